Source: an optimization exercise on an open RTL-to-GDS flow (aim: small area). Production flows keep margins and buffers that such runs may drop. At most, simulation tests tie the RTL to the original design; equivalence was not proved. The runs stand in the order in which they began. Some may have run side by side, so a run need not build on the results above it, and the first need not be the original design. Some runs may be left out. An edit can pass the tests and still lose a function that they never use. No functional check of the RTL was part of runs 3 to 5.

File: flow/run.sh
#!/bin/bash
# synth_recipe.tcl (not shown) runs the flow's synth.tcl, then flattens the netlist and writes it again
# the make line also repeats each setting of config.mk as NAME=value (left out here)
make -C /OpenROAD-flow-scripts/flow DESIGN_CONFIG=/design/flow/config.mk WORK_HOME=/design/flow/orfs CLKGATE_MAP_FILE= SYNTH_SCRIPT=/design/flow/synth_recipe.tcl finish
File: flow/config.mk
export PLATFORM = sky130hd
export DESIGN_NAME = ada_rx
export DESIGN_NICKNAME = ada_rx
export VERILOG_FILES = /design/flow/design.v
export SDC_FILE = /design/flow/constraint.sdc
export NUM_CORES = 4
export LEC_CHECK = 0
export CAP_MARGIN = 20
export CORE_MARGIN = 2
export CORE_UTILIZATION = 40
export SLEW_MARGIN = 20
File: flow/constraint.sdc
create_clock -name core_clock -period 14.0 [get_ports {clk}]
set_input_delay 2.8000 -clock core_clock [delete_from_list [all_inputs] [get_ports {clk}]]
set_output_delay 2.8000 -clock core_clock [all_outputs]
set_load 0.01 [all_outputs]
File: flow/design.v
module ada_rx (
    input  wire        clk,
    input  wire        rst,         
    input  wire        in_valid,
    input  wire [7:0]  in_data,
    output wire        in_ready,
    output wire        out_valid,
    input  wire        out_ready,
    output wire [1:0]  out_kind,    
    output wire [31:0] out_data,
    output wire        out_last
);
    localparam integer NAME_MAX   = 32;
    localparam integer LEN_CAP    = 50000;
    localparam integer PBUF_BYTES = 128;
    localparam [2:0] SEEK_MARKER  = 3'd0,
                     READ_NAME    = 3'd1,
                     READ_LENGTH  = 3'd2,
                     READ_PAYLOAD = 3'd3,
                     READ_CRC     = 3'd4;
    localparam [7:0] ERR_CRC           = 8'h01,
                     ERR_OVERSIZE      = 8'h02,
                     ERR_UNKNOWN_NAME  = 8'h03,
                     ERR_NAME_TOO_LONG = 8'h04,
                     ERR_RESYNC        = 8'h05,
                     ERR_MALFORMED     = 8'h06,
                     ERR_ALLOC         = 8'h07;
    localparam [1:0] KIND_ERR  = 2'd1,
                     KIND_HDR  = 2'd2,
                     KIND_WORD = 2'd3;
    function [31:0] crc_update(input [31:0] c_in, input [7:0] b);
        integer k;
        reg [31:0] c;
        begin
            c = c_in ^ {24'd0, b};
            for (k = 0; k < 8; k = k + 1)
                c = c[0] ? ((c >> 1) ^ 32'hEDB88320) : (c >> 1);
            crc_update = c;
        end
    endfunction
    reg [2:0]   phase;
    reg [7:0]   mhist [0:2];           
    reg [1:0]   mh_len;                
    reg [255:0] name_sh;               
    reg [5:0]   name_len;
    reg [3:0]   name_id;
    reg [31:0]  len_acc;
    reg [1:0]   len_cnt;
    reg [31:0]  plen;
    reg [31:0]  pay_cnt;
    reg [7:0]   pbuf [0:PBUF_BYTES-1];
    reg [31:0]  crc_run;
    reg [31:0]  crc_acc;
    reg [1:0]   crc_cnt;
    reg         o_busy;
    reg [1:0]   o_kind;
    reg [31:0]  o_data;
    reg         o_last;
    reg [5:0]   o_nwords;
    reg [5:0]   o_widx;
    assign in_ready  = !o_busy;
    assign out_valid = o_busy;
    assign out_kind  = o_kind;
    assign out_data  = o_data;
    assign out_last  = o_last;
    wire       take = in_valid && in_ready;
    wire [7:0] b    = in_data;
    wire marker_hit = (mh_len == 2'd3) &&
                      (mhist[0] == 8'h7E) && (mhist[1] == 8'h41) &&
                      (mhist[2] == 8'h44) && (b == 8'h41);
    reg       name_known;
    reg [3:0] name_match;
    always @* begin
        name_known = 1'b1;
        name_match = 4'd0;
        if      (name_len ==  8 && name_sh[ 63:0] == "SetColor")       name_match = 4'd0;
        else if (name_len ==  7 && name_sh[ 55:0] == "Breathe")        name_match = 4'd1;
        else if (name_len ==  8 && name_sh[ 63:0] == "Gradient")       name_match = 4'd2;
        else if (name_len == 14 && name_sh[111:0] == "MovingGradient") name_match = 4'd3;
        else if (name_len ==  9 && name_sh[ 71:0] == "CrossFade")      name_match = 4'd4;
        else if (name_len ==  7 && name_sh[ 55:0] == "Rainbow")        name_match = 4'd5;
        else if (name_len ==  4 && name_sh[ 31:0] == "Fire")           name_match = 4'd6;
        else if (name_len ==  7 && name_sh[ 55:0] == "Twinkle")        name_match = 4'd7;
        else if (name_len == 10 && name_sh[ 79:0] == "NeuralDrop")     name_match = 4'd8;
        else if (name_len ==  9 && name_sh[ 71:0] == "WaterDrop")      name_match = 4'd9;
        else if (name_len ==  9 && name_sh[ 71:0] == "StartRain")      name_match = 4'd10;
        else if (name_len ==  8 && name_sh[ 63:0] == "StopRain")       name_match = 4'd11;
        else if (name_len ==  6 && name_sh[ 47:0] == "Status")         name_match = 4'd12;
        else if (name_len == 13 && name_sh[103:0] == "EncodedBuffer")  name_match = 4'd13;
        else if (name_len == 10 && name_sh[ 79:0] == "FullBuffer")     name_match = 4'd14;
        else if (name_len ==  9 && name_sh[ 71:0] == "SpeedTest")      name_match = 4'd15;
        else                                                          name_known = 1'b0;
    end
    wire [31:0] len_full = {b, len_acc[23:0]};
    wire [31:0] w0   = {pbuf[3], pbuf[2], pbuf[1], pbuf[0]};
    wire [31:0] w1   = {pbuf[7], pbuf[6], pbuf[5], pbuf[4]};
    wire [63:0] prod = w0 * w1;                   
    reg malformed;
    always @* begin
        case (name_id)
            4'd0:  malformed = (plen <  8) || ((plen -  8) % 4 != 0);   
            4'd1:  malformed = (plen != 12);                           
            4'd2:  malformed = (plen < 12) || ((plen - 12) % 4 != 0);   
            4'd3:  malformed = (plen < 12) || ((plen - 12) % 4 != 0);   
            4'd4:  malformed = (plen <  4) || ((plen -  4) % 4 != 0);   
            4'd5:  malformed = (plen !=  8);                           
            4'd6:  malformed = (plen != 12);                           
            4'd7:  malformed = (plen != 16);                           
            4'd8:  malformed = (plen !=  4);                           
            4'd9:  malformed = (plen != 12);                           
            4'd10: malformed = (plen !=  8);                           
            4'd11: malformed = (plen !=  0);                           
            4'd12: malformed = (plen !=  0);                           
            4'd13: malformed = (plen < 12) || ((plen - 12) % 8 != 0);   
            4'd14: malformed = (plen < 12) ||                           
                               ({prod, 2'b00} != {34'd0, plen - 32'd12});
            default: malformed = (plen != 0);                         
        endcase
    end
    reg        ev;            
    reg [7:0]  ev_code;       
    always @* begin
        ev      = 1'b0;
        ev_code = 8'h00;
        if (marker_hit) begin
            if (phase != SEEK_MARKER) begin
                ev = 1'b1; ev_code = ERR_RESYNC;
            end
        end else begin
            case (phase)
                READ_NAME:
                    if (b == 8'h00) begin
                        if (!name_known) begin
                            ev = 1'b1; ev_code = ERR_UNKNOWN_NAME;
                        end
                    end else if (name_len == NAME_MAX) begin
                        ev = 1'b1; ev_code = ERR_NAME_TOO_LONG;
                    end
                READ_LENGTH:
                    if (len_cnt == 2'd3) begin
                        if (len_full > LEN_CAP) begin
                            ev = 1'b1; ev_code = ERR_OVERSIZE;
                        end else if (len_full > PBUF_BYTES) begin
                            ev = 1'b1; ev_code = ERR_ALLOC;
                        end
                    end
                READ_CRC:
                    if (crc_cnt == 2'd3) begin
                        ev = 1'b1;
                        if ({b, crc_acc[23:0]} != ~crc_run)
                            ev_code = ERR_CRC;
                        else if (malformed)
                            ev_code = ERR_MALFORMED;
                    end
                default: ;
            endcase
        end
    end
    always @(posedge clk) begin
        if (rst) begin
            phase    <= SEEK_MARKER;
            mh_len   <= 2'd0;
            name_len <= 6'd0;
            name_id  <= 4'd0;
            len_acc  <= 32'd0;
            len_cnt  <= 2'd0;
            plen     <= 32'd0;
            pay_cnt  <= 32'd0;
            crc_run  <= 32'hFFFFFFFF;
            crc_acc  <= 32'd0;
            crc_cnt  <= 2'd0;
            o_busy   <= 1'b0;
            o_kind   <= 2'd0;
            o_data   <= 32'd0;
            o_last   <= 1'b0;
            o_nwords <= 6'd0;
            o_widx   <= 6'd0;
        end else begin
            if (o_busy && out_ready) begin
                if (o_last) begin
                    o_busy <= 1'b0;
                end else begin
                    o_kind <= KIND_WORD;
                    o_data <= {pbuf[4*o_widx+3], pbuf[4*o_widx+2],
                               pbuf[4*o_widx+1], pbuf[4*o_widx]};
                    o_last <= (o_widx + 6'd1 == o_nwords);
                    o_widx <= o_widx + 6'd1;
                end
            end
            if (take) begin
                mhist[0] <= mhist[1];
                mhist[1] <= mhist[2];
                mhist[2] <= b;
                if (marker_hit)
                    mh_len <= 2'd0;
                else if (mh_len != 2'd3)
                    mh_len <= mh_len + 2'd1;
                if (ev) begin
                    o_busy   <= 1'b1;
                    o_widx   <= 6'd0;
                    o_nwords <= plen[7:2];
                    if (ev_code != 8'h00) begin
                        o_kind <= KIND_ERR;
                        o_data <= {24'd0, ev_code};
                        o_last <= 1'b1;
                    end else begin
                        o_kind <= KIND_HDR;
                        o_data <= {16'd0, 2'b00, plen[7:2], 4'd0, name_id};
                        o_last <= (plen == 32'd0);
                    end
                end
                if (marker_hit || ev) begin
                    name_len <= 6'd0;
                    len_acc  <= 32'd0;
                    len_cnt  <= 2'd0;
                    plen     <= 32'd0;
                    pay_cnt  <= 32'd0;
                    crc_run  <= 32'hFFFFFFFF;
                    crc_acc  <= 32'd0;
                    crc_cnt  <= 2'd0;
                    phase    <= marker_hit ? READ_NAME : SEEK_MARKER;
                end else begin
                    case (phase)
                        READ_NAME:
                            if (b == 8'h00) begin
                                name_id <= name_match;
                                len_acc <= 32'd0;
                                len_cnt <= 2'd0;
                                phase   <= READ_LENGTH;
                            end else begin
                                name_sh  <= {name_sh[247:0], b};
                                name_len <= name_len + 6'd1;
                            end
                        READ_LENGTH:
                            if (len_cnt != 2'd3) begin
                                len_acc <= len_acc | ({24'd0, b} << (8 * len_cnt));
                                len_cnt <= len_cnt + 2'd1;
                            end else begin
                                plen    <= len_full;
                                pay_cnt <= 32'd0;
                                crc_run <= 32'hFFFFFFFF;
                                crc_acc <= 32'd0;
                                crc_cnt <= 2'd0;
                                len_cnt <= 2'd0;
                                phase   <= (len_full == 32'd0) ? READ_CRC : READ_PAYLOAD;
                            end
                        READ_PAYLOAD: begin
                            pbuf[pay_cnt[6:0]] <= b;
                            crc_run <= crc_update(crc_run, b);
                            pay_cnt <= pay_cnt + 32'd1;
                            if (pay_cnt + 32'd1 == plen)
                                phase <= READ_CRC;
                        end
                        READ_CRC:
                            if (crc_cnt != 2'd3) begin
                                crc_acc <= crc_acc | ({24'd0, b} << (8 * crc_cnt));
                                crc_cnt <= crc_cnt + 2'd1;
                            end
                        default: ;
                    endcase
                end
            end
        end
    end
endmodule
==> results of run 1 <==
[kinds of logic (layout without fill, tap and decap cells)]
kind of cell               Yosys count  in the layout  synth area share (%)
and+or+nand+nor                   2201           2201                 12.21
DFF                               1371           1371                 44.27
adders and majority gates         1173           1173                 24.26
buffers and inverters              961            965                 4.103
AOI/OAI and AO/OA                  543            543                 3.818
muxes                              368            368                 8.714
xor gates and xnor gates           264            264                 2.621
[routing by layer]
layer | global-route usage (%) | share of wire, % | vias up
li1 | - | - | 23650
met1 | 29.28 | 43 | 28980
met2 | 36.10 | 49 | 1826
met3 | 2.799 | 5.6 | 360
met4 | 5.584 | 2.5 | 4
met5 | 0 | 0.010 | -
[flip-flops by register name, indices dropped and copies added (netlist names)]
| register | cells |
|---|---|
| pbuf | 1024 |
| name_sh | 112 |
| crc_run | 32 |
| o_data | 32 |
| pay_cnt | 32 |
| plen | 32 |
| crc_acc | 24 |
| len_acc | 24 |
| mhist | 24 |
| name_len | 6 |
| o_nwords | 6 |
| o_widx | 6 |
| name_id | 4 |
| phase | 3 |
| crc_cnt | 2 |
| len_cnt | 2 |
| mh_len | 2 |
| o_kind | 2 |
| o_busy | 1 |
| o_last | 1 |
[Yosys cell counts (all sizes together) (32+ instances only)]
library cell,count
a211oi,38
a21oi,204
and2,388
buf,44
clkbuf,369
dfxtp,211
edfxtp,1160
fa,896
ha,277
inv,548
mux2i,48
mux4,320
nand2,856
nand3,67
nand4,79
nor2,409
nor3,102
nor4,49
o21ai,122
o21bai,38
or3,32
xnor2,174
xor2,90
[worst paths after layout]
check | slack, ns | end
worst min register to register | 0.44 | mhist[0][6]$_DFFE_PP_
worst max register to register | 4.44 | o_last$_SDFF_PP0_
worst max-delay path | 4.44 | o_last$_SDFF_PP0_
worst min-delay path | 0.44 | mhist[0][6]$_DFFE_PP_
[area by class of cell]
class / instances / area [um^2] / area share [%]
multi-input cells: 4549 / 45590 / 47.34
inverters: 548 / 2057 / 2.136
clock buffers: 179 / 3744 / 3.887
clock inverters: 75 / 905.9 / 0.9407
well taps: 2871 / 3592 / 3.730
flip-flops and latches: 1371 / 39070 / 40.57
repair buffers: 163 / 1341 / 1.393
[per-stage QoR]
step	hold WS, ns	instance area, um^2	instances	util [%]
floorplan	0.4166	88220	6881	-
global placement	0.4262	91640	9502	41.75
CTS	0.4443	96290	9756	43.87
detailed placement	0.4291	91640	9502	41.75
global route	0.4551	96300	9756	43.87
finish	0.4418	96300	9756	43.87
==> out/metrics.cfg, run 1 <==
[critical_path]
start_kind=flip-flop
end_kind=flip-flop
crit_chain=buf_4 > nand2_1 > fa_1 > fa_1 > fa_1 > fa_1 > fa_1 > fa_1 > fa_1 > fa_1 > inv_1 > ha_1 > a21oi_1 > o21ai_0 > a221oi_1 > o21ai_1 > a211oi_1 > o21ai_1 > or4_1 > a31oi_1 > nand4_1 > o31ai_1 > and2_1 > a211oi_1
crit_path_max_fanout=30
crit_cells=24
critPathTopFamily=adder cells
critical_path_required_ns=14.63
rr_worst_depth=24
critPathBufInv=2
critPathArrivalTime_ns=10.19
reg2reg_from=pbuf[2][6]$_DFFE_PP_
cp_slowest_cell=o31ai_1
crit_type=flip-flop to flip-flop
startpoint=pbuf[2][6]$_DFFE_PP_
critPathMaxStageDelay_ns=0.80
cpMostUsedCell=fa_1

[grt]
grt_pass1_vias=58100
grt_usage_pct=21.43
grt_max_degree=141
antenna_found_initial=10
grt_pass1_wl_mm=364.5
grt_overflow_total=0

[synth]
syn_nets=8066
synth_edf_count=1160
syn_area_per_cell_um2=12.82
synth_area_leaders=edfxtp_1 39%, fa_1 20%, mux4_2 8.2%, dfxtp_1 4.8%, ha_1 3.9%
synth-seq-cells=1371
synth_area_um2=88220
ys_warn_count=2
synth-main-ff-cell=edfxtp_1
synth_cells=6881
synth_top_area_cell=edfxtp_1
async_flop_share_pct=0
synthDistinctLibCells=89
synth_top_area_share_pct=39.48
synth_seq_area_share_pct=44.27

[cts]
numCtsBuffers=141
ctsResizeCount=0
postCtsSetupBuffers=0
clockBufferDepth=3
clk_latency_ns=0.78
cts_tree=done
cts.sinks=1371
htreeDepth=4
root_buffer=clkbuf_16
hold_buffers=0
path_clk_slew_ns=0.06

[drt]
avgRoutedWirePerCell_um=24.38
vias_per_cell=5.619
detail_route.wirelength_mm=237.9
num_vias=54820
drc=0
ant_nets=0
firstDrtPassIters=5
drt_first_iter_violations=4532

[sta]
worstMarginPinSlew_ns=1.125
rsz0062_at_grt=false
hold_viol=0
final-setup-viol-count=0
finalSetupTns_ns=0
fmax_ghz=0.1046
finalCritPeriodShare_pct=68.32
finalCriticalPeriod_ns=9.564
setup_slack_ns=4.436
skew_ns=0.04400
finalMaxSlewViolations=0
slew_headroom_pct=24.79

[place]
place.gp.congestion=0.9301
place_ws_ns=4.530
hpwl_mm=168.2
io_buffers=48

[die]
fp.dieW_um=473.6
ioPinCount=49
row_count=172
start_util_pct=40.19
dieArea_um2=224300
fp.dieH_um=473.6
core_area_um2=219500

[finish]
fillers=19780
drive_gt1_share_pct=10.01
n_antenna_cell=0
final_common_cell=edfxtp_1
nets=7959
area_delta_synth_final_pct=9.156
final_cell_mix=1160 x edfxtp_1, 896 x fa_1, 855 x nand2_1, 548 x inv_1, 406 x nor2_1

[status]
outcome=finished clean

[hold_path]
hold_class=flip-flop to flip-flop
hold_depth=0
min_from=mhist[1][6]$_DFFE_PP_

[run]
drv_cap=0

Power of run 1 is not shown: the default activity estimate is doubtful for this run.
==> run 2, diff against run 1 <==
==> flow/design.v (replaced) <==
module ada_rx (
    input  wire        clk,
    input  wire        rst,         
    input  wire        in_valid,
    input  wire [7:0]  in_data,
    output wire        in_ready,
    output wire        out_valid,
    input  wire        out_ready,
    output wire [1:0]  out_kind,    
    output wire [31:0] out_data,
    output wire        out_last
);
    localparam [2:0] SEEK_MARKER  = 3'd0,
                     READ_NAME    = 3'd1,
                     READ_LENGTH  = 3'd2,
                     READ_PAYLOAD = 3'd3,
                     READ_CRC     = 3'd4;
    localparam [2:0] ERR_NONE          = 3'h0,
                     ERR_CRC           = 3'h1,
                     ERR_OVERSIZE      = 3'h2,
                     ERR_UNKNOWN_NAME  = 3'h3,
                     ERR_NAME_TOO_LONG = 3'h4,
                     ERR_RESYNC        = 3'h5,
                     ERR_MALFORMED     = 3'h6,
                     ERR_ALLOC         = 3'h7;
    localparam [1:0] KIND_ERR  = 2'd1,
                     KIND_HDR  = 2'd2,
                     KIND_WORD = 2'd3;
    localparam [31:0] CRC_RESIDUE = 32'hDEBB20E3;
    function [31:0] crc_update(input [31:0] c_in, input [7:0] d);
        integer k;
        reg [31:0] c;
        begin
            c = c_in ^ {24'd0, d};
            for (k = 0; k < 8; k = k + 1)
                c = c[0] ? ((c >> 1) ^ 32'hEDB88320) : (c >> 1);
            crc_update = c;
        end
    endfunction
    reg [2:0]  phase;
    reg [1:0]  mk;             
    reg [7:0]  i;              
    reg [15:0] cand;           
    reg [3:0]  name_id;
    reg [7:0]  plen;           
    reg        f_over;         
    reg        f_mid;          
    reg [4:0]  w0s;            
    reg        fb_ok;          
    reg [31:0] crc;
    reg [4:0]  p;              
    reg [7:0]  ring0 [0:31];
    reg [7:0]  ring1 [0:31];
    reg [7:0]  ring2 [0:31];
    reg [7:0]  ring3 [0:31];
    reg        o_busy;
    reg        rd;             
    reg [1:0]  o_kind;
    reg [31:0] o_data;
    reg        o_last;
    wire [7:0] b = in_data;
    wire [4:0] tgt = i[4:0] + i[6:2];      
    wire       slot = (p == tgt);
    assign in_ready  = !o_busy && !rd &&
                       (phase != READ_PAYLOAD || i == 8'd0 || slot);
    assign out_valid = o_busy;
    assign out_kind  = o_kind;
    assign out_data  = o_data;
    assign out_last  = o_last;
    wire take = in_valid && in_ready;
    wire marker_hit = (mk == 2'd3) && (b == 8'h41);
    reg [1:0] mk_next;
    always @* begin
        if (marker_hit)
            mk_next = 2'd0;
        else if ((mk == 2'd0 && b == 8'h7E) || (mk == 2'd1 && b == 8'h41) ||
                 (mk == 2'd2 && b == 8'h44))
            mk_next = mk + 2'd1;
        else if (b == 8'h7E)
            mk_next = 2'd1;
        else
            mk_next = 2'd0;
    end
    function [7:0] nchar(input [3:0] id, input [4:0] q);
        reg [8*14-1:0] s;
        reg [3:0]      n;
        begin
            case (id)
                4'd0:  begin s = "SetColor";       n = 4'd8;  end
                4'd1:  begin s = "Breathe";        n = 4'd7;  end
                4'd2:  begin s = "Gradient";       n = 4'd8;  end
                4'd3:  begin s = "MovingGradient"; n = 4'd14; end
                4'd4:  begin s = "CrossFade";      n = 4'd9;  end
                4'd5:  begin s = "Rainbow";        n = 4'd7;  end
                4'd6:  begin s = "Fire";           n = 4'd4;  end
                4'd7:  begin s = "Twinkle";        n = 4'd7;  end
                4'd8:  begin s = "NeuralDrop";     n = 4'd10; end
                4'd9:  begin s = "WaterDrop";      n = 4'd9;  end
                4'd10: begin s = "StartRain";      n = 4'd9;  end
                4'd11: begin s = "StopRain";       n = 4'd8;  end
                4'd12: begin s = "Status";         n = 4'd6;  end
                4'd13: begin s = "EncodedBuffer";  n = 4'd13; end
                4'd14: begin s = "FullBuffer";     n = 4'd10; end
                default: begin s = "SpeedTest";    n = 4'd9;  end
            endcase
            if (q < {1'b0, n})
                nchar = s[8*(n-1-q) +: 8];
            else if (q == {1'b0, n})
                nchar = 8'h00;
            else
                nchar = 8'hFF;    
        end
    endfunction
    reg [15:0] cand_next;
    integer t;
    always @* begin
        for (t = 0; t < 16; t = t + 1)
            cand_next[t] = cand[t] && (i[7:5] == 3'd0) &&
                           (b == nchar(t[3:0], i[4:0])) &&
                           (i[4:0] <= 5'd14) && !(b == 8'hFF);
    end
    reg [3:0] id_enc;
    always @* begin
        id_enc = 4'd0;
        for (t = 0; t < 16; t = t + 1)
            if (cand_next[t]) id_enc = id_enc | t[3:0];
    end
    wire name_known = |cand_next;
    reg malformed;
    always @* begin
        case (name_id)
            4'd0:  malformed = (plen <  8) || (plen[1:0] != 2'd0);
            4'd1:  malformed = (plen != 12);
            4'd2:  malformed = (plen < 12) || (plen[1:0] != 2'd0);
            4'd3:  malformed = (plen < 12) || (plen[1:0] != 2'd0);
            4'd4:  malformed = (plen <  4) || (plen[1:0] != 2'd0);
            4'd5:  malformed = (plen !=  8);
            4'd6:  malformed = (plen != 12);
            4'd7:  malformed = (plen != 16);
            4'd8:  malformed = (plen !=  4);
            4'd9:  malformed = (plen != 12);
            4'd10: malformed = (plen !=  8);
            4'd11: malformed = (plen !=  0);
            4'd12: malformed = (plen !=  0);
            4'd13: malformed = (plen < 12) || (plen[2:0] != 3'd4);
            4'd14: malformed = (plen < 12) || (plen[1:0] != 2'd0) || !fb_ok;
            default: malformed = (plen != 0);
        endcase
    end
    wire [31:0] cur_word = {b, ring2[0], ring1[1], ring0[2]};
    wire [4:0]  cur_sat  = (|cur_word[31:5]) ? 5'd31 : cur_word[4:0];
    wire [9:0]  fb_prod  = w0s * cur_sat;
    wire [5:0]  fb_m     = plen[7:2] - 6'd3;
    wire [31:0] crc_next = crc_update(crc, b);
    reg       ev;
    reg [2:0] ev_code;
    always @* begin
        ev      = 1'b0;
        ev_code = ERR_NONE;
        if (marker_hit) begin
            if (phase != SEEK_MARKER) begin
                ev = 1'b1; ev_code = ERR_RESYNC;
            end
        end else begin
            case (phase)
                READ_NAME:
                    if (b == 8'h00) begin
                        if (!name_known) begin
                            ev = 1'b1; ev_code = ERR_UNKNOWN_NAME;
                        end
                    end else if (i[5]) begin
                        ev = 1'b1; ev_code = ERR_NAME_TOO_LONG;
                    end
                READ_LENGTH:
                    if (i[1:0] == 2'd3) begin
                        if (b != 8'd0 || f_over) begin
                            ev = 1'b1; ev_code = ERR_OVERSIZE;
                        end else if (f_mid || (plen[7] && plen[6:0] != 7'd0)) begin
                            ev = 1'b1; ev_code = ERR_ALLOC;
                        end
                    end
                READ_CRC:
                    if (i[1:0] == 2'd3) begin
                        ev = 1'b1;
                        if (crc_next != CRC_RESIDUE)
                            ev_code = ERR_CRC;
                        else if (malformed)
                            ev_code = ERR_MALFORMED;
                    end
                default: ;
            endcase
        end
    end
    wire wr = take && (phase == READ_PAYLOAD);
    integer q;
    always @(posedge clk) begin
        for (q = 1; q < 32; q = q + 1) begin
            ring0[q] <= ring0[q-1];
            ring1[q] <= ring1[q-1];
            ring2[q] <= ring2[q-1];
            ring3[q] <= ring3[q-1];
        end
        ring0[0] <= (wr && i[1:0] == 2'd0) ? b : ring0[31];
        ring1[0] <= (wr && i[1:0] == 2'd1) ? b : ring1[31];
        ring2[0] <= (wr && i[1:0] == 2'd2) ? b : ring2[31];
        ring3[0] <= (wr && i[1:0] == 2'd3) ? b : ring3[31];
    end
    always @(posedge clk) begin
        if (phase != READ_PAYLOAD && phase != READ_CRC)
            crc <= 32'hFFFFFFFF;
        else if (take)
            crc <= crc_next;
        if (wr && i == 8'd0)
            p <= 5'd1;
        else
            p <= p + 5'd1;
        if (rst) begin
            phase  <= SEEK_MARKER;
            mk     <= 2'd0;
            o_busy <= 1'b0;
            rd     <= 1'b0;
            p      <= 5'd0;
        end else begin
            if (o_busy && out_ready)
                o_busy <= 1'b0;
            if (rd && !o_busy && slot) begin
                o_busy <= 1'b1;
                o_kind <= KIND_WORD;
                o_data <= {ring3[28], ring2[29], ring1[30], ring0[31]};
                o_last <= (i[7:2] + 6'd1 == plen[7:2]);
                if (i[7:2] + 6'd1 == plen[7:2])
                    rd <= 1'b0;
                i      <= i + 8'd4;
            end
            if (take) begin
                mk <= mk_next;
                if (ev) begin
                    o_busy <= 1'b1;
                    if (ev_code != ERR_NONE) begin
                        o_kind <= KIND_ERR;
                        o_data <= {29'd0, ev_code};
                        o_last <= 1'b1;
                    end else begin
                        o_kind <= KIND_HDR;
                        o_data <= {18'd0, plen[7:2], 4'd0, name_id};
                        o_last <= (plen == 8'd0);
                        rd     <= (plen != 8'd0);
                    end
                end
                if (marker_hit || ev) begin
                    i     <= 8'd0;
                    cand  <= 16'hFFFF;
                    phase <= marker_hit ? READ_NAME : SEEK_MARKER;
                end else begin
                    case (phase)
                        READ_NAME:
                            if (b == 8'h00) begin
                                name_id <= id_enc;
                                i       <= 8'd0;
                                phase   <= READ_LENGTH;
                            end else begin
                                cand <= cand_next;
                                i    <= i + 8'd1;
                            end
                        READ_LENGTH: begin
                            i <= i + 8'd1;
                            case (i[1:0])
                                2'd0: plen <= b;
                                2'd1: begin
                                    f_over <= ({b, plen} > 16'd50000);
                                    f_mid  <= (b != 8'd0);
                                end
                                2'd2: f_over <= f_over || (b != 8'd0);
                                default: begin
                                    i     <= 8'd0;
                                    phase <= (plen == 8'd0) ? READ_CRC : READ_PAYLOAD;
                                end
                            endcase
                        end
                        READ_PAYLOAD: begin
                            if (i == 8'd3)
                                w0s <= cur_sat;
                            if (i == 8'd7)
                                fb_ok <= (fb_prod == {4'd0, fb_m});
                            i <= i + 8'd1;
                            if (i + 8'd1 == plen) begin
                                i     <= 8'd0;
                                phase <= READ_CRC;
                            end
                        end
                        READ_CRC:
                            i <= i + 8'd1;
                        default: ;
                    endcase
                end
            end
        end
    end
endmodule
==> run 2 against run 1 <==
  * Critical endpoint is now fb_ok$_DFFE_PP_
  * Routed wire length down 66%
  * Count of clock-buffer cells in the layout is 34 lower
  * Sequential share of layout area up 19 points
  * Maximum frequency increased by 14%
  * Flip-flop and latch count down 224
  * First-iteration DRC count decreased by 71%
  * Critical path depth is 1 lower
==> out/metrics.cfg, run 2 <==
[cts]
numCtsBuffers=104  ; -26%
cts.sinks=1147  ; -16%
hold_buffers=0  ; unchanged
root_buffer=clkbuf_16
cts_tree=done
clk_latency_ns=0.67  ; -0.11 ns
htreeDepth=3  ; -1
postCtsSetupBuffers=0  ; unchanged
ctsResizeCount=0  ; unchanged
path_clk_slew_ns=0.06  ; about the same
clockBufferDepth=3  ; unchanged

[drt]
avgRoutedWirePerCell_um=19.51  ; -20%
vias_per_cell=5.103  ; -9.2%
num_vias=21190  ; -61%
firstDrtPassIters=6  ; +1
drt_first_iter_violations=1330  ; -71%
ant_nets=0  ; unchanged
drc=0  ; unchanged
detail_route.wirelength_mm=81.01  ; -66%

[synth]
async_flop_share_pct=0  ; unchanged
synth_area_leaders=dfxtp_1 62%, edfxtp_1 6.8%, xnor2_1 2.6%, nand2_1 2.0%, ha_1 1.9%
ys_warn_count=5  ; +3
synth_area_um2=34750  ; -61%
synth_top_area_share_pct=61.52  ; +22 points
synth_cells=2850  ; -59%
syn_nets=2925  ; -64%
synth_seq_area_share_pct=68.35  ; +24 points
yosysMostFrequentCell=dfxtp_1
synth_top_area_cell=dfxtp_1
synth-main-ff-cell=dfxtp_1
yosys-top-cells-count=1068 x dfxtp_1, 188 x nand2_1, 129 x nor2_1, 114 x o21ai_0, 105 x xnor2_1
synth_edf_count=79  ; -93%
syn_area_per_cell_um2=12.19  ; -4.9%
synth-seq-cells=1147  ; -16%
synthDistinctLibCells=92  ; +3.4%

[grt]
grt_pass1_vias=21000  ; -64%
grt_pass1_wl_mm=125.1  ; -66%
grt_overflow_total=0  ; unchanged
antenna_found_initial=3  ; -7
grt_max_degree=74  ; -48%
grt_usage_pct=18.00  ; -3.4 points

[place]
io_buffers=48  ; unchanged
place_ws_ns=5.030  ; +0.5002 ns
dp.cells=3955  ; -58%
hpwl_mm=52.19  ; -69%
place.gp.congestion=0.9319  ; +0.19%

[sta]
finalSetupTns_ns=0  ; unchanged
hold_viol=0  ; unchanged
final-setup-viol-count=0  ; unchanged
worstMarginPinSlew_ns=1.231  ; +0.1059 ns
skew_ns=0.02068  ; -0.02332 ns
finalMaxSlewViolations=0  ; unchanged
finalCritPeriodShare_pct=60.00  ; -8.3 points
fmax_ghz=0.1191  ; +14%
hold_slack_ns=0.3133  ; -0.1286 ns
rsz0062_at_grt=false
slew_headroom_pct=17.42  ; -7.4 points
finalCriticalPeriod_ns=8.400  ; -1.165 ns
setup_slack_ns=5.600  ; +1.165 ns

[status]
outcome=finished clean

[die]
dieArea_um2=89250  ; -60%
core_area_um2=86480  ; -61%
row_count=108  ; -37%
ioPinCount=49  ; unchanged
start_util_pct=40.18  ; about the same
fp.dieH_um=298.8  ; -37%
fp.dieW_um=298.8  ; -37%

[hold_path]
hold_class=flip-flop to flip-flop

[finish]
drive_gt1_share_pct=9.549  ; -0.46 points
multi_input_area_um2=10230  ; -78%
nets=2981  ; -63%
final_cell_mix=1068 x dfxtp_1, 187 x nand2_1, 129 x nor2_1, 114 x o21ai_0, 108 x clkbuf_16
seqCellArea_um2=23750  ; -39%
fillers=7828  ; -60%
area_delta_synth_final_pct=15.52
final_common_cell=dfxtp_1
stdcell_count=4152  ; -57%

[critical_path]
end_kind=flip-flop
cpMostUsedCell=fa_1
critPathMaxStageDelay_ns=0.56  ; -0.24 ns
crit_type=primary input to flip-flop
crit_chain=clkdlybuf4s50_1 > buf_4 > or2_2 > nor4_1 > nand2_1 > or3_1 > nor2_1 > nor2b_1 > fa_1 > inv_1 > fa_1 > fa_1 > inv_1 > ha_1 > nor2b_1 > o21ai_0 > nand2b_1 > a21o_1 > nor3b_1 > a21oi_1 > o22ai_1 > nand4_1 > nor2_1
cp_slowest_cell=fa_1
critPathArrivalTime_ns=8.93  ; -1.26 ns
critical_path_required_ns=14.53  ; -0.10 ns
start_kind=primary input
crit_path_max_fanout=28  ; -6.7%

[run]
drv_cap=0  ; unchanged

==> run 2: cell type report <==
cell class,instances,share of cell area (%)
multi-input combinational,1510,25.49
tap,1155,3.600
clock buffer,145,7.701
clock inverter,50,1.580
timing repair buffer,88,1.932
sequential,1147,59.17
inverter,55,0.5142
antenna,2,0.01247
==> run 2: metrics by stage <==
| stage | util [%] | cell area [um^2] |
|---|---|---|
| 4_1_cts | 46.40 | 40130 |
| 3_3_place_gp | 42.09 | 36400 |
| 5_1_grt | 46.41 | 40140 |
| 2_1_floorplan | - | 34750 |
| 3_5_place_dp | 42.09 | 36400 |
| 6_report | 46.42 | 40150 |
==> run 2: cell families after synthesis <==
group / share of synthesized area, %
simple gates: 10.85
fa+ha+maj: 2.484
xor+xnor: 4.400
flops: 68.35
mux: 2.045
compound gates: 9.606
buf+inv: 2.265
==> run 2: critical path, delay by kind of cell <==
family | cells | cell delay (ns)
compound gates | 4 | 0.62
fa+ha+maj | 4 | 1.94
buf+inv | 4 | 0.78
simple gates | 11 | 2.77
==> run 2: worst paths after layout <==
path / slack [ns] / to / startpoint / cells past startpoint
setup / recovery: 5.60 / fb_ok$_DFFE_PP_ / in_data[3] / 23
hold / removal: 0.31 / ring0[30][6]$_DFF_P_ / ring0[29][6]$_DFF_P_ / 0
setup reg to reg: 7.36 / o_data[2]$_DFFE_PN_ / i[2]$_DFFE_PN_ / 14
hold reg to reg: 0.31 / ring0[30][6]$_DFF_P_ / ring0[29][6]$_DFF_P_ / 0
==> run 2: per-layer routing <==
layer / part of all wire [%] / track usage [%]
met1: 48 / 26.11
met2: 43 / 27.22
met3: 5.9 / 2.908
met4: 3.1 / 6.298
met5: 0 / 0
Power of run 2 is not shown: the default activity estimate is doubtful for this run.
==> run 3, diff against run 2 <==
--- a/flow/design.v
+++ b/flow/design.v
@@ -42,3 +42,3 @@
     reg [7:0]  i;              
-    reg [15:0] cand;           
+    reg        cand;           
     reg [3:0]  name_id;
@@ -83,68 +83,218 @@
     end
-    function [7:0] nchar(input [3:0] id, input [4:0] q);
-        reg [8*14-1:0] s;
-        reg [3:0]      n;
-        begin
-            case (id)
-                4'd0:  begin s = "SetColor";       n = 4'd8;  end
-                4'd1:  begin s = "Breathe";        n = 4'd7;  end
-                4'd2:  begin s = "Gradient";       n = 4'd8;  end
-                4'd3:  begin s = "MovingGradient"; n = 4'd14; end
-                4'd4:  begin s = "CrossFade";      n = 4'd9;  end
-                4'd5:  begin s = "Rainbow";        n = 4'd7;  end
-                4'd6:  begin s = "Fire";           n = 4'd4;  end
-                4'd7:  begin s = "Twinkle";        n = 4'd7;  end
-                4'd8:  begin s = "NeuralDrop";     n = 4'd10; end
-                4'd9:  begin s = "WaterDrop";      n = 4'd9;  end
-                4'd10: begin s = "StartRain";      n = 4'd9;  end
-                4'd11: begin s = "StopRain";       n = 4'd8;  end
-                4'd12: begin s = "Status";         n = 4'd6;  end
-                4'd13: begin s = "EncodedBuffer";  n = 4'd13; end
-                4'd14: begin s = "FullBuffer";     n = 4'd10; end
-                default: begin s = "SpeedTest";    n = 4'd9;  end
-            endcase
-            if (q < {1'b0, n})
-                nchar = s[8*(n-1-q) +: 8];
-            else if (q == {1'b0, n})
-                nchar = 8'h00;
-            else
-                nchar = 8'hFF;    
-        end
-    endfunction
-    reg [15:0] cand_next;
-    integer t;
+    reg [6:0] nm_exp;
     always @* begin
-        for (t = 0; t < 16; t = t + 1)
-            cand_next[t] = cand[t] && (i[7:5] == 3'd0) &&
-                           (b == nchar(t[3:0], i[4:0])) &&
-                           (i[4:0] <= 5'd14) && !(b == 8'hFF);
+        case ({name_id, i[3:0]})
+            {4'd0, 4'd2}: nm_exp = 7'h74;
+            {4'd0, 4'd3}: nm_exp = 7'h43;
+            {4'd0, 4'd4}: nm_exp = 7'h6F;
+            {4'd0, 4'd5}: nm_exp = 7'h6C;
+            {4'd0, 4'd6}: nm_exp = 7'h6F;
+            {4'd0, 4'd7}: nm_exp = 7'h72;
+            {4'd0, 4'd8}: nm_exp = 7'h00;
+            {4'd1, 4'd1}: nm_exp = 7'h72;
+            {4'd1, 4'd2}: nm_exp = 7'h65;
+            {4'd1, 4'd3}: nm_exp = 7'h61;
+            {4'd1, 4'd4}: nm_exp = 7'h74;
+            {4'd1, 4'd5}: nm_exp = 7'h68;
+            {4'd1, 4'd6}: nm_exp = 7'h65;
+            {4'd1, 4'd7}: nm_exp = 7'h00;
+            {4'd2, 4'd1}: nm_exp = 7'h72;
+            {4'd2, 4'd2}: nm_exp = 7'h61;
+            {4'd2, 4'd3}: nm_exp = 7'h64;
+            {4'd2, 4'd4}: nm_exp = 7'h69;
+            {4'd2, 4'd5}: nm_exp = 7'h65;
+            {4'd2, 4'd6}: nm_exp = 7'h6E;
+            {4'd2, 4'd7}: nm_exp = 7'h74;
+            {4'd2, 4'd8}: nm_exp = 7'h00;
+            {4'd3, 4'd1}: nm_exp = 7'h6F;
+            {4'd3, 4'd2}: nm_exp = 7'h76;
+            {4'd3, 4'd3}: nm_exp = 7'h69;
+            {4'd3, 4'd4}: nm_exp = 7'h6E;
+            {4'd3, 4'd5}: nm_exp = 7'h67;
+            {4'd3, 4'd6}: nm_exp = 7'h47;
+            {4'd3, 4'd7}: nm_exp = 7'h72;
+            {4'd3, 4'd8}: nm_exp = 7'h61;
+            {4'd3, 4'd9}: nm_exp = 7'h64;
+            {4'd3, 4'd10}: nm_exp = 7'h69;
+            {4'd3, 4'd11}: nm_exp = 7'h65;
+            {4'd3, 4'd12}: nm_exp = 7'h6E;
+            {4'd3, 4'd13}: nm_exp = 7'h74;
+            {4'd3, 4'd14}: nm_exp = 7'h00;
+            {4'd4, 4'd1}: nm_exp = 7'h72;
+            {4'd4, 4'd2}: nm_exp = 7'h6F;
+            {4'd4, 4'd3}: nm_exp = 7'h73;
+            {4'd4, 4'd4}: nm_exp = 7'h73;
+            {4'd4, 4'd5}: nm_exp = 7'h46;
+            {4'd4, 4'd6}: nm_exp = 7'h61;
+            {4'd4, 4'd7}: nm_exp = 7'h64;
+            {4'd4, 4'd8}: nm_exp = 7'h65;
+            {4'd4, 4'd9}: nm_exp = 7'h00;
+            {4'd5, 4'd1}: nm_exp = 7'h61;
+            {4'd5, 4'd2}: nm_exp = 7'h69;
+            {4'd5, 4'd3}: nm_exp = 7'h6E;
+            {4'd5, 4'd4}: nm_exp = 7'h62;
+            {4'd5, 4'd5}: nm_exp = 7'h6F;
+            {4'd5, 4'd6}: nm_exp = 7'h77;
+            {4'd5, 4'd7}: nm_exp = 7'h00;
+            {4'd6, 4'd2}: nm_exp = 7'h72;
+            {4'd6, 4'd3}: nm_exp = 7'h65;
+            {4'd6, 4'd4}: nm_exp = 7'h00;
+            {4'd7, 4'd1}: nm_exp = 7'h77;
+            {4'd7, 4'd2}: nm_exp = 7'h69;
+            {4'd7, 4'd3}: nm_exp = 7'h6E;
+            {4'd7, 4'd4}: nm_exp = 7'h6B;
+            {4'd7, 4'd5}: nm_exp = 7'h6C;
+            {4'd7, 4'd6}: nm_exp = 7'h65;
+            {4'd7, 4'd7}: nm_exp = 7'h00;
+            {4'd8, 4'd1}: nm_exp = 7'h65;
+            {4'd8, 4'd2}: nm_exp = 7'h75;
+            {4'd8, 4'd3}: nm_exp = 7'h72;
+            {4'd8, 4'd4}: nm_exp = 7'h61;
+            {4'd8, 4'd5}: nm_exp = 7'h6C;
+            {4'd8, 4'd6}: nm_exp = 7'h44;
+            {4'd8, 4'd7}: nm_exp = 7'h72;
+            {4'd8, 4'd8}: nm_exp = 7'h6F;
+            {4'd8, 4'd9}: nm_exp = 7'h70;
+            {4'd8, 4'd10}: nm_exp = 7'h00;
+            {4'd9, 4'd1}: nm_exp = 7'h61;
+            {4'd9, 4'd2}: nm_exp = 7'h74;
+            {4'd9, 4'd3}: nm_exp = 7'h65;
+            {4'd9, 4'd4}: nm_exp = 7'h72;
+            {4'd9, 4'd5}: nm_exp = 7'h44;
+            {4'd9, 4'd6}: nm_exp = 7'h72;
+            {4'd9, 4'd7}: nm_exp = 7'h6F;
+            {4'd9, 4'd8}: nm_exp = 7'h70;
+            {4'd9, 4'd9}: nm_exp = 7'h00;
+            {4'd10, 4'd4}: nm_exp = 7'h74;
+            {4'd10, 4'd5}: nm_exp = 7'h52;
+            {4'd10, 4'd6}: nm_exp = 7'h61;
+            {4'd10, 4'd7}: nm_exp = 7'h69;
+            {4'd10, 4'd8}: nm_exp = 7'h6E;
+            {4'd10, 4'd9}: nm_exp = 7'h00;
+            {4'd11, 4'd3}: nm_exp = 7'h70;
+            {4'd11, 4'd4}: nm_exp = 7'h52;
+            {4'd11, 4'd5}: nm_exp = 7'h61;
+            {4'd11, 4'd6}: nm_exp = 7'h69;
+            {4'd11, 4'd7}: nm_exp = 7'h6E;
+            {4'd11, 4'd8}: nm_exp = 7'h00;
+            {4'd12, 4'd4}: nm_exp = 7'h75;
+            {4'd12, 4'd5}: nm_exp = 7'h73;
+            {4'd12, 4'd6}: nm_exp = 7'h00;
+            {4'd13, 4'd1}: nm_exp = 7'h6E;
+            {4'd13, 4'd2}: nm_exp = 7'h63;
+            {4'd13, 4'd3}: nm_exp = 7'h6F;
+            {4'd13, 4'd4}: nm_exp = 7'h64;
+            {4'd13, 4'd5}: nm_exp = 7'h65;
+            {4'd13, 4'd6}: nm_exp = 7'h64;
+            {4'd13, 4'd7}: nm_exp = 7'h42;
+            {4'd13, 4'd8}: nm_exp = 7'h75;
+            {4'd13, 4'd9}: nm_exp = 7'h66;
+            {4'd13, 4'd10}: nm_exp = 7'h66;
+            {4'd13, 4'd11}: nm_exp = 7'h65;
+            {4'd13, 4'd12}: nm_exp = 7'h72;
+            {4'd13, 4'd13}: nm_exp = 7'h00;
+            {4'd14, 4'd2}: nm_exp = 7'h6C;
+            {4'd14, 4'd3}: nm_exp = 7'h6C;
+            {4'd14, 4'd4}: nm_exp = 7'h42;
+            {4'd14, 4'd5}: nm_exp = 7'h75;
+            {4'd14, 4'd6}: nm_exp = 7'h66;
+            {4'd14, 4'd7}: nm_exp = 7'h66;
+            {4'd14, 4'd8}: nm_exp = 7'h65;
+            {4'd14, 4'd9}: nm_exp = 7'h72;
+            {4'd14, 4'd10}: nm_exp = 7'h00;
+            {4'd15, 4'd2}: nm_exp = 7'h65;
+            {4'd15, 4'd3}: nm_exp = 7'h65;
+            {4'd15, 4'd4}: nm_exp = 7'h64;
+            {4'd15, 4'd5}: nm_exp = 7'h54;
+            {4'd15, 4'd6}: nm_exp = 7'h65;
+            {4'd15, 4'd7}: nm_exp = 7'h73;
+            {4'd15, 4'd8}: nm_exp = 7'h74;
+            {4'd15, 4'd9}: nm_exp = 7'h00;
+            default: nm_exp = 7'h00;
+        endcase
     end
-    reg [3:0] id_enc;
+    reg       nm_ok;
+    reg [3:0] nm_rep;
     always @* begin
-        id_enc = 4'd0;
-        for (t = 0; t < 16; t = t + 1)
-            if (cand_next[t]) id_enc = id_enc | t[3:0];
+        nm_ok  = (b == {1'b0, nm_exp});
+        nm_rep = name_id;
+        if (i[3:0] == 4'd0) begin
+            nm_ok = 1'b1;
+            case (b)
+                8'h42: nm_rep = 4'd1;
+                8'h43: nm_rep = 4'd4;
+                8'h45: nm_rep = 4'd13;
+                8'h46: nm_rep = 4'd6;
+                8'h47: nm_rep = 4'd2;
+                8'h4D: nm_rep = 4'd3;
+                8'h4E: nm_rep = 4'd8;
+                8'h52: nm_rep = 4'd5;
+                8'h53: nm_rep = 4'd0;
+                8'h54: nm_rep = 4'd7;
+                8'h57: nm_rep = 4'd9;
+                default: nm_ok = 1'b0;
+            endcase
+        end
+        if (name_id == 4'd0 && i[3:0] == 4'd1) begin
+            nm_ok = 1'b1;
+            case (b)
+                8'h65: nm_rep = 4'd0;
+                8'h70: nm_rep = 4'd15;
+                8'h74: nm_rep = 4'd10;
+                default: nm_ok = 1'b0;
+            endcase
+        end
+        if (name_id == 4'd6 && i[3:0] == 4'd1) begin
+            nm_ok = 1'b1;
+            case (b)
+                8'h69: nm_rep = 4'd6;
+                8'h75: nm_rep = 4'd14;
+                default: nm_ok = 1'b0;
+            endcase
+        end
+        if (name_id == 4'd10 && i[3:0] == 4'd2) begin
+            nm_ok = 1'b1;
+            case (b)
+                8'h61: nm_rep = 4'd10;
+                8'h6F: nm_rep = 4'd11;
+                default: nm_ok = 1'b0;
+            endcase
+        end
+        if (name_id == 4'd10 && i[3:0] == 4'd3) begin
+            nm_ok = 1'b1;
+            case (b)
+                8'h72: nm_rep = 4'd10;
+                8'h74: nm_rep = 4'd12;
+                default: nm_ok = 1'b0;
+            endcase
+        end
+        nm_ok = nm_ok && cand && (i[7:4] == 4'd0);
     end
-    wire name_known = |cand_next;
-    reg malformed;
+    wire name_known = nm_ok;
+    wire [5:0] n = plen[7:2];              
+    wire n0 = (n == 6'd0), n1 = (n == 6'd1), n2 = (n == 6'd2),
+         n3 = (n == 6'd3), n4 = (n == 6'd4);
+    wire ge1 = !n0, ge2 = ge1 && !n1, ge3 = ge2 && !n2;
+    reg fits;
     always @* begin
         case (name_id)
-            4'd0:  malformed = (plen <  8) || (plen[1:0] != 2'd0);
-            4'd1:  malformed = (plen != 12);
-            4'd2:  malformed = (plen < 12) || (plen[1:0] != 2'd0);
-            4'd3:  malformed = (plen < 12) || (plen[1:0] != 2'd0);
-            4'd4:  malformed = (plen <  4) || (plen[1:0] != 2'd0);
-            4'd5:  malformed = (plen !=  8);
-            4'd6:  malformed = (plen != 12);
-            4'd7:  malformed = (plen != 16);
-            4'd8:  malformed = (plen !=  4);
-            4'd9:  malformed = (plen != 12);
-            4'd10: malformed = (plen !=  8);
-            4'd11: malformed = (plen !=  0);
-            4'd12: malformed = (plen !=  0);
-            4'd13: malformed = (plen < 12) || (plen[2:0] != 3'd4);
-            4'd14: malformed = (plen < 12) || (plen[1:0] != 2'd0) || !fb_ok;
-            default: malformed = (plen != 0);
+            4'd0:  fits = ge2;                  
+            4'd1:  fits = n3;                   
+            4'd2:  fits = ge3;                  
+            4'd3:  fits = ge3;                  
+            4'd4:  fits = ge1;                  
+            4'd5:  fits = n2;                   
+            4'd6:  fits = n3;                   
+            4'd7:  fits = n4;                   
+            4'd8:  fits = n1;                   
+            4'd9:  fits = n3;                   
+            4'd10: fits = n2;                   
+            4'd11: fits = n0;                   
+            4'd12: fits = n0;                   
+            4'd13: fits = ge3 && n[0];          
+            4'd14: fits = ge3 && fb_ok;         
+            default: fits = n0;                 
         endcase
     end
+    wire malformed = (plen[1:0] != 2'd0) || !fits;
     wire [31:0] cur_word = {b, ring2[0], ring1[1], ring0[2]};
@@ -251,3 +401,4 @@
                     i     <= 8'd0;
-                    cand  <= 16'hFFFF;
+                    cand  <= 1'b1;
+                    name_id <= 4'd0;
                     phase <= marker_hit ? READ_NAME : SEEK_MARKER;
@@ -257,3 +408,3 @@
                             if (b == 8'h00) begin
-                                name_id <= id_enc;
+                                name_id <= nm_rep;
                                 i       <= 8'd0;
@@ -261,3 +412,4 @@
                             end else begin
-                                cand <= cand_next;
+                                cand    <= nm_ok;
+                                name_id <= nm_rep;
                                 i    <= i + 8'd1;
--- a/flow/config.mk
+++ b/flow/config.mk
@@ -7,5 +7,9 @@
 export LEC_CHECK = 0
+export ABC_AREA = 1
 export CAP_MARGIN = 20
 export CORE_MARGIN = 2
-export CORE_UTILIZATION = 40
+export CORE_UTILIZATION = 70
+export CTS_BUF_LIST = sky130_fd_sc_hd__clkbuf_8
+export CTS_CLUSTER_SIZE = 30
+export PLACE_DENSITY = 0.78
 export SLEW_MARGIN = 20
==> run 3 against run 2 <==
  * Routed wire length up 5.2%
  * Worst setup slack worse by 0.99 ns
  * Sequential share of layout area up 7.5 points
  * First-iteration DRC count up 100%
  * Global-route usage up 21 points
  * Critical path type unchanged
  * Critical path depth up 2
  * Register-to-register slack better by 0.05 ns
  * Final cell count down 18%
  * Final area down 13%
  * Count of clock-buffer cells in the layout up 45
  * Die area down 49%
  * Synthesized area down 11%
==> out/metrics.cfg, run 3 <==
[status]
outcome=finished clean

[cts]
cts_tree=done
cts.sinks=1132  ; -1.3%
clockBufferDepth=3  ; unchanged
hold_buffers=0  ; unchanged
htreeDepth=4  ; +1
numCtsBuffers=154  ; +48%
clk_latency_ns=0.83  ; +0.16 ns
postCtsSetupBuffers=0  ; unchanged
ctsResizeCount=0  ; unchanged
path_clk_slew_ns=0.06  ; about the same
root_buffer=clkbuf_8

[die]
fp.dieW_um=213.8  ; -28%
dieArea_um2=45700  ; -49%
start_util_pct=71.20  ; +31 points
row_count=76  ; -30%
core_area_um2=43270  ; -50%
ioPinCount=49  ; unchanged
fp.dieH_um=213.8  ; -28%

[sta]
fmax_ghz=0.1064  ; -11%
finalMaxSlewViolations=0  ; unchanged
skew_ns=0.06993  ; +0.04925 ns
finalCritPeriodShare_pct=67.10  ; +7.1 points
hold_viol=0  ; unchanged
worstMarginPinSlew_ns=1.057  ; -0.1738 ns
slew_headroom_pct=28.85  ; +11 points
finalSetupTns_ns=0  ; unchanged
final-setup-viol-count=0  ; unchanged
finalCriticalPeriod_ns=9.394  ; +0.9947 ns
rsz0062_at_grt=false

[finish]
design_area_um2=34970  ; -13%
final_cell_mix=1068 x dfxtp_1, 448 x nand2_1, 205 x inv_1, 190 x clkbuf_8, 135 x nor2_1
nets=2775  ; -6.9%
stdcell_count=3400  ; -18%
area_delta_synth_final_pct=13.53
final_common_cell=dfxtp_1
drive_gt1_share_pct=9.883  ; +0.33 points
final_core_util_pct=80.83  ; +34 points

[synth]
synth_seq_area_share_pct=75.64  ; +7.3 points
synth_cells=2542  ; -11%
syn_nets=2618  ; -10%
async_flop_share_pct=0  ; unchanged
synth_area_um2=30810  ; -11%
synth_edf_count=64  ; -19%
synth_top_area_share_pct=69.40  ; +7.9 points
yosysMostFrequentCell=dfxtp_1
synthDistinctLibCells=54  ; -41%
synth_area_leaders=dfxtp_1 69%, edfxtp_1 6.2%, nand2_1 5.5%, ha_1 2.2%, xor2_1 1.9%
synth-seq-cells=1132  ; -1.3%
ys_warn_count=5  ; unchanged
synth-main-ff-cell=dfxtp_1
yosys-top-cells-count=1068 x dfxtp_1, 448 x nand2_1, 152 x inv_1, 136 x nor2_1, 112 x nand3_1
synth_top_area_cell=dfxtp_1
syn_area_per_cell_um2=12.12  ; -0.61%

[drt]
detail_route.wirelength_mm=85.22  ; +5.2%
drt_first_iter_violations=2689  ; +100%
drc=0  ; unchanged
ant_nets=0  ; unchanged
num_vias=19890  ; -6.1%
vias_per_cell=5.849  ; +15%
avgRoutedWirePerCell_um=25.06  ; +28%
firstDrtPassIters=13  ; +7

[place]
dp.cells=3127  ; -21%
io_buffers=48  ; unchanged
place_area_um2=31840  ; -13%
place.gp.congestion=0.9504  ; +2.0%
hpwl_mm=46.82  ; -10%

[critical_path]
ff2ff_setup_slack_ns=7.41  ; +0.05 ns
reg2reg_from=ring2[0][2]$_DFF_P_
crit_path_max_fanout=8  ; -71%
critical_path_required_ns=14.64  ; +0.11 ns
critPathArrivalTime_ns=10.04  ; +1.11 ns
crit_type=primary input to flip-flop
end_kind=flip-flop
start_kind=primary input
rr_worst_depth=20  ; +6
worstReg2RegEnd=fb_ok$_DFFE_PP_

[run]
drv_cap=0  ; unchanged

[hold_path]
min_to=ring3[1][1]$_DFF_P_
min_from=ring3[0][1]$_DFF_P_
hold_class=flip-flop to flip-flop
hold_depth=0  ; unchanged

[grt]
grt_usage_pct=38.61  ; +21 points
antenna_found_initial=3  ; unchanged
grt_pass1_wl_mm=127.5  ; +2.0%
grt_overflow_total=0  ; unchanged
grt_max_degree=59  ; -20%
grt_pass1_vias=20650  ; -1.7%

run 3: cell count changes in the layout (fill, tap and decap cells not counted), sizes merged, moves of 42 or more:
cell | before | now
nand2b | 42 | 0
nand2 | 188 | 451
inv | 62 | 221
nand3 | 55 | 115
mux2i | 53 | 0
xnor2 | 107 | 48
nor2b | 57 | 0
clkbuf | 145 | 191
run 3: routing by layer:
metal	up-vias	track usage (%)	share of wire, %
met4	2	25.24	7.3
met3	522	13.39	11
met5	-	0.2155	0.018
met2	1561	60.60	46
li1	8495	-	-
met1	9306	45.35	36
run 3: critical path, cell delays in order:
cell and delay [ns]:
clkdlybuf4s50_1 0.61, nor2_1 0.37, inv_2 0.10, nor3_1 0.24, inv_1 0.10, nor4_1 0.38, inv_1 0.21, nor4_2 0.66
nand2_1 0.22, inv_1 0.27, nor2_1 0.12, fa_1 0.54, inv_1 0.07, fa_1 0.53, fa_1 0.58, inv_1 0.05
ha_1 0.36, xnor2_1 0.28, nor2_1 0.08, or2_2 0.28, a2111oi_0 0.40, o2111ai_1 0.27, a21oi_1 0.24, o2111ai_1 0.14
a21oi_1 0.13
run 3: kinds of logic after synthesis:
family / share of synthesized area (%)
xor+xnor: 3.696
buf+inv: 2.794
compound gates: 4.313
simple gates: 10.71
flops: 75.64
fa+ha+maj: 2.843
run 3: worst max-delay path by stage:
stage / startpoint / to / slack [ns] / cells after the start
6_report: in_data[3] / fb_ok$_DFFE_PP_ / 4.61 / 25
5_1_grt: in_data[3] / fb_ok$_DFFE_PP_ / 4.48 / 25
4_1_cts: in_data[3] / fb_ok$_DFFE_PP_ / 5.02 / 25
3_5_place_dp: in_data[3] / fb_ok$_DFFE_PP_ / 4.53 / 25
3_3_place_gp: in_data[3] / fb_ok$_DFFE_PP_ / 5.02 / 25
2_1_floorplan: in_data[3] / fb_ok$_DFFE_PP_ / 6.19 / 25
run 3: area by class of cell:
cell class	count	area (um^2)
flip-flops and latches	1132	23300
fillers	1940	8293
multi-input cells	1192	6645
clock buffers	190	2615
well taps	585	732.0
inverters	159	599.3
repair buffers	60	568.0
clock inverters	80	506.7
diodes	2	5.005
run 3: stage by stage:
step	hold slack, ns	setup slack [ns]
detailed placement	0.3121	4.530
floorplan	0.3096	6.191
global placement	0.3096	5.022
finish	0.3034	4.606
global route	0.3149	4.482
CTS	0.3007	5.024
Power of run 3 is not shown: the default activity estimate is doubtful for this run.
==> run 4, diff against run 3 <==
--- a/flow/design.v
+++ b/flow/design.v
@@ -45,7 +45,4 @@
     reg [7:0]  plen;           
-    reg        f_over;         
-    reg        f_mid;          
-    reg [4:0]  w0s;            
+    reg [4:0]  aux;            
     reg        fb_ok;          
-    reg [31:0] crc;
     reg [4:0]  p;              
@@ -58,3 +55,3 @@
     reg [1:0]  o_kind;
-    reg [31:0] o_data;
+    reg [31:0] sr;             
     reg        o_last;
@@ -67,3 +64,3 @@
     assign out_kind  = o_kind;
-    assign out_data  = o_data;
+    assign out_data  = sr;
     assign out_last  = o_last;
@@ -301,5 +298,5 @@
     wire [4:0]  cur_sat  = (|cur_word[31:5]) ? 5'd31 : cur_word[4:0];
-    wire [9:0]  fb_prod  = w0s * cur_sat;
+    wire [9:0]  fb_prod  = aux * cur_sat;
     wire [5:0]  fb_m     = plen[7:2] - 6'd3;
-    wire [31:0] crc_next = crc_update(crc, b);
+    wire [31:0] crc_next = crc_update(sr, b);
     reg       ev;
@@ -325,5 +322,5 @@
                     if (i[1:0] == 2'd3) begin
-                        if (b != 8'd0 || f_over) begin
+                        if (b != 8'd0 || aux[0]) begin
                             ev = 1'b1; ev_code = ERR_OVERSIZE;
-                        end else if (f_mid || (plen[7] && plen[6:0] != 7'd0)) begin
+                        end else if (aux[1] || (plen[7] && plen[6:0] != 7'd0)) begin
                             ev = 1'b1; ev_code = ERR_ALLOC;
@@ -358,6 +355,13 @@
     always @(posedge clk) begin
-        if (phase != READ_PAYLOAD && phase != READ_CRC)
-            crc <= 32'hFFFFFFFF;
-        else if (take)
-            crc <= crc_next;
+        if (rd && !o_busy && slot)
+            sr <= {ring3[28], ring2[29], ring1[30], ring0[31]};
+        else if (take) begin
+            if (ev)
+                sr <= (ev_code != ERR_NONE) ? {29'd0, ev_code}
+                                            : {18'd0, plen[7:2], 4'd0, name_id};
+            else if (phase == READ_PAYLOAD || phase == READ_CRC)
+                sr <= crc_next;
+            else
+                sr <= 32'hFFFFFFFF;
+        end
         if (wr && i == 8'd0)
@@ -378,3 +382,2 @@
                 o_kind <= KIND_WORD;
-                o_data <= {ring3[28], ring2[29], ring1[30], ring0[31]};
                 o_last <= (i[7:2] + 6'd1 == plen[7:2]);
@@ -390,3 +393,2 @@
                         o_kind <= KIND_ERR;
-                        o_data <= {29'd0, ev_code};
                         o_last <= 1'b1;
@@ -394,3 +396,2 @@
                         o_kind <= KIND_HDR;
-                        o_data <= {18'd0, plen[7:2], 4'd0, name_id};
                         o_last <= (plen == 8'd0);
@@ -421,6 +422,6 @@
                                 2'd1: begin
-                                    f_over <= ({b, plen} > 16'd50000);
-                                    f_mid  <= (b != 8'd0);
+                                    aux[0] <= ({b, plen} > 16'd50000);
+                                    aux[1] <= (b != 8'd0);
                                 end
-                                2'd2: f_over <= f_over || (b != 8'd0);
+                                2'd2: aux[0] <= aux[0] || (b != 8'd0);
                                 default: begin
@@ -433,3 +434,3 @@
                             if (i == 8'd3)
-                                w0s <= cur_sat;
+                                aux <= cur_sat;
                             if (i == 8'd7)
==> flow/flow/run.sh (new file) <==
#!/bin/bash
# The standard layout (standard.sh: ORFS synth .. finish, unchanged
# synthesis), with one change: clock tree synthesis uses smaller sink
# clusters driven by clkbuf_8 and no dummy loads, so the clock tree is
# smaller. ORFS's own per-step logs stay under orfs/logs/; make's output
# goes to make.log.
set -euo pipefail
export CTS_ARGS="-sink_clustering_enable -repair_clock_nets -dont_use_dummy_load -buf_list sky130_fd_sc_hd__clkbuf_8 -sink_clustering_size 16 -sink_clustering_max_diameter 60"
bash standard.sh > make.log 2>&1
==> flow/standard.sh (new file) <==
#!/bin/bash
# synth_recipe.tcl (not shown) runs the flow's synth.tcl, then flattens the netlist and writes it again
# the make line also repeats each setting of config.mk as NAME=value (left out here)
make -C /OpenROAD-flow-scripts/flow DESIGN_CONFIG=/design/flow/config.mk WORK_HOME=/design/flow/orfs CLKGATE_MAP_FILE= SYNTH_SCRIPT=/design/flow/synth_recipe.tcl "${@:-finish}"
--- a/flow/config.mk
+++ b/flow/config.mk
@@ -11,4 +11,2 @@
 export CORE_UTILIZATION = 70
-export CTS_BUF_LIST = sky130_fd_sc_hd__clkbuf_8
-export CTS_CLUSTER_SIZE = 30
 export PLACE_DENSITY = 0.78
removed: flow/run.sh
==> run 4 against run 3 <==
  * Clock skew grew 0.020 ns
  * Via count shrank 7.7%
  * Synthesized area shrank 2.9%
  * Maximum frequency grew 0.93%
  * Flip-flop and latch count shrank 34
  * Worst hold slack lost 0.0082 ns
  * Final cell count shrank 8.6%
  * Critical path type unchanged
  * Final area shrank 8.4%
  * Critical path depth is the same
  * Still clean
  * Global-route usage shrank 2.2 points
==> out/metrics.cfg, run 4 <==
[status]
outcome=finished clean

[cts]
cts.sinks=1098  ; -3.0%
clk_latency_ns=0.72  ; -0.11 ns
clockBufferDepth=3  ; unchanged
cts_tree=done
hold_buffers=0  ; unchanged
htreeDepth=3  ; -1
postCtsSetupBuffers=0  ; unchanged
numCtsBuffers=79  ; -49%
path_clk_slew_ns=0.11  ; +0.05 ns
ctsResizeCount=0  ; unchanged
root_buffer=clkbuf_8

[critical_path]
critPathBufInv=7  ; unchanged
critical_path_required_ns=14.53  ; -0.11 ns
start_kind=primary input
critPathArrivalTime_ns=9.84  ; -0.20 ns
critPathTopFamily=simple AND/OR/NAND/NOR gates
cpMostUsedCell=inv_1
end_kind=flip-flop
crit_path_max_fanout=7  ; -1
critPathMaxStageDelay_ns=0.56  ; -0.10 ns
crit_type=primary input to flip-flop
cp_slowest_cell=clkdlybuf4s50_1

[synth]
synth_cells=2470  ; -2.8%
synth_top_area_share_pct=69.35  ; about the same
yosys-top-cells-count=1036 x dfxtp_1, 418 x nand2_1, 157 x inv_1, 148 x nor2_1, 124 x o21ai_0
synth_edf_count=62  ; -3.1%
synth_seq_area_share_pct=75.57  ; about the same
synth-main-ff-cell=dfxtp_1
synth_area_leaders=dfxtp_1 69%, edfxtp_1 6.2%, nand2_1 5.2%, ha_1 2.3%, xor2_1 2.3%
synthDistinctLibCells=55  ; +1.9%
synth_area_um2=29910  ; -2.9%
syn_area_per_cell_um2=12.11  ; about the same
synth-seq-cells=1098  ; -3.0%
yosysMostFrequentCell=dfxtp_1
syn_nets=2546  ; -2.8%
ys_warn_count=5  ; unchanged
synth_top_area_cell=dfxtp_1
async_flop_share_pct=0  ; unchanged

[sta]
slew_headroom_pct=27.41  ; -1.4 points
finalMaxSlewViolations=0  ; unchanged
finalSetupTns_ns=0  ; unchanged
finalCriticalPeriod_ns=9.308  ; -0.08641 ns
worstMarginPinSlew_ns=1.079  ; +0.02141 ns
hold_viol=0  ; unchanged
finalCritPeriodShare_pct=66.49  ; -0.62 points
final-setup-viol-count=0  ; unchanged
rsz0062_at_grt=false
fmax_ghz=0.1074  ; +0.93%
skew_ns=0.08946  ; +0.01954 ns

[die]
fp.dieH_um=210.7  ; -1.4%
row_count=75  ; -1.3%
ioPinCount=49  ; unchanged
dieArea_um2=44390  ; -2.9%
core_area_um2=42040  ; -2.8%
fp.dieW_um=210.7  ; -1.4%
start_util_pct=71.14  ; about the same

[grt]
grt_pass1_wl_mm=117.5  ; -7.9%
grt_pass1_vias=18870  ; -8.6%
antenna_found_initial=5  ; +2
grt_usage_pct=36.46  ; -2.2 points
grt_overflow_total=0  ; unchanged
grt_max_degree=43  ; -27%

[drt]
ant_nets=0  ; unchanged
drc=0  ; unchanged
num_vias=18360  ; -7.7%
drt_first_iter_violations=2343  ; -13%
avgRoutedWirePerCell_um=25.73  ; +2.6%
firstDrtPassIters=7  ; -6
detail_route.wirelength_mm=79.91  ; -6.2%
vias_per_cell=5.911  ; +1.1%

[finish]
final_cell_mix=1036 x dfxtp_1, 418 x nand2_1, 157 x inv_1, 147 x nor2_1, 124 x o21ai_0
final_common_cell=dfxtp_1
nets=2643  ; -4.8%
area_delta_synth_final_pct=7.104
design_area_um2=32030  ; -8.4%
drive_gt1_share_pct=5.692  ; -4.2 points

[place]
place_area_um2=30940  ; -2.8%
place.gp.congestion=0.9734  ; +2.4%
hpwl_mm=52.88  ; +13%
io_buffers=48  ; unchanged

[hold_path]
hold_class=flip-flop to flip-flop

[run]
drv_cap=0  ; unchanged

run 4: final cells by class:
class	instances	area (um^2)
well taps	539	674.4
diodes	2	5.005
clock buffers	79	1087
fillers	2223	10010
multi-input cells	1155	6447
repair buffers	59	563.0
flip-flops and latches	1098	22600
inverters	174	653.1
run 4: cell families (layout without fill, tap and decap cells):
| family | Yosys count | in the layout | synth area share [%] |
|---|---|---|---|
| other | 0 | 2 | 0 |
| buffers and inverters | 217 | 312 | 2.895 |
| and+or+nand+nor | 762 | 762 | 10.93 |
| AOI/OAI and AO/OA | 217 | 217 | 4.054 |
| adders and majority gates | 64 | 64 | 2.929 |
| xor gates and xnor gates | 112 | 112 | 3.619 |
| DFF | 1098 | 1098 | 75.57 |
run 4: per-stage QoR:
stage / util, % / setup slack [ns] / std cells / hold WS [ns]
final: 76.19 / 4.692 / 3106 / 0.2952
after floorplan: - / 6.527 / 2470 / 0.3096
after CTS: 76.18 / 4.942 / 3104 / 0.2877
after global placement: 73.60 / 5.208 / 3025 / 0.3101
after global routing: 76.19 / 4.389 / 3105 / 0.3055
after detailed placement: 73.60 / 4.547 / 3025 / 0.3121
run 4: worst paths after layout:
path	endpoint	cells past startpoint	start	slack, ns
hold reg to reg	ring3[24][5]$_DFF_P_	0	ring3[23][5]$_DFF_P_	0.30
setup / recovery	fb_ok$_DFFE_PP_	25	in_data[2]	4.69
setup reg to reg	fb_ok$_DFFE_PP_	20	ring2[0][2]$_DFF_P_	7.59
hold / removal	ring3[24][5]$_DFF_P_	0	ring3[23][5]$_DFF_P_	0.30
run 4: per-layer routing:
metal	vias up	part of all wire (%)	GRT usage, %
met3	455	10	9.590
li1	8003	-	-
met2	1245	46	58.43
met4	0	7.8	23.75
met1	8657	36	43.87
met5	-	0	0
Power of run 4 is not shown: the default activity estimate is doubtful for this run.
==> run 5, diff against run 4 <==
--- a/flow/design.v
+++ b/flow/design.v
@@ -45,4 +45,3 @@
     reg [7:0]  plen;           
-    reg [4:0]  aux;            
-    reg        fb_ok;          
+    reg [1:0]  fl;             
     reg [4:0]  p;              
@@ -291,3 +290,3 @@
             4'd13: fits = ge3 && n[0];          
-            4'd14: fits = ge3 && fb_ok;         
+            4'd14: fits = ge3 && fl[0];         
             default: fits = n0;                 
@@ -296,5 +295,7 @@
     wire malformed = (plen[1:0] != 2'd0) || !fits;
-    wire [31:0] cur_word = {b, ring2[0], ring1[1], ring0[2]};
-    wire [4:0]  cur_sat  = (|cur_word[31:5]) ? 5'd31 : cur_word[4:0];
-    wire [9:0]  fb_prod  = aux * cur_sat;
+    wire [31:0] fb_w1 = {b, ring2[0], ring1[1], ring0[2]};
+    wire [31:0] fb_w0 = {ring3[4], ring2[5], ring1[6], ring0[7]};
+    wire [4:0]  fb_s0 = (|fb_w0[31:5]) ? 5'd31 : fb_w0[4:0];    
+    wire [4:0]  fb_s1 = (|fb_w1[31:5]) ? 5'd31 : fb_w1[4:0];
+    wire [9:0]  fb_prod = fb_s0 * fb_s1;
     wire [5:0]  fb_m     = plen[7:2] - 6'd3;
@@ -322,5 +323,5 @@
                     if (i[1:0] == 2'd3) begin
-                        if (b != 8'd0 || aux[0]) begin
+                        if (b != 8'd0 || fl[0]) begin
                             ev = 1'b1; ev_code = ERR_OVERSIZE;
-                        end else if (aux[1] || (plen[7] && plen[6:0] != 7'd0)) begin
+                        end else if (fl[1] || (plen[7] && plen[6:0] != 7'd0)) begin
                             ev = 1'b1; ev_code = ERR_ALLOC;
@@ -422,6 +423,6 @@
                                 2'd1: begin
-                                    aux[0] <= ({b, plen} > 16'd50000);
-                                    aux[1] <= (b != 8'd0);
+                                    fl[0] <= ({b, plen} > 16'd50000);
+                                    fl[1] <= (b != 8'd0);
                                 end
-                                2'd2: aux[0] <= aux[0] || (b != 8'd0);
+                                2'd2: fl[0] <= fl[0] || (b != 8'd0);
                                 default: begin
@@ -433,6 +434,4 @@
                         READ_PAYLOAD: begin
-                            if (i == 8'd3)
-                                aux <= cur_sat;
                             if (i == 8'd7)
-                                fb_ok <= (fb_prod == {4'd0, fb_m});
+                                fl[0] <= (fb_prod == {4'd0, fb_m});
                             i <= i + 8'd1;
--- a/flow/flow/run.sh
+++ b/flow/flow/run.sh
@@ -7,3 +7,3 @@
 set -euo pipefail
-export CTS_ARGS="-sink_clustering_enable -repair_clock_nets -dont_use_dummy_load -buf_list sky130_fd_sc_hd__clkbuf_8 -sink_clustering_size 16 -sink_clustering_max_diameter 60"
+export CTS_ARGS="-sink_clustering_enable -repair_clock_nets -dont_use_dummy_load -buf_list sky130_fd_sc_hd__clkbuf_8 -sink_clustering_size 12 -sink_clustering_max_diameter 50"
 bash standard.sh > make.log 2>&1
--- a/flow/config.mk
+++ b/flow/config.mk
@@ -10,4 +10,4 @@
 export CORE_MARGIN = 2
-export CORE_UTILIZATION = 70
-export PLACE_DENSITY = 0.78
+export CORE_UTILIZATION = 55
+export PLACE_DENSITY = 0.65
 export SLEW_MARGIN = 20
==> run 5 against run 4 <==
  * Final area rose by 1.4%
  * Die area up 27%
  * Worst setup slack better by 0.93 ns
  * Non-clock buffer count is 1 lower
  * First-iteration DRC count decreased by 54%
  * Largest cell class unchanged
  * Still clean on timing, DRC and antenna
  * Register-to-register slack better by 0.56 ns
  * Critical path type unchanged
==> out/metrics.cfg, run 5 <==
[cts]
clk_latency_ns=0.69  ; -0.03 ns
clockBufferDepth=3  ; unchanged
ctsResizeCount=0  ; unchanged
htreeDepth=3  ; unchanged
path_clk_slew_ns=0.08  ; -0.03 ns
numCtsBuffers=106  ; +34%
cts.sinks=1094  ; -0.36%
hold_buffers=0  ; unchanged
postCtsSetupBuffers=0  ; unchanged
cts_tree=done
root_buffer=clkbuf_8

[grt]
antenna_found_initial=2  ; -3
grt_usage_pct=23.23  ; -13 points
grt_pass1_wl_mm=98.69  ; -16%
grt_overflow_total=0  ; unchanged
grt_max_degree=50  ; +16%
grt_pass1_vias=16780  ; -11%

[critical_path]
ff2ff_setup_slack_ns=8.15  ; +0.56 ns
critPathMaxStageDelay_ns=0.74  ; +0.18 ns
critical_path_required_ns=14.46  ; -0.07 ns
crit_chain=clkdlybuf4s50_1 > nor2_1 > inv_1 > nor3_1 > inv_1 > nor4_1 > inv_1 > nor4_1 > nand2_1 > nand2_1 > fa_1 > inv_1 > fa_1 > fa_1 > ha_1 > nand2_1 > o21ai_0 > xor2_1 > o2111ai_1 > nor4_1 > o21ai_0 > o41ai_1
crit_type=primary input to flip-flop
critPathArrivalTime_ns=8.83  ; -1.01 ns
start_kind=primary input
end_kind=flip-flop
crit_path_max_fanout=10  ; +3
critPathBufInv=5  ; -2
cp_slowest_cell=nor4_1
cpMostUsedCell=inv_1
critPathTopFamily=simple AND/OR/NAND/NOR gates

[synth]
synth_seq_area_share_pct=75.31  ; -0.27 points
synth_top_area_cell=dfxtp_1
yosysMostFrequentCell=dfxtp_1
synthAdderAreaFrac_pct=2.934  ; +0.0053 points
synth_area_leaders=dfxtp_1 69%, edfxtp_1 5.8%, nand2_1 5.5%, ha_1 2.3%, inv_1 2.2%
synth-seq-cells=1094  ; -0.36%
async_flop_share_pct=0  ; unchanged
yosys-top-cells-count=1036 x dfxtp_1, 438 x nand2_1, 174 x inv_1, 146 x nor2_1, 120 x o21ai_0
synth_top_area_share_pct=69.47  ; +0.12 points
synth_compound_area_share_pct=4.078  ; +0.024 points
synth-simple-area-share_pct=11.17  ; +0.23 points
ys_warn_count=5  ; unchanged
syn_nets=2578  ; +1.3%
yosys-mux-area-fraction_pct=0  ; unchanged
synth-main-ff-cell=dfxtp_1
synth_area_um2=29850  ; -0.18%
syn_area_per_cell_um2=11.93  ; -1.5%
synth_xor_area_share_pct=3.324  ; -0.30 points
synth_edf_count=58  ; -6.5%
synthDistinctLibCells=56  ; +1.8%
synth_cells=2502  ; +1.3%
synth_comb_area_leader=simple AND/OR/NAND/NOR gates

[finish]
final_core_util_pct=60.50  ; -16 points
area_delta_synth_final_pct=8.847
drive_gt1_share_pct=6.272  ; +0.58 points
final_common_cell=dfxtp_1
final_cell_mix=1036 x dfxtp_1, 438 x nand2_1, 174 x inv_1, 145 x nor2_1, 120 x o21ai_0
nets=2693  ; +1.9%

[drt]
drc=0  ; unchanged
num_vias=16610  ; -9.5%
drt_first_iter_violations=1089  ; -54%
ant_nets=0  ; unchanged
detail_route.wirelength_mm=64.26  ; -20%
firstDrtPassIters=7  ; unchanged
avgRoutedWirePerCell_um=19.40  ; -25%
vias_per_cell=5.013  ; -15%

[sta]
skew_ns=0.08109  ; -0.008374 ns
rsz0062_at_grt=false
finalCriticalPeriod_ns=8.374  ; -0.9342 ns
hold_viol=0  ; unchanged
finalMaxSlewViolations=0  ; unchanged
final-setup-viol-count=0  ; unchanged
slew_headroom_pct=37.54  ; +10 points
finalCritPeriodShare_pct=59.81  ; -6.7 points
fmax_ghz=0.1194  ; +11%
worstMarginPinSlew_ns=0.9284  ; -0.1505 ns
hold_slack_ns=0.2855  ; -0.009692 ns
setup_slack_ns=5.626  ; +0.9342 ns
finalSetupTns_ns=0  ; unchanged

[place]
place_ws_ns=4.810  ; +0.2634 ns
place.gp.congestion=0.9644  ; -0.92%
hpwl_mm=43.81  ; -17%
io_buffers=48  ; unchanged

[hold_path]
hold_class=flip-flop to flip-flop

[status]
outcome=finished clean

[die]
start_util_pct=55.59  ; -16 points
core_area_um2=53710  ; +28%
ioPinCount=49  ; unchanged
dieArea_um2=56160  ; +27%
fp.dieW_um=237.0  ; +12%
row_count=85  ; +13%
fp.dieH_um=237.0  ; +12%

[run]
drv_cap=0  ; unchanged

==> run 5: path summary, 6_finish.rpt <==
check	endpoint	from	cells after the start
max	fl[0]$_DFFE_PP_	in_data[3]	22
max reg2reg	fl[0]$_DFFE_PP_	ring2[0][2]$_DFF_P_	17
min reg2reg	ring0[26][7]$_DFF_P_	ring0[25][7]$_DFF_P_	0
min	ring0[26][7]$_DFF_P_	ring0[25][7]$_DFF_P_	0
==> run 5: area by class of cell <==
class	count	area [um^2]
clock buffer	106	1459
tap	696	870.8
timing repair buffer	58	555.5
sequential	1094	22480
antenna	2	5.005
fill	4212	21210
multi-input combinational	1170	6421
inverter	187	701.9
==> run 5: worst register-to-register path, stage by stage, from the launching register on <==
cell,delay [ns]
dfxtp_1,0.33
nor4_1,0.52
nand3_1,0.34
nor4_1,0.88
nand2_1,0.29
nand2_1,0.16
fa_1,0.42
inv_1,0.10
fa_1,0.42
fa_1,0.49
ha_1,0.36
nand2_1,0.06
o21ai_0,0.27
xor2_1,0.18
o2111ai_1,0.12
nor4_1,0.18
o21ai_0,0.13
o41ai_1,0.35
==> run 5: cell families after synthesis <==
kind of cell	Yosys count
fa+ha+maj	64
flops	1094
simple gates	781
compound gates	219
xor+xnor	106
buf+inv	238
==> run 5: per-stage QoR <==
stage	cell area, um^2	instances
after global routing	32490	3313
after global placement	31030	3205
final	32490	3313
after floorplan	29850	2502
after CTS	32490	3311
after detailed placement	31030	3205
==> run 5: per-layer routing <==
metal	share of wire (%)	up-vias	GRT usage [%]	wire length, um
met5	0.020	-	0	13
met4	3.5	2	9.053	2267
met3	4.6	145	4.022	2944
met2	47	466	38.08	30110
met1	45	7885	30.89	28930
li1	-	8110	-	-
Power of run 5 is not shown: the default activity estimate is doubtful for this run.
==> run 6, diff against run 5 <==
--- a/flow/design.v
+++ b/flow/design.v
@@ -59,2 +59,4 @@
     wire       slot = (p == tgt);
+    wire [7:0] i_inc = i + (rd ? 8'd4 : 8'd1);
+    wire       i_end = (i_inc == plen);
     assign in_ready  = !o_busy && !rd &&
@@ -299,5 +301,7 @@
     wire [4:0]  fb_s1 = (|fb_w1[31:5]) ? 5'd31 : fb_w1[4:0];
-    wire [9:0]  fb_prod = fb_s0 * fb_s1;
+    wire [9:0]  fb_prod = ({10{fb_s1[0]}} & {5'd0, fb_s0}) + ({10{fb_s1[1]}} & {4'd0, fb_s0, 1'b0}) +
+                          ({10{fb_s1[2]}} & {3'd0, fb_s0, 2'b0}) + ({10{fb_s1[3]}} & {2'd0, fb_s0, 3'b0}) +
+                          ({10{fb_s1[4]}} & {1'd0, fb_s0, 4'b0});
     wire [5:0]  fb_m     = plen[7:2] - 6'd3;
-    wire [31:0] crc_next = crc_update(sr, b);
+    wire [31:0] crc_next = ~crc_update(~sr, b);
     reg       ev;
@@ -332,3 +336,3 @@
                         ev = 1'b1;
-                        if (crc_next != CRC_RESIDUE)
+                        if (crc_next != ~CRC_RESIDUE)
                             ev_code = ERR_CRC;
@@ -355,14 +359,12 @@
     end
+    wire ld_word = rd && !o_busy && slot;
+    wire sel_crc = take && !ev && (phase == READ_PAYLOAD || phase == READ_CRC);
+    wire sel_err = take && ev && (ev_code != ERR_NONE);
+    wire sel_hdr = take && ev && (ev_code == ERR_NONE);
     always @(posedge clk) begin
-        if (rd && !o_busy && slot)
-            sr <= {ring3[28], ring2[29], ring1[30], ring0[31]};
-        else if (take) begin
-            if (ev)
-                sr <= (ev_code != ERR_NONE) ? {29'd0, ev_code}
-                                            : {18'd0, plen[7:2], 4'd0, name_id};
-            else if (phase == READ_PAYLOAD || phase == READ_CRC)
-                sr <= crc_next;
-            else
-                sr <= 32'hFFFFFFFF;
-        end
+        if (ld_word || take)
+            sr <= ({32{ld_word}} & {ring3[28], ring2[29], ring1[30], ring0[31]}) |
+                  ({32{sel_crc}} & crc_next) |
+                  ({32{sel_err}} & {29'd0, ev_code}) |
+                  ({32{sel_hdr}} & {18'd0, plen[7:2], 4'd0, name_id});
         if (wr && i == 8'd0)
@@ -380,9 +382,9 @@
                 o_busy <= 1'b0;
-            if (rd && !o_busy && slot) begin
+            if (ld_word) begin
                 o_busy <= 1'b1;
                 o_kind <= KIND_WORD;
-                o_last <= (i[7:2] + 6'd1 == plen[7:2]);
-                if (i[7:2] + 6'd1 == plen[7:2])
+                o_last <= i_end;
+                if (i_end)
                     rd <= 1'b0;
-                i      <= i + 8'd4;
+                i      <= i_inc;
             end
@@ -416,6 +418,6 @@
                                 name_id <= nm_rep;
-                                i    <= i + 8'd1;
+                                i    <= i_inc;
                             end
                         READ_LENGTH: begin
-                            i <= i + 8'd1;
+                            i <= i_inc;
                             case (i[1:0])
@@ -436,4 +438,4 @@
                                 fl[0] <= (fb_prod == {4'd0, fb_m});
-                            i <= i + 8'd1;
-                            if (i + 8'd1 == plen) begin
+                            i <= i_inc;
+                            if (i_end) begin
                                 i     <= 8'd0;
@@ -443,3 +445,3 @@
                         READ_CRC:
-                            i <= i + 8'd1;
+                            i <= i_inc;
                         default: ;
==> flow/flow/run.sh (replaced) <==
#!/bin/bash
# The standard layout (standard.sh: ORFS synth .. finish, with the
# standard synthesis unchanged), with two changes made through ORFS's own
# variables:
#  - port buffers are buf_1 instead of the default choice;
#  - clock tree synthesis uses small sink clusters driven by clkbuf_8 and
#    no dummy loads, so the clock tree is smaller.
# ORFS's per-step logs stay under orfs/logs/; make's output goes to make.log.
set -euo pipefail
export BUFFER_PORTS_ARGS="-inputs -outputs -buffer_cell sky130_fd_sc_hd__buf_1"
export CTS_ARGS="-sink_clustering_enable -repair_clock_nets -dont_use_dummy_load -buf_list sky130_fd_sc_hd__clkbuf_8 -sink_clustering_size 14 -sink_clustering_max_diameter 50"
bash standard.sh > make.log 2>&1
==> run 6 against run 5 <==
  * Critical path type unchanged
  * Critical endpoint unchanged
  * Synthesized cell count down 5.2%
  * Count of clock-buffer cells in the layout fell by 13
  * Still clean
  * Flip-flop and latch count did not move
  * Register-to-register slack better by 0.23 ns
  * Non-clock buffer count is 1 higher
==> out/metrics.cfg, run 6 <==
[die]
core_area_um2=52660  ; -2.0%
dieArea_um2=55120  ; -1.8%
fp.dieH_um=234.8  ; -0.93%
row_count=84  ; -1.2%
fp.dieW_um=234.8  ; -0.93%
ioPinCount=49  ; unchanged
start_util_pct=55.63  ; about the same

[finish]
nets=2560  ; -4.9%
final_common_cell=dfxtp_1
drive_gt1_share_pct=5.710  ; -0.56 points
area_delta_synth_final_pct=7.697
fillers=4172  ; -0.95%
final_cell_mix=1036 x dfxtp_1, 355 x nand2_1, 167 x inv_1, 148 x nor2_1, 117 x nand3_1

[drt]
ant_nets=0  ; unchanged
avgRoutedWirePerCell_um=20.26  ; +4.4%
firstDrtPassIters=5  ; -2
drt_first_iter_violations=1097  ; +0.73%
detail_route.wirelength_mm=64.36  ; +0.15%
drc=0  ; unchanged
vias_per_cell=5.039  ; +0.53%
num_vias=16010  ; -3.6%

[hold_path]
min_from=ring1[20][7]$_DFF_P_
hold_class=flip-flop to flip-flop
min_to=ring1[21][7]$_DFF_P_
hold_depth=0  ; unchanged

[cts]
clk_latency_ns=0.69  ; about the same
postCtsSetupBuffers=0  ; unchanged
cts_tree=done
path_clk_slew_ns=0.08  ; about the same
hold_buffers=0  ; unchanged
cts.sinks=1094  ; unchanged
root_buffer=clkbuf_8
numCtsBuffers=93  ; -12%
ctsResizeCount=0  ; unchanged
htreeDepth=3  ; unchanged
clockBufferDepth=3  ; unchanged

[sta]
skew_ns=0.08838  ; +0.007285 ns
finalCriticalPeriod_ns=7.986  ; -0.3880 ns
hold_viol=0  ; unchanged
worstMarginPinSlew_ns=1.053  ; +0.1250 ns
finalCritPeriodShare_pct=57.04  ; -2.8 points
slew_headroom_pct=29.52  ; -8.0 points
fmax_ghz=0.1252  ; +4.9%
rsz0062_at_grt=false
finalSetupTns_ns=0  ; unchanged
final-setup-viol-count=0  ; unchanged
hold_slack_ns=0.2801  ; -0.005404 ns
finalMaxSlewViolations=0  ; unchanged

[synth]
yosys-top-cells-count=1036 x dfxtp_1, 355 x nand2_1, 167 x inv_1, 149 x nor2_1, 117 x nand3_1
synthDistinctLibCells=50  ; -11%
synth-seq-cells=1094  ; unchanged
synth_seq_area_share_pct=76.74  ; +1.4 points
syn_area_per_cell_um2=12.35  ; +3.5%
synth-main-ff-cell=dfxtp_1
synth_cells=2372  ; -5.2%
synth_top_area_share_pct=70.80  ; +1.3 points
synth_area_leaders=dfxtp_1 71%, edfxtp_1 5.9%, nand2_1 4.5%, inv_1 2.1%, ha_1 2.0%
ys_warn_count=5  ; unchanged
synth_edf_count=58  ; unchanged
async_flop_share_pct=0  ; unchanged
synth_area_um2=29290  ; -1.9%
yosysMostFrequentCell=dfxtp_1
syn_nets=2443  ; -5.2%
synth_top_area_cell=dfxtp_1

[grt]
grt_pass1_wl_mm=97.77  ; -0.94%
grt_usage_pct=23.47  ; +0.24 points
grt_overflow_total=0  ; unchanged
grt_max_degree=46  ; -8.0%
antenna_found_initial=3  ; +1
grt_pass1_vias=16250  ; -3.1%

[critical_path]
critPathArrivalTime_ns=8.50  ; -0.33 ns
worstReg2RegEnd=plen[7]$_DFFE_PP_
crit_type=primary input to flip-flop
rr_worst_depth=28  ; +11
ff2ff_setup_slack_ns=8.38  ; +0.23 ns
reg2reg_from=i[1]$_DFFE_PN_
start_kind=primary input
critical_path_required_ns=14.51  ; +0.05 ns
end_kind=flip-flop
crit_path_max_fanout=8  ; -2

[place]
io_buffers=48  ; unchanged
hpwl_mm=44.66  ; +2.0%
place.gp.congestion=0.9496  ; -1.5%

[status]
outcome=finished clean

[run]
drv_cap=0  ; unchanged

run 6: cell count changes in the layout (fill, tap and decap cells not counted), moves of 6 or more:
cell | previous run | this run
o21ai_1 | 11 | 2
buf_1 | 0 | 48
ha_1 | 54 | 47
nand2_4 | 7 | 0
clkdlybuf4s50_1 | 48 | 0
inv_1 | 174 | 167
o21ai_0 | 120 | 75
nand3_1 | 106 | 117
clkbuf_8 | 106 | 93
inv_2 | 12 | 6
a21oi_1 | 45 | 63
nand2_1 | 438 | 355
run 6: critical path, cell delays in order:
cell	delay, ns
buf_1	0.21
nor2_1	0.18
inv_1	0.13
nor3_1	0.17
inv_1	0.09
nor4_1	0.33
inv_1	0.25
nor4_1	0.64
nand2_1	0.31
nand2_1	0.13
inv_1	0.06
fa_1	0.50
fa_1	0.52
fa_1	0.49
ha_1	0.24
fa_1	0.41
a21oi_1	0.17
nor2_1	0.05
nor2_1	0.10
xor2_1	0.17
o221ai_1	0.13
nor4_1	0.20
a32o_1	0.21
run 6: worst max-delay path by stage:
stage	endpoint	startpoint	depth (start not counted)
after detailed placement	fl[0]$_DFFE_PP_	in_data[3]	23
after global placement	fl[0]$_DFFE_PP_	in_data[3]	23
after global routing	fl[0]$_DFFE_PP_	in_data[3]	23
final	fl[0]$_DFFE_PP_	in_data[3]	23
after floorplan	fl[0]$_DFFE_PP_	in_data[0]	21
after CTS	fl[0]$_DFFE_PP_	in_data[3]	23
run 6: cell type report:
cell class                      count  area (um^2)  area share (%)
Sequential cell                  1094        22480           71.26
Multi-Input combinational cell   1064         5995           19.00
Clock buffer                       93         1280           4.057
Tap cell                          688        860.8           2.729
Inverter                          177        664.4           2.106
Timing Repair Buffer               59        262.8          0.8328
Antenna cell                        2        5.005         0.01586
run 6: routing by layer:
| layer | GRT usage [%] | routed length, um |
|---|---|---|
| met1 | 32.82 | 29510 |
| met2 | 36.73 | 28970 |
| met3 | 4.464 | 4005 |
| met4 | 8.285 | 1868 |
| met5 | 0 | 8 |
run 6: logic make-up (layout without fill, tap and decap cells):
| group | after synthesis | in the layout | synth area share (%) |
|---|---|---|---|
| multiplexers | 3 | 3 | 0.1153 |
| other | 0 | 2 | 0 |
| adder cells (fa/ha/maj) | 59 | 59 | 2.827 |
| flip-flops | 1094 | 1094 | 76.74 |
| AO/OA/AOI/OAI | 182 | 182 | 3.434 |
| AND/OR/NAND/NOR | 711 | 711 | 10.40 |
| XOR/XNOR | 109 | 109 | 3.643 |
| buffers and inverters | 214 | 329 | 2.840 |
run 6: metrics by stage:
stage	cell area [um^2]	util [%]	setup slack, ns	instances
after CTS	31540	59.89	6.065	3175
after detailed placement	30260	57.46	5.391	3082
after global placement	30260	57.46	5.535	3082
final	31550	59.92	6.014	3177
after floorplan	29290	-	6.492	2372
after global routing	31550	59.91	5.578	3176
Power of run 6 is not shown: the default activity estimate is doubtful for this run.
==> run 7, diff against run 6 <==
==> flow/flow/run.sh (replaced) <==
#!/bin/bash
# The standard layout (standard.sh: ORFS synth .. finish, with the
# standard synthesis unchanged), with two changes made through ORFS's own
# variables:
#  - port buffers are buf_1 instead of the default choice;
#  - clock tree synthesis uses small sink clusters driven by clkbuf_4 and
#    no dummy loads, so the clock tree is smaller.
# ORFS's per-step logs stay under orfs/logs/; make's output goes to make.log.
set -euo pipefail
export BUFFER_PORTS_ARGS="-inputs -outputs -buffer_cell sky130_fd_sc_hd__buf_1"
export CTS_ARGS="-sink_clustering_enable -repair_clock_nets -dont_use_dummy_load -buf_list sky130_fd_sc_hd__clkbuf_4 -sink_clustering_size 9 -sink_clustering_max_diameter 40"
bash standard.sh > make.log 2>&1
==> run 7 against run 6 <==
  * Worst hold slack got worse by 0.029 ns
  * Largest cell class unchanged
  * Global-route usage fell by 0.19 points
  * Flip-flop and latch count did not move
  * Die area did not move
  * Core utilization fell by 0.32 points
==> out/metrics.cfg, run 7 <==
[status]
outcome=finished clean

[drt]
detail_route.wirelength_mm=62.97  ; -2.2%
num_vias=16320  ; +1.9%
ant_nets=0  ; unchanged
drt_first_iter_violations=1134  ; +3.4%
firstDrtPassIters=6  ; +1
drc=0  ; unchanged
avgRoutedWirePerCell_um=19.48  ; -3.9%
vias_per_cell=5.046  ; +0.14%

[sta]
finalSetupTns_ns=0  ; unchanged
fmax_ghz=0.1294  ; +3.4%
hold_viol=0  ; unchanged
final-setup-viol-count=0  ; unchanged
finalCriticalPeriod_ns=7.726  ; -0.2596 ns
finalCritPeriodShare_pct=55.19  ; -1.9 points
rsz0062_at_grt=false
skew_ns=0.1281  ; +0.03972 ns
slew_headroom_pct=28.59  ; -0.92 points
worstMarginPinSlew_ns=1.067  ; +0.01382 ns
finalMaxSlewViolations=0  ; unchanged

[place]
hpwl_mm=44.66  ; unchanged
io_buffers=48  ; unchanged
place.gp.congestion=0.9496  ; unchanged

[die]
fp.dieW_um=234.8  ; unchanged
dieArea_um2=55120  ; unchanged
ioPinCount=49  ; unchanged
start_util_pct=55.63  ; unchanged
core_area_um2=52660  ; unchanged
row_count=84  ; unchanged
fp.dieH_um=234.8  ; unchanged

[synth]
synth_top_area_cell=dfxtp_1
yosysMostFrequentCell=dfxtp_1
yosys-top-cells-count=1036 x dfxtp_1, 355 x nand2_1, 167 x inv_1, 149 x nor2_1, 117 x nand3_1
synth_seq_area_share_pct=76.74  ; unchanged
synth_area_leaders=dfxtp_1 71%, edfxtp_1 5.9%, nand2_1 4.5%, inv_1 2.1%, ha_1 2.0%
ys_warn_count=5  ; unchanged
synthDistinctLibCells=50  ; unchanged
synth_edf_count=58  ; unchanged
synth_top_area_share_pct=70.80  ; unchanged
synth_area_um2=29290  ; unchanged
synth-main-ff-cell=dfxtp_1
syn_area_per_cell_um2=12.35  ; unchanged
async_flop_share_pct=0  ; unchanged
synth-seq-cells=1094  ; unchanged
synth_cells=2372  ; unchanged
syn_nets=2443  ; unchanged

[critical_path]
critPathBufInv=5  ; unchanged
critPathArrivalTime_ns=8.47  ; -0.03 ns
rr_worst_depth=18  ; -36%
crit_cells=23  ; unchanged
cp_slowest_cell=nor4_1
reg2reg_from=ring3[4][1]$_DFF_P_
critical_path_required_ns=14.75  ; +0.24 ns
startpoint=in_data[3]
crit_chain=buf_1 > nor2_1 > inv_1 > nor3_1 > inv_1 > nor4_1 > inv_1 > nor4_1 > nand2_1 > nand2_1 > inv_1 > fa_1 > fa_1 > fa_1 > ha_1 > fa_1 > a21oi_1 > nor2_1 > nor2_1 > xor2_1 > o221ai_1 > nor4_1 > a32o_1
critPathTopFamily=adder cells
crit_path_max_fanout=8  ; unchanged
crit_type=primary input to flip-flop
worstReg2RegEnd=fl[0]$_DFFE_PP_
ff2ff_setup_slack_ns=8.30  ; -0.08 ns
critPathMaxStageDelay_ns=0.63  ; about the same
start_kind=primary input
cp-endpoint=fl[0]$_DFFE_PP_
end_kind=flip-flop

[cts]
ctsResizeCount=0  ; unchanged
cts.sinks=1094  ; unchanged
path_clk_slew_ns=0.09  ; about the same
numCtsBuffers=148  ; +59%
clockBufferDepth=3  ; unchanged
postCtsSetupBuffers=0  ; unchanged
cts_tree=done
htreeDepth=4  ; +1
hold_buffers=0  ; unchanged
root_buffer=clkbuf_4
clk_latency_ns=0.94  ; +0.25 ns

[run]
drv_cap=0  ; unchanged

[finish]
nets=2615  ; +2.1%
area_delta_synth_final_pct=7.129
final_common_cell=dfxtp_1
fillers=4291  ; +2.9%
final_cell_mix=1036 x dfxtp_1, 355 x nand2_1, 167 x inv_1, 148 x nor2_1, 148 x clkbuf_4
drive_gt1_share_pct=7.750  ; +2.0 points

[grt]
grt_pass1_wl_mm=96.57  ; -1.2%
antenna_found_initial=4  ; +1
grt_overflow_total=0  ; unchanged
grt_usage_pct=23.28  ; -0.19 points
grt_max_degree=46  ; unchanged
grt_pass1_vias=16480  ; +1.4%

[hold_path]
hold_class=flip-flop to flip-flop

-- run 7: changes by cell type in the layout (fill, tap and decap cells not counted) --
cell,delta
diode_2,+1
clkbuf_8,-93
clkbuf_4,+148
-- run 7: layer usage --
layer  GRT usage, %  vias to the layer above  wire, um
li1               -                     7905         -
met1          32.52                     7689     28940
met2          35.35                      595     27670
met3          5.639                      124      4583
met4          8.631                        2      1765
met5              0                        -        10
-- run 7: area by class of cell --
| type | instances | area [um^2] | area share [%] |
|---|---|---|---|
| Antenna cell | 3 | 7.507 | 0.02392 |
| Timing Repair Buffer | 59 | 262.8 | 0.8373 |
| Multi-Input combinational cell | 1064 | 5995 | 19.10 |
| Inverter | 177 | 664.4 | 2.117 |
| Clock buffer | 148 | 1111 | 3.540 |
| Tap cell | 688 | 860.8 | 2.743 |
| Sequential cell | 1094 | 22480 | 71.64 |
-- run 7: metrics by stage --
| stage | setup slack, ns | cell area (um^2) | hold slack, ns | cells | utilization [%] |
|---|---|---|---|---|---|
| floorplan | 6.492 | 29290 | 0.3096 | 2372 | - |
| global placement | 5.535 | 30260 | 0.3096 | 3082 | 57.46 |
| detailed placement | 5.391 | 30260 | 0.3121 | 3082 | 57.46 |
| CTS | 6.391 | 31370 | 0.2380 | 3230 | 59.57 |
| global route | 5.893 | 31380 | 0.2419 | 3232 | 59.60 |
| finish | 6.274 | 31380 | 0.2507 | 3233 | 59.60 |
-- run 7: cells by family after synthesis --
logic type	after synthesis	synth area share [%]
flip-flops	1094	76.74
adder cells (fa/ha/maj)	59	2.827
AO/OA/AOI/OAI	182	3.434
multiplexers	3	0.1153
buffers and inverters	214	2.840
AND/OR/NAND/NOR	711	10.40
XOR/XNOR	109	3.643
-- run 7: worst min path at each step --
stage                              start                    to  cells past startpoint
floorplan            ring0[9][0]$_DFF_P_  ring0[10][0]$_DFF_P_                      0
global placement    ring3[18][7]$_DFF_P_  ring3[19][7]$_DFF_P_                      0
detailed placement   ring1[7][4]$_DFF_P_   ring1[8][4]$_DFF_P_                      0
CTS                 ring3[29][2]$_DFF_P_  ring3[30][2]$_DFF_P_                      0
global route        ring1[28][1]$_DFF_P_  ring1[29][1]$_DFF_P_                      0
finish              ring3[29][2]$_DFF_P_  ring3[30][2]$_DFF_P_                      0
Power of run 7 is not shown: the default activity estimate is doubtful for this run.
==> run 8, diff against run 7 <==
==> flow/flow/run.sh (replaced) <==
#!/bin/bash
# The standard layout (standard.sh: ORFS synth .. finish, with the
# standard synthesis unchanged), with two changes made through ORFS's own
# variables:
#  - port buffers are buf_1 instead of the default choice;
#  - clock tree synthesis uses small sink clusters driven by clkbuf_8 and
#    no dummy loads, so the clock tree is smaller.
# ORFS's per-step logs stay under orfs/logs/; make's output goes to make.log.
set -euo pipefail
export BUFFER_PORTS_ARGS="-inputs -outputs -buffer_cell sky130_fd_sc_hd__buf_1"
export CTS_ARGS="-sink_clustering_enable -repair_clock_nets -dont_use_dummy_load -buf_list sky130_fd_sc_hd__clkbuf_8 -sink_clustering_size 14 -sink_clustering_max_diameter 50"
bash standard.sh > make.log 2>&1
--- a/flow/config.mk
+++ b/flow/config.mk
@@ -10,4 +10,4 @@
 export CORE_MARGIN = 2
-export CORE_UTILIZATION = 55
-export PLACE_DENSITY = 0.65
+export CORE_UTILIZATION = 65
+export PLACE_DENSITY = 0.72
 export SLEW_MARGIN = 20
==> run 8 against run 7 <==
  * Via count increased by 2.6%
  * Register-to-register slack got worse by 0.08 ns
  * Worst hold slack improved by 0.034 ns
  * Core utilization increased by 11 points
  * Global-route usage increased by 6.5 points
  * Flip-flop and latch count unchanged
  * First-iteration DRC count increased by 74%
  * Maximum frequency decreased by 4.6%
  * Critical path depth unchanged
==> out/metrics.cfg, run 8 <==
[synth]
synth_cells=2372  ; unchanged
syn_area_per_cell_um2=12.35  ; unchanged
synthDistinctLibCells=50  ; unchanged
yosysMostFrequentCell=dfxtp_1
synth_top_area_cell=dfxtp_1
synth_area_leaders=dfxtp_1 71%, edfxtp_1 5.9%, nand2_1 4.5%, inv_1 2.1%, ha_1 2.0%
yosys-top-cells-count=1036 x dfxtp_1, 355 x nand2_1, 167 x inv_1, 149 x nor2_1, 117 x nand3_1
synth_top_area_share_pct=70.80  ; unchanged
synth-seq-cells=1094  ; unchanged
async_flop_share_pct=0  ; unchanged
synth_edf_count=58  ; unchanged
syn_nets=2443  ; unchanged
synth_seq_area_share_pct=76.74  ; unchanged
synth_area_um2=29290  ; unchanged
ys_warn_count=5  ; unchanged
synth-main-ff-cell=dfxtp_1

[sta]
fmax_ghz=0.1234  ; -4.6%
final-setup-viol-count=0  ; unchanged
finalSetupTns_ns=0  ; unchanged
worstMarginPinSlew_ns=0.9052  ; -0.1620 ns
skew_ns=0.07132  ; -0.05678 ns
finalCritPeriodShare_pct=57.87  ; +2.7 points
rsz0062_at_grt=false
finalCriticalPeriod_ns=8.102  ; +0.3754 ns
slew_headroom_pct=39.10  ; +11 points
hold_viol=0  ; unchanged
finalMaxSlewViolations=0  ; unchanged

[cts]
numCtsBuffers=91  ; -39%
ctsResizeCount=0  ; unchanged
root_buffer=clkbuf_8
cts_tree=done
clockBufferDepth=3  ; unchanged
cts.sinks=1094  ; unchanged
htreeDepth=3  ; -1
path_clk_slew_ns=0.09  ; about the same
hold_buffers=0  ; unchanged
clk_latency_ns=0.71  ; -0.23 ns
postCtsSetupBuffers=0  ; unchanged

[critical_path]
reg2reg_from=ring1[6][0]$_DFF_P_
critPathTopFamily=simple AND/OR/NAND/NOR gates
worstReg2RegEnd=fl[0]$_DFFE_PP_
ff2ff_setup_slack_ns=8.22  ; -0.08 ns
end_kind=flip-flop
cp_slowest_cell=nor4_1
cp-endpoint=fl[0]$_DFFE_PP_
crit_cells=23  ; unchanged
crit_type=primary input to flip-flop
critPathMaxStageDelay_ns=0.69  ; +0.06 ns
crit_path_max_fanout=7  ; -1
start_kind=primary input
rr_worst_depth=18  ; unchanged
crit_chain=buf_1 > nor2_1 > inv_1 > nor3_1 > inv_1 > nor4_1 > inv_1 > nor4_1 > nand2_1 > nand2_1 > inv_1 > fa_1 > fa_1 > fa_1 > ha_1 > fa_1 > a21oi_1 > nor2_1 > nor2_1 > xor2_1 > o221ai_1 > nor4_1 > a32o_1
critPathArrivalTime_ns=8.64  ; +0.17 ns
critical_path_required_ns=14.54  ; -0.21 ns
startpoint=in_data[2]
critPathBufInv=5  ; unchanged

[finish]
final_cell_mix=1036 x dfxtp_1, 355 x nand2_1, 167 x inv_1, 148 x nor2_1, 117 x nand3_1
drive_gt1_share_pct=5.594  ; -2.2 points
final_common_cell=dfxtp_1
nets=2558  ; -2.2%
area_delta_synth_final_pct=7.180  ; about the same

[die]
fp.dieW_um=216.3  ; -7.9%
row_count=77  ; -8.3%
dieArea_um2=46780  ; -15%
fp.dieH_um=216.3  ; -7.9%
core_area_um2=44320  ; -16%
start_util_pct=66.10  ; +10 points
ioPinCount=49  ; unchanged

[drt]
ant_nets=0  ; unchanged
firstDrtPassIters=6  ; unchanged
num_vias=16730  ; +2.6%
detail_route.wirelength_mm=68.49  ; +8.8%
avgRoutedWirePerCell_um=22.24  ; +14%
drt_first_iter_violations=1978  ; +74%
vias_per_cell=5.432  ; +7.7%
drc=0  ; unchanged

[grt]
grt_overflow_total=0  ; unchanged
antenna_found_initial=4  ; unchanged
grt_usage_pct=29.80  ; +6.5 points
grt_pass1_vias=17290  ; +4.9%
grt_pass1_wl_mm=103.2  ; +6.9%
grt_max_degree=46  ; unchanged

[place]
io_buffers=48  ; unchanged
place.gp.congestion=1.032  ; +8.6%
hpwl_mm=48.15  ; +7.8%

[status]
outcome=finished clean

[run]
drv_cap=0  ; unchanged

[hold_path]
hold_class=flip-flop to flip-flop

-- run 8: cell counts after synthesis --
Identical to the previous run, type by type.
-- run 8: metal layers --
| metal | up-vias | GRT usage, % | share of wire, % |
|---|---|---|---|
| met2 | 843 | 48.04 | 47 |
| li1 | 7726 | - | - |
| met1 | 7918 | 37.61 | 40 |
| met5 | - | 0 | 0 |
| met3 | 245 | 6.232 | 7.7 |
| met4 | 0 | 17.01 | 5.5 |
-- run 8: worst min-delay path by stage --
stage                                     from                   end  slack, ns  depth (start not counted)
after floorplan            ring0[9][0]$_DFF_P_  ring0[10][0]$_DFF_P_       0.31                          0
after global placement    ring0[11][5]$_DFF_P_  ring0[12][5]$_DFF_P_       0.31                          0
after detailed placement  ring0[26][1]$_DFF_P_  ring0[27][1]$_DFF_P_       0.31                          0
after CTS                 ring3[24][1]$_DFF_P_  ring3[25][1]$_DFF_P_       0.27                          0
after global routing       ring3[7][1]$_DFF_P_   ring3[8][1]$_DFF_P_       0.28                          0
final                     ring3[24][1]$_DFF_P_  ring3[25][1]$_DFF_P_       0.28                          0
-- run 8: cells by family (layout without fill, tap and decap cells) --
group / Yosys count / count (layout) / share of synthesized area (%)
flip-flops: 1094 / 1094 / 76.74
AND/OR/NAND/NOR: 711 / 711 / 10.40
buffers and inverters: 214 / 327 / 2.840
AO/OA/AOI/OAI: 182 / 182 / 3.434
XOR/XNOR: 109 / 109 / 3.643
adder cells (fa/ha/maj): 59 / 59 / 2.827
multiplexers: 3 / 3 / 0.1153
other: 0 / 3 / 0
-- run 8: through the flow --
step	worst slack (ns)	area (um^2)	util, %	hold WS, ns	instances
6_report	5.898	31400	70.85	0.2845	3080
5_1_grt	5.459	31390	70.84	0.2833	3078
4_1_cts	6.046	31390	70.82	0.2687	3077
3_5_place_dp	5.395	30140	68.00	0.3121	2986
3_3_place_gp	5.621	30120	67.96	0.3095	2984
2_1_floorplan	6.492	29290	-	0.3096	2372
-- run 8: cell type report --
| cell class | instances | area [um^2] |
|---|---|---|
| inverter | 177 | 664.4 |
| tap | 592 | 740.7 |
| sequential | 1094 | 22480 |
| antenna | 3 | 7.507 |
| multi-input combinational | 1064 | 5988 |
| clock buffer | 91 | 1252 |
| fill | 2767 | 12920 |
| timing repair buffer | 59 | 262.8 |
-- run 8: worst reg2reg max path, stage by stage (launching register included) --
cell,delay (ns)
dfxtp_1,0.38
nor4_1,0.76
nand4_1,0.22
nor2_1,0.53
nand2_1,0.31
nand2_1,0.16
inv_1,0.08
fa_1,0.52
fa_1,0.53
fa_1,0.49
ha_1,0.24
fa_1,0.40
a21oi_1,0.17
nor2_1,0.05
nor2_1,0.11
xor2_1,0.15
o221ai_1,0.13
nor4_1,0.18
a32o_1,0.19
Power of run 8 is not shown: the default activity estimate is doubtful for this run.
==> run 9, diff against run 8 <==
--- a/flow/design.v
+++ b/flow/design.v
@@ -81,132 +81,132 @@
     end
-    reg [6:0] nm_exp;
+    reg [5:0] nm_exp;
     always @* begin
         case ({name_id, i[3:0]})
-            {4'd0, 4'd2}: nm_exp = 7'h74;
-            {4'd0, 4'd3}: nm_exp = 7'h43;
-            {4'd0, 4'd4}: nm_exp = 7'h6F;
-            {4'd0, 4'd5}: nm_exp = 7'h6C;
-            {4'd0, 4'd6}: nm_exp = 7'h6F;
-            {4'd0, 4'd7}: nm_exp = 7'h72;
-            {4'd0, 4'd8}: nm_exp = 7'h00;
-            {4'd1, 4'd1}: nm_exp = 7'h72;
-            {4'd1, 4'd2}: nm_exp = 7'h65;
-            {4'd1, 4'd3}: nm_exp = 7'h61;
-            {4'd1, 4'd4}: nm_exp = 7'h74;
-            {4'd1, 4'd5}: nm_exp = 7'h68;
-            {4'd1, 4'd6}: nm_exp = 7'h65;
-            {4'd1, 4'd7}: nm_exp = 7'h00;
-            {4'd2, 4'd1}: nm_exp = 7'h72;
-            {4'd2, 4'd2}: nm_exp = 7'h61;
-            {4'd2, 4'd3}: nm_exp = 7'h64;
-            {4'd2, 4'd4}: nm_exp = 7'h69;
-            {4'd2, 4'd5}: nm_exp = 7'h65;
-            {4'd2, 4'd6}: nm_exp = 7'h6E;
-            {4'd2, 4'd7}: nm_exp = 7'h74;
-            {4'd2, 4'd8}: nm_exp = 7'h00;
-            {4'd3, 4'd1}: nm_exp = 7'h6F;
-            {4'd3, 4'd2}: nm_exp = 7'h76;
-            {4'd3, 4'd3}: nm_exp = 7'h69;
-            {4'd3, 4'd4}: nm_exp = 7'h6E;
-            {4'd3, 4'd5}: nm_exp = 7'h67;
-            {4'd3, 4'd6}: nm_exp = 7'h47;
-            {4'd3, 4'd7}: nm_exp = 7'h72;
-            {4'd3, 4'd8}: nm_exp = 7'h61;
-            {4'd3, 4'd9}: nm_exp = 7'h64;
-            {4'd3, 4'd10}: nm_exp = 7'h69;
-            {4'd3, 4'd11}: nm_exp = 7'h65;
-            {4'd3, 4'd12}: nm_exp = 7'h6E;
-            {4'd3, 4'd13}: nm_exp = 7'h74;
-            {4'd3, 4'd14}: nm_exp = 7'h00;
-            {4'd4, 4'd1}: nm_exp = 7'h72;
-            {4'd4, 4'd2}: nm_exp = 7'h6F;
-            {4'd4, 4'd3}: nm_exp = 7'h73;
-            {4'd4, 4'd4}: nm_exp = 7'h73;
-            {4'd4, 4'd5}: nm_exp = 7'h46;
-            {4'd4, 4'd6}: nm_exp = 7'h61;
-            {4'd4, 4'd7}: nm_exp = 7'h64;
-            {4'd4, 4'd8}: nm_exp = 7'h65;
-            {4'd4, 4'd9}: nm_exp = 7'h00;
-            {4'd5, 4'd1}: nm_exp = 7'h61;
-            {4'd5, 4'd2}: nm_exp = 7'h69;
-            {4'd5, 4'd3}: nm_exp = 7'h6E;
-            {4'd5, 4'd4}: nm_exp = 7'h62;
-            {4'd5, 4'd5}: nm_exp = 7'h6F;
-            {4'd5, 4'd6}: nm_exp = 7'h77;
-            {4'd5, 4'd7}: nm_exp = 7'h00;
-            {4'd6, 4'd2}: nm_exp = 7'h72;
-            {4'd6, 4'd3}: nm_exp = 7'h65;
-            {4'd6, 4'd4}: nm_exp = 7'h00;
-            {4'd7, 4'd1}: nm_exp = 7'h77;
-            {4'd7, 4'd2}: nm_exp = 7'h69;
-            {4'd7, 4'd3}: nm_exp = 7'h6E;
-            {4'd7, 4'd4}: nm_exp = 7'h6B;
-            {4'd7, 4'd5}: nm_exp = 7'h6C;
-            {4'd7, 4'd6}: nm_exp = 7'h65;
-            {4'd7, 4'd7}: nm_exp = 7'h00;
-            {4'd8, 4'd1}: nm_exp = 7'h65;
-            {4'd8, 4'd2}: nm_exp = 7'h75;
-            {4'd8, 4'd3}: nm_exp = 7'h72;
-            {4'd8, 4'd4}: nm_exp = 7'h61;
-            {4'd8, 4'd5}: nm_exp = 7'h6C;
-            {4'd8, 4'd6}: nm_exp = 7'h44;
-            {4'd8, 4'd7}: nm_exp = 7'h72;
-            {4'd8, 4'd8}: nm_exp = 7'h6F;
-            {4'd8, 4'd9}: nm_exp = 7'h70;
-            {4'd8, 4'd10}: nm_exp = 7'h00;
-            {4'd9, 4'd1}: nm_exp = 7'h61;
-            {4'd9, 4'd2}: nm_exp = 7'h74;
-            {4'd9, 4'd3}: nm_exp = 7'h65;
-            {4'd9, 4'd4}: nm_exp = 7'h72;
-            {4'd9, 4'd5}: nm_exp = 7'h44;
-            {4'd9, 4'd6}: nm_exp = 7'h72;
-            {4'd9, 4'd7}: nm_exp = 7'h6F;
-            {4'd9, 4'd8}: nm_exp = 7'h70;
-            {4'd9, 4'd9}: nm_exp = 7'h00;
-            {4'd10, 4'd4}: nm_exp = 7'h74;
-            {4'd10, 4'd5}: nm_exp = 7'h52;
-            {4'd10, 4'd6}: nm_exp = 7'h61;
-            {4'd10, 4'd7}: nm_exp = 7'h69;
-            {4'd10, 4'd8}: nm_exp = 7'h6E;
-            {4'd10, 4'd9}: nm_exp = 7'h00;
-            {4'd11, 4'd3}: nm_exp = 7'h70;
-            {4'd11, 4'd4}: nm_exp = 7'h52;
-            {4'd11, 4'd5}: nm_exp = 7'h61;
-            {4'd11, 4'd6}: nm_exp = 7'h69;
-            {4'd11, 4'd7}: nm_exp = 7'h6E;
-            {4'd11, 4'd8}: nm_exp = 7'h00;
-            {4'd12, 4'd4}: nm_exp = 7'h75;
-            {4'd12, 4'd5}: nm_exp = 7'h73;
-            {4'd12, 4'd6}: nm_exp = 7'h00;
-            {4'd13, 4'd1}: nm_exp = 7'h6E;
-            {4'd13, 4'd2}: nm_exp = 7'h63;
-            {4'd13, 4'd3}: nm_exp = 7'h6F;
-            {4'd13, 4'd4}: nm_exp = 7'h64;
-            {4'd13, 4'd5}: nm_exp = 7'h65;
-            {4'd13, 4'd6}: nm_exp = 7'h64;
-            {4'd13, 4'd7}: nm_exp = 7'h42;
-            {4'd13, 4'd8}: nm_exp = 7'h75;
-            {4'd13, 4'd9}: nm_exp = 7'h66;
-            {4'd13, 4'd10}: nm_exp = 7'h66;
-            {4'd13, 4'd11}: nm_exp = 7'h65;
-            {4'd13, 4'd12}: nm_exp = 7'h72;
-            {4'd13, 4'd13}: nm_exp = 7'h00;
-            {4'd14, 4'd2}: nm_exp = 7'h6C;
-            {4'd14, 4'd3}: nm_exp = 7'h6C;
-            {4'd14, 4'd4}: nm_exp = 7'h42;
-            {4'd14, 4'd5}: nm_exp = 7'h75;
-            {4'd14, 4'd6}: nm_exp = 7'h66;
-            {4'd14, 4'd7}: nm_exp = 7'h66;
-            {4'd14, 4'd8}: nm_exp = 7'h65;
-            {4'd14, 4'd9}: nm_exp = 7'h72;
-            {4'd14, 4'd10}: nm_exp = 7'h00;
-            {4'd15, 4'd2}: nm_exp = 7'h65;
-            {4'd15, 4'd3}: nm_exp = 7'h65;
-            {4'd15, 4'd4}: nm_exp = 7'h64;
-            {4'd15, 4'd5}: nm_exp = 7'h54;
-            {4'd15, 4'd6}: nm_exp = 7'h65;
-            {4'd15, 4'd7}: nm_exp = 7'h73;
-            {4'd15, 4'd8}: nm_exp = 7'h74;
-            {4'd15, 4'd9}: nm_exp = 7'h00;
-            default: nm_exp = 7'h00;
+            {4'd0, 4'd2}: nm_exp = 6'h34;
+            {4'd0, 4'd3}: nm_exp = 6'h03;
+            {4'd0, 4'd4}: nm_exp = 6'h2F;
+            {4'd0, 4'd5}: nm_exp = 6'h2C;
+            {4'd0, 4'd6}: nm_exp = 6'h2F;
+            {4'd0, 4'd7}: nm_exp = 6'h32;
+            {4'd0, 4'd8}: nm_exp = 6'h00;
+            {4'd1, 4'd1}: nm_exp = 6'h32;
+            {4'd1, 4'd2}: nm_exp = 6'h25;
+            {4'd1, 4'd3}: nm_exp = 6'h21;
+            {4'd1, 4'd4}: nm_exp = 6'h34;
+            {4'd1, 4'd5}: nm_exp = 6'h28;
+            {4'd1, 4'd6}: nm_exp = 6'h25;
+            {4'd1, 4'd7}: nm_exp = 6'h00;
+            {4'd2, 4'd1}: nm_exp = 6'h32;
+            {4'd2, 4'd2}: nm_exp = 6'h21;
+            {4'd2, 4'd3}: nm_exp = 6'h24;
+            {4'd2, 4'd4}: nm_exp = 6'h29;
+            {4'd2, 4'd5}: nm_exp = 6'h25;
+            {4'd2, 4'd6}: nm_exp = 6'h2E;
+            {4'd2, 4'd7}: nm_exp = 6'h34;
+            {4'd2, 4'd8}: nm_exp = 6'h00;
+            {4'd3, 4'd1}: nm_exp = 6'h2F;
+            {4'd3, 4'd2}: nm_exp = 6'h36;
+            {4'd3, 4'd3}: nm_exp = 6'h29;
+            {4'd3, 4'd4}: nm_exp = 6'h2E;
+            {4'd3, 4'd5}: nm_exp = 6'h27;
+            {4'd3, 4'd6}: nm_exp = 6'h07;
+            {4'd3, 4'd7}: nm_exp = 6'h32;
+            {4'd3, 4'd8}: nm_exp = 6'h21;
+            {4'd3, 4'd9}: nm_exp = 6'h24;
+            {4'd3, 4'd10}: nm_exp = 6'h29;
+            {4'd3, 4'd11}: nm_exp = 6'h25;
+            {4'd3, 4'd12}: nm_exp = 6'h2E;
+            {4'd3, 4'd13}: nm_exp = 6'h34;
+            {4'd3, 4'd14}: nm_exp = 6'h00;
+            {4'd4, 4'd1}: nm_exp = 6'h32;
+            {4'd4, 4'd2}: nm_exp = 6'h2F;
+            {4'd4, 4'd3}: nm_exp = 6'h33;
+            {4'd4, 4'd4}: nm_exp = 6'h33;
+            {4'd4, 4'd5}: nm_exp = 6'h06;
+            {4'd4, 4'd6}: nm_exp = 6'h21;
+            {4'd4, 4'd7}: nm_exp = 6'h24;
+            {4'd4, 4'd8}: nm_exp = 6'h25;
+            {4'd4, 4'd9}: nm_exp = 6'h00;
+            {4'd5, 4'd1}: nm_exp = 6'h21;
+            {4'd5, 4'd2}: nm_exp = 6'h29;
+            {4'd5, 4'd3}: nm_exp = 6'h2E;
+            {4'd5, 4'd4}: nm_exp = 6'h22;
+            {4'd5, 4'd5}: nm_exp = 6'h2F;
+            {4'd5, 4'd6}: nm_exp = 6'h37;
+            {4'd5, 4'd7}: nm_exp = 6'h00;
+            {4'd6, 4'd2}: nm_exp = 6'h32;
+            {4'd6, 4'd3}: nm_exp = 6'h25;
+            {4'd6, 4'd4}: nm_exp = 6'h00;
+            {4'd7, 4'd1}: nm_exp = 6'h37;
+            {4'd7, 4'd2}: nm_exp = 6'h29;
+            {4'd7, 4'd3}: nm_exp = 6'h2E;
+            {4'd7, 4'd4}: nm_exp = 6'h2B;
+            {4'd7, 4'd5}: nm_exp = 6'h2C;
+            {4'd7, 4'd6}: nm_exp = 6'h25;
+            {4'd7, 4'd7}: nm_exp = 6'h00;
+            {4'd8, 4'd1}: nm_exp = 6'h25;
+            {4'd8, 4'd2}: nm_exp = 6'h35;
+            {4'd8, 4'd3}: nm_exp = 6'h32;
+            {4'd8, 4'd4}: nm_exp = 6'h21;
+            {4'd8, 4'd5}: nm_exp = 6'h2C;
+            {4'd8, 4'd6}: nm_exp = 6'h04;
+            {4'd8, 4'd7}: nm_exp = 6'h32;
+            {4'd8, 4'd8}: nm_exp = 6'h2F;
+            {4'd8, 4'd9}: nm_exp = 6'h30;
+            {4'd8, 4'd10}: nm_exp = 6'h00;
+            {4'd9, 4'd1}: nm_exp = 6'h21;
+            {4'd9, 4'd2}: nm_exp = 6'h34;
+            {4'd9, 4'd3}: nm_exp = 6'h25;
+            {4'd9, 4'd4}: nm_exp = 6'h32;
+            {4'd9, 4'd5}: nm_exp = 6'h04;
+            {4'd9, 4'd6}: nm_exp = 6'h32;
+            {4'd9, 4'd7}: nm_exp = 6'h2F;
+            {4'd9, 4'd8}: nm_exp = 6'h30;
+            {4'd9, 4'd9}: nm_exp = 6'h00;
+            {4'd10, 4'd4}: nm_exp = 6'h34;
+            {4'd10, 4'd5}: nm_exp = 6'h12;
+            {4'd10, 4'd6}: nm_exp = 6'h21;
+            {4'd10, 4'd7}: nm_exp = 6'h29;
+            {4'd10, 4'd8}: nm_exp = 6'h2E;
+            {4'd10, 4'd9}: nm_exp = 6'h00;
+            {4'd11, 4'd3}: nm_exp = 6'h30;
+            {4'd11, 4'd4}: nm_exp = 6'h12;
+            {4'd11, 4'd5}: nm_exp = 6'h21;
+            {4'd11, 4'd6}: nm_exp = 6'h29;
+            {4'd11, 4'd7}: nm_exp = 6'h2E;
+            {4'd11, 4'd8}: nm_exp = 6'h00;
+            {4'd12, 4'd4}: nm_exp = 6'h35;
+            {4'd12, 4'd5}: nm_exp = 6'h33;
+            {4'd12, 4'd6}: nm_exp = 6'h00;
+            {4'd13, 4'd1}: nm_exp = 6'h2E;
+            {4'd13, 4'd2}: nm_exp = 6'h23;
+            {4'd13, 4'd3}: nm_exp = 6'h2F;
+            {4'd13, 4'd4}: nm_exp = 6'h24;
+            {4'd13, 4'd5}: nm_exp = 6'h25;
+            {4'd13, 4'd6}: nm_exp = 6'h24;
+            {4'd13, 4'd7}: nm_exp = 6'h02;
+            {4'd13, 4'd8}: nm_exp = 6'h35;
+            {4'd13, 4'd9}: nm_exp = 6'h26;
+            {4'd13, 4'd10}: nm_exp = 6'h26;
+            {4'd13, 4'd11}: nm_exp = 6'h25;
+            {4'd13, 4'd12}: nm_exp = 6'h32;
+            {4'd13, 4'd13}: nm_exp = 6'h00;
+            {4'd14, 4'd2}: nm_exp = 6'h2C;
+            {4'd14, 4'd3}: nm_exp = 6'h2C;
+            {4'd14, 4'd4}: nm_exp = 6'h02;
+            {4'd14, 4'd5}: nm_exp = 6'h35;
+            {4'd14, 4'd6}: nm_exp = 6'h26;
+            {4'd14, 4'd7}: nm_exp = 6'h26;
+            {4'd14, 4'd8}: nm_exp = 6'h25;
+            {4'd14, 4'd9}: nm_exp = 6'h32;
+            {4'd14, 4'd10}: nm_exp = 6'h00;
+            {4'd15, 4'd2}: nm_exp = 6'h25;
+            {4'd15, 4'd3}: nm_exp = 6'h25;
+            {4'd15, 4'd4}: nm_exp = 6'h24;
+            {4'd15, 4'd5}: nm_exp = 6'h14;
+            {4'd15, 4'd6}: nm_exp = 6'h25;
+            {4'd15, 4'd7}: nm_exp = 6'h33;
+            {4'd15, 4'd8}: nm_exp = 6'h34;
+            {4'd15, 4'd9}: nm_exp = 6'h00;
+            default: nm_exp = 6'h00;
         endcase
@@ -216,3 +216,3 @@
     always @* begin
-        nm_ok  = (b == {1'b0, nm_exp});
+        nm_ok  = (nm_exp == 6'h00) ? (b == 8'h00) : (b[7:6] == 2'b01 && b[5:0] == nm_exp);
         nm_rep = name_id;
@@ -299,8 +299,12 @@
     wire [31:0] fb_w0 = {ring3[4], ring2[5], ring1[6], ring0[7]};
-    wire [4:0]  fb_s0 = (|fb_w0[31:5]) ? 5'd31 : fb_w0[4:0];    
-    wire [4:0]  fb_s1 = (|fb_w1[31:5]) ? 5'd31 : fb_w1[4:0];
-    wire [9:0]  fb_prod = ({10{fb_s1[0]}} & {5'd0, fb_s0}) + ({10{fb_s1[1]}} & {4'd0, fb_s0, 1'b0}) +
-                          ({10{fb_s1[2]}} & {3'd0, fb_s0, 2'b0}) + ({10{fb_s1[3]}} & {2'd0, fb_s0, 3'b0}) +
-                          ({10{fb_s1[4]}} & {1'd0, fb_s0, 4'b0});
+    wire        fb_h0 = |fb_w0[31:5];
+    wire        fb_h1 = |fb_w1[31:5];
+    wire        fb_sa = (fb_w0[4:0] <= 5'd5);
+    wire [4:0]  fb_x  = fb_sa ? fb_w0[4:0] : fb_w1[4:0];
+    wire [4:0]  fb_y  = fb_sa ? fb_w1[4:0] : fb_w0[4:0];
+    wire [7:0]  fb_pr = fb_x[2:0] * fb_y;
     wire [5:0]  fb_m     = plen[7:2] - 6'd3;
+    wire        fb_ok = fb_h0 ? (!fb_h1 && fb_w1[4:0] == 5'd0 && fb_m == 6'd0) :
+                        fb_h1 ? (fb_w0[4:0] == 5'd0 && fb_m == 6'd0) :
+                                (fb_x <= 5'd5) && (fb_pr == {2'd0, fb_m});
     wire [31:0] crc_next = ~crc_update(~sr, b);
@@ -437,3 +441,3 @@
                             if (i == 8'd7)
-                                fl[0] <= (fb_prod == {4'd0, fb_m});
+                                fl[0] <= fb_ok;
                             i <= i_inc;
==> flow/flow/run.sh (replaced) <==
#!/bin/bash
# The standard layout (standard.sh: ORFS synth .. finish, with the
# standard synthesis unchanged), with two changes made through ORFS's own
# variables:
#  - port buffers are buf_1 instead of the default choice;
#  - clock tree synthesis uses small sink clusters driven by clkbuf_4 and
#    no dummy loads, so the clock tree is smaller.
# ORFS's per-step logs stay under orfs/logs/; make's output goes to make.log.
set -euo pipefail
export BUFFER_PORTS_ARGS="-inputs -outputs -buffer_cell sky130_fd_sc_hd__buf_1"
export CTS_ARGS="-sink_clustering_enable -repair_clock_nets -dont_use_dummy_load -buf_list sky130_fd_sc_hd__clkbuf_4 -sink_clustering_size 9 -sink_clustering_max_diameter 40"
bash standard.sh > make.log 2>&1
--- a/flow/config.mk
+++ b/flow/config.mk
@@ -10,4 +10,4 @@
 export CORE_MARGIN = 2
-export CORE_UTILIZATION = 65
-export PLACE_DENSITY = 0.72
+export CORE_UTILIZATION = 55
+export PLACE_DENSITY = 0.65
 export SLEW_MARGIN = 20
==> run 9 against run 8 <==
  * Still clean
  * Routed wire length down 9.7%
  * Core utilization down 11 points
  * Critical path depth down 14
  * Via count down 3.7%
  * Maximum frequency up 20%
  * Synthesized area down 0.82%
  * Global-route usage down 6.4 points
  * Final cell count up 4.1%
  * Worst setup slack better by 1.4 ns
==> out/metrics.cfg, run 9 <==
[cts]
root_buffer=clkbuf_4
numCtsBuffers=147  ; +62%
clockBufferDepth=3  ; unchanged
path_clk_slew_ns=0.09  ; about the same
hold_buffers=0  ; unchanged
postCtsSetupBuffers=0  ; unchanged
clk_latency_ns=0.98  ; +0.27 ns
cts_tree=done
ctsResizeCount=0  ; unchanged
htreeDepth=4  ; +1
cts.sinks=1094  ; unchanged

[critical_path]
critical_path_required_ns=11.20  ; -3.34 ns
crit_path_max_fanout=18  ; +11
start_kind=flip-flop
critPathArrivalTime_ns=3.94  ; -4.70 ns
critPathBufInv=4  ; -1
critPathTopFamily=buffers and inverters
crit_type=flip-flop to primary output
crit_cells=9  ; -61%
cp-endpoint=in_ready
cp_slowest_cell=edfxtp_1
cpMostUsedCell=inv_1
ff2ff_setup_slack_ns=8.43  ; +0.21 ns
worstReg2RegEnd=sr[5]$_DFFE_PP_
startpoint=i[1]$_DFFE_PN_
reg2reg_from=name_id[0]$_SDFFCE_PP0P_
critPathMaxStageDelay_ns=0.73  ; +0.04 ns
end_kind=primary output
rr_worst_depth=26  ; +8
crit_chain=inv_1 > ha_1 > inv_1 > nor2_1 > inv_1 > nor2_1 > nor3_1 > nor3_1 > buf_1

[synth]
synth_edf_count=58  ; unchanged
yosysMostFrequentCell=dfxtp_1
synth_top_area_share_pct=71.39  ; +0.59 points
synthDistinctLibCells=59  ; +18%
synth_top_area_cell=dfxtp_1
synth-seq-cells=1094  ; unchanged
synth_seq_area_share_pct=77.38  ; +0.64 points
synth-main-ff-cell=dfxtp_1
syn_nets=2397  ; -1.9%
yosys-top-cells-count=1036 x dfxtp_1, 392 x nand2_1, 134 x inv_1, 127 x nor2_1, 115 x nand3_1
async_flop_share_pct=0  ; unchanged
synth_area_leaders=dfxtp_1 71%, edfxtp_1 6.0%, nand2_1 5.1%, nand3_1 2.0%, xor2_1 1.7%
syn_area_per_cell_um2=12.41  ; +0.49%
synth_area_um2=29050  ; -0.82%
synth_cells=2341  ; -1.3%
ys_warn_count=5  ; unchanged

[sta]
worstMarginPinSlew_ns=1.065  ; +0.1596 ns
finalMaxSlewViolations=0  ; unchanged
fmax_ghz=0.1484  ; +20%
final-setup-viol-count=0  ; unchanged
rsz0062_at_grt=false
finalCriticalPeriod_ns=6.739  ; -1.363 ns
hold_viol=0  ; unchanged
finalSetupTns_ns=0  ; unchanged
skew_ns=0.1131  ; +0.04179 ns
slew_headroom_pct=28.94  ; -10 points
hold_slack_ns=0.2702  ; -0.01436 ns
finalCritPeriodShare_pct=48.13  ; -9.7 points

[grt]
grt_pass1_vias=15990  ; -7.5%
grt_pass1_wl_mm=93.91  ; -9.0%
grt_max_degree=36  ; -22%
grt_usage_pct=23.36  ; -6.4 points
grt_overflow_total=0  ; unchanged
antenna_found_initial=7  ; +3

[drt]
ant_nets=0  ; unchanged
drt_first_iter_violations=1327  ; -33%
drc=0  ; unchanged
detail_route.wirelength_mm=61.86  ; -9.7%
firstDrtPassIters=6  ; unchanged
avgRoutedWirePerCell_um=19.30  ; -13%
num_vias=16110  ; -3.7%
vias_per_cell=5.027  ; -7.5%

[finish]
multi_input_area_um2=5842  ; -2.4%
nets=2568  ; +0.39%
seqCellArea_um2=22480  ; unchanged
drive_gt1_share_pct=8.606  ; +3.0 points
final_common_cell=dfxtp_1
fillers=4271  ; +54%
final_cell_mix=1036 x dfxtp_1, 392 x nand2_1, 147 x clkbuf_4, 134 x inv_1, 126 x nor2_1
area_delta_synth_final_pct=7.059

[die]
ioPinCount=49  ; unchanged
core_area_um2=52340  ; +18%
row_count=84  ; +9.1%
fp.dieW_um=233.8  ; +8.1%
fp.dieH_um=233.8  ; +8.1%
start_util_pct=55.51  ; -11 points
dieArea_um2=54680  ; +17%

[place]
io_buffers=48  ; unchanged
place.gp.congestion=0.9743  ; -5.5%
hpwl_mm=44.13  ; -8.4%

[run]
drv_cap=0  ; unchanged

[hold_path]
hold_class=flip-flop to flip-flop

[status]
outcome=finished clean

[run 9: worst min-delay path by stage]
stage	startpoint	end	slack [ns]	depth (start not counted)
floorplan	ring0[9][0]$_DFF_P_	ring0[10][0]$_DFF_P_	0.31	0
global placement	ring3[12][1]$_DFF_P_	ring3[13][1]$_DFF_P_	0.31	0
detailed placement	ring0[14][7]$_DFF_P_	ring0[15][7]$_DFF_P_	0.31	0
CTS	ring0[13][4]$_DFF_P_	ring0[14][4]$_DFF_P_	0.26	0
global route	ring0[13][4]$_DFF_P_	ring0[14][4]$_DFF_P_	0.25	0
finish	ring0[13][4]$_DFF_P_	ring0[14][4]$_DFF_P_	0.27	0
[run 9: cells by family after synthesis]
| group | after synthesis | synth area share (%) |
|---|---|---|
| buf+inv | 182 | 2.537 |
| simple gates | 735 | 10.97 |
| flops | 1094 | 77.38 |
| fa+ha+maj | 44 | 2.024 |
| compound gates | 185 | 3.669 |
| xor+xnor | 101 | 3.419 |
[run 9: metal layers]
metal / GRT usage (%) / wire (um) / part of all wire, %
met4: 9.078 / 1650 / 2.7
met5: 0 / 15 / 0.024
met1: 32.18 / 28540 / 46
met2: 36.20 / 27960 / 45
met3: 5.095 / 3690 / 6.0
[run 9: layout make-up]
type                    count  share of cell area (%)
well taps                 688                   2.768
repair buffers             56                  0.7724
diodes                      7                 0.05632
multi-input cells        1065                   18.78
clock buffers             147                   3.548
inverters                 148                   1.794
flip-flops and latches   1094                   72.28
[run 9: worst reg2reg max path: cells and delay by family, from the launching register on]
kind                   cells  cell delay [ns]
flip-flops                 1             0.90
buffers and inverters      2             0.68
AO/OA/AOI/OAI              3             0.60
AND/OR/NAND/NOR           21             3.27
[run 9: through the flow]
step / setup slack, ns / util (%) / instances / instance area (um^2)
floorplan: 8.403 / - / 2341 / 29050
global placement: 7.120 / 57.27 / 3051 / 29980
detailed placement: 7.230 / 57.28 / 3051 / 29980
CTS: 7.189 / 59.39 / 3198 / 31090
global route: 6.968 / 59.41 / 3201 / 31090
finish: 7.261 / 59.43 / 3205 / 31100
Power of run 9 is not shown: the default activity estimate is doubtful for this run.
==> run 10, diff against run 9 <==
--- a/flow/design.v
+++ b/flow/design.v
@@ -62,3 +62,3 @@
     assign in_ready  = !o_busy && !rd &&
-                       (phase != READ_PAYLOAD || i == 8'd0 || slot);
+                       (phase != READ_PAYLOAD || slot);
     assign out_valid = o_busy;
@@ -373,6 +373,3 @@
                   ({32{sel_hdr}} & {18'd0, plen[7:2], 4'd0, name_id});
-        if (wr && i == 8'd0)
-            p <= 5'd1;
-        else
-            p <= p + 5'd1;
+        p <= p + 5'd1;
         if (rst) begin
==> run 10 against run 9 <==
  * Still clean
  * Final area decreased by 0.66%
  * Synthesized area down 0.63%
  * Clock skew rose by 0.012 ns
  * First-iteration DRC count down 13%
  * Worst hold slack worse by 0.026 ns
  * Via count is 2.3% lower
  * Core utilization up 0.44 points
  * Sequential share of layout area up 0.48 points
  * Die area shrank 0.62%
  * Routed wire length is 3.7% lower
  * Register-to-register slack better by 0.19 ns
  * Flip-flop and latch count did not move
  * Critical endpoint unchanged
  * Highest routed layer is now met4
==> out/metrics.cfg, run 10 <==
[cts]
numCtsBuffers=149  ; +1.4%
htreeDepth=4  ; unchanged
cts.sinks=1094  ; unchanged
cts_tree=done
clockBufferDepth=3  ; unchanged
ctsResizeCount=0  ; unchanged
clk_latency_ns=0.97  ; about the same
root_buffer=clkbuf_4
postCtsSetupBuffers=0  ; unchanged
hold_buffers=0  ; unchanged
path_clk_slew_ns=0.09  ; about the same

[die]
ioPinCount=49  ; unchanged
dieArea_um2=54340  ; -0.62%
fp.dieH_um=233.1  ; -0.31%
fp.dieW_um=233.1  ; -0.31%
row_count=83  ; -1.2%
core_area_um2=51610  ; -1.4%
start_util_pct=55.93  ; +0.43 points

[drt]
detail_route.wirelength_mm=59.55  ; -3.7%
ant_nets=0  ; unchanged
firstDrtPassIters=5  ; -1
num_vias=15740  ; -2.3%
avgRoutedWirePerCell_um=18.88  ; -2.2%
drt_first_iter_violations=1155  ; -13%
drc=0  ; unchanged
vias_per_cell=4.989  ; -0.75%

[finish]
nets=2528  ; -1.6%
drive_gt1_share_pct=8.421  ; -0.18 points
final_cell_mix=1036 x dfxtp_1, 343 x nand2_1, 154 x nor2_1, 149 x clkbuf_4, 132 x inv_1
final_common_cell=dfxtp_1
area_delta_synth_final_pct=7.034  ; about the same

[run]
drv_cap=0  ; unchanged

[synth]
synth_area_um2=28870  ; -0.63%
yosysMostFrequentCell=dfxtp_1
synth_area_leaders=dfxtp_1 72%, edfxtp_1 6.0%, nand2_1 4.5%, nor2_1 2.0%, nand3_1 1.8%
synthDistinctLibCells=58  ; -1.7%
yosys-top-cells-count=1036 x dfxtp_1, 343 x nand2_1, 154 x nor2_1, 132 x inv_1, 104 x nand3_1
syn_nets=2357  ; -1.7%
synth_top_area_share_pct=71.84  ; +0.45 points
synth-main-ff-cell=dfxtp_1
syn_area_per_cell_um2=12.55  ; +1.1%
synth_top_area_cell=dfxtp_1
ys_warn_count=5  ; unchanged
synth_edf_count=58  ; unchanged
synth_seq_area_share_pct=77.87  ; +0.49 points
synth_cells=2301  ; -1.7%
synth-seq-cells=1094  ; unchanged
async_flop_share_pct=0  ; unchanged

[sta]
hold_viol=0  ; unchanged
finalCritPeriodShare_pct=47.19  ; -0.95 points
slew_headroom_pct=29.30  ; +0.37 points
skew_ns=0.1254  ; +0.01231 ns
finalCriticalPeriod_ns=6.606  ; -0.1325 ns
fmax_ghz=0.1514  ; +2.0%
worstMarginPinSlew_ns=1.052  ; -0.01243 ns
finalMaxSlewViolations=0  ; unchanged
rsz0062_at_grt=false
final-setup-viol-count=0  ; unchanged
finalSetupTns_ns=0  ; unchanged

[critical_path]
crit_type=flip-flop to primary output
end_kind=primary output
critical_path_required_ns=11.20  ; about the same
critPathArrivalTime_ns=3.81  ; -0.13 ns
cp_slowest_cell=edfxtp_1
cpMostUsedCell=a211oi_1
start_kind=flip-flop
critPathBufInv=2  ; -2
crit_chain=inv_2 > ha_1 > or2_2 > nand4_1 > a211oi_1 > o211ai_1 > a211oi_1 > buf_1
critPathMaxStageDelay_ns=0.94  ; +0.21 ns
critPathTopFamily=flip-flops
crit_path_max_fanout=21  ; +3

[hold_path]
hold_class=flip-flop to flip-flop

[grt]
antenna_found_initial=2  ; -5
grt_overflow_total=0  ; unchanged
grt_max_degree=40  ; +11%
grt_pass1_wl_mm=90.81  ; -3.3%
grt_usage_pct=22.67  ; -0.69 points
grt_pass1_vias=15750  ; -1.5%

[status]
outcome=finished clean

[place]
io_buffers=48  ; unchanged
place.gp.congestion=0.9267  ; -4.9%
hpwl_mm=41.56  ; -5.8%

## run 10: layout make-up
class | instances | area (um^2)
clock buffer | 149 | 1119
antenna | 4 | 10.01
timing repair buffer | 56 | 240.2
tap | 680 | 850.8
inverter | 146 | 548.0
multi-input combinational | 1025 | 5650
sequential | 1094 | 22480
fill | 4083 | 20710
## run 10: cell families (layout without fill, tap and decap cells)
group	Yosys count	count (layout)	share of synthesized area, %
buffers and inverters	182	351	2.570
other	0	4	0
DFF	1094	1094	77.87
AOI/OAI and AO/OA	175	175	3.493
muxes	3	3	0.1170
xor gates and xnor gates	102	102	3.459
adders and majority gates	44	44	2.037
and+or+nand+nor	701	701	10.45
## run 10: final timing paths
path | slack [ns] | endpoint | cells past startpoint | startpoint
worst max register to register | 8.62 | plen[3]$_DFFE_PP_ | 24 | i[2]$_DFFE_PN_
worst max-delay path | 7.39 | in_ready | 8 | i[2]$_DFFE_PN_
worst min-delay path | 0.24 | ring2[24][6]$_DFF_P_ | 0 | ring2[23][6]$_DFF_P_
worst min register to register | 0.24 | ring2[24][6]$_DFF_P_ | 0 | ring2[23][6]$_DFF_P_
## run 10: layer usage
layer	vias up	GRT usage [%]	share of wire, %
met5	-	0	0
met4	0	9.116	2.7
met3	95	4.944	5.2
met2	453	35.95	46
met1	7478	30.34	46
li1	7709	-	-
## run 10: metrics by stage
step	hold slack, ns	setup slack [ns]	area [um^2]	instances	utilization [%]
2_1_floorplan	0.3096	8.319	28870	2301	-
6_report	0.2446	7.394	30900	3154	59.87
5_1_grt	0.2487	7.055	30900	3154	59.87
3_5_place_dp	0.3121	6.949	29770	3001	57.68
3_3_place_gp	0.3095	7.114	29770	3001	57.68
4_1_cts	0.2287	7.205	30890	3150	59.85
## run 10: worst register-to-register path, cell delays in order, from the launching register on
cell	delay (ns)
edfxtp_1	0.94
inv_2	0.43
nor2_4	0.34
nand2_1	0.35
nand2_1	0.20
nand2_1	0.08
nor2_1	0.17
nor2_1	0.07
nor2_1	0.20
nand3_1	0.12
nand2_1	0.10
nand3_1	0.06
nor2_1	0.10
nand2_1	0.06
nand3_1	0.06
nand3_1	0.07
nand2_1	0.06
nand2_1	0.05
nand2_1	0.05
nand2_1	0.11
nand2_1	0.14
nand2_2	0.08
nor2_2	0.22
nand2_1	0.11
nor3_1	0.82
Power of run 10 is not shown: the default activity estimate is doubtful for this run.

==> afterwards: timing with drivers on the ports <==
The results above use ideal ports. As a check the final layouts listed here were re-extracted and re-timed, cells and wires unchanged.
Step 1 (the two cells are an assumption about what drives the block):
set clk [get_ports {clk}]
set_driving_cell -lib_cell sky130_fd_sc_hd__clkbuf_16 $clk
set_driving_cell -lib_cell sky130_fd_sc_hd__buf_2 [delete_from_list [all_inputs] $clk]
Step 2 moves the port delays by t, midway between the first and last clock arrival at a register: inputs arrive t later, outputs are due t later. That takes back most of the time a late clock gives input paths.
a / b / c = ideal / step 1 / step 2; a / b = the first two.
| run | shift t [ns] | setup WS [ns] | hold WS [ns] | worst data-port slew with drivers (ns) | cell pins on the clock port's net |
|---|---|---|---|---|---|
| run 1 | 0.845 | 4.436 / 4.436 / 4.436 | 0.442 / 0.442 / 0.442 | 0.05 | 1 |
| run 2 | 0.727 | 5.600 / 5.644 / 4.917 | 0.313 / 0.313 / 0.313 | 0.13 | 1 |
| run 3 | 0.852 | 4.606 / 4.643 / 3.791 | 0.303 / 0.303 / 0.303 | 0.06 | 1 |
| run 4 | 0.734 | 4.692 / 4.724 / 3.989 | 0.295 / 0.295 / 0.295 | 0.11 | 1 |
| run 5 | 0.716 | 5.626 / 5.625 / 4.909 | 0.285 / 0.286 / 0.286 | 0.08 | 1 |
| run 6 | 0.709 | 6.014 / 6.010 / 5.301 | 0.280 / 0.280 / 0.280 | 0.08 | 1 |
| run 7 | 0.921 | 6.274 / 6.273 / 5.352 | 0.251 / 0.251 / 0.251 | 0.08 | 1 |
| run 8 | 0.708 | 5.898 / 5.914 / 5.206 | 0.285 / 0.285 / 0.285 | 0.09 | 1 |
| run 9 | 0.986 | 7.261 / 7.204 / 7.109 | 0.270 / 0.270 / 0.270 | 0.08 | 1 |
| run 10 | 0.965 | 7.394 / 7.337 / 6.817 | 0.245 / 0.245 / 0.245 | 0.10 | 1 |
After both steps setup and hold are still met in every run listed. The setup slack of run 7, which loses most, moves by -0.001 ns with the drivers and by -0.922 ns with both steps.
